What follows belongs to an exercise in optimizing a design on an open flow for a short achievable clock period and few clock cycles; a production flow would make more cautious choices.
Where RTL was checked, it was by simulation tests only, not by an equivalence proof against the original.
Runs are listed by start time; runs that overlapped did not see each other's results, and the first one shown may already differ from the original design.
Not every run is shown, and edits may drop behaviour that the tests do not exercise.
The RTL of runs 2 to 4 was laid out without a check of its function.
Power is estimated from default activity; no workload was simulated.

`flow/design.v`:
```
module nibble_cpu (
    input  wire       clk,
    input  wire       rst,           
    output wire       imem_en,
    output wire [3:0] imem_addr,
    input  wire [7:0] imem_rdata,
    input  wire       imem_present,  
    input  wire       in_valid,
    input  wire [3:0] in_data,
    output wire       in_ready,
    output wire       out_valid,
    output wire [3:0] out_data,
    input  wire       rearm,
    output wire       halted,
    output wire [3:0] final_a,
    output wire       final_c,
    output wire       fault,
    output wire [3:0] fault_pc
);
    localparam OP_NOP   = 4'h0;
    localparam OP_LOAD  = 4'h1;
    localparam OP_ADD   = 4'h2;
    localparam OP_SUB   = 4'h3;
    localparam OP_AND   = 4'h4;
    localparam OP_OR    = 4'h5;
    localparam OP_JMP   = 4'h6;
    localparam OP_JZ    = 4'h7;
    localparam OP_JNZ   = 4'h8;
    localparam OP_STORE = 4'h9;
    localparam OP_LOADM = 4'hA;
    localparam OP_ADDM  = 4'hB;
    localparam OP_SUBM  = 4'hC;
    localparam OP_HALT  = 4'hD;
    localparam OP_IN    = 4'hE;
    localparam OP_OUT   = 4'hF;
    localparam S_FETCH = 1'b0;
    localparam S_EXEC  = 1'b1;
    reg  [3:0] pc;
    reg  [3:0] acc;
    reg        c_flag;
    reg        z_flag;
    reg  [3:0] mem [0:15];
    reg        halted_q;
    reg  [3:0] final_a_q;
    reg        final_c_q;
    reg        fault_q;
    reg  [3:0] fault_pc_q;
    reg        state;
    wire       running = !halted_q && !fault_q;
    wire [3:0] opcode  = imem_rdata[7:4];
    wire [3:0] operand = imem_rdata[3:0];
    wire [3:0] mem_rd  = mem[operand];
    wire       exec_cycle = (state == S_EXEC) && imem_present;
    wire       in_wait    = exec_cycle && (opcode == OP_IN);
    wire       exec_done  = exec_cycle && (!in_wait || in_valid);
    wire [4:0] add_imm = {1'b0, acc} + {1'b0, operand};
    wire [4:0] sub_imm = {1'b0, acc} - {1'b0, operand};
    wire [4:0] add_mem = {1'b0, acc} + {1'b0, mem_rd};
    wire [4:0] sub_mem = {1'b0, acc} - {1'b0, mem_rd};
    reg  [3:0] acc_next;
    reg        c_next;
    reg  [3:0] pc_next;
    always @(*) begin
        acc_next = acc;
        c_next   = c_flag;
        pc_next  = pc + 4'd1;
        case (opcode)
            OP_LOAD:  acc_next = operand;
            OP_ADD:   begin acc_next = add_imm[3:0]; c_next = add_imm[4]; end
            OP_SUB:   begin acc_next = sub_imm[3:0]; c_next = sub_imm[4]; end
            OP_AND:   acc_next = acc & operand;
            OP_OR:    acc_next = acc | operand;
            OP_JMP:   pc_next  = operand;
            OP_JZ:    if (z_flag)  pc_next = operand;
            OP_JNZ:   if (!z_flag) pc_next = operand;
            OP_LOADM: acc_next = mem_rd;
            OP_ADDM:  begin acc_next = add_mem[3:0]; c_next = add_mem[4]; end
            OP_SUBM:  begin acc_next = sub_mem[3:0]; c_next = sub_mem[4]; end
            OP_IN:    acc_next = in_data;
            default:  ;
        endcase
    end
    integer i;
    always @(posedge clk) begin
        if (rst) begin
            state      <= S_FETCH;
            pc         <= 4'd0;
            acc        <= 4'd0;
            c_flag     <= 1'b0;
            z_flag     <= 1'b0;
            halted_q   <= 1'b0;
            final_a_q  <= 4'd0;
            final_c_q  <= 1'b0;
            fault_q    <= 1'b0;
            fault_pc_q <= 4'd0;
            for (i = 0; i < 16; i = i + 1)
                mem[i] <= 4'd0;
        end else begin
            if (rearm && halted_q)
                halted_q <= 1'b0;
            case (state)
                S_FETCH: begin
                    if (running)
                        state <= S_EXEC;
                end
                S_EXEC: begin
                    if (!imem_present) begin
                        fault_q    <= 1'b1;
                        fault_pc_q <= pc;
                        state      <= S_FETCH;
                    end else if (exec_done) begin
                        acc    <= acc_next;
                        c_flag <= c_next;
                        pc     <= pc_next;
                        z_flag <= (acc_next == 4'd0);
                        if (opcode == OP_STORE)
                            mem[operand] <= acc;
                        if (opcode == OP_HALT) begin
                            halted_q  <= 1'b1;
                            final_a_q <= acc;
                            final_c_q <= c_flag;
                        end
                        state <= S_FETCH;
                    end
                end
            endcase
        end
    end
    assign imem_en   = (state == S_FETCH) && running;
    assign imem_addr = pc;
    assign in_ready  = in_wait;
    assign out_valid = exec_cycle && (opcode == OP_OUT);
    assign out_data  = acc;
    assign halted    = halted_q;
    assign final_a   = final_a_q;
    assign final_c   = final_c_q;
    assign fault     = fault_q;
    assign fault_pc  = fault_pc_q;
endmodule
```
`flow/run.sh`:
```
#!/bin/bash
# synth_recipe.tcl (not shown) runs the flow's synth.tcl, then flattens the netlist and writes it again
# the make line also repeats each setting of config.mk as NAME=value (left out here)
make -C /OpenROAD-flow-scripts/flow DESIGN_CONFIG=/design/flow/config.mk WORK_HOME=/design/flow/orfs CLKGATE_MAP_FILE= SYNTH_SCRIPT=/design/flow/synth_recipe.tcl finish
```
`flow/config.mk`:
```
export PLATFORM = sky130hd
export DESIGN_NAME = nibble_cpu
export DESIGN_NICKNAME = nibble_cpu
export VERILOG_FILES = /design/flow/design.v
export SDC_FILE = /design/flow/constraint.sdc
export NUM_CORES = 4
export LEC_CHECK = 0
export CAP_MARGIN = 20
export CORE_MARGIN = 2
export CORE_UTILIZATION = 40
export SLEW_MARGIN = 20
```
`flow/constraint.sdc`:
```
create_clock -name core_clock -period 5.0 [get_ports {clk}]
set_input_delay 1.0000 -clock core_clock [delete_from_list [all_inputs] [get_ports {clk}]]
set_output_delay 1.0000 -clock core_clock [all_outputs]
set_load 0.01 [all_outputs]
```
==> metrics.md, run 1 <==
| Metric | Value |
|---|---|
| Status | `complete, no violations` |
| Hold-fix buffers, CTS | `0` |
| Final period util | `a little over four fifths` |
| Setup ws final | `~0.79 ns` |
| Pre-CTS setup slack | `0.475 ns` |
| Initial Util | `between 40% and 50%` |
| Routed WL per cell | `19.3 µm` |
| Post-Route WL | `between 10000 and 15000 µm` |
| Fill cells | `between 1000 and 1500` |
| CTS HTree Levels | `3` |
| IO Pins | `39` |
| Clk root buf | `clkbuf_16` |
| Yosys top cell area share | `36.3%` |
| Full die area | `about 14000 µm²` |
| Crit path kind | `in -> reg` |
| VDD IR-drop max | `roughly 0.15 mV` |
| GRT overflow | `0` |
| Vias in the first global route | `about 3700` |
| CTS tree | `done` |
| CP arrival | `about 4.5 ns` |
| Unrepaired setup endpoints after global routing | `no` |
| Multi-input gate area | `2640 µm²` |
| Non-Filler Instances | `670` |
| Clk slew on worst S/H paths | `about 0.060 ns` |
| Unique cell type count in the Yosys netlist | `a little under 70` |
| Overall routing resource usage | `around a fifth` |
| Placed Instances | `approximately 650` |
| Vias per cell | `about 5.8` |
| Ys flop type | `edfxtp_1` |
| # setup viols final | `0` |
| Vert. Die Dim | `between 100 and 150 µm` |
| Fmax achieved | `between 0.2 and 0.25 GHz` |
| CTS max path bufs | `2` |
| FFs w/ async S/R, synth | `0%` |
| WP data required | `roughly 5.3 ns` |
| DP Wirelength | `9090 µm` |
| Post-Syn Instances | `roughly 460` |
| #FFs+latches synth | `86` |
| Crit path time final | `between 4 and 5 ns` |
| Layout cell share with drive strength beyond 1 | `~18%` |
| Avg Cell Area, Syn | `between 10 and 15 µm²` |
| Max transition margin | `around 34%` |
| Post-synth EDFFs | `between 60 and 70` |
| Initial antenna violation count | `0` |
| LEAKAGE | `about 2.1 nW` |
| Final slew viol count | `0` |
| Largest net degree at the start of global routing | `40` |
| Synthesized Nets | `just over 500` |
| Sequential cell area fraction in the yosys report | `44.6%` |
| Post-Syn Area | `approximately 5300 µm²` |
| Pwr Density | `287 nW/µm²` |
| Post-DRT Antenna Nets | `0` |
| CP max FO | `24` |
| Synth top area cells | `edfxtp_1, dfxtp_1, nor3_2` |
| Synth Warn # | `1` |
| Clk sinks | `between 80 and 90` |
| Critical path endpoint category | `flip-flop` |
| Global-route wire length before repair | `~21000 µm` |
| Rows | `42` |
| DRC Markers | `0` |
| Area leader, netlist | `edfxtp_1` |
| Commonest non-fill, non-tap cell in the layout | `edfxtp_1` |
| IO Port Bufs | `38` |
| Synth-to-layout area growth | `15.3%` |
| Type of the most critical hold path | `reg -> reg` |
| Final hold viol count | `0` |
| Post-route setup TNS | `0 ns` |
| Final Wtd Congestion | `between 0.8 and 0.9` |
| Clk_skew | `between 0.008 and 0.009 ns` |
| Tightest Pin Transition | `between 0.9 and 1 ns` |
| Iteration-0 DRC Markers | `approximately 380` |
| Startpoint types | `primary input` |
| Die width | `around 120 µm` |
| Most frequent cells in the layout | `edfxtp_1, clkdlybuf4s50_1, nor2_1` |
| # Post-CTS Setup Buffers | `0` |
| Via count | `roughly 3900` |
| Num CTS Buffers | `9` |
| Max_cap viols | `0` |
| Seq. cell area | `about 2400 µm²` |
| Later-pin clock latency in the skew report | `around 0.34 ns` |
| # diodes | `0` |
| Nets | `between 500 and 600` |
| Core area | `roughly 13000 µm²` |
| Post-CTS sizing | `0` |
| TritonRoute pass-1 iters | `5` |
-- registers in the layout (all words and copies together), names as in the netlist, 4 cells and up --
signal / count
acc: 4
fault_pc_q: 4
final_a_q: 4
mem: 64
pc: 4
-- cells in the mapped netlist, types with 3 or more instances --
| cell type | instances |
|---|---|
| edfxtp_1 | 64 |
| nor2_1 | 34 |
| nor3_1 | 29 |
| nor3_2 | 28 |
| dfxtp_1 | 22 |
| ha_1 | 21 |
| a21oi_1 | 18 |
| nor4_1 | 18 |
| clkbuf_1 | 17 |
| inv_1 | 17 |
| o21bai_1 | 15 |
| nand2_1 | 14 |
| mux2i_1 | 11 |
| mux4_2 | 10 |
| buf_2 | 9 |
| o21ai_0 | 9 |
| a211oi_1 | 7 |
| nand2b_1 | 7 |
| nor2b_1 | 7 |
| a22oi_1 | 6 |
| buf_1 | 6 |
| mux4_1 | 6 |
| buf_6 | 5 |
| a41o_1 | 4 |
| clkinv_1 | 4 |
| fa_1 | 4 |
| nand3_4 | 4 |
| o32ai_1 | 4 |
| inv_2 | 3 |
| nand3_1 | 3 |
| nor3b_1 | 3 |
| o31ai_1 | 3 |
| xnor2_1 | 3 |
-- logic make-up (layout without fill, tap and decap cells) --
kind of cell | Yosys count | count (layout) | share of synthesized area (%)
xor+xnor | 5 | 5 | 0.827
simple gates | 160 | 160 | 19.2
mux | 29 | 29 | 9.73
flops | 86 | 86 | 44.6
buf+inv | 62 | 92 | 5.62
compound gates | 97 | 97 | 13.6
fa+ha+maj | 25 | 25 | 6.47
-- worst max-delay path: stages --
cell	delay, ns
clkdlybuf4s50_1	0.51
buf_12	0.22
mux4_1	0.58
a22o_1	0.21
a221oi_2	0.21
inv_1	0.12
fa_1	0.44
xor2_1	0.17
or3_1	0.32
o311ai_1	0.08
a211oi_1	0.09
a2bb2oi_1	0.16
mux2_2	0.27
nor2_1	0.08
-- layout make-up --
class	count	share of cell area, %
Timing Repair Buffer	52	8.16
Inverter	24	1.48
Clock inverter	6	1.15
Sequential cell	86	38.7
Tap cell	176	3.61
Clock buffer	10	3.75
Multi-Input combinational cell	316	43.2
-- per-stage QoR --
| step | power (W) | instance area, µm² | hold WS (ns) | util (%) |
|---|---|---|---|---|
| 2_1_floorplan | 0.00100 | 5300 | 0.464 | - |
| 3_3_place_gp | 0.00109 | 5810 | 0.455 | 44.4 |
| 3_5_place_dp | 0.00109 | 5810 | 0.458 | 44.4 |
| 4_1_cts | 0.00176 | 6110 | 0.470 | 46.7 |
| 5_1_grt | 0.00182 | 6110 | 0.499 | 46.7 |
| 6_report | 0.00175 | 6110 | 0.466 | 46.7 |
-- power by group --
| group | internal [W] | switching (W) |
|---|---|---|
| clock network | 0.000391 | 0.000282 |
| logic | 0.000111 | 0.000163 |
| registers | 0.000787 | 0.0000155 |
-- metal layers --
metal	up-vias	part of all wire (%)	track usage, %
li1	1828	-	-
met1	1910	45	25.7
met2	104	50	31.3
met3	13	3.6	2.63
met4	0	1.3	5.36
met5	-	0	0
-- final timing paths --
| check | endpoint | cells after the start | slack, ns | start |
|---|---|---|---|---|
| setup / recovery | acc[2] | 14 | 0.79 | imem_rdata[0] |
| hold / removal | fault_q | 2 | 0.47 | fault_q |
| setup reg to reg | z_flag | 9 | 1.71 | acc[0] |
| hold reg to reg | fault_q | 2 | 0.47 | fault_q |
Testbench counts, summed over its fixed seeds: cycles 241,530.
==> run 2: changes to the inputs <==
==> flow/design.v (replaced) <==
module nibble_cpu (
    input  wire       clk,
    input  wire       rst,           
    output wire       imem_en,
    output wire [3:0] imem_addr,
    input  wire [7:0] imem_rdata,
    input  wire       imem_present,  
    input  wire       in_valid,
    input  wire [3:0] in_data,
    output wire       in_ready,
    output wire       out_valid,
    output wire [3:0] out_data,
    input  wire       rearm,
    output wire       halted,
    output wire [3:0] final_a,
    output wire       final_c,
    output wire       fault,
    output wire [3:0] fault_pc
);
    localparam OP_NOP   = 4'h0;
    localparam OP_LOAD  = 4'h1;
    localparam OP_ADD   = 4'h2;
    localparam OP_SUB   = 4'h3;
    localparam OP_AND   = 4'h4;
    localparam OP_OR    = 4'h5;
    localparam OP_JMP   = 4'h6;
    localparam OP_JZ    = 4'h7;
    localparam OP_JNZ   = 4'h8;
    localparam OP_STORE = 4'h9;
    localparam OP_LOADM = 4'hA;
    localparam OP_ADDM  = 4'hB;
    localparam OP_SUBM  = 4'hC;
    localparam OP_HALT  = 4'hD;
    localparam OP_IN    = 4'hE;
    localparam OP_OUT   = 4'hF;
    function [15:0] onehot4(input [3:0] v);
        onehot4 = 16'd1 << v;
    endfunction
    function is_memop(input [3:0] o);
        is_memop = (o == OP_LOADM) || (o == OP_ADDM) || (o == OP_SUBM);
    endfunction
    integer k;
    parameter JLOOK = 0;
    reg  [3:0]  fa;              
    reg         ren;             
    reg         rv;              
    reg  [3:0]  rtag;            
    reg         rst_q;
    reg  [7:0]  cw  [0:15];      
    reg  [15:0] coh [0:15];      
    reg  [15:0] cv;              
    reg  [15:0] cp;              
    reg  [3:0]  opv [0:15];      
    reg  [15:0] ov;              
    reg  [3:0]  acc;
    reg         c_flag;
    reg         started;         
    reg  [3:0]  mem [0:15];
    reg         halted_q;
    reg  [3:0]  final_a_q;
    reg         final_c_q;
    reg         fault_q;
    reg  [3:0]  fault_pc_q;
    reg         out_valid_q;
    reg  [3:0]  out_data_q;
    reg         in_ready_q;
    reg         irv;             
    reg  [7:0]  ir;
    reg  [15:0] ir_oh;           
    reg         irp;             
    reg  [3:0]  p;               
    reg  [3:0]  np;              
    reg  [3:0]  bv;              
    reg         mopv;            
    reg         fwd;             
    wire [3:0]  op   = ir[7:4];
    wire [3:0]  opnd = ir[3:0];
    wire running  = !halted_q && !fault_q;
    wire is_memrd = is_memop(op);
    wire need_mop = is_memrd && !mopv;
    wire act      = running && irv;
    wire flt      = act && !irp;
    wire go       = act && irp && !need_mop && !(op == OP_IN && !in_valid);
    wire z        = started && (acc == 4'd0);
    wire taken    = go && ((op == OP_JMP) || (op == OP_JZ && z) || (op == OP_JNZ && !z));
    wire st_go    = go && (op == OP_STORE);
    wire [3:0] mval    = fwd ? acc : bv;
    wire [4:0] add_r   = {1'b0, acc} + {1'b0, mval};
    wire [4:0] sub_r   = {1'b0, acc} - {1'b0, mval};
    reg  [3:0] acc_nx;
    reg        c_nx;
    always @(*) begin
        acc_nx = acc;
        c_nx   = c_flag;
        case (op)
            OP_LOAD:  acc_nx = bv;
            OP_ADD:   begin acc_nx = add_r[3:0]; c_nx = add_r[4]; end
            OP_SUB:   begin acc_nx = sub_r[3:0]; c_nx = sub_r[4]; end
            OP_AND:   acc_nx = acc & bv;
            OP_OR:    acc_nx = acc | bv;
            OP_LOADM: acc_nx = mval;
            OP_ADDM:  begin acc_nx = add_r[3:0]; c_nx = add_r[4]; end
            OP_SUBM:  begin acc_nx = sub_r[3:0]; c_nx = sub_r[4]; end
            OP_IN:    acc_nx = in_data;
            default:  ;
        endcase
    end
    wire        want_ld = go || !irv;
    wire [3:0]  want    = taken ? opnd : np;
    wire [15:0] np_oh   = onehot4(np);
    reg  [7:0]  w_seq, w_tgt;
    reg  [15:0] o_seq, o_tgt;
    reg  [3:0]  v_seq, v_tgt;
    reg         cv_seq, cv_tgt, cp_seq, cp_tgt, ov_seq, ov_tgt;
    reg         eq_seq, eq_tgt;
    always @(*) begin
        w_seq = 8'd0; w_tgt = 8'd0; o_seq = 16'd0; o_tgt = 16'd0;
        v_seq = 4'd0; v_tgt = 4'd0;
        cv_seq = 1'b0; cv_tgt = 1'b0; cp_seq = 1'b0; cp_tgt = 1'b0;
        ov_seq = 1'b0; ov_tgt = 1'b0; eq_seq = 1'b0; eq_tgt = 1'b0;
        for (k = 0; k < 16; k = k + 1) begin
            if (np_oh[k]) begin
                w_seq = w_seq | cw[k]; o_seq = o_seq | coh[k]; v_seq = v_seq | opv[k];
                cv_seq = cv_seq | cv[k]; cp_seq = cp_seq | cp[k]; ov_seq = ov_seq | ov[k];
                eq_seq = eq_seq | (|(coh[k] & ir_oh));
            end
            if (ir_oh[k]) begin
                w_tgt = w_tgt | cw[k]; o_tgt = o_tgt | coh[k]; v_tgt = v_tgt | opv[k];
                cv_tgt = cv_tgt | cv[k]; cp_tgt = cp_tgt | cp[k]; ov_tgt = ov_tgt | ov[k];
                eq_tgt = eq_tgt | (|(coh[k] & ir_oh));
            end
        end
    end
    wire        rd_seq = rv && (rtag == np);
    wire        rd_tgt = rv && (rtag == opnd);
    wire        c_hit  = taken ? cv_tgt : cv_seq;
    wire        r_hit  = taken ? rd_tgt : rd_seq;
    wire        avail  = c_hit || r_hit;
    wire [7:0]  n_w    = c_hit ? (taken ? w_tgt : w_seq) : imem_rdata;
    wire [15:0] n_oh   = c_hit ? (taken ? o_tgt : o_seq) : onehot4(imem_rdata[3:0]);
    wire        n_p    = c_hit ? (taken ? cp_tgt : cp_seq) : imem_present;
    wire [3:0]  n_v    = (taken ? ov_tgt : ov_seq) ? (taken ? v_tgt : v_seq) : fval;
    wire        n_ov   = c_hit;
    wire        n_eq   = taken ? eq_tgt : eq_seq;
    wire        n_mem  = is_memop(n_w[7:4]);
    reg  [3:0]  mem_ir;
    always @(*) begin
        mem_ir = 4'd0;
        for (k = 0; k < 16; k = k + 1)
            if (ir_oh[k]) mem_ir = mem_ir | mem[k];
    end
    reg  [15:0] foh;
    reg  [3:0]  fval;
    always @(*) begin
        fval = 4'd0;
        for (k = 0; k < 16; k = k + 1)
            if (foh[k]) fval = fval | mem[k];
    end
    wire halted_nx = halted_q ? !rearm : (go && op == OP_HALT);
    wire fault_nx  = fault_q || flt;
    wire [15:0] cv_fill = (rv && !rst) ? (cv | onehot4(rtag)) : cv;
    wire        all_in  = &cv_fill;
    wire [3:0]  rd_op   = imem_rdata[7:4];
    wire [3:0]  rd_n    = imem_rdata[3:0];
    wire        rd_jmp  = rv && (rd_op == OP_JMP || (JLOOK && (rd_op == OP_JZ || rd_op == OP_JNZ)));
    wire        jlook   = rd_jmp && !cv_fill[rd_n] && !(ren && fa == rd_n);
    wire miss = want_ld && !avail && !(ren && fa == want);
    always @(posedge clk) begin
        rst_q <= rst;
        rv    <= ren;
        rtag  <= fa;
        if (rst) begin
            fa      <= {3'd0, rst_q};
            ren     <= 1'b1;
            cv      <= 16'd0;
            ov      <= 16'd0;
        end else begin
            if (miss) begin
                fa  <= want;
                ren <= 1'b1;
            end else if (jlook) begin
                fa  <= rd_n;
                ren <= 1'b1;
            end else begin
                fa  <= fa + 4'd1;
                ren <= !all_in;
            end
            for (k = 0; k < 16; k = k + 1) begin
                opv[k] <= (st_go && (|(coh[k] & ir_oh))) ? acc : mem[cw[k][3:0]];
                ov[k]  <= cv[k];
            end
            if (rv) begin
                cw[rtag]  <= imem_rdata;
                coh[rtag] <= onehot4(imem_rdata[3:0]);
                cp[rtag]  <= imem_present;
                cv[rtag]  <= 1'b1;
            end
            if (rv && !cv[rtag])
                foh <= onehot4(imem_rdata[3:0]);
        end
    end
    always @(posedge clk) begin
        if (rst) begin
            irv         <= 1'b0;
            p           <= 4'd0;
            np          <= 4'd0;
            acc         <= 4'd0;
            c_flag      <= 1'b0;
            started     <= 1'b0;
            halted_q    <= 1'b0;
            final_a_q   <= 4'd0;
            final_c_q   <= 1'b0;
            fault_q     <= 1'b0;
            fault_pc_q  <= 4'd0;
            out_valid_q <= 1'b0;
            in_ready_q  <= 1'b0;
            for (k = 0; k < 16; k = k + 1)
                mem[k] <= 4'd0;
        end else begin
            halted_q    <= halted_nx;
            fault_q     <= fault_nx;
            out_valid_q <= go && (op == OP_OUT);
            if (flt)
                fault_pc_q <= p;
            if (go) begin
                acc     <= acc_nx;
                c_flag  <= c_nx;
                started <= 1'b1;
                if (op == OP_STORE)
                    mem[opnd] <= acc;
                if (op == OP_OUT)
                    out_data_q <= acc;
                if (op == OP_HALT) begin
                    final_a_q <= acc;
                    final_c_q <= c_flag;
                end
            end
            if (want_ld) begin
                p  <= want;
                if (avail) begin
                    irv   <= 1'b1;
                    ir    <= n_w;
                    ir_oh <= n_oh;
                    irp   <= n_p;
                    np    <= want + 4'd1;
                    bv    <= n_mem ? n_v : n_w[3:0];
                    mopv  <= !n_mem || n_ov;
                    fwd   <= n_mem && st_go && n_eq;
                    in_ready_q <= !halted_nx && !fault_nx && n_p && (n_w[7:4] == OP_IN);
                end else begin
                    irv   <= 1'b0;
                    np    <= want;
                    in_ready_q <= 1'b0;
                end
            end else begin
                if (irv && need_mop) begin
                    bv   <= mem_ir;
                    mopv <= 1'b1;
                    fwd  <= 1'b0;
                end
                in_ready_q <= !halted_nx && !fault_nx && irv && irp && (op == OP_IN);
            end
        end
    end
    assign imem_en   = ren;
    assign imem_addr = fa;
    assign in_ready  = in_ready_q;
    assign out_valid = out_valid_q;
    assign out_data  = out_data_q;
    assign halted    = halted_q;
    assign final_a   = final_a_q;
    assign final_c   = final_c_q;
    assign fault     = fault_q;
    assign fault_pc  = fault_pc_q;
endmodule
--- a/flow/config.mk
+++ b/flow/config.mk
@@ -8,4 +8,6 @@
 export CAP_MARGIN = 20
 export CORE_MARGIN = 2
 export CORE_UTILIZATION = 40
+export SETUP_SLACK_MARGIN = 3.2
 export SLEW_MARGIN = 20
+export TNS_END_PERCENT = 20
==> run 2 against run 1 <==
  * Fmax increased by 30%
  * Power grew to 12 times the previous value
  * Largest power group is now combinational cells
  * Register-to-register slack better by 0.04 ns
==> metrics.md, run 2 <==
| Metric | Value |
|---|---|
| Status | `complete, no violations (unchanged)` |
| Top post-synthesis cells by count | `edfxtp_1, mux4_2, clkbuf_1 (was edfxtp_1, nor2_1, nor3_1)` |
| CP arrival | `3.62 ns (was 4.48 ns)` |
| Tightest Pin Transition | `1.20 ns (was 0.994 ns)` |
| Global-route wire length before repair | `276000 µm (was 20700 µm)` |
| Pwr Density | `454 nW/µm² (was 287 nW/µm²)` |
| Placed Instances | `4094 (was 654)` |
| VDD IR-drop max | `0.310 mV (was 0.153 mV)` |
| Hold path cells | `1 (was 2)` |
| Synthesized Nets | `3028 (was 506)` |
| Most frequent cells in the layout | `edfxtp_1, mux4_2, buf_4 (was edfxtp_1, clkdlybuf4s50_1, nor2_1)` |
| Fmax achieved | `0.308 GHz (was 0.238 GHz)` |
| Unrepaired setup endpoints after global routing | `yes (was no)` |
| Iteration-0 DRC Markers | `7139 (was 383)` |
| Most flop-heavy register | `coh (was mem)` |
| Routed WL per cell | `45.7 µm (was 19.3 µm)` |
| GRT overflow | `0 (unchanged)` |
| Clk root buf | `clkbuf_16 (unchanged)` |
| Max FFs per register | `256 (was 64)` |
| IO Pins | `39 (unchanged)` |
| Synth Warn # | `2 (was 1)` |
| Final slew viol count | `0 (unchanged)` |
| Largest regs | `coh: 256 flops, cw: 128 flops` |
| Fill cells | `8289 (was 1178)` |
| Die width | `319 µm (was 119 µm)` |
| Post-route setup TNS | `0 ns (unchanged)` |
| WP data required | `5.38 ns (was 5.27 ns)` |
| Largest net degree at the start of global routing | `79 (was 40)` |
| CTS max path bufs | `3 (was 2)` |
| CTS tree | `done (unchanged)` |
| Final period util | `64.9% (was 84.2%)` |
| Area leader, netlist | `edfxtp_1 (unchanged)` |
| Final hold viol count | `0 (unchanged)` |
| Final Wtd Congestion | `1.03 (was 0.877)` |
| #FFs+latches synth | `650 (was 86)` |
| Later-pin clock latency in the skew report | `0.69 ns (was 0.34 ns)` |
| Clk slew on worst S/H paths | `0.06 ns (about the same)` |
| CP max FO | `16 (was 24)` |
| Rows | `115 (was 42)` |
| Vert. Die Dim | `319 µm (was 119 µm)` |
| Full die area | `102000 µm² (was 14200 µm²)` |
| Avg Cell Area, Syn | `13.2 µm² (was 11.4 µm²)` |
| Clk sinks | `650 (was 86)` |
| Vias per cell | `8.07 (was 5.75)` |
| Most frequent cell after synthesis | `edfxtp_1 (unchanged)` |
| Commonest non-fill, non-tap cell in the layout | `edfxtp_1 (unchanged)` |
| Hold-fix buffers, CTS | `0 (unchanged)` |
| Yosys top cell area share | `43.9% (was 36.3%)` |
| Sequential cell area fraction in the yosys report | `47.5% (was 44.6%)` |
| # setup viols final | `0 (unchanged)` |
| CTS HTree Levels | `3 (unchanged)` |
| Post-synth EDFFs | `579 (was 64)` |
| Initial antenna violation count | `9 (was 0)` |
| Initial Util | `40.3% (was 40.5%)` |
| Post-Syn Area | `39600 µm² (was 5300 µm²)` |
| DRC Markers | `0 (unchanged)` |
| Synth top area cells | `edfxtp_1, mux4_2, a221oi_1 (was edfxtp_1, dfxtp_1, nor3_2)` |
| Clk_skew | `0.0584 ns (was 0.00855 ns)` |
| Post-DRT Antenna Nets | `0 (unchanged)` |
| Layout cell share with drive strength beyond 1 | `34.3% (was 17.6%)` |
| DP Wirelength | `126000 µm (was 9090 µm)` |
| TritonRoute pass-1 iters | `10 (was 5)` |
| Overall routing resource usage | `38.5% (was 18.8%)` |
| Startpoint types | `flip-flop (was primary input)` |
| Post-Syn Instances | `2989 (was 464)` |
| Nets | `3114 (was 531)` |
| IO Port Bufs | `38 (unchanged)` |
| LEAKAGE | `15.8 nW (was 2.09 nW)` |
| R2r setup slk | `1.75 ns (was 1.71 ns)` |
| Crit path time final | `3.25 ns (was 4.21 ns)` |
| Synth-to-layout area growth | `20.6% (was 15.3%)` |
| Unique cell type count in the Yosys netlist | `88 (was 69)` |
| R2R depth | `8 (was 9)` |
| Post-Route WL | `202000 µm (was 12900 µm)` |
| Non-Filler Instances | `4422 (was 670)` |
| Critical path endpoint category | `flip-flop (unchanged)` |
| Crit path kind | `reg -> reg (was in -> reg)` |
| Vias in the first global route | `33700 (was 3701)` |
| Type of the most critical hold path | `reg -> reg (unchanged)` |
| Num CTS Buffers | `75 (was 9)` |
| Ys flop type | `edfxtp_1 (unchanged)` |
| Max transition margin | `20.2% (was 33.6%)` |
| Via count | `35700 (was 3855)` |
| FFs w/ async S/R, synth | `0% (unchanged)` |
| Max_cap viols | `0 (unchanged)` |
| Core area | `98300 µm² (was 13100 µm²)` |
## run 2: changes by cell type in the layout (fill, tap and decap cells not counted), moves of 48 or more
cell,delta
a221oi_1,+221
a22o_1,+219
a22oi_1,+208
buf_4,+210
clkbuf_16,+72
edfxtp_1,+515
mux2_4,+67
mux4_2,+316
nand3_1,+48
nand4_1,+64
o21ai_0,+54
## run 2: final timing paths
path | start | to
worst max-delay path | ir[4] | bv[3]
worst min-delay path | c_flag | c_flag
worst max register to register | ir[4] | bv[3]
worst min register to register | c_flag | c_flag
## run 2: area by class of cell
cell class	instances	area [µm²]	area share, %
timing repair buffer	363	3740	7.82
antenna	5	12.5	0.0262
sequential	650	18800	39.4
tap	1287	1610	3.37
clock inverter	43	508	1.06
clock buffer	89	1950	4.08
inverter	40	183	0.383
multi-input combinational	1945	20900	43.8
## run 2: cells by family (layout without fill, tap and decap cells)
family                   Yosys count  in the layout  share of synthesized area (%)
other                              0              5                              0
AO/OA/AOI/OAI                    918            918                           18.3
adder cells (fa/ha/maj)           22             22                          0.733
multiplexers                     439            439                           21.7
flip-flops                       650            650                           47.5
buffers and inverters            397            535                           3.89
XOR/XNOR                          22             22                          0.487
AND/OR/NAND/NOR                  541            544                           7.46
## run 2: per-stage QoR
stage	total power, W	hold WS, ns	instance area [µm²]	setup WS, ns	util (%)
floorplan	0.0112	0.405	39900	1.78	-
global placement	0.0141	0.459	41700	0.573	42.4
detailed placement	0.0142	0.469	41700	0.645	42.4
CTS	0.0205	0.474	46400	1.85	47.2
global route	0.0219	0.479	47700	1.69	48.6
finish	0.0217	0.479	47700	1.75	48.6
## run 2: routing by layer
metal / wire length [µm] / vias to the layer above / GRT usage (%)
met1: 67200 / 17700 / 47.2
met2: 83200 / 4012 / 54.5
met4: 16400 / 10 / 22.4
met5: 152 / - / 0.804
met3: 35200 / 1071 / 19.2
li1: - / 12900 / -
## run 2: power by group
group	internal, W	switching, W
registers	0.00658	0.00105
clock network	0.00327	0.00243
logic	0.00316	0.00517
total	0.0130	0.00865
## run 2: critical path, stage by stage, from the launching register on
cell,delay [ns]
edfxtp_1,0.47
buf_4,0.19
nand4b_1,0.24
o2111ai_4,0.30
nand2b_1,0.22
nand2_1,0.37
buf_4,0.37
nor3_1,0.65
a31oi_1,0.12
## run 2: what timing repair did
action                                  4_1_cts  5_1_grt
endpoints found under the setup margin     1110     1093
setup buffers                               104       68
pin swaps                                    64       52
cloned                                        7       10
resized for setup                           288      146
==> run 3: changes to the inputs <==
==> flow/design.v (replaced) <==
module nibble_cpu (
    input  wire       clk,
    input  wire       rst,           
    output wire       imem_en,
    output wire [3:0] imem_addr,
    input  wire [7:0] imem_rdata,
    input  wire       imem_present,  
    input  wire       in_valid,
    input  wire [3:0] in_data,
    output wire       in_ready,
    output wire       out_valid,
    output wire [3:0] out_data,
    input  wire       rearm,
    output wire       halted,
    output wire [3:0] final_a,
    output wire       final_c,
    output wire       fault,
    output wire [3:0] fault_pc
);
    localparam OP_NOP   = 4'h0;
    localparam OP_LOAD  = 4'h1;
    localparam OP_ADD   = 4'h2;
    localparam OP_SUB   = 4'h3;
    localparam OP_AND   = 4'h4;
    localparam OP_OR    = 4'h5;
    localparam OP_JMP   = 4'h6;
    localparam OP_JZ    = 4'h7;
    localparam OP_JNZ   = 4'h8;
    localparam OP_STORE = 4'h9;
    localparam OP_LOADM = 4'hA;
    localparam OP_ADDM  = 4'hB;
    localparam OP_SUBM  = 4'hC;
    localparam OP_HALT  = 4'hD;
    localparam OP_IN    = 4'hE;
    localparam OP_OUT   = 4'hF;
    localparam D_TK1  = 0;       
    localparam D_TK0  = 1;       
    localparam D_MEM  = 2;       
    localparam D_IN   = 3;
    localparam D_OUT  = 4;
    localparam D_HALT = 5;
    localparam D_ST   = 6;
    localparam D_PB   = 7;       
    localparam D_ADD  = 8;       
    localparam D_SUB  = 9;       
    localparam D_AND  = 10;
    localparam D_OR   = 11;
    localparam D_NOP  = 12;
    localparam ND     = 13;
    function [ND-1:0] decode(input [3:0] o);
        begin
            decode = {ND{1'b0}};
            decode[D_TK1]  = (o == OP_JMP) || (o == OP_JZ);
            decode[D_TK0]  = (o == OP_JMP) || (o == OP_JNZ);
            decode[D_MEM]  = (o == OP_LOADM) || (o == OP_ADDM) || (o == OP_SUBM);
            decode[D_IN]   = (o == OP_IN);
            decode[D_OUT]  = (o == OP_OUT);
            decode[D_HALT] = (o == OP_HALT);
            decode[D_ST]   = (o == OP_STORE);
            decode[D_PB]   = (o == OP_LOAD) || (o == OP_LOADM);
            decode[D_ADD]  = (o == OP_ADD) || (o == OP_ADDM);
            decode[D_SUB]  = (o == OP_SUB) || (o == OP_SUBM);
            decode[D_AND]  = (o == OP_AND);
            decode[D_OR]   = (o == OP_OR);
            decode[D_NOP]  = (o == OP_NOP);
        end
    endfunction
    function fusable(input [ND-1:0] a, input [ND-1:0] b);
        reg b_alu;
        begin
            b_alu   = b[D_PB] | b[D_ADD] | b[D_SUB] | b[D_AND] | b[D_OR];
            fusable = ((a[D_ST] | a[D_NOP]) & (b[D_TK1] | b[D_TK0]))
                    | ((a[D_PB] | a[D_NOP]) & b[D_ST])
                    | ((a[D_PB] | a[D_NOP]) & (b_alu | b[D_NOP]));
        end
    endfunction
    function [15:0] onehot4(input [3:0] v);
        onehot4 = 16'd1 << v;
    endfunction
    function [15:0] rotl1(input [15:0] v);
        rotl1 = {v[14:0], v[15]};
    endfunction
    integer k;
    reg  [3:0]  fa;              
    reg         ren;             
    reg         rv;              
    reg  [3:0]  rtag;            
    reg         rst_q;
    wire        first   = rst_q && !rst;
    wire [3:0]  raddr   = {fa[3:1], fa[0] ^ first};
    reg  [7:0]  cw  [0:15];      
    reg  [15:0] cv;              
    reg  [15:0] cp;              
    reg  [3:0]  opv [0:15];      
    reg  [15:0] fz;              
    reg  [3:0]  acc;
    reg         c_flag;
    reg         z_flag;          
    reg         z_acc;           
    reg  [3:0]  mem [0:15];
    reg         halted_q;
    reg  [3:0]  final_a_q;       
    reg         final_c_q;       
    reg         fault_q;
    reg         out_valid_q;
    reg  [3:0]  out_data_q;
    reg         in_ready_q;
    reg         irv;             
    reg  [3:0]  opnd;
    reg  [15:0] ir_oh;
    reg  [ND-1:0] d;             
    reg         irp;
    reg         ird;             
    reg  [3:0]  bv1;             
    reg         mopv1;
    reg         fwd1;            
    reg         v2;              
    reg  [3:0]  opnd2;
    reg  [15:0] ir2_oh;
    reg  [ND-1:0] d2;            
    reg         irp2;
    reg  [3:0]  bv2;
    reg         mopv2;
    reg         fwd2;
    reg         pair;            
    reg         a_bv;            
    reg         b_acc, b_1, b_2; 
    reg         st_en;           
    reg  [3:0]  st_a;            
    reg  [3:0]  p, np, a2, a3, fpc;
    reg  [15:0] np_oh, a2_oh, a3_oh;
    wire running  = !halted_q && !fault_q;
    wire need_mop = d[D_MEM] && !mopv1;
    wire act      = running && irv;
    wire flt      = act && !irp;
    wire go       = running && irv && irp && !need_mop && !(d[D_IN] && !in_valid);
    wire tk1      = running && (z_flag ? d[D_TK1] : d[D_TK0]);           
    wire tk2      = go && pair && (z_acc ? d2[D_TK1] : d2[D_TK0]);       
    wire st_go    = go && st_en;
    wire resume   = halted_q && rearm && ird;    
    wire [ND-1:0] ed  = pair ? d2 : d;           
    wire [3:0] opA    = a_bv ? bv1 : acc;
    wire [3:0] opB    = ({4{b_acc}} & acc) | ({4{b_1}} & bv1) | ({4{b_2}} & bv2);
    wire [4:0] add_r  = {1'b0, opA} + {1'b0, opB};
    wire [4:0] sub_r  = {1'b0, opA} - {1'b0, opB};
    wire       keep   = !(ed[D_PB] | ed[D_ADD] | ed[D_SUB] | ed[D_AND] | ed[D_OR] | ed[D_IN]);
    wire [3:0] acc_nx = ({4{ed[D_PB]}}  & opB)
                      | ({4{ed[D_ADD]}} & add_r[3:0])
                      | ({4{ed[D_SUB]}} & sub_r[3:0])
                      | ({4{ed[D_AND]}} & (opA & opB))
                      | ({4{ed[D_OR]}}  & (opA | opB))
                      | ({4{ed[D_IN]}}  & in_data)
                      | ({4{keep}}      & opA);
    wire       c_nx   = ed[D_ADD] ? add_r[4] : ed[D_SUB] ? sub_r[4] : c_flag;
    wire [3:0] neg_a  = 4'd0 - opA;
    wire       z_nx   = (ed[D_PB]  && opB == 4'd0)
                      | (ed[D_ADD] && opB == neg_a)
                      | (ed[D_SUB] && opB == opA)
                      | (ed[D_AND] && (opA & opB) == 4'd0)
                      | (ed[D_OR]  && (opA | opB) == 4'd0)
                      | (ed[D_IN]  && in_data == 4'd0)
                      | (keep      && opA == 4'd0);
    reg  [ND-1:0] sd [0:15];
    reg  [15:0]   fz_nx;
    always @(*) begin
        for (k = 0; k < 16; k = k + 1)
            sd[k] = decode(cw[k][7:4]);
        for (k = 0; k < 16; k = k + 1)
            fz_nx[k] = cv[k] && cv[(k + 1) % 16] && cp[k] && cp[(k + 1) % 16]
                       && fusable(sd[k], sd[(k + 1) % 16]);
    end
    wire [ND-1:0] rd_d = decode(imem_rdata[7:4]);
    wire [3:0]    rd_mv = mem[imem_rdata[3:0]];
    wire          rd_eq = imem_rdata[3:0] == st_a;
    wire [3:0]    rd_mn = (st_go && rd_eq) ? opA : rd_mv;
    wire [15:0] ir_oh_r  = rotl1(ir_oh);
    wire [15:0] ir2_oh_r = rotl1(ir2_oh);
    reg  [3:0]    pn_n, pn_v; 
    reg  [15:0]   pn_oh; 
    reg  [ND-1:0] pn_d; 
    reg           pn_cv, pn_cp, pn_ov, pn_eq, pn_f; 
    always @(*) begin 
        pn_n  = (rv && rtag == np) ? imem_rdata[3:0] : 4'd0; 
        pn_oh = (rv && rtag == np) ? onehot4(imem_rdata[3:0]) : 16'd0; 
        pn_d  = (rv && rtag == np) ? rd_d : {ND{1'b0}}; 
        pn_cv = (rv && rtag == np); 
        pn_cp = (rv && rtag == np) && imem_present; 
        pn_v  = (rv && rtag == np) ? rd_mv : 4'd0; 
        pn_ov = (rv && rtag == np); 
        pn_eq = (rv && rtag == np) && rd_eq; 
        pn_f  = 1'b0; 
        for (k = 0; k < 16; k = k + 1) 
            if ((np_oh[k]) && cv[k]) begin 
                pn_n  = pn_n | cw[k][3:0]; 
                pn_oh = pn_oh | onehot4(cw[k][3:0]); 
                pn_d  = pn_d | sd[k]; 
                pn_cv = 1'b1; 
                pn_cp = pn_cp | cp[k]; 
                pn_v  = pn_v | opv[k]; 
                pn_ov = 1'b1; 
                pn_eq = pn_eq | (cw[k][3:0] == st_a); 
                pn_f  = pn_f | fz[k]; 
            end 
    end
    reg  [3:0]    ps2_n, ps2_v; 
    reg  [15:0]   ps2_oh; 
    reg  [ND-1:0] ps2_d; 
    reg           ps2_cv, ps2_cp, ps2_ov, ps2_eq, ps2_f; 
    always @(*) begin 
        ps2_n  = (rv && rtag == a2) ? imem_rdata[3:0] : 4'd0; 
        ps2_oh = (rv && rtag == a2) ? onehot4(imem_rdata[3:0]) : 16'd0; 
        ps2_d  = (rv && rtag == a2) ? rd_d : {ND{1'b0}}; 
        ps2_cv = (rv && rtag == a2); 
        ps2_cp = (rv && rtag == a2) && imem_present; 
        ps2_v  = (rv && rtag == a2) ? rd_mv : 4'd0; 
        ps2_ov = (rv && rtag == a2); 
        ps2_eq = (rv && rtag == a2) && rd_eq; 
        ps2_f  = 1'b0; 
        for (k = 0; k < 16; k = k + 1) 
            if ((a2_oh[k]) && cv[k]) begin 
                ps2_n  = ps2_n | cw[k][3:0]; 
                ps2_oh = ps2_oh | onehot4(cw[k][3:0]); 
                ps2_d  = ps2_d | sd[k]; 
                ps2_cv = 1'b1; 
                ps2_cp = ps2_cp | cp[k]; 
                ps2_v  = ps2_v | opv[k]; 
                ps2_ov = 1'b1; 
                ps2_eq = ps2_eq | (cw[k][3:0] == st_a); 
                ps2_f  = ps2_f | fz[k]; 
            end 
    end
    reg  [3:0]    ps3_n, ps3_v; 
    reg  [15:0]   ps3_oh; 
    reg  [ND-1:0] ps3_d; 
    reg           ps3_cv, ps3_cp, ps3_ov, ps3_eq, ps3_f; 
    always @(*) begin 
        ps3_n  = (rv && rtag == a3) ? imem_rdata[3:0] : 4'd0; 
        ps3_oh = (rv && rtag == a3) ? onehot4(imem_rdata[3:0]) : 16'd0; 
        ps3_d  = (rv && rtag == a3) ? rd_d : {ND{1'b0}}; 
        ps3_cv = (rv && rtag == a3); 
        ps3_cp = (rv && rtag == a3) && imem_present; 
        ps3_v  = (rv && rtag == a3) ? rd_mv : 4'd0; 
        ps3_ov = (rv && rtag == a3); 
        ps3_eq = (rv && rtag == a3) && rd_eq; 
        ps3_f  = 1'b0; 
        for (k = 0; k < 16; k = k + 1) 
            if ((a3_oh[k]) && cv[k]) begin 
                ps3_n  = ps3_n | cw[k][3:0]; 
                ps3_oh = ps3_oh | onehot4(cw[k][3:0]); 
                ps3_d  = ps3_d | sd[k]; 
                ps3_cv = 1'b1; 
                ps3_cp = ps3_cp | cp[k]; 
                ps3_v  = ps3_v | opv[k]; 
                ps3_ov = 1'b1; 
                ps3_eq = ps3_eq | (cw[k][3:0] == st_a); 
                ps3_f  = ps3_f | fz[k]; 
            end 
    end
    reg  [3:0]    pt_n, pt_v; 
    reg  [15:0]   pt_oh; 
    reg  [ND-1:0] pt_d; 
    reg           pt_cv, pt_cp, pt_ov, pt_eq, pt_f; 
    always @(*) begin 
        pt_n  = (rv && rtag == opnd) ? imem_rdata[3:0] : 4'd0; 
        pt_oh = (rv && rtag == opnd) ? onehot4(imem_rdata[3:0]) : 16'd0; 
        pt_d  = (rv && rtag == opnd) ? rd_d : {ND{1'b0}}; 
        pt_cv = (rv && rtag == opnd); 
        pt_cp = (rv && rtag == opnd) && imem_present; 
        pt_v  = (rv && rtag == opnd) ? rd_mv : 4'd0; 
        pt_ov = (rv && rtag == opnd); 
        pt_eq = (rv && rtag == opnd) && rd_eq; 
        pt_f  = 1'b0; 
        for (k = 0; k < 16; k = k + 1) 
            if ((ir_oh[k]) && cv[k]) begin 
                pt_n  = pt_n | cw[k][3:0]; 
                pt_oh = pt_oh | onehot4(cw[k][3:0]); 
                pt_d  = pt_d | sd[k]; 
                pt_cv = 1'b1; 
                pt_cp = pt_cp | cp[k]; 
                pt_v  = pt_v | opv[k]; 
                pt_ov = 1'b1; 
                pt_eq = pt_eq | (cw[k][3:0] == st_a); 
                pt_f  = pt_f | fz[k]; 
            end 
    end
    reg  [3:0]    pt1_n, pt1_v; 
    reg  [15:0]   pt1_oh; 
    reg  [ND-1:0] pt1_d; 
    reg           pt1_cv, pt1_cp, pt1_ov, pt1_eq, pt1_f; 
    always @(*) begin 
        pt1_n  = (rv && rtag == opnd + 4'd1) ? imem_rdata[3:0] : 4'd0; 
        pt1_oh = (rv && rtag == opnd + 4'd1) ? onehot4(imem_rdata[3:0]) : 16'd0; 
        pt1_d  = (rv && rtag == opnd + 4'd1) ? rd_d : {ND{1'b0}}; 
        pt1_cv = (rv && rtag == opnd + 4'd1); 
        pt1_cp = (rv && rtag == opnd + 4'd1) && imem_present; 
        pt1_v  = (rv && rtag == opnd + 4'd1) ? rd_mv : 4'd0; 
        pt1_ov = (rv && rtag == opnd + 4'd1); 
        pt1_eq = (rv && rtag == opnd + 4'd1) && rd_eq; 
        pt1_f  = 1'b0; 
        for (k = 0; k < 16; k = k + 1) 
            if ((ir_oh_r[k]) && cv[k]) begin 
                pt1_n  = pt1_n | cw[k][3:0]; 
                pt1_oh = pt1_oh | onehot4(cw[k][3:0]); 
                pt1_d  = pt1_d | sd[k]; 
                pt1_cv = 1'b1; 
                pt1_cp = pt1_cp | cp[k]; 
                pt1_v  = pt1_v | opv[k]; 
                pt1_ov = 1'b1; 
                pt1_eq = pt1_eq | (cw[k][3:0] == st_a); 
                pt1_f  = pt1_f | fz[k]; 
            end 
    end
    reg  [3:0]    pu_n, pu_v; 
    reg  [15:0]   pu_oh; 
    reg  [ND-1:0] pu_d; 
    reg           pu_cv, pu_cp, pu_ov, pu_eq, pu_f; 
    always @(*) begin 
        pu_n  = (rv && rtag == opnd2) ? imem_rdata[3:0] : 4'd0; 
        pu_oh = (rv && rtag == opnd2) ? onehot4(imem_rdata[3:0]) : 16'd0; 
        pu_d  = (rv && rtag == opnd2) ? rd_d : {ND{1'b0}}; 
        pu_cv = (rv && rtag == opnd2); 
        pu_cp = (rv && rtag == opnd2) && imem_present; 
        pu_v  = (rv && rtag == opnd2) ? rd_mv : 4'd0; 
        pu_ov = (rv && rtag == opnd2); 
        pu_eq = (rv && rtag == opnd2) && rd_eq; 
        pu_f  = 1'b0; 
        for (k = 0; k < 16; k = k + 1) 
            if ((ir2_oh[k]) && cv[k]) begin 
                pu_n  = pu_n | cw[k][3:0]; 
                pu_oh = pu_oh | onehot4(cw[k][3:0]); 
                pu_d  = pu_d | sd[k]; 
                pu_cv = 1'b1; 
                pu_cp = pu_cp | cp[k]; 
                pu_v  = pu_v | opv[k]; 
                pu_ov = 1'b1; 
                pu_eq = pu_eq | (cw[k][3:0] == st_a); 
                pu_f  = pu_f | fz[k]; 
            end 
    end
    reg  [3:0]    pu1_n, pu1_v; 
    reg  [15:0]   pu1_oh; 
    reg  [ND-1:0] pu1_d; 
    reg           pu1_cv, pu1_cp, pu1_ov, pu1_eq, pu1_f; 
    always @(*) begin 
        pu1_n  = (rv && rtag == opnd2 + 4'd1) ? imem_rdata[3:0] : 4'd0; 
        pu1_oh = (rv && rtag == opnd2 + 4'd1) ? onehot4(imem_rdata[3:0]) : 16'd0; 
        pu1_d  = (rv && rtag == opnd2 + 4'd1) ? rd_d : {ND{1'b0}}; 
        pu1_cv = (rv && rtag == opnd2 + 4'd1); 
        pu1_cp = (rv && rtag == opnd2 + 4'd1) && imem_present; 
        pu1_v  = (rv && rtag == opnd2 + 4'd1) ? rd_mv : 4'd0; 
        pu1_ov = (rv && rtag == opnd2 + 4'd1); 
        pu1_eq = (rv && rtag == opnd2 + 4'd1) && rd_eq; 
        pu1_f  = 1'b0; 
        for (k = 0; k < 16; k = k + 1) 
            if ((ir2_oh_r[k]) && cv[k]) begin 
                pu1_n  = pu1_n | cw[k][3:0]; 
                pu1_oh = pu1_oh | onehot4(cw[k][3:0]); 
                pu1_d  = pu1_d | sd[k]; 
                pu1_cv = 1'b1; 
                pu1_cp = pu1_cp | cp[k]; 
                pu1_v  = pu1_v | opv[k]; 
                pu1_ov = 1'b1; 
                pu1_eq = pu1_eq | (cw[k][3:0] == st_a); 
                pu1_f  = pu1_f | fz[k]; 
            end 
    end
    wire c3 = tk1;                                   
    wire c4 = tk2;                                   
    wire c2 = (go && pair && !tk2) || !irv;          
    wire c1 = (go && !pair && !tk1) || resume;       
    wire want_ld = c1 || c2 || c3 || c4;
    wire          i2_ok = c1 && v2;                  
    wire          hit   = i2_ok ? 1'b1 :
                          c1 ? pn_cv : c3 ? pt_cv : c4 ? pu_cv : ps2_cv;
    wire [3:0]    n1_n  = i2_ok ? opnd2  : c1 ? pn_n  : c3 ? pt_n  : c4 ? pu_n  : ps2_n;
    wire [15:0]   n1_oh = i2_ok ? ir2_oh : c1 ? pn_oh : c3 ? pt_oh : c4 ? pu_oh : ps2_oh;
    wire [ND-1:0] n1_d  = i2_ok ? d2     : c1 ? pn_d  : c3 ? pt_d  : c4 ? pu_d  : ps2_d;
    wire          n1_p  = i2_ok ? irp2   : c1 ? pn_cp : c3 ? pt_cp : c4 ? pu_cp : ps2_cp;
    wire          n1_f  = c1 ? (pn_f && (!v2 || mopv2)) : c3 ? pt_f : c4 ? pu_f : ps2_f;
    wire [3:0]    n1_v  = i2_ok ? (fwd2 ? acc : bv2) :
                          c1 ? pn_v : c3 ? pt_v : c4 ? pu_v : ps2_v;
    wire          n1_ov = i2_ok ? mopv2 : c1 ? pn_ov : c3 ? pt_ov : c4 ? pu_ov : ps2_ov;
    wire          n1_eq = i2_ok ? (opnd2 == st_a) : c1 ? pn_eq : c3 ? pt_eq : c4 ? pu_eq : ps2_eq;
    wire          n1_mem = n1_d[D_MEM];
    wire [3:0]    n1_bv  = n1_mem ? n1_v : n1_n;
    wire          n1_mv  = !n1_mem || n1_ov;
    wire          n1_fw  = n1_mem && st_go && n1_eq;
    wire [3:0]    n2_n  = c1 ? ps2_n  : c3 ? pt1_n  : c4 ? pu1_n  : ps3_n;
    wire [15:0]   n2_oh = c1 ? ps2_oh : c3 ? pt1_oh : c4 ? pu1_oh : ps3_oh;
    wire [ND-1:0] n2_d  = c1 ? ps2_d  : c3 ? pt1_d  : c4 ? pu1_d  : ps3_d;
    wire          n2_cv = c1 ? ps2_cv : c3 ? pt1_cv : c4 ? pu1_cv : ps3_cv;
    wire          n2_p  = c1 ? ps2_cp : c3 ? pt1_cp : c4 ? pu1_cp : ps3_cp;
    wire [3:0]    n2_v  = c1 ? ps2_v  : c3 ? pt1_v  : c4 ? pu1_v  : ps3_v;
    wire          n2_ov = c1 ? ps2_ov : c3 ? pt1_ov : c4 ? pu1_ov : ps3_ov;
    wire          n2_eq = c1 ? ps2_eq : c3 ? pt1_eq : c4 ? pu1_eq : ps3_eq;
    wire          n2_mem = n2_d[D_MEM];
    wire [3:0]    n2_bv  = n2_mem ? n2_v : n2_n;
    wire          n2_mv  = !n2_mem || n2_ov;
    wire          n2_fw  = n2_mem && st_go && n2_eq;
    wire [3:0]    nb    = c1 ? np : c3 ? opnd : c4 ? opnd2 : a2;
    wire [15:0]   nb_oh = c1 ? np_oh : c3 ? ir_oh : c4 ? ir2_oh : a2_oh;
    wire [ND-1:0] n1_dd = (hit && n1_p) ? n1_d : {ND{1'b0}};
    wire          n2_ok = hit && n2_cv && n2_p;
    wire [ND-1:0] n2_dd = n2_ok ? n2_d : {ND{1'b0}};
    wire          n_pair = hit && n1_f && n2_ok;
    wire early_ok = go && hit && !d[D_OUT] && !d[D_HALT];
    wire early_h  = early_ok && n1_p && n1_d[D_HALT];
    wire early_f  = early_ok && !n1_p;
    reg  [3:0]  mem_ir;
    always @(*) begin
        mem_ir = 4'd0;
        for (k = 0; k < 16; k = k + 1)
            if (ir_oh[k]) mem_ir = mem_ir | mem[k];
    end
    wire halted_nx = halted_q ? !rearm : ((go && d[D_HALT] && !ird) || early_h);
    wire fault_nx  = fault_q || flt || early_f;
    wire [3:0]  rd_n    = imem_rdata[3:0];
    wire [15:0] cv_fill = rv ? (cv | onehot4(rtag)) : cv;
    wire        jlook   = rv && imem_rdata[7:4] == OP_JMP && !cv[rd_n] && rtag != rd_n
                          && !(ren && raddr == rd_n);
    wire        wait_a2 = !irv && !cv[a2] && !(rv && rtag == a2) && !(ren && raddr == a2);
    always @(posedge clk) begin
        rst_q <= rst;
        rv    <= ren;
        rtag  <= raddr;
        if (rst) begin
            fa  <= 4'd0;
            ren <= 1'b1;
            cv  <= 16'd0;
            fz  <= 16'd0;
        end else begin
            if (wait_a2) begin
                fa  <= a2;
                ren <= 1'b1;
            end else if (jlook) begin
                fa  <= rd_n;
                ren <= 1'b1;
            end else begin
                fa  <= first ? 4'd2 : fa + 4'd1;
                ren <= !(&cv_fill);
            end
            for (k = 0; k < 16; k = k + 1)
                opv[k] <= (rv && rtag == k) ? rd_mn :
                          (st_go && cw[k][3:0] == st_a) ? opA : mem[cw[k][3:0]];
            fz <= fz_nx;
            if (rv) begin
                cw[rtag] <= imem_rdata;
                cp[rtag] <= imem_present;
                cv[rtag] <= 1'b1;
            end
        end
    end
    always @(posedge clk) begin
        if (rst) begin
            irv         <= 1'b0;
            ird         <= 1'b0;
            v2          <= 1'b0;
            d           <= {ND{1'b0}};
            d2          <= {ND{1'b0}};
            pair        <= 1'b0;
            st_en       <= 1'b0;
            p           <= 4'd0;
            fpc         <= 4'd0;
            np          <= 4'd1;
            a2          <= 4'd0;
            a3          <= 4'd1;
            np_oh       <= 16'd2;
            a2_oh       <= 16'd1;
            a3_oh       <= 16'd2;
            acc         <= 4'd0;
            c_flag      <= 1'b0;
            z_flag      <= 1'b0;
            z_acc       <= 1'b1;
            final_a_q   <= 4'd0;
            final_c_q   <= 1'b0;
            halted_q    <= 1'b0;
            fault_q     <= 1'b0;
            out_valid_q <= 1'b0;
            in_ready_q  <= 1'b0;
            for (k = 0; k < 16; k = k + 1)
                mem[k] <= 4'd0;
        end else begin
            halted_q    <= halted_nx;
            fault_q     <= fault_nx;
            out_valid_q <= go && d[D_OUT];
            if (go) begin
                acc       <= acc_nx;
                c_flag    <= c_nx;
                z_flag    <= z_nx;
                z_acc     <= z_nx;
                final_a_q <= acc_nx;
                final_c_q <= c_nx;
                if (st_en)
                    mem[st_a] <= opA;
                if (d[D_OUT])
                    out_data_q <= acc;
            end
            if (want_ld) begin
                p   <= nb;
                fpc <= nb;
                if (hit) begin
                    irv    <= 1'b1;
                    opnd   <= n1_n;
                    ir_oh  <= n1_oh;
                    d      <= n1_dd;
                    irp    <= n1_p;
                    ird    <= early_h;
                    bv1    <= n1_bv;
                    mopv1  <= n1_mv;
                    fwd1   <= n1_fw;
                    v2     <= n2_ok;
                    opnd2  <= n2_n;
                    ir2_oh <= n2_oh;
                    d2     <= n2_dd;
                    irp2   <= n2_p;
                    bv2    <= n2_bv;
                    mopv2  <= n2_mv;
                    fwd2   <= n2_fw;
                    pair   <= n_pair;
                    a_bv   <= n_pair && n1_d[D_PB] && !n1_fw;
                    b_acc  <= n_pair ? n2_fw : n1_fw;
                    b_1    <= !n_pair && !n1_fw;
                    b_2    <= n_pair && !n2_fw;
                    st_en  <= (n1_dd[D_ST] && !n_pair) || (n_pair && (n1_dd[D_ST] || n2_dd[D_ST]));
                    st_a   <= (n_pair && n2_dd[D_ST]) ? n2_n : n1_n;
                    np     <= nb + 4'd1;
                    a2     <= nb + 4'd2;
                    a3     <= nb + 4'd3;
                    np_oh  <= rotl1(nb_oh);
                    a2_oh  <= rotl1(rotl1(nb_oh));
                    a3_oh  <= rotl1(rotl1(rotl1(nb_oh)));
                    in_ready_q <= n1_p && n1_d[D_IN] && !(halted_q && !rearm)
                                  && !(go && d[D_HALT]) && !fault_q;
                end else begin
                    irv    <= 1'b0;
                    ird    <= 1'b0;
                    v2     <= 1'b0;
                    d      <= {ND{1'b0}};
                    d2     <= {ND{1'b0}};
                    pair   <= 1'b0;
                    st_en  <= 1'b0;
                    np     <= nb + 4'd1;
                    a2     <= nb;
                    a3     <= nb + 4'd1;
                    np_oh  <= rotl1(nb_oh);
                    a2_oh  <= nb_oh;
                    a3_oh  <= rotl1(nb_oh);
                    in_ready_q <= 1'b0;
                end
            end else begin
                if (need_mop) begin
                    bv1   <= mem_ir;
                    mopv1 <= 1'b1;
                    fwd1  <= 1'b0;
                    b_acc <= 1'b0;
                    b_1   <= 1'b1;
                    b_2   <= 1'b0;
                end
                in_ready_q <= d[D_IN] && !halted_nx && !fault_nx;
            end
        end
    end
    assign imem_en   = ren;
    assign imem_addr = raddr;
    assign in_ready  = in_ready_q;
    assign out_valid = out_valid_q;
    assign out_data  = out_data_q;
    assign halted    = halted_q;
    assign final_a   = final_a_q;
    assign final_c   = final_c_q;
    assign fault     = fault_q;
    assign fault_pc  = fpc;
endmodule
--- a/flow/config.mk
+++ b/flow/config.mk
@@ -8,6 +8,8 @@
 export CAP_MARGIN = 20
 export CORE_MARGIN = 2
 export CORE_UTILIZATION = 40
-export SETUP_SLACK_MARGIN = 3.2
+export CTS_CLUSTER_DIAMETER = 100
+export CTS_CLUSTER_SIZE = 40
+export SETUP_SLACK_MARGIN = 3.3
 export SLEW_MARGIN = 20
-export TNS_END_PERCENT = 20
+export TNS_END_PERCENT = 100
==> run 3 against run 2 <==
  * The run now fails in global routing
  * Synthesized cell count rose to 2.7 times the previous value
  * Area after synthesis rose by 61%
==> metrics.md, run 3 <==
| Metric | Value |
|---|---|
| Post-synth EDFFs | `337 (was 579)` |
| Post-Syn Instances | `8045 (was 2989)` |
| Avg Cell Area, Syn | `7.93 µm² (was 13.2 µm²)` |
| Largest net degree at the start of global routing | `58` |
| Clk root buf | `clkbuf_16 (unchanged)` |
| Synth Warn # | `3 (was 2)` |
| #FFs+latches synth | `466 (was 650)` |
| Num CTS Buffers | `37 (was 75)` |
| Global-route wire length before repair | `1110000 µm` |
| Most frequent cell after synthesis | `o22ai_1 (was edfxtp_1)` |
| Synth top area cells | `edfxtp_1, mux4_2, o22ai_1 (was edfxtp_1, mux4_2, a221oi_1)` |
| GRT overflow | `roughly 4300` |
| Area leader, netlist | `edfxtp_1 (unchanged)` |
| IO Port Bufs | `38 (unchanged)` |
| Stop err | `[ERROR GRT-0116] Global routing finished with congestion. Check the congestion regions in the DRC Viewer.` |
| Rows | `146 (was 115)` |
| Overall routing resource usage | `between 90% and 100%` |
| CTS max path bufs | `3 (unchanged)` |
| CTS HTree Levels | `2 (was 3)` |
| Yosys top cell area share | `15.9% (was 43.9%)` |
| Vias in the first global route | `about 120k` |
| Synthesized Nets | `8092 (was 3028)` |
| Die width | `403 µm (was 319 µm)` |
| Vert. Die Dim | `403 µm (was 319 µm)` |
| Ys flop type | `edfxtp_1 (unchanged)` |
| Initial Util | `40.3% (about the same)` |
| FFs w/ async S/R, synth | `0% (unchanged)` |
| Unique cell type count in the Yosys netlist | `115 (was 88)` |
| Clk sinks | `466 (was 650)` |
| Failed at | `global routing` |
| Sequential cell area fraction in the yosys report | `19.9% (was 47.5%)` |
| DP Wirelength | `462000 µm (was 126000 µm)` |
| Status | `stopped before the end (was complete, no violations)` |
| Post-Syn Area | `63800 µm² (was 39600 µm²)` |
| Pre-CTS setup slack | `0.406 ns (was 0.645 ns)` |
| Final Wtd Congestion | `1.32 (was 1.03)` |
| Top post-synthesis cells by count | `o22ai_1, clkbuf_1, nor2_1 (was edfxtp_1, mux4_2, clkbuf_1)` |
| IO Pins | `39 (unchanged)` |
-- run 3: changes by cell type after synthesis, sizes merged, moves of 285 or more --
cell    delta
o22ai   +1049
nand2    +457
a22oi    +294
nand3    +285
nor2     +549
clkbuf   +586
-- run 3: routing by layer --
| metal | track usage [%] | GRT overflow |
|---|---|---|
| met4 | 94.4 | 1153 |
| met3 | 88.7 | 441 |
| met5 | 76.4 | 66 |
| met2 | 103 | 2151 |
| met1 | 94.4 | 442 |
-- run 3: kinds of logic after synthesis --
family,share of synthesized area [%]
compound gates,32.3
other cells,0.00587
simple gates,23.8
mux,14.2
buf+inv,7.37
fa+ha+maj,0.612
flops,19.9
xor+xnor,1.90
-- run 3: through the flow --
step                      util (%)  std cells  hold slack, ns  cell area [µm²]
after CTS                     57.5      11200           0.472            91100
after detailed placement      44.4      10000           0.456            70400
after global placement        44.4      10000           0.440            70300
after floorplan                  -       8045           0.405            64400
-- run 3: power groups by stage --
stage	Sequential (W)	Combinational [W]	Clock [W]
floorplan	0.00556	0.00897	0
global placement	0.00775	0.0181	0
CTS	0.00651	0.0276	0.00394
detailed placement	0.00772	0.0181	0
-- run 3: how the worst max path moves through the flow --
stage	startpoint	endpoint	slack (ns)	cells after the start
3_3_place_gp	imem_rdata[4]	halted_q	0.33	9
4_1_cts	st_a[3]	opv[6][0]	1.99	19
2_1_floorplan	in_valid	a_bv	1.15	7
3_5_place_dp	imem_rdata[4]	halted_q	0.41	9
-- run 3: repair_timing --
action                     4_1_cts
gates cloned                    39
pin swaps                      418
setup buffers                 1093
hold buffers                     0
gates resized for setup       2260
setup endpoints to repair      688
==> run 4: changes to the inputs <==
--- a/flow/design.v
+++ b/flow/design.v
@@ -112,7 +112,6 @@
     reg         irp;
     reg         ird;             
     reg  [3:0]  bv1;             
-    reg         mopv1;
     reg         fwd1;            
     reg         v2;              
     reg  [3:0]  opnd2;
@@ -120,23 +119,23 @@
     reg  [ND-1:0] d2;            
     reg         irp2;
     reg  [3:0]  bv2;
-    reg         mopv2;
     reg         fwd2;
     reg         pair;            
     reg         a_bv;            
     reg         b_acc, b_1, b_2; 
     reg         st_en;           
     reg  [3:0]  st_a;            
+    reg  [15:0] st_oh;
     reg  [3:0]  p, np, a2, a3, fpc;
-    reg  [15:0] np_oh, a2_oh, a3_oh;
+    reg  [15:0] p_oh, np_oh, a2_oh, a3_oh;
     wire running  = !halted_q && !fault_q;
-    wire need_mop = d[D_MEM] && !mopv1;
     wire act      = running && irv;
     wire flt      = act && !irp;
-    wire go       = running && irv && irp && !need_mop && !(d[D_IN] && !in_valid);
+    wire go       = running && irv && irp && !(d[D_IN] && !in_valid);
     wire tk1      = running && (z_flag ? d[D_TK1] : d[D_TK0]);           
-    wire tk2      = go && pair && (z_acc ? d2[D_TK1] : d2[D_TK0]);       
-    wire st_go    = go && st_en;
+    wire p_go     = running && pair;                                     
+    wire tk2      = p_go && (z_acc ? d2[D_TK1] : d2[D_TK0]);             
+    wire st_go    = running && st_en;
     wire resume   = halted_q && rearm && ird;    
     wire [ND-1:0] ed  = pair ? d2 : d;           
     wire [3:0] opA    = a_bv ? bv1 : acc;
@@ -160,6 +159,10 @@
                       | (ed[D_OR]  && (opA | opB) == 4'd0)
                       | (ed[D_IN]  && in_data == 4'd0)
                       | (keep      && opA == 4'd0);
+    reg  [3:0]  mem_nx [0:15];
+    always @(*)
+        for (k = 0; k < 16; k = k + 1)
+            mem_nx[k] = (st_go && st_oh[k]) ? opA : mem[k];
     reg  [ND-1:0] sd [0:15];
     reg  [15:0]   fz_nx;
     always @(*) begin
@@ -169,16 +172,40 @@
             fz_nx[k] = cv[k] && cv[(k + 1) % 16] && cp[k] && cp[(k + 1) % 16]
                        && fusable(sd[k], sd[(k + 1) % 16]);
     end
-    wire [ND-1:0] rd_d = decode(imem_rdata[7:4]);
-    wire [3:0]    rd_mv = mem[imem_rdata[3:0]];
+    wire [ND-1:0] rd_d  = decode(imem_rdata[7:4]);
+    wire [3:0]    rd_mv = mem[imem_rdata[3:0]];       
     wire          rd_eq = imem_rdata[3:0] == st_a;
-    wire [3:0]    rd_mn = (st_go && rd_eq) ? opA : rd_mv;
     wire [15:0] ir_oh_r  = rotl1(ir_oh);
     wire [15:0] ir2_oh_r = rotl1(ir2_oh);
+    reg  [3:0]    pp_n, pp_v; 
+    reg  [15:0]   pp_oh; 
+    reg  [ND-1:0] pp_d; 
+    reg           pp_cv, pp_cp, pp_eq, pp_f; 
+    always @(*) begin 
+        pp_n  = (rv && rtag == p) ? imem_rdata[3:0] : 4'd0; 
+        pp_oh = (rv && rtag == p) ? onehot4(imem_rdata[3:0]) : 16'd0; 
+        pp_d  = (rv && rtag == p) ? rd_d : {ND{1'b0}}; 
+        pp_cv = (rv && rtag == p); 
+        pp_cp = (rv && rtag == p) && imem_present; 
+        pp_v  = (rv && rtag == p) ? rd_mv : 4'd0; 
+        pp_eq = (rv && rtag == p) && rd_eq; 
+        pp_f  = 1'b0; 
+        for (k = 0; k < 16; k = k + 1) 
+            if ((p_oh[k]) && cv[k]) begin 
+                pp_n  = pp_n | cw[k][3:0]; 
+                pp_oh = pp_oh | onehot4(cw[k][3:0]); 
+                pp_d  = pp_d | sd[k]; 
+                pp_cv = 1'b1; 
+                pp_cp = pp_cp | cp[k]; 
+                pp_v  = pp_v | opv[k]; 
+                pp_eq = pp_eq | (cw[k][3:0] == st_a); 
+                pp_f  = pp_f | fz[k]; 
+            end 
+    end
     reg  [3:0]    pn_n, pn_v; 
     reg  [15:0]   pn_oh; 
     reg  [ND-1:0] pn_d; 
-    reg           pn_cv, pn_cp, pn_ov, pn_eq, pn_f; 
+    reg           pn_cv, pn_cp, pn_eq, pn_f; 
     always @(*) begin 
         pn_n  = (rv && rtag == np) ? imem_rdata[3:0] : 4'd0; 
         pn_oh = (rv && rtag == np) ? onehot4(imem_rdata[3:0]) : 16'd0; 
@@ -186,7 +213,6 @@
         pn_cv = (rv && rtag == np); 
         pn_cp = (rv && rtag == np) && imem_present; 
         pn_v  = (rv && rtag == np) ? rd_mv : 4'd0; 
-        pn_ov = (rv && rtag == np); 
         pn_eq = (rv && rtag == np) && rd_eq; 
         pn_f  = 1'b0; 
         for (k = 0; k < 16; k = k + 1) 
@@ -197,7 +223,6 @@
                 pn_cv = 1'b1; 
                 pn_cp = pn_cp | cp[k]; 
                 pn_v  = pn_v | opv[k]; 
-                pn_ov = 1'b1; 
                 pn_eq = pn_eq | (cw[k][3:0] == st_a); 
                 pn_f  = pn_f | fz[k]; 
             end 
@@ -205,7 +230,7 @@
     reg  [3:0]    ps2_n, ps2_v; 
     reg  [15:0]   ps2_oh; 
     reg  [ND-1:0] ps2_d; 
-    reg           ps2_cv, ps2_cp, ps2_ov, ps2_eq, ps2_f; 
+    reg           ps2_cv, ps2_cp, ps2_eq, ps2_f; 
     always @(*) begin 
         ps2_n  = (rv && rtag == a2) ? imem_rdata[3:0] : 4'd0; 
         ps2_oh = (rv && rtag == a2) ? onehot4(imem_rdata[3:0]) : 16'd0; 
@@ -213,7 +238,6 @@
         ps2_cv = (rv && rtag == a2); 
         ps2_cp = (rv && rtag == a2) && imem_present; 
         ps2_v  = (rv && rtag == a2) ? rd_mv : 4'd0; 
-        ps2_ov = (rv && rtag == a2); 
         ps2_eq = (rv && rtag == a2) && rd_eq; 
         ps2_f  = 1'b0; 
         for (k = 0; k < 16; k = k + 1) 
@@ -224,7 +248,6 @@
                 ps2_cv = 1'b1; 
                 ps2_cp = ps2_cp | cp[k]; 
                 ps2_v  = ps2_v | opv[k]; 
-                ps2_ov = 1'b1; 
                 ps2_eq = ps2_eq | (cw[k][3:0] == st_a); 
                 ps2_f  = ps2_f | fz[k]; 
             end 
@@ -232,7 +255,7 @@
     reg  [3:0]    ps3_n, ps3_v; 
     reg  [15:0]   ps3_oh; 
     reg  [ND-1:0] ps3_d; 
-    reg           ps3_cv, ps3_cp, ps3_ov, ps3_eq, ps3_f; 
+    reg           ps3_cv, ps3_cp, ps3_eq, ps3_f; 
     always @(*) begin 
         ps3_n  = (rv && rtag == a3) ? imem_rdata[3:0] : 4'd0; 
         ps3_oh = (rv && rtag == a3) ? onehot4(imem_rdata[3:0]) : 16'd0; 
@@ -240,7 +263,6 @@
         ps3_cv = (rv && rtag == a3); 
         ps3_cp = (rv && rtag == a3) && imem_present; 
         ps3_v  = (rv && rtag == a3) ? rd_mv : 4'd0; 
-        ps3_ov = (rv && rtag == a3); 
         ps3_eq = (rv && rtag == a3) && rd_eq; 
         ps3_f  = 1'b0; 
         for (k = 0; k < 16; k = k + 1) 
@@ -251,7 +273,6 @@
                 ps3_cv = 1'b1; 
                 ps3_cp = ps3_cp | cp[k]; 
                 ps3_v  = ps3_v | opv[k]; 
-                ps3_ov = 1'b1; 
                 ps3_eq = ps3_eq | (cw[k][3:0] == st_a); 
                 ps3_f  = ps3_f | fz[k]; 
             end 
@@ -259,7 +280,7 @@
     reg  [3:0]    pt_n, pt_v; 
     reg  [15:0]   pt_oh; 
     reg  [ND-1:0] pt_d; 
-    reg           pt_cv, pt_cp, pt_ov, pt_eq, pt_f; 
+    reg           pt_cv, pt_cp, pt_eq, pt_f; 
     always @(*) begin 
         pt_n  = (rv && rtag == opnd) ? imem_rdata[3:0] : 4'd0; 
         pt_oh = (rv && rtag == opnd) ? onehot4(imem_rdata[3:0]) : 16'd0; 
@@ -267,7 +288,6 @@
         pt_cv = (rv && rtag == opnd); 
         pt_cp = (rv && rtag == opnd) && imem_present; 
         pt_v  = (rv && rtag == opnd) ? rd_mv : 4'd0; 
-        pt_ov = (rv && rtag == opnd); 
         pt_eq = (rv && rtag == opnd) && rd_eq; 
         pt_f  = 1'b0; 
         for (k = 0; k < 16; k = k + 1) 
@@ -278,7 +298,6 @@
                 pt_cv = 1'b1; 
                 pt_cp = pt_cp | cp[k]; 
                 pt_v  = pt_v | opv[k]; 
-                pt_ov = 1'b1; 
                 pt_eq = pt_eq | (cw[k][3:0] == st_a); 
                 pt_f  = pt_f | fz[k]; 
             end 
@@ -286,7 +305,7 @@
     reg  [3:0]    pt1_n, pt1_v; 
     reg  [15:0]   pt1_oh; 
     reg  [ND-1:0] pt1_d; 
-    reg           pt1_cv, pt1_cp, pt1_ov, pt1_eq, pt1_f; 
+    reg           pt1_cv, pt1_cp, pt1_eq, pt1_f; 
     always @(*) begin 
         pt1_n  = (rv && rtag == opnd + 4'd1) ? imem_rdata[3:0] : 4'd0; 
         pt1_oh = (rv && rtag == opnd + 4'd1) ? onehot4(imem_rdata[3:0]) : 16'd0; 
@@ -294,7 +313,6 @@
         pt1_cv = (rv && rtag == opnd + 4'd1); 
         pt1_cp = (rv && rtag == opnd + 4'd1) && imem_present; 
         pt1_v  = (rv && rtag == opnd + 4'd1) ? rd_mv : 4'd0; 
-        pt1_ov = (rv && rtag == opnd + 4'd1); 
         pt1_eq = (rv && rtag == opnd + 4'd1) && rd_eq; 
         pt1_f  = 1'b0; 
         for (k = 0; k < 16; k = k + 1) 
@@ -305,7 +323,6 @@
                 pt1_cv = 1'b1; 
                 pt1_cp = pt1_cp | cp[k]; 
                 pt1_v  = pt1_v | opv[k]; 
-                pt1_ov = 1'b1; 
                 pt1_eq = pt1_eq | (cw[k][3:0] == st_a); 
                 pt1_f  = pt1_f | fz[k]; 
             end 
@@ -313,7 +330,7 @@
     reg  [3:0]    pu_n, pu_v; 
     reg  [15:0]   pu_oh; 
     reg  [ND-1:0] pu_d; 
-    reg           pu_cv, pu_cp, pu_ov, pu_eq, pu_f; 
+    reg           pu_cv, pu_cp, pu_eq, pu_f; 
     always @(*) begin 
         pu_n  = (rv && rtag == opnd2) ? imem_rdata[3:0] : 4'd0; 
         pu_oh = (rv && rtag == opnd2) ? onehot4(imem_rdata[3:0]) : 16'd0; 
@@ -321,7 +338,6 @@
         pu_cv = (rv && rtag == opnd2); 
         pu_cp = (rv && rtag == opnd2) && imem_present; 
         pu_v  = (rv && rtag == opnd2) ? rd_mv : 4'd0; 
-        pu_ov = (rv && rtag == opnd2); 
         pu_eq = (rv && rtag == opnd2) && rd_eq; 
         pu_f  = 1'b0; 
         for (k = 0; k < 16; k = k + 1) 
@@ -332,7 +348,6 @@
                 pu_cv = 1'b1; 
                 pu_cp = pu_cp | cp[k]; 
                 pu_v  = pu_v | opv[k]; 
-                pu_ov = 1'b1; 
                 pu_eq = pu_eq | (cw[k][3:0] == st_a); 
                 pu_f  = pu_f | fz[k]; 
             end 
@@ -340,7 +355,7 @@
     reg  [3:0]    pu1_n, pu1_v; 
     reg  [15:0]   pu1_oh; 
     reg  [ND-1:0] pu1_d; 
-    reg           pu1_cv, pu1_cp, pu1_ov, pu1_eq, pu1_f; 
+    reg           pu1_cv, pu1_cp, pu1_eq, pu1_f; 
     always @(*) begin 
         pu1_n  = (rv && rtag == opnd2 + 4'd1) ? imem_rdata[3:0] : 4'd0; 
         pu1_oh = (rv && rtag == opnd2 + 4'd1) ? onehot4(imem_rdata[3:0]) : 16'd0; 
@@ -348,7 +363,6 @@
         pu1_cv = (rv && rtag == opnd2 + 4'd1); 
         pu1_cp = (rv && rtag == opnd2 + 4'd1) && imem_present; 
         pu1_v  = (rv && rtag == opnd2 + 4'd1) ? rd_mv : 4'd0; 
-        pu1_ov = (rv && rtag == opnd2 + 4'd1); 
         pu1_eq = (rv && rtag == opnd2 + 4'd1) && rd_eq; 
         pu1_f  = 1'b0; 
         for (k = 0; k < 16; k = k + 1) 
@@ -359,66 +373,62 @@
                 pu1_cv = 1'b1; 
                 pu1_cp = pu1_cp | cp[k]; 
                 pu1_v  = pu1_v | opv[k]; 
-                pu1_ov = 1'b1; 
                 pu1_eq = pu1_eq | (cw[k][3:0] == st_a); 
                 pu1_f  = pu1_f | fz[k]; 
             end 
     end
+    wire c0 = !irv;                                  
+    wire c1 = (go && !pair && !tk1) || resume;       
+    wire c2 = p_go && !tk2;                          
     wire c3 = tk1;                                   
     wire c4 = tk2;                                   
-    wire c2 = (go && pair && !tk2) || !irv;          
-    wire c1 = (go && !pair && !tk1) || resume;       
-    wire want_ld = c1 || c2 || c3 || c4;
-    wire          i2_ok = c1 && v2;                  
-    wire          hit   = i2_ok ? 1'b1 :
-                          c1 ? pn_cv : c3 ? pt_cv : c4 ? pu_cv : ps2_cv;
-    wire [3:0]    n1_n  = i2_ok ? opnd2  : c1 ? pn_n  : c3 ? pt_n  : c4 ? pu_n  : ps2_n;
-    wire [15:0]   n1_oh = i2_ok ? ir2_oh : c1 ? pn_oh : c3 ? pt_oh : c4 ? pu_oh : ps2_oh;
-    wire [ND-1:0] n1_d  = i2_ok ? d2     : c1 ? pn_d  : c3 ? pt_d  : c4 ? pu_d  : ps2_d;
-    wire          n1_p  = i2_ok ? irp2   : c1 ? pn_cp : c3 ? pt_cp : c4 ? pu_cp : ps2_cp;
-    wire          n1_f  = c1 ? (pn_f && (!v2 || mopv2)) : c3 ? pt_f : c4 ? pu_f : ps2_f;
-    wire [3:0]    n1_v  = i2_ok ? (fwd2 ? acc : bv2) :
-                          c1 ? pn_v : c3 ? pt_v : c4 ? pu_v : ps2_v;
-    wire          n1_ov = i2_ok ? mopv2 : c1 ? pn_ov : c3 ? pt_ov : c4 ? pu_ov : ps2_ov;
-    wire          n1_eq = i2_ok ? (opnd2 == st_a) : c1 ? pn_eq : c3 ? pt_eq : c4 ? pu_eq : ps2_eq;
+    wire want_ld = c0 || c1 || c2 || c3 || c4;
+    wire s1r = c1 && v2;                             
+    wire s1n = c1 && !v2;
+    wire          hit   = s1r | (s1n & pn_cv) | (c2 & ps2_cv) | (c3 & pt_cv) | (c4 & pu_cv) | (c0 & pp_cv);
+    wire [3:0]    n1_n  = ({4{s1r}} & opnd2) | ({4{s1n}} & pn_n) | ({4{c2}} & ps2_n)
+                        | ({4{c3}} & pt_n) | ({4{c4}} & pu_n) | ({4{c0}} & pp_n);
+    wire [15:0]   n1_oh = ({16{s1r}} & ir2_oh) | ({16{s1n}} & pn_oh) | ({16{c2}} & ps2_oh)
+                        | ({16{c3}} & pt_oh) | ({16{c4}} & pu_oh) | ({16{c0}} & pp_oh);
+    wire [ND-1:0] n1_d  = ({ND{s1r}} & d2) | ({ND{s1n}} & pn_d) | ({ND{c2}} & ps2_d)
+                        | ({ND{c3}} & pt_d) | ({ND{c4}} & pu_d) | ({ND{c0}} & pp_d);
+    wire          n1_p  = (s1r & irp2) | (s1n & pn_cp) | (c2 & ps2_cp) | (c3 & pt_cp) | (c4 & pu_cp) | (c0 & pp_cp);
+    wire          n1_f  = (c1 & pn_f) | (c2 & ps2_f) | (c3 & pt_f) | (c4 & pu_f) | (c0 & pp_f);
+    wire [3:0]    n1_v  = ({4{s1r}} & (fwd2 ? acc : bv2)) | ({4{s1n}} & pn_v) | ({4{c2}} & ps2_v)
+                        | ({4{c3}} & pt_v) | ({4{c4}} & pu_v) | ({4{c0}} & pp_v);
+    wire          n1_eq = (s1r & (opnd2 == st_a)) | (s1n & pn_eq) | (c2 & ps2_eq)
+                        | (c3 & pt_eq) | (c4 & pu_eq) | (c0 & pp_eq);
     wire          n1_mem = n1_d[D_MEM];
     wire [3:0]    n1_bv  = n1_mem ? n1_v : n1_n;
-    wire          n1_mv  = !n1_mem || n1_ov;
     wire          n1_fw  = n1_mem && st_go && n1_eq;
-    wire [3:0]    n2_n  = c1 ? ps2_n  : c3 ? pt1_n  : c4 ? pu1_n  : ps3_n;
-    wire [15:0]   n2_oh = c1 ? ps2_oh : c3 ? pt1_oh : c4 ? pu1_oh : ps3_oh;
-    wire [ND-1:0] n2_d  = c1 ? ps2_d  : c3 ? pt1_d  : c4 ? pu1_d  : ps3_d;
-    wire          n2_cv = c1 ? ps2_cv : c3 ? pt1_cv : c4 ? pu1_cv : ps3_cv;
-    wire          n2_p  = c1 ? ps2_cp : c3 ? pt1_cp : c4 ? pu1_cp : ps3_cp;
-    wire [3:0]    n2_v  = c1 ? ps2_v  : c3 ? pt1_v  : c4 ? pu1_v  : ps3_v;
-    wire          n2_ov = c1 ? ps2_ov : c3 ? pt1_ov : c4 ? pu1_ov : ps3_ov;
-    wire          n2_eq = c1 ? ps2_eq : c3 ? pt1_eq : c4 ? pu1_eq : ps3_eq;
+    wire [3:0]    n2_n  = ({4{c1}} & ps2_n) | ({4{c2}} & ps3_n) | ({4{c3}} & pt1_n) | ({4{c4}} & pu1_n) | ({4{c0}} & pn_n);
+    wire [15:0]   n2_oh = ({16{c1}} & ps2_oh) | ({16{c2}} & ps3_oh) | ({16{c3}} & pt1_oh) | ({16{c4}} & pu1_oh) | ({16{c0}} & pn_oh);
+    wire [ND-1:0] n2_d  = ({ND{c1}} & ps2_d) | ({ND{c2}} & ps3_d) | ({ND{c3}} & pt1_d) | ({ND{c4}} & pu1_d) | ({ND{c0}} & pn_d);
+    wire          n2_cv = (c1 & ps2_cv) | (c2 & ps3_cv) | (c3 & pt1_cv) | (c4 & pu1_cv) | (c0 & pn_cv);
+    wire          n2_p  = (c1 & ps2_cp) | (c2 & ps3_cp) | (c3 & pt1_cp) | (c4 & pu1_cp) | (c0 & pn_cp);
+    wire [3:0]    n2_v  = ({4{c1}} & ps2_v) | ({4{c2}} & ps3_v) | ({4{c3}} & pt1_v) | ({4{c4}} & pu1_v) | ({4{c0}} & pn_v);
+    wire          n2_eq = (c1 & ps2_eq) | (c2 & ps3_eq) | (c3 & pt1_eq) | (c4 & pu1_eq) | (c0 & pn_eq);
     wire          n2_mem = n2_d[D_MEM];
     wire [3:0]    n2_bv  = n2_mem ? n2_v : n2_n;
-    wire          n2_mv  = !n2_mem || n2_ov;
     wire          n2_fw  = n2_mem && st_go && n2_eq;
-    wire [3:0]    nb    = c1 ? np : c3 ? opnd : c4 ? opnd2 : a2;
-    wire [15:0]   nb_oh = c1 ? np_oh : c3 ? ir_oh : c4 ? ir2_oh : a2_oh;
-    wire [ND-1:0] n1_dd = (hit && n1_p) ? n1_d : {ND{1'b0}};
-    wire          n2_ok = hit && n2_cv && n2_p;
-    wire [ND-1:0] n2_dd = n2_ok ? n2_d : {ND{1'b0}};
+    wire [3:0]    nb    = ({4{c1}} & np) | ({4{c2}} & a2) | ({4{c3}} & opnd) | ({4{c4}} & opnd2) | ({4{c0}} & p);
+    wire [15:0]   nb_oh = ({16{c1}} & np_oh) | ({16{c2}} & a2_oh) | ({16{c3}} & ir_oh)
+                        | ({16{c4}} & ir2_oh) | ({16{c0}} & p_oh);
+    wire [ND-1:0] n1_dd  = (hit && n1_p) ? n1_d : {ND{1'b0}};
+    wire          n2_ok  = hit && n2_cv && n2_p;
+    wire [ND-1:0] n2_dd  = n2_ok ? n2_d : {ND{1'b0}};
     wire          n_pair = hit && n1_f && n2_ok;
-    wire early_ok = go && hit && !d[D_OUT] && !d[D_HALT];
+    wire adv      = c1 || c2 || c3 || c4;
+    wire early_ok = adv && !resume && hit && !d[D_OUT] && !d[D_HALT];
     wire early_h  = early_ok && n1_p && n1_d[D_HALT];
     wire early_f  = early_ok && !n1_p;
-    reg  [3:0]  mem_ir;
-    always @(*) begin
-        mem_ir = 4'd0;
-        for (k = 0; k < 16; k = k + 1)
-            if (ir_oh[k]) mem_ir = mem_ir | mem[k];
-    end
     wire halted_nx = halted_q ? !rearm : ((go && d[D_HALT] && !ird) || early_h);
     wire fault_nx  = fault_q || flt || early_f;
     wire [3:0]  rd_n    = imem_rdata[3:0];
     wire [15:0] cv_fill = rv ? (cv | onehot4(rtag)) : cv;
     wire        jlook   = rv && imem_rdata[7:4] == OP_JMP && !cv[rd_n] && rtag != rd_n
                           && !(ren && raddr == rd_n);
-    wire        wait_a2 = !irv && !cv[a2] && !(rv && rtag == a2) && !(ren && raddr == a2);
+    wire        wait_p  = !irv && !cv[p] && !(rv && rtag == p) && !(ren && raddr == p);
     always @(posedge clk) begin
         rst_q <= rst;
         rv    <= ren;
@@ -429,8 +439,8 @@
             cv  <= 16'd0;
             fz  <= 16'd0;
         end else begin
-            if (wait_a2) begin
-                fa  <= a2;
+            if (wait_p) begin
+                fa  <= p;
                 ren <= 1'b1;
             end else if (jlook) begin
                 fa  <= rd_n;
@@ -440,8 +450,7 @@
                 ren <= !(&cv_fill);
             end
             for (k = 0; k < 16; k = k + 1)
-                opv[k] <= (rv && rtag == k) ? rd_mn :
-                          (st_go && cw[k][3:0] == st_a) ? opA : mem[cw[k][3:0]];
+                opv[k] <= (rv && rtag == k) ? mem_nx[imem_rdata[3:0]] : mem_nx[cw[k][3:0]];
             fz <= fz_nx;
             if (rv) begin
                 cw[rtag] <= imem_rdata;
@@ -462,11 +471,12 @@
             p           <= 4'd0;
             fpc         <= 4'd0;
             np          <= 4'd1;
-            a2          <= 4'd0;
-            a3          <= 4'd1;
+            a2          <= 4'd2;
+            a3          <= 4'd3;
+            p_oh        <= 16'd1;
             np_oh       <= 16'd2;
-            a2_oh       <= 16'd1;
-            a3_oh       <= 16'd2;
+            a2_oh       <= 16'd4;
+            a3_oh       <= 16'd8;
             acc         <= 4'd0;
             c_flag      <= 1'b0;
             z_flag      <= 1'b0;
@@ -483,79 +493,54 @@
             halted_q    <= halted_nx;
             fault_q     <= fault_nx;
             out_valid_q <= go && d[D_OUT];
-            if (go) begin
+            for (k = 0; k < 16; k = k + 1)
+                mem[k] <= mem_nx[k];
+            if (go || p_go) begin
                 acc       <= acc_nx;
                 c_flag    <= c_nx;
                 z_flag    <= z_nx;
                 z_acc     <= z_nx;
                 final_a_q <= acc_nx;
                 final_c_q <= c_nx;
-                if (st_en)
-                    mem[st_a] <= opA;
-                if (d[D_OUT])
-                    out_data_q <= acc;
             end
+            if (go && d[D_OUT])
+                out_data_q <= acc;
             if (want_ld) begin
-                p   <= nb;
-                fpc <= nb;
-                if (hit) begin
-                    irv    <= 1'b1;
-                    opnd   <= n1_n;
-                    ir_oh  <= n1_oh;
-                    d      <= n1_dd;
-                    irp    <= n1_p;
-                    ird    <= early_h;
-                    bv1    <= n1_bv;
-                    mopv1  <= n1_mv;
-                    fwd1   <= n1_fw;
-                    v2     <= n2_ok;
-                    opnd2  <= n2_n;
-                    ir2_oh <= n2_oh;
-                    d2     <= n2_dd;
-                    irp2   <= n2_p;
-                    bv2    <= n2_bv;
-                    mopv2  <= n2_mv;
-                    fwd2   <= n2_fw;
-                    pair   <= n_pair;
-                    a_bv   <= n_pair && n1_d[D_PB] && !n1_fw;
-                    b_acc  <= n_pair ? n2_fw : n1_fw;
-                    b_1    <= !n_pair && !n1_fw;
-                    b_2    <= n_pair && !n2_fw;
-                    st_en  <= (n1_dd[D_ST] && !n_pair) || (n_pair && (n1_dd[D_ST] || n2_dd[D_ST]));
-                    st_a   <= (n_pair && n2_dd[D_ST]) ? n2_n : n1_n;
-                    np     <= nb + 4'd1;
-                    a2     <= nb + 4'd2;
-                    a3     <= nb + 4'd3;
-                    np_oh  <= rotl1(nb_oh);
-                    a2_oh  <= rotl1(rotl1(nb_oh));
-                    a3_oh  <= rotl1(rotl1(rotl1(nb_oh)));
-                    in_ready_q <= n1_p && n1_d[D_IN] && !(halted_q && !rearm)
-                                  && !(go && d[D_HALT]) && !fault_q;
-                end else begin
-                    irv    <= 1'b0;
-                    ird    <= 1'b0;
-                    v2     <= 1'b0;
-                    d      <= {ND{1'b0}};
-                    d2     <= {ND{1'b0}};
-                    pair   <= 1'b0;
-                    st_en  <= 1'b0;
-                    np     <= nb + 4'd1;
-                    a2     <= nb;
-                    a3     <= nb + 4'd1;
-                    np_oh  <= rotl1(nb_oh);
-                    a2_oh  <= nb_oh;
-                    a3_oh  <= rotl1(nb_oh);
-                    in_ready_q <= 1'b0;
-                end
+                p      <= nb;
+                fpc    <= nb;
+                np     <= nb + 4'd1;
+                a2     <= nb + 4'd2;
+                a3     <= nb + 4'd3;
+                p_oh   <= nb_oh;
+                np_oh  <= rotl1(nb_oh);
+                a2_oh  <= rotl1(rotl1(nb_oh));
+                a3_oh  <= rotl1(rotl1(rotl1(nb_oh)));
+                irv    <= hit;
+                opnd   <= n1_n;
+                ir_oh  <= n1_oh;
+                d      <= n1_dd;
+                irp    <= n1_p;
+                ird    <= early_h;
+                bv1    <= n1_bv;
+                fwd1   <= n1_fw;
+                v2     <= n2_ok;
+                opnd2  <= n2_n;
+                ir2_oh <= n2_oh;
+                d2     <= n2_dd;
+                irp2   <= n2_p;
+                bv2    <= n2_bv;
+                fwd2   <= n2_fw;
+                pair   <= n_pair;
+                a_bv   <= n_pair && n1_d[D_PB] && !n1_fw;
+                b_acc  <= n_pair ? n2_fw : n1_fw;
+                b_1    <= !n_pair && !n1_fw;
+                b_2    <= n_pair && !n2_fw;
+                st_en  <= n1_dd[D_ST] || (n_pair && n2_dd[D_ST]);
+                st_a   <= (n_pair && n2_d[D_ST]) ? n2_n : n1_n;
+                st_oh  <= (n_pair && n2_d[D_ST]) ? n2_oh : n1_oh;
+                in_ready_q <= hit && n1_p && n1_d[D_IN] && !(halted_q && !rearm)
+                              && !(go && d[D_HALT]) && !fault_q;
             end else begin
-                if (need_mop) begin
-                    bv1   <= mem_ir;
-                    mopv1 <= 1'b1;
-                    fwd1  <= 1'b0;
-                    b_acc <= 1'b0;
-                    b_1   <= 1'b1;
-                    b_2   <= 1'b0;
-                end
                 in_ready_q <= d[D_IN] && !halted_nx && !fault_nx;
             end
         end
--- a/flow/config.mk
+++ b/flow/config.mk
@@ -7,9 +7,10 @@
 export LEC_CHECK = 0
 export CAP_MARGIN = 20
 export CORE_MARGIN = 2
-export CORE_UTILIZATION = 40
+export CORE_UTILIZATION = 60
 export CTS_CLUSTER_DIAMETER = 100
 export CTS_CLUSTER_SIZE = 40
+export PLACE_DENSITY = 0.75
 export SETUP_SLACK_MARGIN = 3.3
 export SLEW_MARGIN = 20
 export TNS_END_PERCENT = 100
==> run 4 against run 3 <==
  * The flow again stops in global routing
  * Synthesized cell count increased by 14%
  * Area after synthesis down 2.1%
==> metrics.md, run 4 <==
| Metric | Value |
|---|---|
| GRT overflow | `~26000` |
| Failed at | `global routing (unchanged)` |
| Status | `stopped before the end (unchanged)` |
| Synth Warn # | `5 (was 3)` |
| Vias in the first global route | `between 100k and 150k` |
| Unique cell type count in the Yosys netlist | `99 (was 115)` |
| Num CTS Buffers | `26 (was 37)` |
| Post-Syn Area | `62500 µm² (was 63800 µm²)` |
| #FFs+latches synth | `462 (was 466)` |
| Rows | `118 (was 146)` |
| Synth top area cells | `o22ai_1, edfxtp_1, a22oi_1 (was edfxtp_1, mux4_2, o22ai_1)` |
| FFs w/ async S/R, synth | `0% (unchanged)` |
| Ys flop type | `edfxtp_1 (unchanged)` |
| Sequential cell area fraction in the yosys report | `19.4% (was 19.9%)` |
| CTS max path bufs | `3 (unchanged)` |
| DP Wirelength | `351000 µm (was 462000 µm)` |
| Yosys top cell area share | `20.4% (was 15.9%)` |
| Avg Cell Area, Syn | `6.84 µm² (was 7.93 µm²)` |
| Post-synth EDFFs | `287 (was 337)` |
| Final Wtd Congestion | `1.74 (was 1.32)` |
| Area leader, netlist | `o22ai_1 (was edfxtp_1)` |
| Die width | `327 µm (was 403 µm)` |
| Largest net degree at the start of global routing | `77` |
| Stop err | `[ERROR GRT-0116] Global routing finished with congestion. Check the congestion regions in the DRC Viewer. (unchanged)` |
| Post-Syn Instances | `9141 (was 8045)` |
| Overall routing resource usage | `130%` |
| IO Port Bufs | `38 (unchanged)` |
| Synthesized Nets | `9188 (was 8092)` |
| Most frequent cell after synthesis | `o22ai_1 (unchanged)` |
| Clk root buf | `clkbuf_16 (unchanged)` |
| Global-route wire length before repair | `1010000 µm` |
| Top post-synthesis cells by count | `o22ai_1, clkbuf_1, nand2_1 (was o22ai_1, clkbuf_1, nor2_1)` |
| Vert. Die Dim | `327 µm (was 403 µm)` |
| Clk sinks | `462 (was 466)` |
| IO Pins | `39 (unchanged)` |
| CTS HTree Levels | `1 (was 2)` |
| Initial Util | `60.4% (was 40.3%)` |
-- run 4: repair_timing --
| action | in CTS |
|---|---|
| cloned | 62 |
| hold buffers | 0 |
| resized for setup | 2448 |
| setup endpoints to repair | 621 |
| pin swaps | 486 |
| hold endpoints to repair | 0 |
| setup buffers | 1508 |
-- run 4: cells by family after synthesis --
group	count (synthesis)	share of synthesized area [%]
multiplexers	114	2.22
adder cells (fa/ha/maj)	30	0.625
AO/OA/AOI/OAI	4052	43.2
flip-flops	462	19.4
buffers and inverters	1311	8.47
XOR/XNOR	137	1.97
AND/OR/NAND/NOR	3035	24.1
-- run 4: power groups by stage --
stage                     Combinational (W)  Clock, W  Sequential (W)
after floorplan                     0.00587         0         0.00486
after global placement              0.00951         0         0.00585
after detailed placement            0.00959         0         0.00586
after CTS                            0.0150   0.00298         0.00533
-- run 4: stage by stage --
stage	std cells	hold slack, ns	setup slack, ns	total power [W]	instance area, µm²
3_3_place_gp	9870	0.378	0.791	0.0154	65800
4_1_cts	11500	0.465	1.80	0.0233	90400
2_1_floorplan	9141	0.398	1.51	0.0107	65000
3_5_place_dp	9870	0.386	0.790	0.0155	65800
-- run 4: layer usage --
metal,overflow,track usage (%)
met3,2478,107
met1,5177,115
met5,470,108
met4,2874,124
met2,15200,168
-- run 4: worst max-delay path by stage --
stage | start | depth (start not counted) | end | slack (ns)
4_1_cts | cp[12] | 10 | st_oh[4] | 1.80
3_5_place_dp | in_valid | 8 | bv2[2] | 0.79
3_3_place_gp | in_valid | 8 | bv2[3] | 0.79
2_1_floorplan | in_valid | 7 | a_bv | 1.51
==> run 5: changes to the inputs <==
==> flow/design.v (replaced) <==
module nibble_cpu (
    input  wire       clk,
    input  wire       rst,           
    output wire       imem_en,
    output wire [3:0] imem_addr,
    input  wire [7:0] imem_rdata,
    input  wire       imem_present,  
    input  wire       in_valid,
    input  wire [3:0] in_data,
    output wire       in_ready,
    output wire       out_valid,
    output wire [3:0] out_data,
    input  wire       rearm,
    output wire       halted,
    output wire [3:0] final_a,
    output wire       final_c,
    output wire       fault,
    output wire [3:0] fault_pc
);
    localparam OP_NOP   = 4'h0;
    localparam OP_LOAD  = 4'h1;
    localparam OP_ADD   = 4'h2;
    localparam OP_SUB   = 4'h3;
    localparam OP_AND   = 4'h4;
    localparam OP_OR    = 4'h5;
    localparam OP_JMP   = 4'h6;
    localparam OP_JZ    = 4'h7;
    localparam OP_JNZ   = 4'h8;
    localparam OP_STORE = 4'h9;
    localparam OP_LOADM = 4'hA;
    localparam OP_ADDM  = 4'hB;
    localparam OP_SUBM  = 4'hC;
    localparam OP_HALT  = 4'hD;
    localparam OP_IN    = 4'hE;
    localparam OP_OUT   = 4'hF;
    localparam D_TK1  = 0;       
    localparam D_TK0  = 1;       
    localparam D_MEM  = 2;       
    localparam D_IN   = 3;
    localparam D_OUT  = 4;
    localparam D_HALT = 5;
    localparam D_ST   = 6;
    localparam D_PB   = 7;       
    localparam D_ADD  = 8;       
    localparam D_SUB  = 9;       
    localparam D_AND  = 10;
    localparam D_OR   = 11;
    localparam ND     = 12;
    function [ND-1:0] decode(input [3:0] o);
        begin
            decode = {ND{1'b0}};
            decode[D_TK1]  = (o == OP_JMP) || (o == OP_JZ);
            decode[D_TK0]  = (o == OP_JMP) || (o == OP_JNZ);
            decode[D_MEM]  = (o == OP_LOADM) || (o == OP_ADDM) || (o == OP_SUBM);
            decode[D_IN]   = (o == OP_IN);
            decode[D_OUT]  = (o == OP_OUT);
            decode[D_HALT] = (o == OP_HALT);
            decode[D_ST]   = (o == OP_STORE);
            decode[D_PB]   = (o == OP_LOAD) || (o == OP_LOADM);
            decode[D_ADD]  = (o == OP_ADD) || (o == OP_ADDM);
            decode[D_SUB]  = (o == OP_SUB) || (o == OP_SUBM);
            decode[D_AND]  = (o == OP_AND);
            decode[D_OR]   = (o == OP_OR);
        end
    endfunction
    function [15:0] onehot4(input [3:0] v);
        onehot4 = 16'd1 << v;
    endfunction
    function [15:0] rotl1(input [15:0] v);
        rotl1 = {v[14:0], v[15]};
    endfunction
    integer k;
    reg  [3:0]  fa;              
    reg         ren;             
    reg         rv;              
    reg  [3:0]  rtag;            
    reg         rst_q;
    wire        first   = rst_q && !rst;
    wire [3:0]  raddr   = {fa[3:1], fa[0] ^ first};
    reg  [7:0]  cw  [0:15];      
    reg  [15:0] cv;              
    reg  [15:0] cp;              
    reg  [3:0]  opv [0:15];      
    reg  [3:0]  acc;
    reg         c_flag;
    reg         z_flag;
    reg  [3:0]  mem [0:15];
    reg         halted_q;
    reg  [3:0]  final_a_q;       
    reg         final_c_q;       
    reg         fault_q;
    reg         out_valid_q;
    reg  [3:0]  out_data_q;
    reg         in_ready_q;
    reg         irv;             
    reg  [3:0]  opnd;            
    reg  [15:0] ir_oh;           
    reg  [ND-1:0] d;             
    reg         irp;             
    reg         ird;             
    reg  [3:0]  p;               
    reg  [3:0]  fpc;             
    reg  [3:0]  np;              
    reg  [15:0] np_oh;
    reg  [3:0]  bv;              
    reg         fwd;             
    wire running  = !halted_q && !fault_q;
    wire act      = running && irv;
    wire flt      = act && !irp;
    wire go       = running && irv && irp && !(d[D_IN] && !in_valid);
    wire taken    = running && (z_flag ? d[D_TK1] : d[D_TK0]);
    wire st_go    = running && irv && irp && d[D_ST];
    reg  [3:0]  mem_nx [0:15];
    always @(*)
        for (k = 0; k < 16; k = k + 1)
            mem_nx[k] = (st_go && opnd == k) ? acc : mem[k];
    wire resume   = halted_q && rearm && ird;    
    wire [3:0] mval  = fwd ? acc : bv;
    wire [4:0] add_r = {1'b0, acc} + {1'b0, mval};
    wire [4:0] sub_r = {1'b0, acc} - {1'b0, mval};
    wire [3:0] acc_nx = ({4{d[D_PB]}}  & mval)
                      | ({4{d[D_ADD]}} & add_r[3:0])
                      | ({4{d[D_SUB]}} & sub_r[3:0])
                      | ({4{d[D_AND]}} & (acc & mval))
                      | ({4{d[D_OR]}}  & (acc | mval))
                      | ({4{d[D_IN]}}  & in_data)
                      | ({4{!(d[D_PB] | d[D_ADD] | d[D_SUB] | d[D_AND] | d[D_OR] | d[D_IN])}} & acc);
    wire       c_nx   = d[D_ADD] ? add_r[4] : d[D_SUB] ? sub_r[4] : c_flag;
    wire [3:0] neg_acc = 4'd0 - acc;
    wire       z_nx   = (d[D_PB]  && mval == 4'd0)
                      | (d[D_ADD] && mval == neg_acc)
                      | (d[D_SUB] && mval == acc)
                      | (d[D_AND] && (acc & mval) == 4'd0)
                      | (d[D_OR]  && (acc | mval) == 4'd0)
                      | (d[D_IN]  && in_data == 4'd0)
                      | (!(d[D_PB] | d[D_ADD] | d[D_SUB] | d[D_AND] | d[D_OR] | d[D_IN]) && acc == 4'd0);
    wire        want_ld = go || !irv || resume;
    wire [3:0]  want    = taken ? opnd : np;
    wire        rd_seq  = rv && rtag == np;
    wire        rd_tgt  = rv && rtag == opnd;
    wire [ND-1:0] rd_d  = decode(imem_rdata[7:4]);
    reg  [3:0]  n_seq, n_tgt, v_seq, v_tgt;
    reg  [15:0] o_seq, o_tgt;
    reg  [ND-1:0] d_seq, d_tgt;
    reg         cv_seq, cv_tgt, cp_seq, cp_tgt, eq_seq, eq_tgt;
    wire [3:0]  rd_mv = mem[imem_rdata[3:0]];        
    wire        rd_eq = imem_rdata[3:0] == opnd;
    always @(*) begin
        n_seq  = rd_seq ? imem_rdata[3:0] : 4'd0;
        v_seq  = rd_seq ? rd_mv : 4'd0;
        eq_seq = rd_seq && rd_eq;
        o_seq  = rd_seq ? onehot4(imem_rdata[3:0]) : 16'd0;
        d_seq  = rd_seq ? rd_d : {ND{1'b0}};
        cv_seq = rd_seq;
        cp_seq = rd_seq && imem_present;
        n_tgt  = rd_tgt ? imem_rdata[3:0] : 4'd0;
        v_tgt  = rd_tgt ? rd_mv : 4'd0;
        eq_tgt = rd_tgt && rd_eq;
        o_tgt  = rd_tgt ? onehot4(imem_rdata[3:0]) : 16'd0;
        d_tgt  = rd_tgt ? rd_d : {ND{1'b0}};
        cv_tgt = rd_tgt;
        cp_tgt = rd_tgt && imem_present;
        for (k = 0; k < 16; k = k + 1) begin
            if (np_oh[k] && cv[k]) begin
                n_seq = n_seq | cw[k][3:0]; o_seq = o_seq | onehot4(cw[k][3:0]);
                d_seq = d_seq | decode(cw[k][7:4]);
                cv_seq = 1'b1; cp_seq = cp_seq | cp[k];
                v_seq = v_seq | opv[k];
                eq_seq = eq_seq | (cw[k][3:0] == opnd);
            end
            if (ir_oh[k] && cv[k]) begin
                n_tgt = n_tgt | cw[k][3:0]; o_tgt = o_tgt | onehot4(cw[k][3:0]);
                d_tgt = d_tgt | decode(cw[k][7:4]);
                cv_tgt = 1'b1; cp_tgt = cp_tgt | cp[k];
                v_tgt = v_tgt | opv[k];
                eq_tgt = eq_tgt | (cw[k][3:0] == opnd);
            end
        end
    end
    wire          hit   = taken ? cv_tgt : cv_seq;
    wire [3:0]    n_n   = taken ? n_tgt  : n_seq;
    wire [15:0]   n_oh  = taken ? o_tgt  : o_seq;
    wire [ND-1:0] n_d   = taken ? d_tgt  : d_seq;
    wire          n_p   = taken ? cp_tgt : cp_seq;
    wire [3:0]    n_v   = taken ? v_tgt  : v_seq;
    wire          n_eq  = taken ? eq_tgt : eq_seq;
    wire early_ok = go && hit && !d[D_OUT] && !d[D_HALT];
    wire early_h  = early_ok && n_p && n_d[D_HALT];
    wire early_f  = early_ok && !n_p;
    wire halted_nx = halted_q ? !rearm : ((go && d[D_HALT] && !ird) || early_h);
    wire fault_nx  = fault_q || flt || early_f;
    wire [3:0]  rd_n    = imem_rdata[3:0];
    wire [15:0] cv_fill = rv ? (cv | onehot4(rtag)) : cv;
    wire        jlook   = rv && imem_rdata[7:4] == OP_JMP && !cv[rd_n] && rtag != rd_n
                          && !(ren && raddr == rd_n);
    wire        wait_np = !irv && !cv[np] && !rd_seq && !(ren && raddr == np);
    always @(posedge clk) begin
        rst_q <= rst;
        rv    <= ren;
        rtag  <= raddr;
        if (rst) begin
            fa  <= 4'd0;
            ren <= 1'b1;
            cv  <= 16'd0;
        end else begin
            if (wait_np) begin
                fa  <= np;
                ren <= 1'b1;
            end else if (jlook) begin
                fa  <= rd_n;
                ren <= 1'b1;
            end else begin
                fa  <= first ? 4'd2 : fa + 4'd1;
                ren <= !(&cv_fill);
            end
            for (k = 0; k < 16; k = k + 1)
                opv[k] <= (rv && rtag == k) ? mem_nx[imem_rdata[3:0]] : mem_nx[cw[k][3:0]];
            if (rv) begin
                cw[rtag] <= imem_rdata;
                cp[rtag] <= imem_present;
                cv[rtag] <= 1'b1;
            end
        end
    end
    always @(posedge clk) begin
        if (rst) begin
            irv         <= 1'b0;
            ird         <= 1'b0;
            d           <= {ND{1'b0}};
            p           <= 4'd0;
            fpc         <= 4'd0;
            np          <= 4'd0;
            np_oh       <= 16'd1;
            acc         <= 4'd0;
            c_flag      <= 1'b0;
            z_flag      <= 1'b0;
            final_a_q   <= 4'd0;
            final_c_q   <= 1'b0;
            halted_q    <= 1'b0;
            fault_q     <= 1'b0;
            out_valid_q <= 1'b0;
            in_ready_q  <= 1'b0;
            for (k = 0; k < 16; k = k + 1)
                mem[k] <= 4'd0;
        end else begin
            halted_q    <= halted_nx;
            fault_q     <= fault_nx;
            out_valid_q <= go && d[D_OUT];
            for (k = 0; k < 16; k = k + 1)
                mem[k] <= mem_nx[k];
            if (go) begin
                acc       <= acc_nx;
                c_flag    <= c_nx;
                z_flag    <= z_nx;
                final_a_q <= acc_nx;
                final_c_q <= c_nx;
                if (d[D_OUT])
                    out_data_q <= acc;
            end
            if (want_ld) begin
                p   <= want;
                fpc <= want;
                if (hit) begin
                    irv   <= 1'b1;
                    opnd  <= n_n;
                    ir_oh <= n_oh;
                    d     <= n_p ? n_d : {ND{1'b0}};
                    irp   <= n_p;
                    ird   <= early_h;
                    np    <= taken ? opnd + 4'd1 : np + 4'd1;
                    np_oh <= rotl1(taken ? ir_oh : np_oh);
                    bv    <= n_d[D_MEM] ? n_v : n_n;
                    fwd   <= n_d[D_MEM] && st_go && n_eq;
                    in_ready_q <= n_p && n_d[D_IN] && !(halted_q && !rearm)
                                  && !(go && d[D_HALT]) && !fault_q;
                end else begin
                    irv   <= 1'b0;
                    ird   <= 1'b0;
                    d     <= {ND{1'b0}};
                    np    <= want;
                    np_oh <= taken ? ir_oh : np_oh;
                    in_ready_q <= 1'b0;
                end
            end else begin
                in_ready_q <= d[D_IN] && !halted_nx && !fault_nx;
            end
        end
    end
    assign imem_en   = ren;
    assign imem_addr = raddr;
    assign in_ready  = in_ready_q;
    assign out_valid = out_valid_q;
    assign out_data  = out_data_q;
    assign halted    = halted_q;
    assign final_a   = final_a_q;
    assign final_c   = final_c_q;
    assign fault     = fault_q;
    assign fault_pc  = fpc;
endmodule
--- a/flow/config.mk
+++ b/flow/config.mk
@@ -7,10 +7,10 @@
 export LEC_CHECK = 0
 export CAP_MARGIN = 20
 export CORE_MARGIN = 2
-export CORE_UTILIZATION = 60
+export CORE_UTILIZATION = 30
 export CTS_CLUSTER_DIAMETER = 100
 export CTS_CLUSTER_SIZE = 40
-export PLACE_DENSITY = 0.75
+export PLACE_DENSITY = 0.36
 export SETUP_SLACK_MARGIN = 3.3
 export SLEW_MARGIN = 20
 export TNS_END_PERCENT = 100
==> run 5 against run 4 <==
  * Area after synthesis down 39%
  * Synthesized cell count down 45%
  * The run again fails in global routing
==> metrics.md, run 5 <==
| Metric | Value |
|---|---|
| Num CTS Buffers | `30 (was 26)` |
| Most frequent cell after synthesis | `nand2_1 (was o22ai_1)` |
| Avg Cell Area, Syn | `7.68 µm² (was 6.84 µm²)` |
| Hold-fix buffers, CTS | `0 (unchanged)` |
| Stop err | `[ERROR GRT-0232] Routing congestion too high. Check the congestion heatmap in the GUI. (was [ERROR GRT-0116] Global routing finished with congestion. Check the congestion regions in the DRC Viewer.)` |
| Synth top area cells | `edfxtp_1, a22oi_1, dfxtp_1 (was o22ai_1, edfxtp_1, a22oi_1)` |
| Yosys top cell area share | `18.6% (was 20.4%)` |
| Post-Syn Instances | `4996 (was 9141)` |
| Unique cell type count in the Yosys netlist | `96 (was 99)` |
| IO Port Bufs | `38 (unchanged)` |
| GRT overflow | `1` |
| #FFs+latches synth | `376 (was 462)` |
| Status | `stopped before the end (unchanged)` |
| Clk root buf | `clkbuf_16 (unchanged)` |
| Clk sinks | `376 (was 462)` |
| Initial Util | `30.2% (was 60.4%)` |
| Overall routing resource usage | `between 60% and 70%` |
| DP Area | `44200 µm² (was 65800 µm²)` |
| CTS HTree Levels | `1 (unchanged)` |
| Post-synth EDFFs | `238 (was 287)` |
| CTS max path bufs | `3 (unchanged)` |
| Ys flop type | `edfxtp_1 (unchanged)` |
| Post-Syn Area | `38400 µm² (was 62500 µm²)` |
| Area leader, netlist | `edfxtp_1 (was o22ai_1)` |
| DP Wirelength | `309000 µm (was 351000 µm)` |
| Top post-synthesis cells by count | `nand2_1, clkbuf_1, a22oi_1 (was o22ai_1, clkbuf_1, nand2_1)` |
| Synthesized Nets | `5038 (was 9188)` |
| Rows | `131 (was 118)` |
| Synth Warn # | `4 (was 5)` |
| Sequential cell area fraction in the yosys report | `25.8% (was 19.4%)` |
| Vert. Die Dim | `362 µm (was 327 µm)` |
| IO Pins | `39 (unchanged)` |
| Final Wtd Congestion | `1.20 (was 1.74)` |
| Largest net degree at the start of global routing | `57` |
| Pre-CTS setup slack | `0.0257 ns (was 0.790 ns)` |
| FFs w/ async S/R, synth | `0% (unchanged)` |
| Failed at | `global routing (unchanged)` |
| Die width | `362 µm (was 327 µm)` |
==> run 5: cell types whose count changed after synthesis, sizes merged, moves of 86 or more <==
cell	previous run	this run
o22ai	2041	228
nor2	745	375
nand2	858	465
mux2i	45	131
nand2b	23	123
clkbuf	996	393
nor4	412	90
nor3	66	208
o21ai	367	185
a22oi	564	381
buf	269	120
==> run 5: worst min path at each step <==
stage                from      end  slack (ns)  depth (start not counted)
CTS                   ren       rv        0.43                          0
detailed placement    ren       rv        0.40                          0
floorplan           fa[3]  rtag[3]        0.40                          0
global placement      ren       rv        0.40                          0
==> run 5: power by group through the flow <==
stage                     clock (W)  sequential [W]  combinational [W]
after floorplan                   0         0.00391            0.00346
after global placement            0         0.00450            0.00533
after detailed placement          0         0.00450            0.00532
after CTS                   0.00312         0.00437            0.00574
==> run 5: logic make-up after synthesis <==
family	Yosys count	share of synthesized area, %
mux	199	5.68
xor+xnor	115	2.63
flops	376	25.8
buf+inv	576	6.08
compound gates	1700	31.7
fa+ha+maj	25	0.855
simple gates	2005	27.2
==> run 5: stage by stage <==
step	setup TNS (ns)	hold slack [ns]	instances
4_1_cts	0	0.426	6916
3_3_place_gp	-0.0337	0.398	6666
2_1_floorplan	0	0.404	4996
3_5_place_dp	0	0.405	6668
==> run 5: per-layer routing <==
metal / GRT overflow / global-route usage, %
met5: 0 / 24.9
met4: 0 / 46.6
met3: 0 / 46.4
met2: 0 / 75.2
met1: 1 / 68.6
==> run 5: repair_timing <==
action,in CTS
cloned,8
gates resized for setup,270
endpoints found under the setup margin,530
setup buffers,184
pin swaps,72
Testbench counts for the RTL of run 5, summed over its fixed seeds: cycles 126,329.
==> run 6: changes to the inputs <==
==> flow/design.v (replaced) <==
module nibble_cpu (
    input  wire       clk,
    input  wire       rst,           
    output wire       imem_en,
    output wire [3:0] imem_addr,
    input  wire [7:0] imem_rdata,
    input  wire       imem_present,  
    input  wire       in_valid,
    input  wire [3:0] in_data,
    output wire       in_ready,
    output wire       out_valid,
    output wire [3:0] out_data,
    input  wire       rearm,
    output wire       halted,
    output wire [3:0] final_a,
    output wire       final_c,
    output wire       fault,
    output wire [3:0] fault_pc
);
    localparam OP_NOP   = 4'h0;
    localparam OP_LOAD  = 4'h1;
    localparam OP_ADD   = 4'h2;
    localparam OP_SUB   = 4'h3;
    localparam OP_AND   = 4'h4;
    localparam OP_OR    = 4'h5;
    localparam OP_JMP   = 4'h6;
    localparam OP_JZ    = 4'h7;
    localparam OP_JNZ   = 4'h8;
    localparam OP_STORE = 4'h9;
    localparam OP_LOADM = 4'hA;
    localparam OP_ADDM  = 4'hB;
    localparam OP_SUBM  = 4'hC;
    localparam OP_HALT  = 4'hD;
    localparam OP_IN    = 4'hE;
    localparam OP_OUT   = 4'hF;
    localparam D_TK1  = 0;       
    localparam D_TK0  = 1;       
    localparam D_MEM  = 2;       
    localparam D_IN   = 3;
    localparam D_OUT  = 4;
    localparam D_HALT = 5;
    localparam D_ST   = 6;
    localparam D_PB   = 7;       
    localparam D_ADD  = 8;       
    localparam D_SUB  = 9;       
    localparam D_AND  = 10;
    localparam D_OR   = 11;
    localparam D_NOP  = 12;
    localparam ND     = 13;
    function [ND-1:0] decode(input [3:0] o);
        begin
            decode = {ND{1'b0}};
            decode[D_TK1]  = (o == OP_JMP) || (o == OP_JZ);
            decode[D_TK0]  = (o == OP_JMP) || (o == OP_JNZ);
            decode[D_MEM]  = (o == OP_LOADM) || (o == OP_ADDM) || (o == OP_SUBM);
            decode[D_IN]   = (o == OP_IN);
            decode[D_OUT]  = (o == OP_OUT);
            decode[D_HALT] = (o == OP_HALT);
            decode[D_ST]   = (o == OP_STORE);
            decode[D_PB]   = (o == OP_LOAD) || (o == OP_LOADM);
            decode[D_ADD]  = (o == OP_ADD) || (o == OP_ADDM);
            decode[D_SUB]  = (o == OP_SUB) || (o == OP_SUBM);
            decode[D_AND]  = (o == OP_AND);
            decode[D_OR]   = (o == OP_OR);
            decode[D_NOP]  = (o == OP_NOP);
        end
    endfunction
    function is_alu2(input [ND-1:0] a);
        is_alu2 = a[D_ADD] | a[D_SUB] | a[D_AND] | a[D_OR];
    endfunction
    function fusable(input [ND-1:0] a, input [ND-1:0] b);
        reg b_alu;
        begin
            b_alu   = b[D_PB] | b[D_ADD] | b[D_SUB] | b[D_AND] | b[D_OR];
            fusable = ((a[D_ST] | a[D_NOP] | a[D_OUT]) & (b[D_TK1] | b[D_TK0]))
                    | ((a[D_PB] | a[D_NOP] | a[D_OUT]) & b[D_ST])
                    | ((a[D_PB] | a[D_NOP] | a[D_OUT] | a[D_ST]) & (b_alu | b[D_NOP]))
                    | ((a[D_PB] | a[D_NOP] | is_alu2(a)) & b[D_OUT])
                    | (is_alu2(a) & (b[D_PB] | b[D_NOP] | b[D_AND] | b[D_OR]))
                    | (a[D_IN] & (b[D_ST] | b_alu | b[D_NOP] | b[D_OUT]))
                    | ((a[D_PB] | a[D_NOP] | a[D_OUT] | a[D_ST] | is_alu2(a)) & b[D_IN]);
        end
    endfunction
    function [15:0] onehot4(input [3:0] v);
        onehot4 = 16'd1 << v;
    endfunction
    function [15:0] rotl1(input [15:0] v);
        rotl1 = {v[14:0], v[15]};
    endfunction
    integer k;
    reg  [3:0]  fa;              
    reg         ren;             
    reg         rv;              
    reg  [3:0]  rtag;            
    reg  [15:0] rtag_oh;
    reg         rst_q;
    wire        first   = rst_q && !rst;
    wire [3:0]  raddr   = {fa[3:1], fa[0] ^ first};
    reg  [7:0]  cw  [0:15];      
    reg  [15:0] cv;              
    reg  [15:0] cp;              
    reg  [3:0]  opv [0:15];      
    reg  [15:0] fz;              
    localparam P_E2 = 0, P_APB = 1, P_AIN = 2, P_FWI = 3, P_RB2 = 4, P_RIN = 5,
               P_RAND = 6, P_ROR = 7, P_INR = 8, P_ST = 9, NP = 10;
    reg  [NP-1:0] pcf [0:15];
    reg  [3:0]  acc;
    reg         c_flag;
    reg         z_flag;          
    reg         z_acc;           
    reg  [3:0]  mem [0:15];
    reg         halted_q;
    reg  [3:0]  final_a_q;       
    reg         final_c_q;       
    reg         fault_q;
    reg         out_valid_q;
    reg  [3:0]  out_data_q;
    reg         in_ready_q;
    reg         irv;             
    reg  [3:0]  opnd;
    reg  [15:0] ir_oh;
    reg  [ND-1:0] d;             
    reg         irp;
    reg         ird;             
    reg  [3:0]  bv1;             
    reg         fwd1;            
    reg         v2;              
    reg  [3:0]  opnd2;
    reg  [15:0] ir2_oh;
    reg  [ND-1:0] d2;            
    reg         irp2;
    reg  [3:0]  bv2;
    reg         fwd2;
    reg         pair;            
    reg         e2;              
    reg         r_b2;            
    reg         apb, ain, fwi;               
    reg         r_in, r_and, r_or;           
    reg  [3:0]  sv;              
    reg         st_en;           
    reg  [3:0]  st_a;            
    reg  [3:0]  p, np, a2, a3, fpc;
    reg  [15:0] p_oh, np_oh, a2_oh, a3_oh;
    wire running  = !halted_q && !fault_q;
    wire act      = running && irv;
    wire flt      = act && !irp;
    wire rdy      = running && irv && irp;
    wire in_wait  = (d[D_IN] || (pair && d2[D_IN])) && !in_valid;
    wire go       = rdy && !in_wait;
    wire tk1      = rdy && (z_flag ? d[D_TK1] : d[D_TK0]);               
    wire p_rdy    = running && pair;                                     
    wire p_go     = p_rdy && !in_wait;                                   
    wire tk2      = p_rdy && (z_acc ? d2[D_TK1] : d2[D_TK0]);            
    wire st_go    = running && st_en && !in_wait;
    wire resume   = halted_q && rearm && ird;    
    wire [ND-1:0] ed  = e2 ? d2 : d;             
    wire [3:0] m2     = fwd2 ? sv : bv2;
    wire a_bv  = apb && !fwd1;
    wire a_sv  = apb && fwd1;
    wire a_in  = ain;
    wire a_acc = !apb && !ain;
    wire b_acc = e2 && fwi;
    wire b_sv  = e2 ? (!fwi && fwd2) : fwd1;
    wire b_1   = !e2 && !fwd1;
    wire b_2   = e2 && !fwi && !fwd2;
    wire [3:0] opA    = ({4{a_acc}} & acc) | ({4{a_bv}} & bv1) | ({4{a_sv}} & sv) | ({4{a_in}} & in_data);
    wire [3:0] opB    = ({4{b_acc}} & acc) | ({4{b_sv}} & sv) | ({4{b_1}} & bv1) | ({4{b_2}} & bv2);
    wire [4:0] add_r  = {1'b0, opA} + {1'b0, opB};
    wire [4:0] sub_r  = {1'b0, opA} - {1'b0, opB};
    wire       keep   = !(ed[D_PB] | ed[D_ADD] | ed[D_SUB] | ed[D_AND] | ed[D_OR] | ed[D_IN]);
    wire [3:0] alu_r  = ({4{ed[D_PB]}}  & opB)
                      | ({4{ed[D_ADD]}} & add_r[3:0])
                      | ({4{ed[D_SUB]}} & sub_r[3:0])
                      | ({4{ed[D_AND]}} & (opA & opB))
                      | ({4{ed[D_OR]}}  & (opA | opB))
                      | ({4{ed[D_IN]}}  & in_data)
                      | ({4{keep}}      & opA);
    wire [3:0] acc_nx = r_in  ? in_data :
                        r_b2  ? m2 :
                        r_and ? (alu_r & bv2) :
                        r_or  ? (alu_r | bv2) : alu_r;
    wire       c_nx   = ed[D_ADD] ? add_r[4] : ed[D_SUB] ? sub_r[4] : c_flag;
    wire [3:0] neg_a  = 4'd0 - opA;
    wire       z_nx   = r_in ? (in_data == 4'd0) :
                        r_b2 ? (m2 == 4'd0) :
                        (r_and || r_or) ? (acc_nx == 4'd0) :
                        (ed[D_PB]  && opB == 4'd0)
                      | (ed[D_ADD] && opB == neg_a)
                      | (ed[D_SUB] && opB == opA)
                      | (ed[D_AND] && (opA & opB) == 4'd0)
                      | (ed[D_OR]  && (opA | opB) == 4'd0)
                      | (ed[D_IN]  && in_data == 4'd0)
                      | (keep      && opA == 4'd0);
    reg  [3:0]  mem_nx [0:15];
    always @(*)
        for (k = 0; k < 16; k = k + 1)
            mem_nx[k] = (st_go && st_a == k) ? opA : mem[k];
    reg  [ND-1:0] sd [0:15];
    reg  [15:0]   fz_nx;
    reg  [NP-1:0] pcf_nx [0:15];
    always @(*) begin
        for (k = 0; k < 16; k = k + 1)
            sd[k] = decode(cw[k][7:4]);
        for (k = 0; k < 16; k = k + 1)
            fz_nx[k] = cv[k] && cv[(k + 1) % 16] && cp[k] && cp[(k + 1) % 16]
                       && fusable(sd[k], sd[(k + 1) % 16]);
        for (k = 0; k < 16; k = k + 1) begin
            pcf_nx[k][P_E2]   = fz_nx[k] && !sd[(k + 1) % 16][D_OUT] && !sd[(k + 1) % 16][D_IN]
                                && !is_alu2(sd[k]);
            pcf_nx[k][P_APB]  = pcf_nx[k][P_E2] && sd[k][D_PB];
            pcf_nx[k][P_AIN]  = pcf_nx[k][P_E2] && sd[k][D_IN];
            pcf_nx[k][P_FWI]  = sd[k][D_ST] && sd[(k + 1) % 16][D_MEM]
                                && cw[k][3:0] == cw[(k + 1) % 16][3:0];
            pcf_nx[k][P_RB2]  = fz_nx[k] && is_alu2(sd[k]) && sd[(k + 1) % 16][D_PB];
            pcf_nx[k][P_RIN]  = fz_nx[k] && sd[(k + 1) % 16][D_IN];
            pcf_nx[k][P_RAND] = fz_nx[k] && is_alu2(sd[k]) && sd[(k + 1) % 16][D_AND];
            pcf_nx[k][P_ROR]  = fz_nx[k] && is_alu2(sd[k]) && sd[(k + 1) % 16][D_OR];
            pcf_nx[k][P_INR]  = fz_nx[k] && sd[(k + 1) % 16][D_IN];
            pcf_nx[k][P_ST]   = fz_nx[k] && sd[(k + 1) % 16][D_ST];
        end
    end
    reg  [3:0]    sb [0:15];
    reg  [15:0]   seqm;
    reg  [3:0]    ssa [0:15];
    always @(*)
        for (k = 0; k < 16; k = k + 1) begin
            sb[k]   = sd[k][D_MEM] ? opv[k] : cw[k][3:0];
            seqm[k] = sd[k][D_MEM] && cw[k][3:0] == st_a;
            ssa[k]  = (fz[k] && sd[(k + 1) % 16][D_ST]) ? cw[(k + 1) % 16][3:0] : cw[k][3:0];
        end
    wire [ND-1:0] rd_d  = decode(imem_rdata[7:4]);
    wire [3:0]    rd_mv = mem[imem_rdata[3:0]];       
    wire          rd_eq = imem_rdata[3:0] == st_a;
    wire [3:0]    rd_mn = (st_go && rd_eq) ? opA : rd_mv;    
    wire [15:0] ir_oh_r  = rotl1(ir_oh);
    wire [15:0] ir2_oh_r = rotl1(ir2_oh);
    wire rh_pp  = rv && |(rtag_oh & p_oh);
    wire rh_pn  = rv && |(rtag_oh & np_oh);
    wire rh_ps2 = rv && |(rtag_oh & a2_oh);
    wire rh_ps3 = rv && |(rtag_oh & a3_oh);
    wire rh_pt  = rv && |(rtag_oh & ir_oh);
    wire rh_pt1 = rv && |(rtag_oh & ir_oh_r);
    wire rh_pu  = rv && |(rtag_oh & ir2_oh);
    wire rh_pu1 = rv && |(rtag_oh & ir2_oh_r);
    reg  [3:0]    pp_n, pp_v; 
    reg  [ND-1:0] pp_d; 
    reg           pp_cv, pp_cp, pp_eq, pp_f; 
    reg  [NP-1:0] pp_pc; 
    reg  [3:0]    pp_b, pp_sa; 
    always @(*) begin 
        pp_n  = (rh_pp) ? imem_rdata[3:0] : 4'd0; 
        pp_d  = (rh_pp) ? rd_d : {ND{1'b0}}; 
        pp_cv = (rh_pp); 
        pp_cp = (rh_pp) && imem_present; 
        pp_v  = (rh_pp) ? rd_mv : 4'd0; 
        pp_b  = (rh_pp) ? (rd_d[D_MEM] ? rd_mv : imem_rdata[3:0]) : 4'd0; 
        pp_eq = (rh_pp) && rd_d[D_MEM] && rd_eq; 
        pp_sa = (rh_pp) ? imem_rdata[3:0] : 4'd0; 
        pp_f  = 1'b0; 
        pp_pc = {NP{1'b0}}; 
        for (k = 0; k < 16; k = k + 1) 
            if ((p_oh[k]) && cv[k]) begin 
                pp_n  = pp_n | cw[k][3:0]; 
                pp_d  = pp_d | sd[k]; 
                pp_cv = 1'b1; 
                pp_cp = pp_cp | cp[k]; 
                pp_v  = pp_v | opv[k]; 
                pp_eq = pp_eq | seqm[k]; 
                pp_b  = pp_b | sb[k]; 
                pp_sa = pp_sa | ssa[k]; 
                pp_f  = pp_f | fz[k]; 
                pp_pc = pp_pc | pcf[k]; 
            end 
    end
    reg  [3:0]    pn_n, pn_v; 
    reg  [ND-1:0] pn_d; 
    reg           pn_cv, pn_cp, pn_eq, pn_f; 
    reg  [NP-1:0] pn_pc; 
    reg  [3:0]    pn_b, pn_sa; 
    always @(*) begin 
        pn_n  = (rh_pn) ? imem_rdata[3:0] : 4'd0; 
        pn_d  = (rh_pn) ? rd_d : {ND{1'b0}}; 
        pn_cv = (rh_pn); 
        pn_cp = (rh_pn) && imem_present; 
        pn_v  = (rh_pn) ? rd_mv : 4'd0; 
        pn_b  = (rh_pn) ? (rd_d[D_MEM] ? rd_mv : imem_rdata[3:0]) : 4'd0; 
        pn_eq = (rh_pn) && rd_d[D_MEM] && rd_eq; 
        pn_sa = (rh_pn) ? imem_rdata[3:0] : 4'd0; 
        pn_f  = 1'b0; 
        pn_pc = {NP{1'b0}}; 
        for (k = 0; k < 16; k = k + 1) 
            if ((np_oh[k]) && cv[k]) begin 
                pn_n  = pn_n | cw[k][3:0]; 
                pn_d  = pn_d | sd[k]; 
                pn_cv = 1'b1; 
                pn_cp = pn_cp | cp[k]; 
                pn_v  = pn_v | opv[k]; 
                pn_eq = pn_eq | seqm[k]; 
                pn_b  = pn_b | sb[k]; 
                pn_sa = pn_sa | ssa[k]; 
                pn_f  = pn_f | fz[k]; 
                pn_pc = pn_pc | pcf[k]; 
            end 
    end
    reg  [3:0]    ps2_n, ps2_v; 
    reg  [ND-1:0] ps2_d; 
    reg           ps2_cv, ps2_cp, ps2_eq, ps2_f; 
    reg  [NP-1:0] ps2_pc; 
    reg  [3:0]    ps2_b, ps2_sa; 
    always @(*) begin 
        ps2_n  = (rh_ps2) ? imem_rdata[3:0] : 4'd0; 
        ps2_d  = (rh_ps2) ? rd_d : {ND{1'b0}}; 
        ps2_cv = (rh_ps2); 
        ps2_cp = (rh_ps2) && imem_present; 
        ps2_v  = (rh_ps2) ? rd_mv : 4'd0; 
        ps2_b  = (rh_ps2) ? (rd_d[D_MEM] ? rd_mv : imem_rdata[3:0]) : 4'd0; 
        ps2_eq = (rh_ps2) && rd_d[D_MEM] && rd_eq; 
        ps2_sa = (rh_ps2) ? imem_rdata[3:0] : 4'd0; 
        ps2_f  = 1'b0; 
        ps2_pc = {NP{1'b0}}; 
        for (k = 0; k < 16; k = k + 1) 
            if ((a2_oh[k]) && cv[k]) begin 
                ps2_n  = ps2_n | cw[k][3:0]; 
                ps2_d  = ps2_d | sd[k]; 
                ps2_cv = 1'b1; 
                ps2_cp = ps2_cp | cp[k]; 
                ps2_v  = ps2_v | opv[k]; 
                ps2_eq = ps2_eq | seqm[k]; 
                ps2_b  = ps2_b | sb[k]; 
                ps2_sa = ps2_sa | ssa[k]; 
                ps2_f  = ps2_f | fz[k]; 
                ps2_pc = ps2_pc | pcf[k]; 
            end 
    end
    reg  [3:0]    ps3_n, ps3_v; 
    reg  [ND-1:0] ps3_d; 
    reg           ps3_cv, ps3_cp, ps3_eq, ps3_f; 
    reg  [NP-1:0] ps3_pc; 
    reg  [3:0]    ps3_b, ps3_sa; 
    always @(*) begin 
        ps3_n  = (rh_ps3) ? imem_rdata[3:0] : 4'd0; 
        ps3_d  = (rh_ps3) ? rd_d : {ND{1'b0}}; 
        ps3_cv = (rh_ps3); 
        ps3_cp = (rh_ps3) && imem_present; 
        ps3_v  = (rh_ps3) ? rd_mv : 4'd0; 
        ps3_b  = (rh_ps3) ? (rd_d[D_MEM] ? rd_mv : imem_rdata[3:0]) : 4'd0; 
        ps3_eq = (rh_ps3) && rd_d[D_MEM] && rd_eq; 
        ps3_sa = (rh_ps3) ? imem_rdata[3:0] : 4'd0; 
        ps3_f  = 1'b0; 
        ps3_pc = {NP{1'b0}}; 
        for (k = 0; k < 16; k = k + 1) 
            if ((a3_oh[k]) && cv[k]) begin 
                ps3_n  = ps3_n | cw[k][3:0]; 
                ps3_d  = ps3_d | sd[k]; 
                ps3_cv = 1'b1; 
                ps3_cp = ps3_cp | cp[k]; 
                ps3_v  = ps3_v | opv[k]; 
                ps3_eq = ps3_eq | seqm[k]; 
                ps3_b  = ps3_b | sb[k]; 
                ps3_sa = ps3_sa | ssa[k]; 
                ps3_f  = ps3_f | fz[k]; 
                ps3_pc = ps3_pc | pcf[k]; 
            end 
    end
    reg  [3:0]    pt_n, pt_v; 
    reg  [ND-1:0] pt_d; 
    reg           pt_cv, pt_cp, pt_eq, pt_f; 
    reg  [NP-1:0] pt_pc; 
    reg  [3:0]    pt_b, pt_sa; 
    always @(*) begin 
        pt_n  = (rh_pt) ? imem_rdata[3:0] : 4'd0; 
        pt_d  = (rh_pt) ? rd_d : {ND{1'b0}}; 
        pt_cv = (rh_pt); 
        pt_cp = (rh_pt) && imem_present; 
        pt_v  = (rh_pt) ? rd_mv : 4'd0; 
        pt_b  = (rh_pt) ? (rd_d[D_MEM] ? rd_mv : imem_rdata[3:0]) : 4'd0; 
        pt_eq = (rh_pt) && rd_d[D_MEM] && rd_eq; 
        pt_sa = (rh_pt) ? imem_rdata[3:0] : 4'd0; 
        pt_f  = 1'b0; 
        pt_pc = {NP{1'b0}}; 
        for (k = 0; k < 16; k = k + 1) 
            if ((ir_oh[k]) && cv[k]) begin 
                pt_n  = pt_n | cw[k][3:0]; 
                pt_d  = pt_d | sd[k]; 
                pt_cv = 1'b1; 
                pt_cp = pt_cp | cp[k]; 
                pt_v  = pt_v | opv[k]; 
                pt_eq = pt_eq | seqm[k]; 
                pt_b  = pt_b | sb[k]; 
                pt_sa = pt_sa | ssa[k]; 
                pt_f  = pt_f | fz[k]; 
                pt_pc = pt_pc | pcf[k]; 
            end 
    end
    reg  [3:0]    pt1_n, pt1_v; 
    reg  [ND-1:0] pt1_d; 
    reg           pt1_cv, pt1_cp, pt1_eq, pt1_f; 
    reg  [NP-1:0] pt1_pc; 
    reg  [3:0]    pt1_b, pt1_sa; 
    always @(*) begin 
        pt1_n  = (rh_pt1) ? imem_rdata[3:0] : 4'd0; 
        pt1_d  = (rh_pt1) ? rd_d : {ND{1'b0}}; 
        pt1_cv = (rh_pt1); 
        pt1_cp = (rh_pt1) && imem_present; 
        pt1_v  = (rh_pt1) ? rd_mv : 4'd0; 
        pt1_b  = (rh_pt1) ? (rd_d[D_MEM] ? rd_mv : imem_rdata[3:0]) : 4'd0; 
        pt1_eq = (rh_pt1) && rd_d[D_MEM] && rd_eq; 
        pt1_sa = (rh_pt1) ? imem_rdata[3:0] : 4'd0; 
        pt1_f  = 1'b0; 
        pt1_pc = {NP{1'b0}}; 
        for (k = 0; k < 16; k = k + 1) 
            if ((ir_oh_r[k]) && cv[k]) begin 
                pt1_n  = pt1_n | cw[k][3:0]; 
                pt1_d  = pt1_d | sd[k]; 
                pt1_cv = 1'b1; 
                pt1_cp = pt1_cp | cp[k]; 
                pt1_v  = pt1_v | opv[k]; 
                pt1_eq = pt1_eq | seqm[k]; 
                pt1_b  = pt1_b | sb[k]; 
                pt1_sa = pt1_sa | ssa[k]; 
                pt1_f  = pt1_f | fz[k]; 
                pt1_pc = pt1_pc | pcf[k]; 
            end 
    end
    reg  [3:0]    pu_n, pu_v; 
    reg  [ND-1:0] pu_d; 
    reg           pu_cv, pu_cp, pu_eq, pu_f; 
    reg  [NP-1:0] pu_pc; 
    reg  [3:0]    pu_b, pu_sa; 
    always @(*) begin 
        pu_n  = (rh_pu) ? imem_rdata[3:0] : 4'd0; 
        pu_d  = (rh_pu) ? rd_d : {ND{1'b0}}; 
        pu_cv = (rh_pu); 
        pu_cp = (rh_pu) && imem_present; 
        pu_v  = (rh_pu) ? rd_mv : 4'd0; 
        pu_b  = (rh_pu) ? (rd_d[D_MEM] ? rd_mv : imem_rdata[3:0]) : 4'd0; 
        pu_eq = (rh_pu) && rd_d[D_MEM] && rd_eq; 
        pu_sa = (rh_pu) ? imem_rdata[3:0] : 4'd0; 
        pu_f  = 1'b0; 
        pu_pc = {NP{1'b0}}; 
        for (k = 0; k < 16; k = k + 1) 
            if ((ir2_oh[k]) && cv[k]) begin 
                pu_n  = pu_n | cw[k][3:0]; 
                pu_d  = pu_d | sd[k]; 
                pu_cv = 1'b1; 
                pu_cp = pu_cp | cp[k]; 
                pu_v  = pu_v | opv[k]; 
                pu_eq = pu_eq | seqm[k]; 
                pu_b  = pu_b | sb[k]; 
                pu_sa = pu_sa | ssa[k]; 
                pu_f  = pu_f | fz[k]; 
                pu_pc = pu_pc | pcf[k]; 
            end 
    end
    reg  [3:0]    pu1_n, pu1_v; 
    reg  [ND-1:0] pu1_d; 
    reg           pu1_cv, pu1_cp, pu1_eq, pu1_f; 
    reg  [NP-1:0] pu1_pc; 
    reg  [3:0]    pu1_b, pu1_sa; 
    always @(*) begin 
        pu1_n  = (rh_pu1) ? imem_rdata[3:0] : 4'd0; 
        pu1_d  = (rh_pu1) ? rd_d : {ND{1'b0}}; 
        pu1_cv = (rh_pu1); 
        pu1_cp = (rh_pu1) && imem_present; 
        pu1_v  = (rh_pu1) ? rd_mv : 4'd0; 
        pu1_b  = (rh_pu1) ? (rd_d[D_MEM] ? rd_mv : imem_rdata[3:0]) : 4'd0; 
        pu1_eq = (rh_pu1) && rd_d[D_MEM] && rd_eq; 
        pu1_sa = (rh_pu1) ? imem_rdata[3:0] : 4'd0; 
        pu1_f  = 1'b0; 
        pu1_pc = {NP{1'b0}}; 
        for (k = 0; k < 16; k = k + 1) 
            if ((ir2_oh_r[k]) && cv[k]) begin 
                pu1_n  = pu1_n | cw[k][3:0]; 
                pu1_d  = pu1_d | sd[k]; 
                pu1_cv = 1'b1; 
                pu1_cp = pu1_cp | cp[k]; 
                pu1_v  = pu1_v | opv[k]; 
                pu1_eq = pu1_eq | seqm[k]; 
                pu1_b  = pu1_b | sb[k]; 
                pu1_sa = pu1_sa | ssa[k]; 
                pu1_f  = pu1_f | fz[k]; 
                pu1_pc = pu1_pc | pcf[k]; 
            end 
    end
    wire c0 = !irv;                                  
    wire c1 = (rdy && !pair && !tk1) || resume;      
    wire c2 = p_rdy && !tk2;                         
    wire c3 = tk1;                                   
    wire c4 = tk2;                                   
    wire want_ld = c0 || (c1 && !(in_wait && !resume)) || (c2 && !in_wait) || c3 || c4;
    wire s1r = c1 && v2;                             
    wire s1n = c1 && !v2;
    wire          hit   = s1r | (s1n & pn_cv) | (c2 & ps2_cv) | (c3 & pt_cv) | (c4 & pu_cv) | (c0 & pp_cv);
    wire [3:0]    n1_n  = ({4{s1r}} & opnd2) | ({4{s1n}} & pn_n) | ({4{c2}} & ps2_n)
                        | ({4{c3}} & pt_n) | ({4{c4}} & pu_n) | ({4{c0}} & pp_n);
    wire [15:0]   n1_oh = onehot4(n1_n);
    wire [ND-1:0] n1_d  = ({ND{s1r}} & d2) | ({ND{s1n}} & pn_d) | ({ND{c2}} & ps2_d)
                        | ({ND{c3}} & pt_d) | ({ND{c4}} & pu_d) | ({ND{c0}} & pp_d);
    wire          n1_p  = (s1r & irp2) | (s1n & pn_cp) | (c2 & ps2_cp) | (c3 & pt_cp) | (c4 & pu_cp) | (c0 & pp_cp);
    wire          n1_f  = (c1 & pn_f) | (c2 & ps2_f) | (c3 & pt_f) | (c4 & pu_f) | (c0 & pp_f);
    wire [3:0]    n1_bv = ({4{s1r}} & m2) | ({4{s1n}} & pn_b) | ({4{c2}} & ps2_b)
                        | ({4{c3}} & pt_b) | ({4{c4}} & pu_b) | ({4{c0}} & pp_b);
    wire          n1_eq = (s1r & d2[D_MEM] & (opnd2 == st_a)) | (s1n & pn_eq) | (c2 & ps2_eq)
                        | (c3 & pt_eq) | (c4 & pu_eq) | (c0 & pp_eq);
    wire          n1_mem = n1_d[D_MEM];
    wire          n1_fw  = st_go && n1_eq;
    wire [3:0]    n_sa  = ({4{c1}} & pn_sa) | ({4{c2}} & ps2_sa) | ({4{c3}} & pt_sa)
                        | ({4{c4}} & pu_sa) | ({4{c0}} & pp_sa);
    wire [3:0]    n2_n  = ({4{c1}} & ps2_n) | ({4{c2}} & ps3_n) | ({4{c3}} & pt1_n) | ({4{c4}} & pu1_n) | ({4{c0}} & pn_n);
    wire [15:0]   n2_oh = onehot4(n2_n);
    wire [ND-1:0] n2_d  = ({ND{c1}} & ps2_d) | ({ND{c2}} & ps3_d) | ({ND{c3}} & pt1_d) | ({ND{c4}} & pu1_d) | ({ND{c0}} & pn_d);
    wire          n2_cv = (c1 & ps2_cv) | (c2 & ps3_cv) | (c3 & pt1_cv) | (c4 & pu1_cv) | (c0 & pn_cv);
    wire          n2_p  = (c1 & ps2_cp) | (c2 & ps3_cp) | (c3 & pt1_cp) | (c4 & pu1_cp) | (c0 & pn_cp);
    wire [3:0]    n2_bv = ({4{c1}} & ps2_b) | ({4{c2}} & ps3_b) | ({4{c3}} & pt1_b) | ({4{c4}} & pu1_b) | ({4{c0}} & pn_b);
    wire          n2_eq = (c1 & ps2_eq) | (c2 & ps3_eq) | (c3 & pt1_eq) | (c4 & pu1_eq) | (c0 & pn_eq);
    wire          n2_mem = n2_d[D_MEM];
    wire          n2_fw  = st_go && n2_eq;
    wire [3:0]    nb    = ({4{c1}} & np) | ({4{c2}} & a2) | ({4{c3}} & opnd) | ({4{c4}} & opnd2) | ({4{c0}} & p);
    wire [15:0]   nb_oh = ({16{c1}} & np_oh) | ({16{c2}} & a2_oh) | ({16{c3}} & ir_oh)
                        | ({16{c4}} & ir2_oh) | ({16{c0}} & p_oh);
    wire          n2_ok  = hit && n2_cv && n2_p;
    wire          n_pair = n1_f;
    wire [NP-1:0] n_pc  = ({NP{c1}} & pn_pc) | ({NP{c2}} & ps2_pc) | ({NP{c3}} & pt_pc)
                        | ({NP{c4}} & pu_pc) | ({NP{c0}} & pp_pc);
    wire adv      = go && (c1 || c2 || c3 || c4);
    wire early_ok = adv && !resume && hit && !d[D_OUT] && !d[D_HALT] && !(pair && d2[D_OUT]);
    wire early_h  = early_ok && n1_p && n1_d[D_HALT];
    wire early_f  = early_ok && !n1_p;
    wire halted_nx = halted_q ? !rearm : ((go && d[D_HALT] && !ird) || early_h);
    wire fault_nx  = fault_q || flt || early_f;
    wire [3:0]  rd_n    = imem_rdata[3:0];
    wire [15:0] cv_fill = rv ? (cv | onehot4(rtag)) : cv;
    wire        jlook   = rv && imem_rdata[7:4] == OP_JMP && !cv[rd_n] && rtag != rd_n
                          && !(ren && raddr == rd_n);
    wire        wait_p  = !irv && !cv[p] && !(rv && rtag == p) && !(ren && raddr == p);
    always @(posedge clk) begin
        rst_q <= rst;
        rv    <= ren;
        rtag  <= raddr;
        rtag_oh <= onehot4(raddr);
        if (rst) begin
            fa  <= 4'd0;
            ren <= 1'b1;
            cv  <= 16'd0;
            fz  <= 16'd0;
            for (k = 0; k < 16; k = k + 1)
                pcf[k] <= {NP{1'b0}};
        end else begin
            if (wait_p) begin
                fa  <= p;
                ren <= 1'b1;
            end else if (jlook) begin
                fa  <= rd_n;
                ren <= 1'b1;
            end else begin
                fa  <= first ? 4'd2 : fa + 4'd1;
                ren <= !(&cv_fill);
            end
            for (k = 0; k < 16; k = k + 1)
                opv[k] <= (rv && rtag == k) ? rd_mn :
                          (st_go && cw[k][3:0] == st_a) ? opA : mem[cw[k][3:0]];
            fz <= fz_nx;
            for (k = 0; k < 16; k = k + 1)
                pcf[k] <= pcf_nx[k];
            if (rv) begin
                cw[rtag] <= imem_rdata;
                cp[rtag] <= imem_present;
                cv[rtag] <= 1'b1;
            end
        end
    end
    always @(posedge clk) begin
        if (rst) begin
            irv         <= 1'b0;
            ird         <= 1'b0;
            v2          <= 1'b0;
            d           <= {ND{1'b0}};
            d2          <= {ND{1'b0}};
            pair        <= 1'b0;
            st_en       <= 1'b0;
            p           <= 4'd0;
            fpc         <= 4'd0;
            np          <= 4'd1;
            a2          <= 4'd2;
            a3          <= 4'd3;
            p_oh        <= 16'd1;
            np_oh       <= 16'd2;
            a2_oh       <= 16'd4;
            a3_oh       <= 16'd8;
            acc         <= 4'd0;
            c_flag      <= 1'b0;
            z_flag      <= 1'b0;
            z_acc       <= 1'b1;
            final_a_q   <= 4'd0;
            final_c_q   <= 1'b0;
            halted_q    <= 1'b0;
            fault_q     <= 1'b0;
            out_valid_q <= 1'b0;
            in_ready_q  <= 1'b0;
            for (k = 0; k < 16; k = k + 1)
                mem[k] <= 4'd0;
        end else begin
            halted_q    <= halted_nx;
            fault_q     <= fault_nx;
            out_valid_q <= go && (d[D_OUT] || (pair && d2[D_OUT]));
            for (k = 0; k < 16; k = k + 1)
                mem[k] <= mem_nx[k];
            if (st_go)
                sv <= opA;
            if (go || p_go) begin
                acc       <= acc_nx;
                c_flag    <= c_nx;
                z_flag    <= z_nx;
                z_acc     <= z_nx;
                final_a_q <= acc_nx;
                final_c_q <= c_nx;
            end
            if (go && d[D_OUT])
                out_data_q <= acc;
            else if (go && pair && d2[D_OUT])
                out_data_q <= acc_nx;
            if (want_ld) begin
                p      <= nb;
                fpc    <= nb;
                np     <= nb + 4'd1;
                a2     <= nb + 4'd2;
                a3     <= nb + 4'd3;
                p_oh   <= nb_oh;
                np_oh  <= rotl1(nb_oh);
                a2_oh  <= rotl1(rotl1(nb_oh));
                a3_oh  <= rotl1(rotl1(rotl1(nb_oh)));
                irv    <= hit;
                opnd   <= n1_n;
                ir_oh  <= n1_oh;
                d      <= n1_d;
                irp    <= n1_p;
                ird    <= early_h;
                bv1    <= n1_bv;
                fwd1   <= n1_fw;
                v2     <= n2_ok;
                opnd2  <= n2_n;
                ir2_oh <= n2_oh;
                d2     <= n2_d;
                irp2   <= n2_p;
                bv2    <= n2_bv;
                fwd2   <= n2_fw;
                pair   <= n_pair;
                e2     <= n_pc[P_E2];
                apb    <= n_pc[P_APB];
                ain    <= n_pc[P_AIN];
                fwi    <= n_pc[P_FWI];
                r_b2   <= n_pc[P_RB2];
                r_in   <= n_pc[P_RIN];
                r_and  <= n_pc[P_RAND];
                r_or   <= n_pc[P_ROR];
                st_en  <= (hit && n1_p && n1_d[D_ST]) || n_pc[P_ST];
                st_a   <= n_sa;
                in_ready_q <= hit && n1_p && (n1_d[D_IN] || n_pc[P_INR]) && !(halted_q && !rearm)
                              && !(go && d[D_HALT]) && !fault_q;
            end else begin
                in_ready_q <= irv && irp && (d[D_IN] || (pair && d2[D_IN])) && !halted_nx && !fault_nx;
            end
        end
    end
    assign imem_en   = ren;
    assign imem_addr = raddr;
    assign in_ready  = in_ready_q;
    assign out_valid = out_valid_q;
    assign out_data  = out_data_q;
    assign halted    = halted_q;
    assign final_a   = final_a_q;
    assign final_c   = final_c_q;
    assign fault     = fault_q;
    assign fault_pc  = fpc;
endmodule
--- a/flow/config.mk
+++ b/flow/config.mk
@@ -6,11 +6,13 @@
 export NUM_CORES = 4
 export LEC_CHECK = 0
 export CAP_MARGIN = 20
+export CELL_PAD_IN_SITES_DETAIL_PLACEMENT = 1
+export CELL_PAD_IN_SITES_GLOBAL_PLACEMENT = 2
 export CORE_MARGIN = 2
-export CORE_UTILIZATION = 30
+export CORE_UTILIZATION = 22
 export CTS_CLUSTER_DIAMETER = 100
 export CTS_CLUSTER_SIZE = 40
-export PLACE_DENSITY = 0.36
-export SETUP_SLACK_MARGIN = 3.3
+export PLACE_DENSITY = 0.45
+export SETUP_SLACK_MARGIN = 3.0
 export SLEW_MARGIN = 20
 export TNS_END_PERCENT = 100
==> run 6 against run 5 <==
  * The run again fails in global routing
  * Area after synthesis up 85%
  * Synthesized cell count is 93% higher
==> metrics.md, run 6 <==
| Metric | Value |
|---|---|
| Num CTS Buffers | `57 (was 30)` |
| Synthesized Nets | `9678 (was 5038)` |
| #FFs+latches synth | `612 (was 376)` |
| IO Port Bufs | `38 (unchanged)` |
| Vert. Die Dim | `571 µm (was 362 µm)` |
| Area leader, netlist | `edfxtp_1 (unchanged)` |
| Top post-synthesis cells by count | `clkbuf_1, o22ai_1, nand2_1 (was nand2_1, clkbuf_1, a22oi_1)` |
| Hold-fix buffers, CTS | `0 (unchanged)` |
| IO Pins | `39 (unchanged)` |
| FFs w/ async S/R, synth | `0% (unchanged)` |
| Ys flop type | `dfxtp_1 (was edfxtp_1)` |
| Avg Cell Area, Syn | `7.35 µm² (was 7.68 µm²)` |
| Overall routing resource usage | `61.6%` |
| CTS max path bufs | `3 (unchanged)` |
| Failed at | `global routing (unchanged)` |
| Sequential cell area fraction in the yosys report | `21.3% (was 25.8%)` |
| Clk root buf | `clkbuf_16 (unchanged)` |
| Post-Syn Area | `70800 µm² (was 38400 µm²)` |
| Post-synth EDFFs | `280 (was 238)` |
| CTS HTree Levels | `2 (was 1)` |
| Rows | `208 (was 131)` |
| DP Area | `84300 µm² (was 44200 µm²)` |
| Placed Instances | `13900 (was 6668)` |
| Yosys top cell area share | `11.9% (was 18.6%)` |
| GRT overflow | `1` |
| Die width | `571 µm (was 362 µm)` |
| Post-Syn Instances | `9635 (was 4996)` |
| Unique cell type count in the Yosys netlist | `100 (was 96)` |
| Initial Util | `22.1% (was 30.2%)` |
| Synth top area cells | `edfxtp_1, dfxtp_1, o22ai_1 (was edfxtp_1, a22oi_1, dfxtp_1)` |
| Clk sinks | `612 (was 376)` |
| Final Wtd Congestion | `1.14 (was 1.20)` |
| Most frequent cell after synthesis | `clkbuf_1 (was nand2_1)` |
| Stop err | `[ERROR GRT-0232] Routing congestion too high. Check the congestion heatmap in the GUI. (unchanged)` |
| Synth Warn # | `9 (was 4)` |
| Largest net degree at the start of global routing | `70` |
| DP Wirelength | `709000 µm (was 309000 µm)` |
| Pre-CTS setup slack | `0.251 ns (was 0.0257 ns)` |
| Status | `stopped before the end (unchanged)` |
[run 6: cell types whose count changed after synthesis, moves of 138 or more]
cell      change
a221oi_1    +188
dfxtp_1     +194
o21ai_0     +164
nand3_1     +138
a22oi_1     +142
a211oi_1    +161
nor2_1      +316
a21oi_1     +219
clkbuf_1    +661
o22ai_1     +598
nand2_1     +242
a22o_1      +235
[run 6: what timing repair did]
action	4_1_cts
gates resized for setup	2644
hold endpoints to repair	0
cloned	46
pin swaps	575
setup endpoints to repair	733
setup buffers	1162
[run 6: metal layers]
| metal | track usage (%) | GRT overflow |
|---|---|---|
| met5 | 16.7 | 0 |
| met4 | 58.9 | 0 |
| met3 | 42.5 | 0 |
| met2 | 78.8 | 1 |
| met1 | 64.2 | 0 |
[run 6: worst min path at each step]
stage,startpoint,endpoint,slack [ns],cells after the start
2_1_floorplan,fa[3],rtag[3],0.35,0
3_3_place_gp,np[0],np[0],0.44,1
3_5_place_dp,ren,rv,0.44,0
4_1_cts,np[0],np[0],0.47,1
[run 6: cell families after synthesis]
family	count (synthesis)	share of synthesized area, %
AO/OA/AOI/OAI	3794	38.2
AND/OR/NAND/NOR	3200	23.9
buffers and inverters	1451	7.82
flip-flops	612	21.3
multiplexers	364	6.05
XOR/XNOR	188	2.33
adder cells (fa/ha/maj)	26	0.481
[run 6: through the flow]
step / hold WS (ns) / total power (W)
2_1_floorplan: 0.350 / 0.0130
4_1_cts: 0.473 / 0.0328
3_5_place_dp: 0.440 / 0.0220
3_3_place_gp: 0.436 / 0.0221
[run 6: power by group through the flow]
| stage | Combinational (W) | Clock [W] | Sequential (W) |
|---|---|---|---|
| CTS | 0.0199 | 0.00613 | 0.00684 |
| detailed placement | 0.0147 | 0 | 0.00735 |
| global placement | 0.0147 | 0 | 0.00734 |
| floorplan | 0.00679 | 0 | 0.00623 |
Testbench counts for the RTL of run 6, summed over its fixed seeds: cycles 89,914.
==> run 7: changes to the inputs <==
==> flow/design.v (replaced) <==
module nibble_cpu (
    input  wire       clk,
    input  wire       rst,           
    output wire       imem_en,
    output wire [3:0] imem_addr,
    input  wire [7:0] imem_rdata,
    input  wire       imem_present,  
    input  wire       in_valid,
    input  wire [3:0] in_data,
    output wire       in_ready,
    output wire       out_valid,
    output wire [3:0] out_data,
    input  wire       rearm,
    output wire       halted,
    output wire [3:0] final_a,
    output wire       final_c,
    output wire       fault,
    output wire [3:0] fault_pc
);
    localparam OP_NOP   = 4'h0;
    localparam OP_LOAD  = 4'h1;
    localparam OP_ADD   = 4'h2;
    localparam OP_SUB   = 4'h3;
    localparam OP_AND   = 4'h4;
    localparam OP_OR    = 4'h5;
    localparam OP_JMP   = 4'h6;
    localparam OP_JZ    = 4'h7;
    localparam OP_JNZ   = 4'h8;
    localparam OP_STORE = 4'h9;
    localparam OP_LOADM = 4'hA;
    localparam OP_ADDM  = 4'hB;
    localparam OP_SUBM  = 4'hC;
    localparam OP_HALT  = 4'hD;
    localparam OP_IN    = 4'hE;
    localparam OP_OUT   = 4'hF;
    localparam D_TK1  = 0;       
    localparam D_TK0  = 1;       
    localparam D_MEM  = 2;       
    localparam D_IN   = 3;
    localparam D_OUT  = 4;
    localparam D_HALT = 5;
    localparam D_ST   = 6;
    localparam D_PB   = 7;       
    localparam D_ADD  = 8;       
    localparam D_SUB  = 9;       
    localparam D_AND  = 10;
    localparam D_OR   = 11;
    localparam ND     = 12;
    function [ND-1:0] decode(input [3:0] o);
        begin
            decode = {ND{1'b0}};
            decode[D_TK1]  = (o == OP_JMP) || (o == OP_JZ);
            decode[D_TK0]  = (o == OP_JMP) || (o == OP_JNZ);
            decode[D_MEM]  = (o == OP_LOADM) || (o == OP_ADDM) || (o == OP_SUBM);
            decode[D_IN]   = (o == OP_IN);
            decode[D_OUT]  = (o == OP_OUT);
            decode[D_HALT] = (o == OP_HALT);
            decode[D_ST]   = (o == OP_STORE);
            decode[D_PB]   = (o == OP_LOAD) || (o == OP_LOADM);
            decode[D_ADD]  = (o == OP_ADD) || (o == OP_ADDM);
            decode[D_SUB]  = (o == OP_SUB) || (o == OP_SUBM);
            decode[D_AND]  = (o == OP_AND);
            decode[D_OR]   = (o == OP_OR);
        end
    endfunction
    function [15:0] onehot4(input [3:0] v);
        onehot4 = 16'd1 << v;
    endfunction
    function [15:0] rotl1(input [15:0] v);
        rotl1 = {v[14:0], v[15]};
    endfunction
    integer k;
    reg  [3:0]  fa;              
    reg         ren;             
    reg         rv;              
    reg  [3:0]  rtag;            
    reg         rst_q;
    wire        first   = rst_q && !rst;
    wire [3:0]  raddr   = {fa[3:1], fa[0] ^ first};
    reg  [7:0]  cw  [0:15];      
    reg  [15:0] cv;              
    reg  [15:0] cp;              
    reg  [3:0]  opv [0:15];      
    reg  [3:0]  acc;
    reg         c_flag;
    reg         z_flag;
    reg  [3:0]  mem [0:15];
    reg         halted_q;
    reg  [3:0]  final_a_q;       
    reg         final_c_q;       
    reg         fault_q;
    reg         out_valid_q;
    reg  [3:0]  out_data_q;
    reg         in_ready_q;
    reg         irv;             
    reg  [3:0]  opnd;            
    reg  [15:0] ir_oh;           
    reg  [ND-1:0] d;             
    reg         irp;             
    reg         ird;             
    reg  [3:0]  p;               
    reg  [3:0]  fpc;             
    reg  [3:0]  np;              
    reg  [15:0] np_oh;
    reg  [3:0]  bv;              
    reg         fwd;             
    wire running  = !halted_q && !fault_q;
    wire act      = running && irv;
    wire flt      = act && !irp;
    wire go       = running && irv && irp && !(d[D_IN] && !in_valid);
    wire taken    = running && (z_flag ? d[D_TK1] : d[D_TK0]);
    wire st_go    = running && irv && irp && d[D_ST];
    reg  [3:0]  mem_nx [0:15];
    always @(*)
        for (k = 0; k < 16; k = k + 1)
            mem_nx[k] = (st_go && opnd == k) ? acc : mem[k];
    wire resume   = halted_q && rearm && ird;    
    wire [3:0] mval  = fwd ? acc : bv;
    wire [4:0] add_r = {1'b0, acc} + {1'b0, mval};
    wire [4:0] sub_r = {1'b0, acc} - {1'b0, mval};
    wire [3:0] acc_nx = ({4{d[D_PB]}}  & mval)
                      | ({4{d[D_ADD]}} & add_r[3:0])
                      | ({4{d[D_SUB]}} & sub_r[3:0])
                      | ({4{d[D_AND]}} & (acc & mval))
                      | ({4{d[D_OR]}}  & (acc | mval))
                      | ({4{d[D_IN]}}  & in_data)
                      | ({4{!(d[D_PB] | d[D_ADD] | d[D_SUB] | d[D_AND] | d[D_OR] | d[D_IN])}} & acc);
    wire       c_nx   = d[D_ADD] ? add_r[4] : d[D_SUB] ? sub_r[4] : c_flag;
    wire [3:0] neg_acc = 4'd0 - acc;
    wire       z_nx   = (d[D_PB]  && mval == 4'd0)
                      | (d[D_ADD] && mval == neg_acc)
                      | (d[D_SUB] && mval == acc)
                      | (d[D_AND] && (acc & mval) == 4'd0)
                      | (d[D_OR]  && (acc | mval) == 4'd0)
                      | (d[D_IN]  && in_data == 4'd0)
                      | (!(d[D_PB] | d[D_ADD] | d[D_SUB] | d[D_AND] | d[D_OR] | d[D_IN]) && acc == 4'd0);
    wire        want_ld = go || !irv || resume;
    wire [3:0]  want    = taken ? opnd : np;
    wire        rd_seq  = rv && rtag == np;
    wire        rd_tgt  = rv && rtag == opnd;
    wire [ND-1:0] rd_d  = decode(imem_rdata[7:4]);
    reg  [3:0]  n_seq, n_tgt, v_seq, v_tgt;
    reg  [ND-1:0] d_seq, d_tgt;
    reg         cv_seq, cv_tgt, cp_seq, cp_tgt, eq_seq, eq_tgt;
    wire [3:0]  rd_mv = mem[imem_rdata[3:0]];        
    wire        rd_eq = imem_rdata[3:0] == opnd;
    wire [3:0]  rd_mn = (st_go && rd_eq) ? acc : rd_mv;   
    always @(*) begin
        n_seq  = rd_seq ? imem_rdata[3:0] : 4'd0;
        v_seq  = rd_seq ? rd_mv : 4'd0;
        eq_seq = rd_seq && rd_eq;
        d_seq  = rd_seq ? rd_d : {ND{1'b0}};
        cv_seq = rd_seq;
        cp_seq = rd_seq && imem_present;
        n_tgt  = rd_tgt ? imem_rdata[3:0] : 4'd0;
        v_tgt  = rd_tgt ? rd_mv : 4'd0;
        eq_tgt = rd_tgt && rd_eq;
        d_tgt  = rd_tgt ? rd_d : {ND{1'b0}};
        cv_tgt = rd_tgt;
        cp_tgt = rd_tgt && imem_present;
        for (k = 0; k < 16; k = k + 1) begin
            if (np_oh[k] && cv[k]) begin
                n_seq = n_seq | cw[k][3:0];
                d_seq = d_seq | decode(cw[k][7:4]);
                cv_seq = 1'b1; cp_seq = cp_seq | cp[k];
                v_seq = v_seq | opv[k];
                eq_seq = eq_seq | (cw[k][3:0] == opnd);
            end
            if (ir_oh[k] && cv[k]) begin
                n_tgt = n_tgt | cw[k][3:0];
                d_tgt = d_tgt | decode(cw[k][7:4]);
                cv_tgt = 1'b1; cp_tgt = cp_tgt | cp[k];
                v_tgt = v_tgt | opv[k];
                eq_tgt = eq_tgt | (cw[k][3:0] == opnd);
            end
        end
    end
    wire          hit   = taken ? cv_tgt : cv_seq;
    wire [3:0]    n_n   = taken ? n_tgt  : n_seq;
    wire [15:0]   n_oh  = onehot4(n_n);
    wire [ND-1:0] n_d   = taken ? d_tgt  : d_seq;
    wire          n_p   = taken ? cp_tgt : cp_seq;
    wire [3:0]    n_v   = taken ? v_tgt  : v_seq;
    wire          n_eq  = taken ? eq_tgt : eq_seq;
    wire early_ok = go && hit && !d[D_OUT] && !d[D_HALT];
    wire early_h  = early_ok && n_p && n_d[D_HALT];
    wire early_f  = early_ok && !n_p;
    wire halted_nx = halted_q ? !rearm : ((go && d[D_HALT] && !ird) || early_h);
    wire fault_nx  = fault_q || flt || early_f;
    wire [3:0]  rd_n    = imem_rdata[3:0];
    wire [15:0] cv_fill = rv ? (cv | onehot4(rtag)) : cv;
    wire        jlook   = rv && imem_rdata[7:4] == OP_JMP && !cv[rd_n] && rtag != rd_n
                          && !(ren && raddr == rd_n);
    wire        wait_np = !irv && !cv[np] && !rd_seq && !(ren && raddr == np);
    always @(posedge clk) begin
        rst_q <= rst;
        rv    <= ren;
        rtag  <= raddr;
        if (rst) begin
            fa  <= 4'd0;
            ren <= 1'b1;
            cv  <= 16'd0;
        end else begin
            if (wait_np) begin
                fa  <= np;
                ren <= 1'b1;
            end else if (jlook) begin
                fa  <= rd_n;
                ren <= 1'b1;
            end else begin
                fa  <= first ? 4'd2 : fa + 4'd1;
                ren <= !(&cv_fill);
            end
            for (k = 0; k < 16; k = k + 1)
                if (rv && rtag == k)
                    opv[k] <= rd_mn;
                else if (st_go && cw[k][3:0] == opnd)
                    opv[k] <= acc;
            if (rv) begin
                cw[rtag] <= imem_rdata;
                cp[rtag] <= imem_present;
                cv[rtag] <= 1'b1;
            end
        end
    end
    always @(posedge clk) begin
        if (rst) begin
            irv         <= 1'b0;
            ird         <= 1'b0;
            d           <= {ND{1'b0}};
            p           <= 4'd0;
            fpc         <= 4'd0;
            np          <= 4'd0;
            np_oh       <= 16'd1;
            acc         <= 4'd0;
            c_flag      <= 1'b0;
            z_flag      <= 1'b0;
            final_a_q   <= 4'd0;
            final_c_q   <= 1'b0;
            halted_q    <= 1'b0;
            fault_q     <= 1'b0;
            out_valid_q <= 1'b0;
            in_ready_q  <= 1'b0;
            for (k = 0; k < 16; k = k + 1)
                mem[k] <= 4'd0;
        end else begin
            halted_q    <= halted_nx;
            fault_q     <= fault_nx;
            out_valid_q <= go && d[D_OUT];
            for (k = 0; k < 16; k = k + 1)
                mem[k] <= mem_nx[k];
            if (go) begin
                acc       <= acc_nx;
                c_flag    <= c_nx;
                z_flag    <= z_nx;
                final_a_q <= acc_nx;
                final_c_q <= c_nx;
                if (d[D_OUT])
                    out_data_q <= acc;
            end
            if (want_ld) begin
                p   <= want;
                fpc <= want;
                if (hit) begin
                    irv   <= 1'b1;
                    opnd  <= n_n;
                    ir_oh <= n_oh;
                    d     <= n_p ? n_d : {ND{1'b0}};
                    irp   <= n_p;
                    ird   <= early_h;
                    np    <= taken ? opnd + 4'd1 : np + 4'd1;
                    np_oh <= rotl1(taken ? ir_oh : np_oh);
                    bv    <= n_d[D_MEM] ? n_v : n_n;
                    fwd   <= n_d[D_MEM] && st_go && n_eq;
                    in_ready_q <= n_p && n_d[D_IN] && !(halted_q && !rearm)
                                  && !(go && d[D_HALT]) && !fault_q;
                end else begin
                    irv   <= 1'b0;
                    ird   <= 1'b0;
                    d     <= {ND{1'b0}};
                    np    <= want;
                    np_oh <= taken ? ir_oh : np_oh;
                    in_ready_q <= 1'b0;
                end
            end else begin
                in_ready_q <= d[D_IN] && !halted_nx && !fault_nx;
            end
        end
    end
    assign imem_en   = ren;
    assign imem_addr = raddr;
    assign in_ready  = in_ready_q;
    assign out_valid = out_valid_q;
    assign out_data  = out_data_q;
    assign halted    = halted_q;
    assign final_a   = final_a_q;
    assign final_c   = final_c_q;
    assign fault     = fault_q;
    assign fault_pc  = fpc;
endmodule
--- a/flow/config.mk
+++ b/flow/config.mk
@@ -9,10 +9,10 @@
 export CELL_PAD_IN_SITES_DETAIL_PLACEMENT = 1
 export CELL_PAD_IN_SITES_GLOBAL_PLACEMENT = 2
 export CORE_MARGIN = 2
-export CORE_UTILIZATION = 22
+export CORE_UTILIZATION = 30
 export CTS_CLUSTER_DIAMETER = 100
 export CTS_CLUSTER_SIZE = 40
-export PLACE_DENSITY = 0.45
+export PLACE_DENSITY = 0.55
 export SETUP_SLACK_MARGIN = 3.0
 export SLEW_MARGIN = 20
 export TNS_END_PERCENT = 100
==> run 7 against run 6 <==
  * The run now finishes clean
  * Synthesized cell count is 71% lower
  * Area after synthesis is 65% lower
==> metrics.md, run 7 <==
| Metric | Value |
|---|---|
| Overall routing resource usage | `about two fifths` |
| Vias per cell | `6.65` |
| LEAKAGE | `12.8 nW` |
| Via count | `approximately 29000` |
| TritonRoute pass-1 iters | `6` |
| Layout cell share with drive strength beyond 1 | `between 40% and 50%` |
| CTS HTree Levels | `1 (was 2)` |
| Initial antenna violation count | `9` |
| WP data required | `about 5.5 ns` |
| Clk root buf | `clkbuf_16 (unchanged)` |
| Sequential cell area fraction in the yosys report | `40.3% (was 21.3%)` |
| CTS tree | `done` |
| Hold path cells | `2` |
| Final slew viol count | `0` |
| Post-Syn Area | `24600 µm² (was 70800 µm²)` |
| Most frequent cells in the layout | `buf_4, edfxtp_1, nand2_1` |
| Status | `complete, no violations (was stopped before the end)` |
| #FFs+latches synth | `376 (was 612)` |
| Iteration-0 DRC Markers | `3406` |
| Fin area | `about 37000 µm²` |
| FFs w/ async S/R, synth | `0% (unchanged)` |
| Unrepaired setup endpoints after global routing | `yes` |
| Type of the most critical hold path | `reg -> reg` |
| Crit path time final | `around 2.9 ns` |
| Post-Syn Instances | `2782 (was 9635)` |
| Post-Route WL | `between 150000 and 200000 µm` |
| Global-route wire length before repair | `between 200000 and 250000 µm` |
| IO Port Bufs | `38 (unchanged)` |
| Max transition margin | `12.2%` |
| Xor/xnor share of the synthesized area | `4.02% (was 2.33%)` |
| Most frequent cell after synthesis | `nand2_1 (was clkbuf_1)` |
| Adder-cell share of the synthesized area | `1.33% (was 0.481%)` |
| Hold-fix buffers, CTS | `0 (unchanged)` |
| Crit path kind | `reg -> reg` |
| Multiplexer share of the synthesized area | `4.82% (was 6.05%)` |
| Routed WL per cell | `between 40 and 50 µm` |
| Area leader, netlist | `edfxtp_1 (unchanged)` |
| Synth Warn # | `4 (was 9)` |
| Largest regs | `cw: 128 flops, mem: 64 flops, opv: 64 flops` |
| CP max FO | `8` |
| Critical path endpoint category | `flip-flop` |
| Later-pin clock latency in the skew report | `0.66 ns` |
| Startpoint types | `flip-flop` |
| Full die area | `84400 µm²` |
| Nets | `3301` |
| Pwr Density | `around 420 nW/µm²` |
| Unique cell type count in the Yosys netlist | `94 (was 100)` |
| Rows | `105 (was 208)` |
| Most flop-heavy register | `cw` |
| CP arrival | `around 3.4 ns` |
| Avg Cell Area, Syn | `8.85 µm² (was 7.35 µm²)` |
| Max_cap viols | `0` |
| R2R depth | `8` |
| Clk slew on worst S/H paths | `about 0.11 ns` |
| DRC Markers | `0` |
| Clk_skew | `approximately 0.055 ns` |
| Max FFs per register | `around 130` |
| Main combinational cell family by area after synthesis | `simple AND/OR/NAND/NOR gates (was compound AO/OA/AOI/OAI gates)` |
| Top post-synthesis cells by count | `nand2_1, edfxtp_1, nor2_1 (was clkbuf_1, o22ai_1, nand2_1)` |
| Vert. Die Dim | `290 µm (was 571 µm)` |
| Die width | `290 µm (was 571 µm)` |
| Tightest Pin Transition | `between 1 and 1.5 ns` |
| Commonest non-fill, non-tap cell in the layout | `buf_4` |
| CTS max path bufs | `3 (unchanged)` |
| # setup viols final | `0` |
| Core area | `between 80000 and 90000 µm²` |
| IO Pins | `39 (unchanged)` |
| Yosys top cell area share | `29.0% (was 11.9%)` |
| Fmax achieved | `roughly 0.35 GHz` |
| Fill cells | `8976` |
| Synth top area cells | `edfxtp_1, dfxtp_1, nand2_1 (was edfxtp_1, dfxtp_1, o22ai_1)` |
| Final period util | `between 50% and 60%` |
| Multi-input gate area | `around 17000 µm²` |
| Synth-to-layout area growth | `50.3%` |
| Num CTS Buffers | `27 (was 57)` |
| Largest net degree at the start of global routing | `62` |
| Vias in the first global route | `about 28000` |
| Final Wtd Congestion | `1.10 (was 1.14)` |
| Simple-gate share of the synthesized area | `24.7% (was 23.9%)` |
| Initial Util | `30.1% (was 22.1%)` |
| DP Wirelength | `121000 µm (was 709000 µm)` |
| Ys flop type | `edfxtp_1 (was dfxtp_1)` |
| DP Area | `26800 µm² (was 84300 µm²)` |
| GRT overflow | `0` |
| Post-route setup TNS | `0 ns` |
| VDD IR-drop max | `around 0.35 mV` |
| Synthesized Nets | `2824 (was 9678)` |
| Compound-Gate Fraction of Synth Area | `19.5% (was 38.2%)` |
| Post-synth EDFFs | `238 (was 280)` |
| Seq. cell area | `approximately 10000 µm²` |
| Final hold viol count | `0` |
| Post-DRT Antenna Nets | `0` |
| Clk sinks | `376 (was 612)` |
## run 7: logic make-up after synthesis
group	Yosys count
AO/OA/AOI/OAI	726
XOR/XNOR	113
adder cells (fa/ha/maj)	25
buffers and inverters	292
flip-flops	376
multiplexers	99
AND/OR/NAND/NOR	1151
## run 7: power by group
part / internal (W) / leakage (nW) / switching (W)
clock: 0.00110 / 0.465 / 0.00147
sequential: 0.00372 / 3.34 / 0.000600
combinational: 0.00373 / 9.03 / 0.00489
total: 0.00855 / 12.8 / 0.00696
## run 7: final timing paths
| path | slack, ns | end | from |
|---|---|---|---|
| worst min register to register | 0.49 | mem[0][0] | mem[0][0] |
| worst max register to register | 2.13 | d[0] | cv[0] |
| worst min-delay path | 0.49 | mem[0][0] | mem[0][0] |
| worst max-delay path | 2.13 | d[0] | cv[0] |
## run 7: critical path, stage by stage (launching register included)
cell	delay [ns]
dfxtp_2	0.45
and2_2	0.35
buf_4	0.26
nand2_1	0.18
o22ai_1	0.13
a2111oi_4	0.33
o21ai_2	0.17
a2111oi_4	0.68
o31ai_2	0.13
## run 7: final cells by class
type,instances,share of cell area [%]
antenna,5,0.0338
clock inverter,20,0.737
tap,1070,3.62
timing repair buffer,676,19.9
inverter,50,0.588
clock buffer,29,1.85
timing repair inverter,1,0.0203
sequential,376,27.1
multi-input combinational,2127,46.1
## run 7: stage by stage
step / power, W / cells / worst slack [ns] / util (%) / hold slack (ns)
5_1_grt: 0.0158 / 4351 / 2.11 / 45.3 / 0.508
3_5_place_dp: 0.00923 / 3782 / 0.772 / 32.8 / 0.462
4_1_cts: 0.0141 / 4199 / 2.25 / 41.9 / 0.487
3_3_place_gp: 0.00919 / 3782 / 0.644 / 32.8 / 0.457
2_1_floorplan: 0.00723 / 2782 / 2.08 / - / 0.405
6_report: 0.0155 / 4354 / 2.13 / 45.3 / 0.488
## run 7: what timing repair did
item | in CTS | in global routing
gates cloned | 35 | 5
setup endpoints to repair | 493 | 395
pin swaps | 212 | 158
setup buffers | 333 | 145
gates resized for setup | 811 | 323
## run 7: per-layer routing
metal  track usage [%]  vias to the layer above  part of all wire, %
met5             0.624                        -                0.012
met4              34.4                        4                   10
met3              9.75                      815                  9.8
met2              62.3                     2060                   43
met1              50.5                    14500                   37
li1                  -                    11500                    -
Testbench counts for the RTL of run 7, summed over its fixed seeds: cycles 126,329.
==> run 8: changes to the inputs <==
--- a/flow/design.v
+++ b/flow/design.v
@@ -76,7 +76,7 @@
     reg  [3:0]  rtag;            
     reg         rst_q;
     wire        first   = rst_q && !rst;
-    wire [3:0]  raddr   = {fa[3:1], fa[0] ^ first};
+    wire [3:0]  raddr   = {fa[3:1], fa[0] | first};
     reg  [7:0]  cw  [0:15];      
     reg  [15:0] cv;              
     reg  [15:0] cp;              
@@ -159,19 +159,19 @@
         cv_tgt = rd_tgt;
         cp_tgt = rd_tgt && imem_present;
         for (k = 0; k < 16; k = k + 1) begin
-            if (np_oh[k] && cv[k]) begin
+            if (np_oh[k]) begin
                 n_seq = n_seq | cw[k][3:0];
                 d_seq = d_seq | decode(cw[k][7:4]);
-                cv_seq = 1'b1; cp_seq = cp_seq | cp[k];
+                cv_seq = cv_seq | cv[k]; cp_seq = cp_seq | cp[k];
                 v_seq = v_seq | opv[k];
-                eq_seq = eq_seq | (cw[k][3:0] == opnd);
+                eq_seq = eq_seq | (cv[k] && cw[k][3:0] == opnd);
             end
-            if (ir_oh[k] && cv[k]) begin
+            if (ir_oh[k]) begin
                 n_tgt = n_tgt | cw[k][3:0];
                 d_tgt = d_tgt | decode(cw[k][7:4]);
-                cv_tgt = 1'b1; cp_tgt = cp_tgt | cp[k];
+                cv_tgt = cv_tgt | cv[k]; cp_tgt = cp_tgt | cp[k];
                 v_tgt = v_tgt | opv[k];
-                eq_tgt = eq_tgt | (cw[k][3:0] == opnd);
+                eq_tgt = eq_tgt | (cv[k] && cw[k][3:0] == opnd);
             end
         end
     end
@@ -200,6 +200,11 @@
             fa  <= 4'd0;
             ren <= 1'b1;
             cv  <= 16'd0;
+            cp  <= 16'd0;
+            for (k = 0; k < 16; k = k + 1) begin
+                cw[k]  <= 8'd0;
+                opv[k] <= 4'd0;
+            end
         end else begin
             if (wait_np) begin
                 fa  <= np;
@@ -214,7 +219,7 @@
             for (k = 0; k < 16; k = k + 1)
                 if (rv && rtag == k)
                     opv[k] <= rd_mn;
-                else if (st_go && cw[k][3:0] == opnd)
+                else if (st_go && cv[k] && cw[k][3:0] == opnd)
                     opv[k] <= acc;
             if (rv) begin
                 cw[rtag] <= imem_rdata;
==> run 8 against run 7 <==
  * Sequential cell count unchanged
  * Largest cell class unchanged
  * Setup slack better by 0.11 ns
  * Fmax is 4.0% higher
  * Global-route usage down 3.3 points
  * Final cell count rose by 3.1%
  * Via count grew 1.7%
  * Synthesized cell count up 7.7%
  * Largest power group unchanged
  * First-iteration DRC count is 4.5% higher
  * Highest routed layer unchanged
  * Critical path depth rose by 1
  * Register-to-register slack gained 0.11 ns
  * Non-clock buffer count down 44
  * Sequential power decreased by 3%
==> metrics.md, run 8 <==
| Metric | Value |
|---|---|
| Global-route wire length before repair | `232000 µm (was 242000 µm)` |
| Num CTS Buffers | `25 (was 27)` |
| Unique cell type count in the Yosys netlist | `90 (was 94)` |
| Max incr delay on CP | `0.59 ns (was 0.68 ns)` |
| Crit-path slowest cell | `dfxtp_1 (was a2111oi_4)` |
| CP arrival | `3.30 ns (was 3.36 ns)` |
| #FFs+latches synth | `376 (unchanged)` |
| Most frequent cell after synthesis | `nand2_1 (unchanged)` |
| Fmax achieved | `0.362 GHz (was 0.348 GHz)` |
| Switch share | `46.1% (was 44.9%)` |
| VDD IR-drop max | `0.371 mV (was 0.351 mV)` |
| CP dominant cell by count | `buf_12 (was a2111oi_4)` |
| Routed WL per cell | `38.4 µm (was 42.1 µm)` |
| IO Pins | `39 (unchanged)` |
| Crit path time final | `2.76 ns (was 2.87 ns)` |
| Clk slew on worst S/H paths | `0.09 ns (was 0.11 ns)` |
| DRC Markers | `0 (unchanged)` |
| Final period util | `55.2% (was 57.4%)` |
| Avg Cell Area, Syn | `8.41 µm² (was 8.85 µm²)` |
| Iteration-0 DRC Markers | `3558 (was 3406)` |
| Top post-synthesis cells by count | `nand2_1, dfxtp_1, clkbuf_1 (was nand2_1, edfxtp_1, nor2_1)` |
| Post-synth EDFFs | `158 (was 238)` |
| DP Wirelength | `114000 µm (was 121000 µm)` |
| Combinational share of power | `57.1% (was 55.5%)` |
| Largest regs | `cw: 128 flops, mem: 64 flops, opv: 64 flops (unchanged)` |
| Die width | `294 µm (was 290 µm)` |
| Clk pwr share | `16.1% (was 16.6%)` |
| Crit path kind | `reg -> reg (unchanged)` |
| Nets | `3426 (was 3301)` |
| Most frequent cells in the layout | `buf_4, nand2_1, dfxtp_1 (was buf_4, edfxtp_1, nand2_1)` |
| CTS HTree Levels | `1 (unchanged)` |
| Layout cell share with drive strength beyond 1 | `37.4% (was 41.3%)` |
| Hold-fix buffers, CTS | `0 (unchanged)` |
| Max FFs per register | `128 (unchanged)` |
| GRT overflow | `0 (unchanged)` |
| Pwr Density | `427 nW/µm² (was 419 nW/µm²)` |
| Final slew viol count | `0 (unchanged)` |
| Ys flop type | `dfxtp_1 (was edfxtp_1)` |
| Area leader, netlist | `edfxtp_1 (unchanged)` |
| Type of the most critical hold path | `reg -> reg (unchanged)` |
| Rows | `106 (was 105)` |
| Tightest Pin Transition | `0.919 ns (was 1.31 ns)` |
| Later-pin clock latency in the skew report | `0.64 ns (was 0.66 ns)` |
| # setup viols final | `0 (unchanged)` |
| Synth-to-layout area growth | `44.6% (was 50.3%)` |
| Fill cells | `9226 (was 8976)` |
| Max_cap viols | `0 (unchanged)` |
| Initial Util | `30.2% (was 30.1%)` |
| CP max FO | `11 (was 8)` |
| CTS tree | `done (unchanged)` |
| TritonRoute pass-1 iters | `6 (unchanged)` |
| Clk_skew | `0.0370 ns (was 0.0551 ns)` |
| Vias per cell | `6.56 (was 6.65)` |
| Final hold viol count | `0 (unchanged)` |
| Sequential cell area fraction in the yosys report | `36.1% (was 40.3%)` |
| Clk root buf | `clkbuf_16 (unchanged)` |
| Vias in the first global route | `28800 (was 28300)` |
| Power Internal | `0.00840 W (was 0.00855 W)` |
| Post-route setup TNS | `0 ns (unchanged)` |
| Synthesized Nets | `3038 (was 2824)` |
| Core area | `83400 µm² (was 81700 µm²)` |
| Post-Route WL | `172000 µm (was 183000 µm)` |
| Critical path endpoint category | `flip-flop (unchanged)` |
| P_sw | `0.00718 W (was 0.00696 W)` |
| IO Port Bufs | `38 (unchanged)` |
| Final Wtd Congestion | `0.949 (was 1.10)` |
| FFs w/ async S/R, synth | `0% (unchanged)` |
| Initial antenna violation count | `11 (was 9)` |
| Commonest non-fill, non-tap cell in the layout | `buf_4 (unchanged)` |
| Crit path cell chain | `buf_4, a221oi_1, and4_1, mux2i_2, o211ai_4, buf_12, buf_12, or4_4, o41ai_2 (was and2_2, buf_4, nand2_1, o22ai_1, a2111oi_4, o21ai_2, a2111oi_4, o31ai_2)` |
| Max transition margin | `38.2% (was 12.2%)` |
| Unrepaired setup endpoints after global routing | `yes (unchanged)` |
| Clk sinks | `376 (unchanged)` |
| Yosys top cell area share | `18.8% (was 29.0%)` |
| Most flop-heavy register | `cw (unchanged)` |
| Post-Syn Area | `25200 µm² (was 24600 µm²)` |
| Startpoint types | `flip-flop (unchanged)` |
| Seq pwr share | `26.8% (was 27.9%)` |
| Status | `complete, no violations (unchanged)` |
| Full die area | `86400 µm² (was 84400 µm²)` |
| LEAKAGE | `13.0 nW (was 12.8 nW)` |
| Post-Syn Instances | `2997 (was 2782)` |
| Largest net degree at the start of global routing | `87 (was 62)` |
| Vert. Die Dim | `294 µm (was 290 µm)` |
| Via count | `29400 (was 28900)` |
| Overall routing resource usage | `38.2% (was 41.5%)` |
| CTS max path bufs | `3 (unchanged)` |
| Synth top area cells | `edfxtp_1, dfxtp_1, a22oi_1 (was edfxtp_1, dfxtp_1, nand2_1)` |
| WP data required | `5.54 ns (was 5.49 ns)` |
| Synth Warn # | `4 (unchanged)` |
| Final Power | `0.0156 W (was 0.0155 W)` |
| Post-DRT Antenna Nets | `0 (unchanged)` |
run 8: changes by cell type after synthesis, sizes merged, moves of 26 or more:
cell    before  now
nand2      266  222
a22oi      104  164
edfxtp     238  158
o21ai      174   90
nand4       82   56
o22ai      110   58
clkbuf     134  215
nor3       100  145
nor2b       40   91
dfxtp      138  218
and2        39   76
a211oi      24  106
buf        108   63
run 8: routing by layer:
layer | wire (µm) | global-route usage, % | vias to the layer above
met4 | 13400 | 23.6 | 12
met3 | 13200 | 6.05 | 580
met1 | 70200 | 49.6 | 15000
met5 | 101 | 0 | -
li1 | - | - | 12100
met2 | 75200 | 59.4 | 1703
run 8: timing repair:
item                                   in CTS  in global routing
setup buffers                             340                117
endpoints found under the hold margin       0                  0
setup endpoints to repair                 546                439
pin swaps                                 136                110
gates resized for setup                   703                252
cloned                                     22                  5
run 8: path summary, 6_finish.rpt:
kind,startpoint,end,slack (ns),cells past startpoint
setup reg to reg,np_oh[8],in_ready_q,2.24,9
hold / removal,mem[8][0],mem[8][0],0.46,2
setup / recovery,np_oh[8],in_ready_q,2.24,9
hold reg to reg,mem[8][0],mem[8][0],0.46,2
run 8: worst max-delay path: cells and delay by family (launching register included):
| kind | cells | cell delay, ns |
|---|---|---|
| buffers and inverters | 3 | 0.70 |
| AND/OR/NAND/NOR | 2 | 0.67 |
| flip-flops | 1 | 0.59 |
| AO/OA/AOI/OAI | 3 | 0.45 |
| multiplexers | 1 | 0.23 |
run 8: final cells by class:
type                    instances  area, µm²  area share [%]
diodes                          4       10.0          0.0275
clock buffers                  25        626            1.72
clock inverters                21        293           0.803
inverters                      60        256           0.704
multi-input cells            2290      17900            49.1
flip-flops and latches        376       9220            25.3
well taps                    1080       1350            3.71
repair buffers                632       6800            18.7
run 8: power groups by stage:
stage,logic (W),clock network (W),registers (W)
after floorplan,0.00324,0,0.00388
after global placement,0.00499,0,0.00442
after detailed placement,0.00502,0,0.00442
after CTS,0.00758,0.00254,0.00414
after global routing,0.00906,0.00264,0.00418
final,0.00890,0.00251,0.00417
run 8: stage by stage:
step                hold WS [ns]  utilization, %  setup WS (ns)  cell area, µm²  cells
finish                     0.462            43.7           2.24           36500   4488
global route               0.496            43.7           2.27           36400   4484
CTS                        0.462            41.0           2.30           34200   4362
detailed placement         0.449            32.9          0.851           27500   3954
global placement           0.438            32.9          0.941           27500   3954
floorplan                  0.405               -           1.82           26400   2997
run 8: cells by family after synthesis:
family | after synthesis | share of synthesized area [%]
compound gates | 780 | 21.8
mux | 94 | 4.43
fa+ha+maj | 24 | 1.25
flops | 376 | 36.1
buf+inv | 338 | 5.38
xor+xnor | 108 | 3.75
simple gates | 1277 | 27.3
Testbench counts for the RTL of run 8, summed over its fixed seeds: cycles 126,329.
==> run 9: changes to the inputs <==
--- a/flow/config.mk
+++ b/flow/config.mk
@@ -7,12 +7,12 @@
 export LEC_CHECK = 0
 export CAP_MARGIN = 20
 export CELL_PAD_IN_SITES_DETAIL_PLACEMENT = 1
-export CELL_PAD_IN_SITES_GLOBAL_PLACEMENT = 2
+export CELL_PAD_IN_SITES_GLOBAL_PLACEMENT = 1
 export CORE_MARGIN = 2
-export CORE_UTILIZATION = 30
+export CORE_UTILIZATION = 35
 export CTS_CLUSTER_DIAMETER = 100
 export CTS_CLUSTER_SIZE = 40
-export PLACE_DENSITY = 0.55
+export PLACE_DENSITY = 0.6
 export SETUP_SLACK_MARGIN = 3.0
 export SLEW_MARGIN = 20
 export TNS_END_PERCENT = 100
==> run 9 against run 8 <==
  * First-iteration DRC count increased by 21%
  * Still clean
  * Critical endpoint is now np_oh[12]
  * Power decreased by 0.95%
  * Routed wire length decreased by 1.3%
  * Setup slack got worse by 0.048 ns
  * Largest cell class unchanged
  * Worst hold slack improved by 0.0066 ns
  * Fmax decreased by 1.7%
  * Via count increased by 2.9%
  * Sequential power about the same
  * Register-to-register slack got worse by 0.05 ns
==> metrics.md, run 9 <==
| Metric | Value |
|---|---|
| Status | `complete, no violations (unchanged)` |
| Top post-synthesis cells by count | `nand2_1, dfxtp_1, clkbuf_1 (unchanged)` |
| Tightest Pin Transition | `0.963 ns (was 0.919 ns)` |
| CP max FO | `8 (was 11)` |
| IO Port Bufs | `38 (unchanged)` |
| CTS max path bufs | `3 (unchanged)` |
| # setup viols final | `0 (unchanged)` |
| Initial Util | `35.3% (was 30.2%)` |
| Num CTS Buffers | `24 (was 25)` |
| Sequential cell area fraction in the yosys report | `36.1% (unchanged)` |
| Synth top area cells | `edfxtp_1, dfxtp_1, a22oi_1 (unchanged)` |
| Vias per cell | `7.01 (was 6.56)` |
| Most frequent cells in the layout | `buf_4, nand2_1, dfxtp_1 (unchanged)` |
| Overall routing resource usage | `43.2% (was 38.2%)` |
| R2r setup slk | `2.19 ns (was 2.24 ns)` |
| Post-Syn Area | `25200 µm² (unchanged)` |
| WP data required | `5.54 ns (about the same)` |
| Highest metal used | `met5 (unchanged)` |
| Routed WL per cell | `39.3 µm (was 38.4 µm)` |
| Rows | `98 (was 106)` |
| Clk slew on worst S/H paths | `0.11 ns (was 0.09 ns)` |
| Post-DRT Antenna Nets | `0 (unchanged)` |
| Post-Syn Instances | `2997 (unchanged)` |
| Synth Warn # | `4 (unchanged)` |
| Unrepaired setup endpoints after global routing | `yes (unchanged)` |
| Core area | `71400 µm² (was 83400 µm²)` |
| DP Area | `27300 µm² (was 27500 µm²)` |
| Synthesized Nets | `3038 (unchanged)` |
| Final slew viol count | `0 (unchanged)` |
| Launch point of the worst hold path | `mem[3][3] (was mem[8][0])` |
| Final period util | `56.2% (was 55.2%)` |
| Nets | `3385 (was 3426)` |
| Global-route wire length before repair | `228000 µm (was 232000 µm)` |
| TritonRoute pass-1 iters | `8 (was 6)` |
| DRC Markers | `0 (unchanged)` |
| Post-route setup TNS | `0 ns (unchanged)` |
| CTS tree | `done (unchanged)` |
| Area leader, netlist | `edfxtp_1 (unchanged)` |
| Startpoint types | `flip-flop (unchanged)` |
| Commonest non-fill, non-tap cell in the layout | `buf_4 (unchanged)` |
| Die width | `272 µm (was 294 µm)` |
| Fill cells | `7949 (was 9226)` |
| Later-pin clock latency in the skew report | `0.66 ns (was 0.64 ns)` |
| Worst r2r src | `ir_oh[12] (was np_oh[8])` |
| Via count | `30300 (was 29400)` |
| Post-Route WL | `170000 µm (was 172000 µm)` |
| Largest net degree at the start of global routing | `59 (was 87)` |
| Pwr Density | `431 nW/µm² (was 427 nW/µm²)` |
| Ys flop type | `dfxtp_1 (unchanged)` |
| Layout cell share with drive strength beyond 1 | `36.4% (was 37.4%)` |
| Synth-to-layout area growth | `41.9% (was 44.6%)` |
| Full die area | `74200 µm² (was 86400 µm²)` |
| Fin area | `35800 µm² (was 36500 µm²)` |
| Most frequent cell after synthesis | `nand2_1 (unchanged)` |
| Final Wtd Congestion | `1.02 (was 0.949)` |
| Crit path kind | `reg -> reg (unchanged)` |
| Clk root buf | `clkbuf_16 (unchanged)` |
| Yosys top cell area share | `18.8% (unchanged)` |
| Clk_skew | `0.0745 ns (was 0.0370 ns)` |
| CTS HTree Levels | `1 (unchanged)` |
| DP Wirelength | `108000 µm (was 114000 µm)` |
| Metal-1 WL | `63000 µm (was 70200 µm)` |
| Final Util | `50.1% (was 43.7%)` |
| Iteration-0 DRC Markers | `4289 (was 3558)` |
| VDD IR-drop max | `0.385 mV (was 0.371 mV)` |
| Avg Cell Area, Syn | `8.41 µm² (unchanged)` |
| Met3 wire len | `19500 µm (was 13200 µm)` |
| Clk sinks | `376 (unchanged)` |
| Type of the most critical hold path | `reg -> reg (unchanged)` |
| Largest regs | `cw: 128 flops, mem: 64 flops, opv: 64 flops (unchanged)` |
| Critical path endpoint category | `flip-flop (unchanged)` |
| Met2 wire length | `71100 µm (was 75200 µm)` |
| Vert. Die Dim | `272 µm (was 294 µm)` |
| LEAKAGE | `12.6 nW (was 13.0 nW)` |
| Final hold viol count | `0 (unchanged)` |
| Post-synth EDFFs | `158 (unchanged)` |
| FFs w/ async S/R, synth | `0% (unchanged)` |
| Initial antenna violation count | `5 (was 11)` |
| Most flop-heavy register | `cw (unchanged)` |
| Unique cell type count in the Yosys netlist | `90 (unchanged)` |
| IO Pins | `39 (unchanged)` |
| Max transition margin | `35.1% (was 38.2%)` |
| GRT overflow | `0 (unchanged)` |
| Vias in the first global route | `29500 (was 28800)` |
| #FFs+latches synth | `376 (unchanged)` |
| CP arrival | `3.35 ns (was 3.30 ns)` |
| Fmax achieved | `0.356 GHz (was 0.362 GHz)` |
| Max_cap viols | `0 (unchanged)` |
| Max FFs per register | `128 (unchanged)` |
| Launch point of the worst path | `ir_oh[12] (was np_oh[8])` |
| Crit path time final | `2.81 ns (was 2.76 ns)` |
==> run 9: logic make-up (layout without fill, tap and decap cells) <==
family / count (synthesis) / count (layout) / share of synthesized area [%]
and+or+nand+nor: 1277 / 1280 / 27.3
AOI/OAI and AO/OA: 780 / 780 / 21.8
DFF: 376 / 376 / 36.1
buffers and inverters: 338 / 699 / 5.38
xor gates and xnor gates: 108 / 108 / 3.75
muxes: 94 / 95 / 4.43
adders and majority gates: 24 / 24 / 1.25
other: 0 / 9 / 0
==> run 9: critical path: stages (launching register included) <==
cell	delay, ns
edfxtp_1	0.51
buf_12	0.19
a22o_1	0.20
a221oi_2	0.22
nand3_1	0.13
or4_4	0.60
o21ai_4	0.17
clkbuf_16	0.24
mux2_2	0.34
o21ai_1	0.12
==> run 9: per-layer routing <==
metal / vias up / global-route usage (%)
li1: 12000 / -
met2: 2268 / 64.2
met4: 4 / 32.2
met3: 803 / 10.8
met5: - / 0
met1: 15200 / 54.1
==> run 9: cell type report <==
| cell class | instances | area, µm² | area share [%] |
|---|---|---|---|
| clock inverters | 20 | 355 | 0.993 |
| clock buffers | 24 | 601 | 1.68 |
| repair buffers | 595 | 6210 | 17.4 |
| multi-input cells | 2287 | 17900 | 50.1 |
| diodes | 9 | 22.5 | 0.0630 |
| inverters | 60 | 272 | 0.759 |
| well taps | 950 | 1190 | 3.32 |
| flip-flops and latches | 376 | 9210 | 25.7 |
==> run 9: stage by stage <==
stage,hold slack [ns],worst slack [ns],cells,total power (W)
CTS,0.468,2.33,4172,0.0135
global placement,0.442,0.835,3826,0.00923
floorplan,0.405,1.82,2997,0.00712
finish,0.469,2.19,4321,0.0154
detailed placement,0.453,0.734,3827,0.00930
global route,0.486,2.14,4312,0.0156
==> run 9: worst paths after layout <==
kind / end / cells after the start
setup / recovery: np_oh[12] / 9
hold / removal: mem[3][3] / 2
setup reg to reg: np_oh[12] / 9
hold reg to reg: mem[3][3] / 2
==> run 9: report_power, final <==
part           internal, W  switching [W]  total, W
Sequential         0.00361       0.000563   0.00418
Combinational      0.00349        0.00525   0.00873
Clock              0.00103        0.00149   0.00252
Total              0.00812        0.00731    0.0154
==> run 9: repair_timing <==
| item | CTS | global route |
|---|---|---|
| endpoints found under the setup margin | 538 | 373 |
| pin swaps | 111 | 134 |
| gates cloned | 16 | 6 |
| resized for setup | 640 | 304 |
| setup buffers | 285 | 134 |
| hold endpoints to repair | 0 | 0 |
| hold buffers | 0 | 0 |
==> run 10: changes to the inputs <==
--- a/flow/design.v
+++ b/flow/design.v
@@ -74,6 +74,7 @@
     reg         ren;             
     reg         rv;              
     reg  [3:0]  rtag;            
+    reg  [15:0] rdh;             
     reg         rst_q;
     wire        first   = rst_q && !rst;
     wire [3:0]  raddr   = {fa[3:1], fa[0] | first};
@@ -136,8 +137,8 @@
                       | (!(d[D_PB] | d[D_ADD] | d[D_SUB] | d[D_AND] | d[D_OR] | d[D_IN]) && acc == 4'd0);
     wire        want_ld = go || !irv || resume;
     wire [3:0]  want    = taken ? opnd : np;
-    wire        rd_seq  = rv && rtag == np;
-    wire        rd_tgt  = rv && rtag == opnd;
+    wire        rd_seq  = |(rdh & np_oh);
+    wire        rd_tgt  = |(rdh & ir_oh);
     wire [ND-1:0] rd_d  = decode(imem_rdata[7:4]);
     reg  [3:0]  n_seq, n_tgt, v_seq, v_tgt;
     reg  [ND-1:0] d_seq, d_tgt;
@@ -196,6 +197,7 @@
         rst_q <= rst;
         rv    <= ren;
         rtag  <= raddr;
+        rdh   <= ren ? onehot4(raddr) : 16'd0;
         if (rst) begin
             fa  <= 4'd0;
             ren <= 1'b1;
--- a/flow/config.mk
+++ b/flow/config.mk
@@ -7,12 +7,12 @@
 export LEC_CHECK = 0
 export CAP_MARGIN = 20
 export CELL_PAD_IN_SITES_DETAIL_PLACEMENT = 1
-export CELL_PAD_IN_SITES_GLOBAL_PLACEMENT = 1
+export CELL_PAD_IN_SITES_GLOBAL_PLACEMENT = 2
 export CORE_MARGIN = 2
-export CORE_UTILIZATION = 35
+export CORE_UTILIZATION = 30
 export CTS_CLUSTER_DIAMETER = 100
 export CTS_CLUSTER_SIZE = 40
-export PLACE_DENSITY = 0.6
+export PLACE_DENSITY = 0.55
 export SETUP_SLACK_MARGIN = 3.0
 export SLEW_MARGIN = 20
 export TNS_END_PERCENT = 100
==> run 10 against run 9 <==
  * Fmax is 5.1% lower
  * Final area is 2.0% lower
  * Area after synthesis is 1.5% higher
  * Core utilization is 8.8 points lower
  * Critical path type unchanged
  * Via count is 4.3% lower
  * Sequential cell count is 16 higher
  * Sequential share of layout area is 1.5 points higher
  * Non-clock buffer count is 79 lower
==> metrics.md, run 10 <==
| Metric | Value |
|---|---|
| Placed Instances | `4094 (was 3827)` |
| Synthesized Nets | `3127 (was 3038)` |
| Status | `complete, no violations (unchanged)` |
| CTS max path bufs | `3 (unchanged)` |
| IO Pins | `39 (unchanged)` |
| Unrepaired setup endpoints after global routing | `yes (unchanged)` |
| P_sw | `0.00668 W (was 0.00731 W)` |
| Most frequent cells in the layout | `buf_4, nor2_1, nand2_1 (was buf_4, nand2_1, dfxtp_1)` |
| Combinational share of power | `51.4% (was 56.6%)` |
| Final Wtd Congestion | `0.986 (was 1.02)` |
| VDD IR-drop max | `0.364 mV (was 0.385 mV)` |
| Post-DRT Antenna Nets | `0 (unchanged)` |
| Crit-path slowest cell | `or4_4 (unchanged)` |
| Tightest Pin Transition | `1.07 ns (was 0.963 ns)` |
| CP dominant cell by count | `buf_6` |
| Post-Syn Instances | `3086 (was 2997)` |
| CTS tree | `done (unchanged)` |
| Max transition margin | `28.3% (was 35.1%)` |
| R2R depth | `12 (was 9)` |
| Final slew viol count | `0 (unchanged)` |
| Post-synth EDFFs | `158 (unchanged)` |
| Largest net degree at the start of global routing | `74 (was 59)` |
| Iteration-0 DRC Markers | `3151 (was 4289)` |
| Hold endpoint | `mem[12][2] (was mem[3][3])` |
| Final hold viol count | `0 (unchanged)` |
| Sequential cell area fraction in the yosys report | `36.8% (was 36.1%)` |
| CTS HTree Levels | `1 (unchanged)` |
| Clk root buf | `clkbuf_16 (unchanged)` |
| Num CTS Buffers | `26 (was 24)` |
| Final period util | `59.2% (was 56.2%)` |
| Most flop-heavy register | `cw (unchanged)` |
| CP arrival | `3.49 ns (was 3.35 ns)` |
| Power Internal | `0.00780 W (was 0.00812 W)` |
| Clk slew on worst S/H paths | `0.10 ns (was 0.11 ns)` |
| DRC Markers | `0 (unchanged)` |
| Nets | `3376 (was 3385)` |
| Crit path cell chain | `a22oi_2, nand2_2, or4_4, buf_12, or4_4, o41ai_4, buf_6, buf_6, nor3_4, buf_6, and3_4, a32o_1 (was buf_12, a22o_1, a221oi_2, nand3_1, or4_4, o21ai_4, clkbuf_16, mux2_2, o21ai_1)` |
| Routed WL per cell | `38.3 µm (was 39.3 µm)` |
| R2r setup slk | `2.04 ns (was 2.19 ns)` |
| Vias in the first global route | `28200 (was 29500)` |
| Hold-fix buffers, CTS | `0 (unchanged)` |
| Area leader, netlist | `edfxtp_1 (unchanged)` |
| WP buf/inv | `4 (was 2)` |
| Fmax achieved | `0.338 GHz (was 0.356 GHz)` |
| Synth-to-layout area growth | `36.9% (was 41.9%)` |
| Yosys top cell area share | `18.5% (was 18.8%)` |
| TritonRoute pass-1 iters | `6 (was 8)` |
| Global-route wire length before repair | `233000 µm (was 228000 µm)` |
| CP max FO | `5 (was 8)` |
| Clk_skew | `0.0397 ns (was 0.0745 ns)` |
| Die width | `296 µm (was 272 µm)` |
| Setup ws final | `2.04 ns (was 2.19 ns)` |
| Later-pin clock latency in the skew report | `0.65 ns (was 0.66 ns)` |
| Switch share | `46.2% (was 47.3%)` |
| # setup viols final | `0 (unchanged)` |
| Core area | `84900 µm² (was 71400 µm²)` |
| Post-Route WL | `172000 µm (was 170000 µm)` |
| Type of the most critical hold path | `reg -> reg (unchanged)` |
| Pwr Density | `413 nW/µm² (was 431 nW/µm²)` |
| Most frequent cell after synthesis | `nor2_1 (was nand2_1)` |
| Via count | `29000 (was 30300)` |
| Layout cell share with drive strength beyond 1 | `31.8% (was 36.4%)` |
| DP Wirelength | `117000 µm (was 108000 µm)` |
| Initial antenna violation count | `9 (was 5)` |
| Fin area | `35100 µm² (was 35800 µm²)` |
| Max incr delay on CP | `0.53 ns (was 0.60 ns)` |
| CP top delay family | `simple AND/OR/NAND/NOR gates (unchanged)` |
| Max_cap viols | `0 (unchanged)` |
| Avg Cell Area, Syn | `8.30 µm² (was 8.41 µm²)` |
| Largest regs | `cw: 128 flops, mem: 64 flops, opv: 64 flops (unchanged)` |
| Pre-CTS setup slack | `0.995 ns (was 0.734 ns)` |
| Launch point of the worst hold path | `mem[12][2] (was mem[3][3])` |
| FFs w/ async S/R, synth | `0% (unchanged)` |
| #FFs+latches synth | `392 (was 376)` |
| Clk pwr share | `18.3% (was 16.3%)` |
| Post-route setup TNS | `0 ns (unchanged)` |
| LEAKAGE | `12.4 nW (was 12.6 nW)` |
| Worst r2r src | `np_oh[1] (was ir_oh[12])` |
| Commonest non-fill, non-tap cell in the layout | `buf_4 (unchanged)` |
| Unique cell type count in the Yosys netlist | `81 (was 90)` |
| WP data required | `5.53 ns (was 5.54 ns)` |
| Clk sinks | `392 (was 376)` |
| Crit path time final | `2.96 ns (was 2.81 ns)` |
| GRT overflow | `0 (unchanged)` |
| Ys flop type | `dfxtp_1 (unchanged)` |
| Synth top area cells | `edfxtp_1, dfxtp_1, a22oi_1 (unchanged)` |
| Full die area | `87700 µm² (was 74200 µm²)` |
| Critical path endpoint category | `flip-flop (unchanged)` |
| Post-Syn Area | `25600 µm² (was 25200 µm²)` |
| Seq pwr share | `30.3% (was 27.1%)` |
| Vert. Die Dim | `296 µm (was 272 µm)` |
| Vias per cell | `6.44 (was 7.01)` |
| Non-Filler Instances | `4504 (was 4321)` |
| Startpoint types | `flip-flop (unchanged)` |
| Synth Warn # | `4 (unchanged)` |
| Reg-to-Reg End | `in_ready_q (was np_oh[12])` |
| Top post-synthesis cells by count | `nor2_1, clkbuf_1, nand2_1 (was nand2_1, dfxtp_1, clkbuf_1)` |
| Initial Util | `30.2% (was 35.3%)` |
| Overall routing resource usage | `38.0% (was 43.2%)` |
| IO Port Bufs | `38 (unchanged)` |
| DP Area | `27500 µm² (was 27300 µm²)` |
| Fill cells | `9692 (was 7949)` |
| Crit path kind | `reg -> reg (unchanged)` |
| Rows | `107 (was 98)` |
| Max FFs per register | `128 (unchanged)` |
| Final Util | `41.3% (was 50.1%)` |
| Hold path cells | `2 (unchanged)` |
run 10: changes by cell type in the layout (fill, tap and decap cells not counted), sizes merged, moves of 33 or more:
cell / before / now
and2: 76 / 134
nor3: 145 / 52
a21oi: 130 / 202
o22ai: 58 / 21
xnor2: 72 / 33
nor2: 214 / 330
o21ai: 90 / 48
a22oi: 164 / 214
mux2i: 44 / 119
a211oi: 106 / 46
nand4: 56 / 89
buf: 568 / 489
run 10: logic make-up after synthesis:
| kind of cell | synth area share, % |
|---|---|
| and+or+nand+nor | 26.0 |
| AOI/OAI and AO/OA | 21.6 |
| DFF | 36.8 |
| buffers and inverters | 5.41 |
| muxes | 6.10 |
| xor gates and xnor gates | 2.84 |
| adders and majority gates | 1.23 |
run 10: tightest hold or removal path: cells and delay by family, from the launching register on:
kind / cells / cell delay (ns)
AOI/OAI and AO/OA: 1 / 0.04
DFF: 1 / 0.32
and+or+nand+nor: 1 / 0.06
run 10: metrics by stage:
| step | total power (W) | hold slack [ns] |
|---|---|---|
| after floorplan | 0.00684 | 0.350 |
| after global placement | 0.00906 | 0.441 |
| after detailed placement | 0.00907 | 0.449 |
| after CTS | 0.0136 | 0.463 |
| after global routing | 0.0148 | 0.486 |
| final | 0.0145 | 0.462 |
run 10: power by group through the flow:
stage / clock (W) / sequential [W] / combinational (W)
after floorplan: 0 / 0.00399 / 0.00285
after global placement: 0 / 0.00451 / 0.00455
after detailed placement: 0 / 0.00451 / 0.00456
after CTS: 0.00269 / 0.00434 / 0.00662
after global routing: 0.00279 / 0.00439 / 0.00758
final: 0.00265 / 0.00438 / 0.00745
run 10: final cells by class:
type                    instances  area, µm²  area share (%)
repair buffers                516       5500            15.7
clock inverters                21        315           0.899
flip-flops and latches        392       9550            27.3
repair inverters                1       5.00          0.0143
diodes                          5       12.5          0.0357
multi-input cells            2345      17300            49.5
inverters                      53        244           0.696
well taps                    1144       1430            4.08
clock buffers                  27        654            1.87
run 10: worst max path at each step:
stage | from | to | slack [ns] | depth (start not counted)
after global routing | rdh[2] | in_ready_q | 2.01 | 12
final | np_oh[1] | in_ready_q | 2.04 | 12
after CTS | np_oh[12] | in_ready_q | 2.11 | 12
after floorplan | imem_rdata[0] | fa[0] | 2.03 | 8
after detailed placement | imem_rdata[1] | opv[11][0] | 1.0 | 9
after global placement | imem_rdata[1] | opv[11][0] | 1.10 | 9
run 10: metal layers:
metal | track usage, % | share of wire (%)
met1 | 49.8 | 41
met2 | 58.0 | 43
met3 | 6.90 | 8.3
met4 | 23.2 | 7.4
met5 | 0 | 0.013
run 10: repair_timing:
item / CTS / global route
gates resized for setup: 692 / 219
setup buffers: 244 / 83
gates cloned: 25 / 5
pin swaps: 150 / 102
endpoints found under the setup margin: 541 / 382
Testbench counts for the RTL of run 10, summed over its fixed seeds: cycles 126,329.
==> run 11: changes to the inputs <==
--- a/flow/design.v
+++ b/flow/design.v
@@ -74,7 +74,6 @@
     reg         ren;             
     reg         rv;              
     reg  [3:0]  rtag;            
-    reg  [15:0] rdh;             
     reg         rst_q;
     wire        first   = rst_q && !rst;
     wire [3:0]  raddr   = {fa[3:1], fa[0] | first};
@@ -137,8 +136,7 @@
                       | (!(d[D_PB] | d[D_ADD] | d[D_SUB] | d[D_AND] | d[D_OR] | d[D_IN]) && acc == 4'd0);
     wire        want_ld = go || !irv || resume;
     wire [3:0]  want    = taken ? opnd : np;
-    wire        rd_seq  = |(rdh & np_oh);
-    wire        rd_tgt  = |(rdh & ir_oh);
+    wire        rd_seq  = rv && rtag == np;
     wire [ND-1:0] rd_d  = decode(imem_rdata[7:4]);
     reg  [3:0]  n_seq, n_tgt, v_seq, v_tgt;
     reg  [ND-1:0] d_seq, d_tgt;
@@ -153,12 +151,12 @@
         d_seq  = rd_seq ? rd_d : {ND{1'b0}};
         cv_seq = rd_seq;
         cp_seq = rd_seq && imem_present;
-        n_tgt  = rd_tgt ? imem_rdata[3:0] : 4'd0;
-        v_tgt  = rd_tgt ? rd_mv : 4'd0;
-        eq_tgt = rd_tgt && rd_eq;
-        d_tgt  = rd_tgt ? rd_d : {ND{1'b0}};
-        cv_tgt = rd_tgt;
-        cp_tgt = rd_tgt && imem_present;
+        n_tgt  = 4'd0;
+        v_tgt  = 4'd0;
+        eq_tgt = 1'b0;
+        d_tgt  = {ND{1'b0}};
+        cv_tgt = 1'b0;
+        cp_tgt = 1'b0;
         for (k = 0; k < 16; k = k + 1) begin
             if (np_oh[k]) begin
                 n_seq = n_seq | cw[k][3:0];
@@ -197,7 +195,6 @@
         rst_q <= rst;
         rv    <= ren;
         rtag  <= raddr;
-        rdh   <= ren ? onehot4(raddr) : 16'd0;
         if (rst) begin
             fa  <= 4'd0;
             ren <= 1'b1;
==> run 11 against run 10 <==
  * Still clean
  * Worst hold slack gained 0.0019 ns
  * Area after synthesis shrank 2.6%
  * Sequential share of layout area decreased by 1.9 points
  * Global-route usage rose by 1.4 points
  * Sequential cell count decreased by 16
  * Count of clock-buffer cells in the layout stayed put
  * Setup slack gained 0.14 ns
  * First-iteration DRC count grew 19%
  * Synthesized cell count is 3.3% lower
  * Clock power is essentially flat
  * Fmax rose by 4.9%
  * Sequential power down 5.0%
==> metrics.md, run 11 <==
| Metric | Value |
|---|---|
| Unrepaired setup endpoints after global routing | `yes (unchanged)` |
| Later-pin clock latency in the skew report | `0.67 ns (was 0.65 ns)` |
| DRC Markers | `0 (unchanged)` |
| IO Pins | `39 (unchanged)` |
| Final slew viol count | `0 (unchanged)` |
| Initial Util | `30.3% (was 30.2%)` |
| Post-Syn Area | `24900 µm² (was 25600 µm²)` |
| Post-DRT Antenna Nets | `0 (unchanged)` |
| Crit path kind | `reg -> reg (unchanged)` |
| Seq. cell area | `9240 µm² (was 9550 µm²)` |
| CP dominant cell by count | `buf_12 (was buf_6)` |
| Type of the most critical hold path | `reg -> reg (unchanged)` |
| Via count | `29500 (was 29000)` |
| WP buf/inv | `4 (unchanged)` |
| Clk root buf | `clkbuf_16 (unchanged)` |
| Max incr delay on CP | `0.75 ns (was 0.53 ns)` |
| Reg-to-Reg End | `np_oh[9] (was in_ready_q)` |
| Startpoint types | `flip-flop (unchanged)` |
| R2R depth | `11 (was 12)` |
| Post-Syn Instances | `2984 (was 3086)` |
| Area leader, netlist | `edfxtp_1 (unchanged)` |
| CP max FO | `4 (was 5)` |
| VDD IR-drop max | `0.377 mV (was 0.364 mV)` |
| Unique cell type count in the Yosys netlist | `90 (was 81)` |
| Critical path endpoint category | `flip-flop (unchanged)` |
| Status | `complete, no violations (unchanged)` |
| Multi-input gate area | `17800 µm² (was 17300 µm²)` |
| # setup viols final | `0 (unchanged)` |
| Fill cells | `9141 (was 9692)` |
| Final Wtd Congestion | `1.00 (was 0.986)` |
| Most frequent cells in the layout | `buf_4, nor2_1, dfxtp_1 (was buf_4, nor2_1, nand2_1)` |
| LEAKAGE | `13.0 nW (was 12.4 nW)` |
| Avg Cell Area, Syn | `8.36 µm² (was 8.30 µm²)` |
| DP Wirelength | `118000 µm (was 117000 µm)` |
| Yosys top cell area share | `19.0% (was 18.5%)` |
| Ys flop type | `dfxtp_1 (unchanged)` |
| Fmax achieved | `0.354 GHz (was 0.338 GHz)` |
| Pwr Density | `425 nW/µm² (was 413 nW/µm²)` |
| Most flop-heavy register | `cw (unchanged)` |
| FFs w/ async S/R, synth | `0% (unchanged)` |
| Clk slew on worst S/H paths | `0.10 ns (about the same)` |
| Non-Filler Instances | `4453 (was 4504)` |
| Max transition margin | `18.5% (was 28.3%)` |
| Crit-path slowest cell | `nor4_4 (was or4_4)` |
| Overall routing resource usage | `39.4% (was 38.0%)` |
| Post-synth EDFFs | `158 (unchanged)` |
| Largest net degree at the start of global routing | `66 (was 74)` |
| Vert. Die Dim | `292 µm (was 296 µm)` |
| Crit path cell chain | `mux2i_4, or3_4, buf_12, nor4_4, a31oi_4, buf_6, buf_16, buf_12, mux2i_1, nand2_1, a21oi_2 (was a22oi_2, nand2_2, or4_4, buf_12, or4_4, o41ai_4, buf_6, buf_6, nor3_4, buf_6, and3_4, a32o_1)` |
| Max_cap viols | `0 (unchanged)` |
| Largest regs | `cw: 128 flops, mem: 64 flops, opv: 64 flops (unchanged)` |
| Iteration-0 DRC Markers | `3741 (was 3151)` |
| Placed Instances | `3947 (was 4094)` |
| Final hold viol count | `0 (unchanged)` |
| Launch point of the worst hold path | `mem[8][2] (was mem[12][2])` |
| Commonest non-fill, non-tap cell in the layout | `buf_4 (unchanged)` |
| Num CTS Buffers | `27 (was 26)` |
| IO Port Bufs | `38 (unchanged)` |
| Top post-synthesis cells by count | `nor2_1, clkbuf_1, nand2_1 (unchanged)` |
| Hold Slack | `0.464 ns (was 0.462 ns)` |
| Core area | `82200 µm² (was 84900 µm²)` |
| Hold-fix buffers, CTS | `0 (unchanged)` |
| Hold endpoint | `mem[8][2] (was mem[12][2])` |
| TritonRoute pass-1 iters | `8 (was 6)` |
| Global-route wire length before repair | `237000 µm (was 233000 µm)` |
| Clk_skew | `0.0469 ns (was 0.0397 ns)` |
| Rows | `105 (was 107)` |
| CP arrival | `3.42 ns (was 3.49 ns)` |
| Full die area | `85500 µm² (was 87700 µm²)` |
| Max FFs per register | `128 (unchanged)` |
| Layout cell share with drive strength beyond 1 | `38.8% (was 31.8%)` |
| Nets | `3401 (was 3376)` |
| CP top delay family | `simple AND/OR/NAND/NOR gates (unchanged)` |
| WP data required | `5.59 ns (was 5.53 ns)` |
| Sequential cell area fraction in the yosys report | `36.5% (was 36.8%)` |
| Hold path cells | `2 (unchanged)` |
| Post-Route WL | `177000 µm (was 172000 µm)` |
| Die width | `292 µm (was 296 µm)` |
| Synth Warn # | `4 (unchanged)` |
| Routed WL per cell | `39.9 µm (was 38.3 µm)` |
| Final period util | `56.5% (was 59.2%)` |
| CTS tree | `done (unchanged)` |
| Initial antenna violation count | `6 (was 9)` |
| Synthesized Nets | `3025 (was 3127)` |
| GRT overflow | `0 (unchanged)` |
| CTS max path bufs | `3 (unchanged)` |
| Clk sinks | `376 (was 392)` |
| R2r setup slk | `2.18 ns (was 2.04 ns)` |
| #FFs+latches synth | `376 (was 392)` |
| Crit path time final | `2.82 ns (was 2.96 ns)` |
| Worst r2r src | `z_flag (was np_oh[1])` |
| CTS HTree Levels | `1 (unchanged)` |
| Vias in the first global route | `28200 (about the same)` |
| Most frequent cell after synthesis | `nor2_1 (unchanged)` |
| Synth-to-layout area growth | `45.8% (was 36.9%)` |
| Synth top area cells | `edfxtp_1, dfxtp_1, nor2_1 (was edfxtp_1, dfxtp_1, a22oi_1)` |
| Vias per cell | `6.63 (was 6.44)` |
| Tightest Pin Transition | `1.22 ns (was 1.07 ns)` |
| Post-route setup TNS | `0 ns (unchanged)` |
==> run 11: cell types whose count changed in the layout (fill, tap and decap cells not counted), moves of 23 or more <==
cell	before	now
nor2b_1	61	88
and2_1	114	67
mux2i_1	110	74
buf_6	91	152
a21oi_1	153	91
a22oi_1	207	102
nor3_1	41	84
nor2_1	269	195
nor3_2	5	28
nand2_1	210	167
o22ai_1	16	49
nand4_1	89	47
buf_4	316	350
==> run 11: area by class of cell <==
type,instances,area share (%)
Antenna cell,2,0.0138
Clock buffer,27,1.86
Clock inverter,23,0.935
Inverter,70,0.939
Multi-Input combinational cell,2261,48.8
Sequential cell,376,25.4
Tap cell,1070,3.68
Timing Repair Buffer,624,18.4
==> run 11: worst max-delay path by stage <==
stage                            to  slack [ns]  cells after the start     startpoint
after floorplan               fa[3]        1.98                      7  imem_rdata[0]
after global placement    opv[9][0]        0.82                      8  imem_rdata[2]
after detailed placement  opv[9][0]        0.75                      8  imem_rdata[2]
after CTS                      d[7]        2.26                      8         z_flag
after global routing       np_oh[9]        2.11                     11         z_flag
final                      np_oh[9]        2.18                     11         z_flag
==> run 11: metrics by stage <==
stage	util [%]	area [µm²]	worst slack [ns]	total power [W]
2_1_floorplan	-	25600	1.98	0.00688
3_5_place_dp	32.7	26900	0.749	0.00922
3_3_place_gp	32.7	26900	0.819	0.00919
5_1_grt	44.2	36400	2.11	0.0157
4_1_cts	40.6	33400	2.26	0.0140
6_report	44.2	36400	2.18	0.0155
==> run 11: repair_timing <==
| action | in CTS | in global routing |
|---|---|---|
| gates resized for setup | 741 | 433 |
| endpoints found under the setup margin | 545 | 446 |
| pin swaps | 126 | 168 |
| setup buffers | 303 | 125 |
| cloned | 15 | 11 |
==> run 11: power by group <==
group / total, W / internal (W) / switching (W)
clock: 0.00265 / 0.00112 / 0.00153
sequential: 0.00416 / 0.00362 / 0.000539
combinational: 0.00866 / 0.00342 / 0.00523
==> run 11: cell families after synthesis <==
kind of cell               synth area share [%]
and+or+nand+nor                            26.1
AOI/OAI and AO/OA                          21.9
DFF                                        36.5
buffers and inverters                      5.72
muxes                                      5.33
xor gates and xnor gates                   3.16
adders and majority gates                  1.26
==> run 11: tightest hold or removal path, stage by stage, from the launching register on <==
cell and delay, ns:
dfxtp_1 0.32, nand2_1 0.05, a21oi_1 0.05
==> run 11: routing by layer <==
| layer | global-route usage [%] | part of all wire, % | up-vias |
|---|---|---|---|
| met4 | 25.1 | 8.4 | 0 |
| li1 | - | - | 11900 |
| met2 | 58.5 | 42 | 1901 |
| met3 | 8.35 | 9.5 | 623 |
| met5 | 0 | 0 | - |
| met1 | 51.9 | 40 | 15100 |
Testbench counts for the RTL of run 11, summed over its fixed seeds: cycles 126,459.
==> run 12: changes to the inputs <==
--- a/flow/config.mk
+++ b/flow/config.mk
@@ -12,6 +12,7 @@
 export CORE_UTILIZATION = 30
 export CTS_CLUSTER_DIAMETER = 100
 export CTS_CLUSTER_SIZE = 40
+export GPL_ROUTABILITY_DRIVEN = 0
 export PLACE_DENSITY = 0.55
 export SETUP_SLACK_MARGIN = 3.0
 export SLEW_MARGIN = 20
==> run 12 against run 11 <==
  * Still clean on timing, DRC and antenna
  * Combinational power grew 2.9%
  * Sequential share of layout area increased by 0.40 points
  * Via count shrank 2.8%
  * Clock power hardly changed
  * Non-clock buffer count down 12
  * Synthesized cell count stayed put
  * Routed wire length decreased by 4.9%
==> metrics.md, run 12 <==
| Metric | Value |
|---|---|
| Fmax achieved | `0.349 GHz (was 0.354 GHz)` |
| Launch point of the worst hold path | `ren (was mem[8][2])` |
| CTS tree | `done (unchanged)` |
| CP max FO | `7 (was 4)` |
| FFs w/ async S/R, synth | `0% (unchanged)` |
| Max FFs per register | `128 (unchanged)` |
| Max transition margin | `22.7% (was 18.5%)` |
| Synth-to-layout area growth | `43.3% (was 45.8%)` |
| Pwr Density | `441 nW/µm² (was 425 nW/µm²)` |
| Max_cap viols | `0 (unchanged)` |
| Reg-to-Reg End | `np[1] (was np_oh[9])` |
| Startpoint types | `flip-flop (unchanged)` |
| Full die area | `85500 µm² (unchanged)` |
| Most frequent cell after synthesis | `nor2_1 (unchanged)` |
| Clk pwr share | `16.9% (was 17.2%)` |
| Non-Filler Instances | `4443 (was 4453)` |
| Clk slew on worst S/H paths | `0.11 ns (was 0.10 ns)` |
| Fill cells | `9186 (was 9141)` |
| Clk_skew | `0.0386 ns (was 0.0469 ns)` |
| Avg Cell Area, Syn | `8.36 µm² (unchanged)` |
| GRT overflow | `0 (unchanged)` |
| Vias in the first global route | `28000 (was 28200)` |
| Crit path cell chain | `mux2i_4, or3_4, buf_12, nor4_4, a31oi_4, buf_12, buf_16, mux2_2, nand2_1, a21oi_1 (was mux2i_4, or3_4, buf_12, nor4_4, a31oi_4, buf_6, buf_16, buf_12, mux2i_1, nand2_1, a21oi_2)` |
| Crit path time final | `2.86 ns (was 2.82 ns)` |
| Later-pin clock latency in the skew report | `0.67 ns (about the same)` |
| Post-Syn Instances | `2984 (unchanged)` |
| Commonest non-fill, non-tap cell in the layout | `buf_4 (unchanged)` |
| Iteration-0 DRC Markers | `3435 (was 3741)` |
| Ys flop type | `dfxtp_1 (unchanged)` |
| Most flop-heavy register | `cw (unchanged)` |
| R2r setup slk | `2.14 ns (was 2.18 ns)` |
| Tightest Pin Transition | `1.15 ns (was 1.22 ns)` |
| Yosys top cell area share | `19.0% (unchanged)` |
| Hold endpoint | `rv (was mem[8][2])` |
| Seq. cell area | `9220 µm² (was 9240 µm²)` |
| Switch share | `46.1% (was 47.2%)` |
| Top post-synthesis cells by count | `nor2_1, clkbuf_1, nand2_1 (unchanged)` |
| Unique cell type count in the Yosys netlist | `90 (unchanged)` |
| Final Power | `0.0157 W (was 0.0155 W)` |
| Post-DRT Antenna Nets | `0 (unchanged)` |
| CP dominant cell by count | `buf_12 (unchanged)` |
| TritonRoute pass-1 iters | `6 (was 8)` |
| Rows | `105 (unchanged)` |
| Post-Syn Area | `24900 µm² (unchanged)` |
| Post-Route WL | `169000 µm (was 177000 µm)` |
| Global-route wire length before repair | `229000 µm (was 237000 µm)` |
| Routed WL per cell | `38.0 µm (was 39.9 µm)` |
| Synth Warn # | `4 (unchanged)` |
| # setup viols final | `0 (unchanged)` |
| Clk root buf | `clkbuf_16 (unchanged)` |
| Die width | `292 µm (unchanged)` |
| Crit-path slowest cell | `nor4_4 (unchanged)` |
| Clk sinks | `376 (unchanged)` |
| Unrepaired setup endpoints after global routing | `yes (unchanged)` |
| Area leader, netlist | `edfxtp_1 (unchanged)` |
| Vias per cell | `6.45 (was 6.63)` |
| Post-route setup TNS | `0 ns (unchanged)` |
| Via count | `28700 (was 29500)` |
| CTS HTree Levels | `1 (unchanged)` |
| Max incr delay on CP | `0.73 ns (was 0.75 ns)` |
| Final hold viol count | `0 (unchanged)` |
| Critical path endpoint category | `flip-flop (unchanged)` |
| Placed Instances | `3932 (was 3947)` |
| CP arrival | `3.39 ns (was 3.42 ns)` |
| Crit path kind | `reg -> reg (unchanged)` |
| IO Port Bufs | `38 (unchanged)` |
| Worst r2r src | `z_flag (unchanged)` |
| Seq pwr share | `26.5% (was 26.9%)` |
| Final slew viol count | `0 (unchanged)` |
| Initial antenna violation count | `4 (was 6)` |
| VDD IR-drop max | `0.274 mV (was 0.377 mV)` |
| Layout cell share with drive strength beyond 1 | `36.3% (was 38.8%)` |
| Combinational share of power | `56.6% (was 56.0%)` |
| Power Internal | `0.00850 W (was 0.00817 W)` |
| IO Pins | `39 (unchanged)` |
| Initial Util | `30.3% (unchanged)` |
| P_sw | `0.00725 W (was 0.00730 W)` |
| Sequential cell area fraction in the yosys report | `36.5% (unchanged)` |
| R2R depth | `10 (was 11)` |
| Nets | `3391 (was 3401)` |
| Status | `complete, no violations (unchanged)` |
| WP data required | `5.53 ns (was 5.59 ns)` |
| DP Wirelength | `114000 µm (was 118000 µm)` |
| Final period util | `57.3% (was 56.5%)` |
| Multi-input gate area | `17500 µm² (was 17800 µm²)` |
| Largest net degree at the start of global routing | `80 (was 66)` |
| CTS max path bufs | `3 (unchanged)` |
| DRC Markers | `0 (unchanged)` |
| Synthesized Nets | `3025 (unchanged)` |
| Vert. Die Dim | `292 µm (unchanged)` |
| Largest regs | `cw: 128 flops, mem: 64 flops, opv: 64 flops (unchanged)` |
| Overall routing resource usage | `37.8% (was 39.4%)` |
| Type of the most critical hold path | `reg -> reg (unchanged)` |
| Hold path cells | `0 (was 2)` |
| LEAKAGE | `12.7 nW (was 13.0 nW)` |
| Post-synth EDFFs | `158 (unchanged)` |
| Synth top area cells | `edfxtp_1, dfxtp_1, nor2_1 (unchanged)` |
| Num CTS Buffers | `26 (was 27)` |
| Most frequent cells in the layout | `buf_4, nor2_1, nand2_1 (was buf_4, nor2_1, dfxtp_1)` |
| Core area | `82200 µm² (unchanged)` |
| #FFs+latches synth | `376 (unchanged)` |
==> run 12: final cells by class <==
| class | count | area share, % |
|---|---|---|
| antenna | 3 | 0.0210 |
| clock buffer | 28 | 1.90 |
| clock inverter | 20 | 0.949 |
| inverter | 70 | 0.928 |
| multi-input combinational | 2264 | 48.8 |
| sequential | 376 | 25.8 |
| tap | 1070 | 3.75 |
| timing repair buffer | 612 | 17.8 |
==> run 12: power by group through the flow <==
stage	registers [W]	clock network, W	logic, W
floorplan	0.00385	0	0.00303
finish	0.00418	0.00266	0.00891
CTS	0.00414	0.00269	0.00760
global placement	0.00457	0	0.00461
detailed placement	0.00458	0	0.00461
global route	0.00419	0.00279	0.00908
==> run 12: worst max path at each step <==
stage                             start   endpoint  cells after the start
after floorplan           imem_rdata[0]      fa[3]                      7
after global placement    imem_rdata[2]  opv[9][0]                      8
after detailed placement  imem_rdata[2]  opv[3][0]                      8
after CTS                       opnd[1]        fwd                      9
after global routing            opnd[1]        fwd                      9
final                            z_flag      np[1]                     10
==> run 12: kinds of logic (layout without fill, tap and decap cells) <==
logic type	Yosys count	in the layout	synth area share [%]
AOI/OAI and AO/OA	766	767	21.9
adders and majority gates	24	24	1.26
DFF	376	376	36.5
buffers and inverters	354	730	5.72
muxes	114	115	5.33
and+or+nand+nor	1260	1268	26.1
xor gates and xnor gates	90	90	3.16
other	0	3	0
==> run 12: critical path: cells and delay by family (launching register included) <==
kind | cells | cell delay (ns)
DFF | 1 | 0.38
AOI/OAI and AO/OA | 2 | 0.22
muxes | 2 | 0.46
and+or+nand+nor | 3 | 1.16
buffers and inverters | 3 | 0.50
==> run 12: through the flow <==
step / hold WS [ns] / util, % / cell area (µm²) / worst slack (ns)
final: 0.435 / 43.5 / 35700 / 2.14
after global routing: 0.439 / 43.5 / 35700 / 2.15
after CTS: 0.440 / 40.7 / 33500 / 2.22
after detailed placement: 0.445 / 32.6 / 26800 / 0.631
after global placement: 0.443 / 32.6 / 26800 / 0.757
after floorplan: 0.405 / - / 25600 / 1.98
==> run 12: per-layer routing <==
layer  track usage (%)  share of wire (%)  vias up
li1                  -                  -    11900
met1              49.1                 40    14600
met2              57.2                 43     1672
met3              7.76                9.0      549
met4              24.0                8.1        6
met5              1.13              0.097        -
==> run 12: what timing repair did <==
item                       in CTS  in global routing
setup buffers                 326                111
cloned                         16                  7
pin swaps                     120                124
gates resized for setup       722                310
hold buffers                    0                  0
setup endpoints to repair     545                367

-- static timing again, ports no longer ideal --
The flow's constraints put no driver on any port. The routed layouts listed below were extracted and timed again, unchanged, in two steps. Step 1 sets driving cells, clkbuf_16 on the clock port and buf_2 on the other inputs (assumed; they add their load-dependent delay and slew). Step 2 times the ports against the registers' clock, not the clock port: input delays grow and output delays shrink by t, the midpoint of the rising clock arrivals with the driver on. Slacks: ideal / step 1 / step 2; pairs: ideal / step 1.
| run | t (ns) | slack for setup (ns) | latest minus earliest clock arrival (ns) | worst slew at a driven data input, ns |
|---|---|---|---|---|
| run 1 | 0.376 | 0.792 / 0.809 / 0.433 | 0.010 / 0.009 | 0.05 |
| run 2 | 0.731 | 1.754 / 1.754 / 1.154 | 0.058 / 0.058 | 0.06 |
| run 7 | 0.705 | 2.128 / 2.114 / 1.524 | 0.056 / 0.055 | 0.31 |
| run 8 | 0.685 | 2.238 / 2.131 / 1.636 | 0.037 / 0.038 | 0.31 |
| run 9 | 0.696 | 2.190 / 2.190 / 1.606 | 0.075 / 0.075 | 0.20 |
| run 10 | 0.700 | 2.039 / 2.039 / 1.544 | 0.041 / 0.041 | 0.30 |
| run 11 | 0.710 | 2.177 / 2.177 / 1.660 | 0.048 / 0.048 | 0.28 |
| run 12 | 0.710 | 2.136 / 2.136 / 1.775 | 0.049 / 0.049 | 0.39 |
After both steps every run listed still meets setup and hold. The setup slack of run 7, which loses most, moves by -0.014 ns with the drivers and by -0.604 ns with both steps.
